Background: an optimization exercise with open tools, aiming at small area, a short achievable clock period and few clock cycles. Do not read the settings as production practice.
RTL that was checked went through simulation tests only; none was proved equivalent to the original.
The runs stand in the order in which they began. Some may have run side by side, so a run need not build on the results above it, and the first need not be the original design.
The series may have gaps, and a smaller design here may also do less where the tests do not look.
Only the layout flow was run in runs 5, 6, 11 to 15 and 19; the RTL was not checked for function there.
Power and IR drop assume default switching activity.

## run.sh

```bash
#!/bin/bash
# synth_recipe.tcl (not shown) runs the flow's synth.tcl, then flattens the netlist and writes it again
# the make line also repeats each setting of config.mk as NAME=value (left out here)
make -C /OpenROAD-flow-scripts/flow DESIGN_CONFIG=/design/flow/config.mk WORK_HOME=/design/flow/orfs CLKGATE_MAP_FILE= SYNTH_SCRIPT=/design/flow/synth_recipe.tcl finish
```

## config.mk

```make
export PLATFORM = sky130hd
export DESIGN_NAME = fgc_segmenter
export DESIGN_NICKNAME = fgc_segmenter
export VERILOG_FILES = /design/flow/design.v
export SDC_FILE = /design/flow/constraint.sdc
export NUM_CORES = 4
export LEC_CHECK = 0
export CAP_MARGIN = 20
export CORE_MARGIN = 2
export CORE_UTILIZATION = 40
export SLEW_MARGIN = 20
```

## constraint.sdc

```tcl
create_clock -name core_clock -period 12.0 [get_ports {clk}]
set_input_delay 2.4000 -clock core_clock [delete_from_list [all_inputs] [get_ports {clk}]]
set_output_delay 2.4000 -clock core_clock [all_outputs]
set_load 0.01 [all_outputs]
```

## design.v

```verilog
module fgc_segmenter (
    input  wire        clk,
    input  wire        rst,           
    input  wire        start,
    input  wire [31:0] fw_len,
    input  wire [31:0] cursor_in,
    input  wire [31:0] req_in,
    input  wire [31:0] rewind_in,
    input  wire [31:0] maxpkt,
    input  wire [7:0]  version,
    input  wire        use_chk,
    output wire        busy,
    output reg         fw_rd,
    output reg  [23:0] fw_addr,
    input  wire [7:0]  fw_rdata,
    output reg         out_valid,
    output reg  [7:0]  out_data,
    input  wire        out_ready,
    output reg         done,
    output reg  [1:0]  result,        
    output reg  [3:0]  errcode,
    output reg  [31:0] res_cursor,
    output reg  [31:0] res_frames,
    output reg  [31:0] out_len
);
    localparam [3:0] ERR_FW_LEN_RANGE       = 4'd3;
    localparam [3:0] ERR_BAD_VERSION        = 4'd4;
    localparam [3:0] ERR_PAYLOAD_TOO_LONG   = 4'd5;
    localparam [3:0] ERR_BAD_MAX_PER_PACKET = 4'd7;
    localparam [3:0] S_IDLE  = 4'd0,
                     S_CLAMP = 4'd1,
                     S_SKIP  = 4'd2,
                     S_AVAIL = 4'd3,
                     S_FRAME = 4'd4,
                     S_HDR   = 4'd5,
                     S_RD    = 4'd6,
                     S_DATA  = 4'd7,
                     S_CSUM  = 4'd8,
                     S_FEND  = 4'd9;
    reg [3:0] state;
    reg [31:0] L_r, cur0_r, req_r, rew_r, max_r;
    reg [7:0]  ver_r;
    reg        chk_r;
    reg [31:0] eff;        
    reg [31:0] avail;      
    reg [31:0] cur;        
    reg [31:0] sent;       
    reg [31:0] k;          
    reg [31:0] kcnt;       
    reg        marker;
    reg        ext;
    reg [3:0]  hidx;       
    reg [7:0]  csum;
    reg [31:0] frames;
    reg [31:0] olen;
    assign busy = (state != S_IDLE);
    wire        err_fw_len  = (L_r > 32'h00FF_FFFF);
    wire        err_version = (ver_r < 8'd3);
    wire        err_max     = (max_r == 32'd0);
    wire [31:0] cur1 = cur0_r[31]    ? 32'd0 :
                       (cur0_r > L_r) ? L_r  : cur0_r;
    wire [31:0] eff_w = (ver_r < 8'd4) ? ((max_r < 32'd250) ? max_r : 32'd250) : max_r;
    wire [32:0] skip_sum = {1'b0, cur} + {1'b0, rew_r};
    wire        do_skip  = !rew_r[31] && (rew_r != 32'd0) && (skip_sum < {1'b0, L_r});
    wire [31:0] cur2 = do_skip ? skip_sum[31:0] : cur;
    wire [31:0] remain = L_r - cur;
    wire [31:0] avail_w = req_r[31]        ? 32'd0 :
                          (req_r < remain) ? req_r : remain;
    wire [31:0] first_chunk = (eff < avail_w) ? eff : avail_w;
    wire        err_long = (ver_r >= 8'd4) && (first_chunk > 32'd65531);
    wire [31:0] left_w   = avail - sent;
    wire [31:0] k_w      = (eff < left_w) ? eff : left_w;
    wire [15:0] plen     = k[15:0] + 16'd4;      
    wire [15:0] clen     = k[15:0] + 16'd1;      
    wire [7:0]  flags    = {6'd0, ext, chk_r};
    reg [7:0] hdr_byte;
    always @(*) begin
        case (hidx)
            4'd0:    hdr_byte = 8'hFF;
            4'd1:    hdr_byte = ver_r;
            4'd2:    hdr_byte = flags;
            4'd3:    hdr_byte = plen[15:8];
            4'd4:    hdr_byte = plen[7:0];
            4'd5:    hdr_byte = 8'h00;      
            4'd6:    hdr_byte = 8'h1D;
            4'd7:    hdr_byte = 8'h0C;      
            4'd8:    hdr_byte = 8'h02;
            4'd9:    hdr_byte = 8'h04;      
            4'd10:   hdr_byte = clen[15:8];
            4'd11:   hdr_byte = clen[7:0];
            default: hdr_byte = {7'd0, marker};
        endcase
    end
    always @(*) begin
        out_valid = 1'b0;
        out_data  = 8'h00;
        fw_rd     = 1'b0;
        fw_addr   = cur[23:0];
        case (state)
            S_HDR:  begin out_valid = 1'b1; out_data = hdr_byte; end
            S_RD:   fw_rd = 1'b1;
            S_DATA: begin out_valid = 1'b1; out_data = fw_rdata; end
            S_CSUM: begin out_valid = 1'b1; out_data = csum; end
            default: ;
        endcase
    end
    wire xfer = out_valid && out_ready;
    always @(posedge clk) begin
        if (rst) begin
            state      <= S_IDLE;
            done       <= 1'b0;
            result     <= 2'd0;
            errcode    <= 4'd0;
            res_cursor <= 32'd0;
            res_frames <= 32'd0;
            out_len    <= 32'd0;
        end else begin
            done <= 1'b0;
            if (xfer) begin
                csum <= csum ^ out_data;
                olen <= olen + 32'd1;
            end
            case (state)
                S_IDLE: begin
                    if (start) begin
                        L_r    <= fw_len;
                        cur0_r <= cursor_in;
                        req_r  <= req_in;
                        rew_r  <= rewind_in;
                        max_r  <= maxpkt;
                        ver_r  <= version;
                        chk_r  <= use_chk;
                        state  <= S_CLAMP;
                    end
                end
                S_CLAMP: begin
                    cur    <= cur1;
                    eff    <= eff_w;
                    sent   <= 32'd0;
                    frames <= 32'd0;
                    olen   <= 32'd0;
                    if (err_fw_len || err_version || err_max) begin
                        done       <= 1'b1;
                        result     <= 2'd2;
                        errcode    <= err_fw_len  ? ERR_FW_LEN_RANGE :
                                      err_version ? ERR_BAD_VERSION :
                                                    ERR_BAD_MAX_PER_PACKET;
                        res_cursor <= 32'd0;
                        res_frames <= 32'd0;
                        out_len    <= 32'd0;
                        state      <= S_IDLE;
                    end else begin
                        state <= S_SKIP;
                    end
                end
                S_SKIP: begin
                    cur   <= cur2;
                    state <= S_AVAIL;
                end
                S_AVAIL: begin
                    avail <= avail_w;
                    if (err_long) begin
                        done       <= 1'b1;
                        result     <= 2'd2;
                        errcode    <= ERR_PAYLOAD_TOO_LONG;
                        res_cursor <= 32'd0;
                        res_frames <= 32'd0;
                        out_len    <= 32'd0;
                        state      <= S_IDLE;
                    end else begin
                        state <= S_FRAME;
                    end
                end
                S_FRAME: begin
                    k      <= k_w;
                    kcnt   <= k_w;
                    marker <= (cur + k_w == L_r);
                    ext    <= (ver_r >= 8'd4) && (k_w >= 32'd252);
                    hidx   <= 4'd0;
                    csum   <= 8'h00;
                    state  <= S_HDR;
                end
                S_HDR: begin
                    if (xfer) begin
                        if (hidx == 4'd12) begin
                            if (kcnt != 32'd0) state <= S_RD;
                            else if (chk_r)    state <= S_CSUM;
                            else               state <= S_FEND;
                        end else if (hidx == 4'd2 && !ext) begin
                            hidx <= 4'd4;
                        end else begin
                            hidx <= hidx + 4'd1;
                        end
                    end
                end
                S_RD: begin
                    state <= S_DATA;
                end
                S_DATA: begin
                    if (xfer) begin
                        cur  <= cur + 32'd1;
                        kcnt <= kcnt - 32'd1;
                        if (kcnt == 32'd1) state <= chk_r ? S_CSUM : S_FEND;
                        else               state <= S_RD;
                    end
                end
                S_CSUM: begin
                    if (xfer) state <= S_FEND;
                end
                S_FEND: begin
                    frames <= frames + 32'd1;
                    sent   <= sent + k;
                    if (sent + k < avail) begin
                        state <= S_FRAME;
                    end else begin
                        done       <= 1'b1;
                        result     <= 2'd0;
                        errcode    <= 4'd0;
                        res_cursor <= cur;
                        res_frames <= frames + 32'd1;
                        out_len    <= olen;
                        state      <= S_IDLE;
                    end
                end
                default: state <= S_IDLE;
            endcase
        end
    end
endmodule
```

==> results.cfg, run 1 <==
[logic_synthesis]
ys_ff_latch = 544
netlist_area_um2 = 36700
synth_edf_count = 439
synth.area.top_cells = edfxtp_1 36%, ha_1 12%, dfxtp_1 5.7%
avgSynthCellArea_um2 = 9.78
synth_top_area_share_pct = 35.9
yosysUniqueCellTypes = 85
synthCells = 3758
synth_seq_area_share_pct = 41.6
yosys_warnings = 1
post-synth-top-area-cell = edfxtp_1
synthFlopType = edfxtp_1
async_flop_share_pct = 0

[routing]
via_per_inst = 5.81
wire_per_inst_um = 23.6
via_count = 30600
drtPass1Iterations = 6
ant_nets = 0
drtIter0Drc = 3045
totalWireLength_um = 124000
drt_drc_violations_left = 0

[clock_tree]
clk_latency_ns = 0.64
numCtsBuffers = 67
clock-sinks = 544
path_clk_slew_ns = 0.05
post-cts-setup-buffer-count = 0
tritoncts = done
ctsRootBufferMaster = clkbuf_16
holdBufCountCts = 0
cts_buffer_depth = 3
cts_resized = 0
h-tree-depth = 3

[grt]
use_met1_pct = 34.1
grt_usage_pct = 25.9
grt_max_degree = 167
top_usage_layer = met2
grt.met3_usage_pct = 3.82
grt_pass1_vias = 29700
antenna_found_initial = 4
grtUsageMet2_pct = 42.3
overflow = 0
grt_pass1_wl_um = 186000

[setup_path]
crit_top_cell = a21oi_1
critPathKind = flop to flop
cp.arrival_ns = 10.82
start_kind = flop
critPathRequiredTime_ns = 12.58
max_stage_delay_ns = 0.91
endpoint_kind = flop
slowest_stage = and2_2
cp_max_fo = 166

[power]
p_leak_nw = 17.0
power.total_mw = 6.16
p_per_area_nw_per_um2 = 142
irDropWorstVdd_mv = 0.119

[cells_and_area]
design_area_um2 = 43300
drive_above_1_share_pct = 5.83
finalNetCount = 4572
area_growth_pct = 17.8

[run_status]
status = timing/DRC/antenna clean

[hold_path]
min_path_type = flop to flop

[timing]
rsz0062_at_grt = false
period_share_pct = 85.3
fin_tns_setup_ns = 0
setup_ws_ns = 1.76
fin_crit_ns = 10.24
worst_pin_slew_ns = 1.40
drv_slew = 0
finClkSkew_ns = 0.0235
finalHoldViolations = 0
fmax_ghz = 0.0976
hold_ws_ns = 0.474
setup_viol = 0
maxSlewHeadroom_pct = 6.88

[place]
pre_cts_slack_ns = 1.99
port_buffers = 316
placed_area_um2 = 41100
dp_hpwl_um = 95900
gp_congestion = 0.977

[die]
core_area_um2 = 91400
io_pins = 319
num_rows = 111
start_util_pct = 40.2
dieWidth_um = 307
die_h_um = 307
dieArea_um2 = 94300

[flow_run]
max-cap-violations = 0
-- flip-flops by register name (all words and copies together), names as in the netlist, 3 cells and up --
| signal | flops |
|---|---|
| out_len | 32 |
| L_r | 32 |
| olen | 32 |
| frames | 32 |
| sent | 32 |
| rew_r | 32 |
| kcnt | 32 |
| req_r | 32 |
| res_cursor | 32 |
| hidx | 4 |
| max_r | 32 |
| errcode | 3 |
| ver_r | 8 |
| res_frames | 32 |
| cur | 32 |
| state | 4 |
| cur0_r | 32 |
| k | 32 |
| eff | 32 |
| csum | 8 |
| avail | 32 |
-- where the power goes --
group / internal, mW / switching (mW) / leakage [nW]
Sequential: 2.19 / 0.127 / 4.90
Clock: 1.18 / 0.874 / 1.06
Combinational: 0.689 / 1.10 / 11.0
Total: 4.06 / 2.10 / 17.0
-- per-stage QoR --
step | util (%) | std cells
2_1_floorplan | - | 3759
3_5_place_dp | 44.9 | 5149
5_1_grt | 47.3 | 5272
4_1_cts | 47.3 | 5271
6_report | 47.3 | 5274
3_3_place_gp | 44.9 | 5149
-- layout make-up --
class                   instances  area (um^2)
flip-flops and latches        544        15300
inverters                     247          927
clock inverters                33          388
multi-input cells            2818        19900
fillers                      8593        48100
well taps                    1186         1480
clock buffers                  89         1800
repair buffers                354         3470
diodes                          3         7.51
-- path summary, 6_finish.rpt --
check                                             from                  endpoint  slack (ns)  cells past startpoint
worst max-delay path                  cur[9]$_DFFE_PP_  out_len[11]$_SDFFE_PP0P_        1.76                     29
worst min-delay path            result[1]$_SDFFE_PP0P_    result[1]$_SDFFE_PP0P_        0.47                      2
worst max register to register        cur[9]$_DFFE_PP_  out_len[11]$_SDFFE_PP0P_        1.76                     29
worst min register to register  result[1]$_SDFFE_PP0P_    result[1]$_SDFFE_PP0P_        0.47                      2
-- cell usage after synthesis, drive strengths merged, types with 41 or more instances --
| library cell | instances |
|---|---|
| edfxtp | 439 |
| ha | 354 |
| nor2 | 308 |
| a21oi | 263 |
| inv | 247 |
| nand2 | 221 |
| o21ai | 186 |
| xnor2 | 163 |
| nand3 | 119 |
| a21o | 108 |
| dfxtp | 105 |
| xor2 | 103 |
| clkbuf | 91 |
| nor3 | 79 |
| nand4 | 76 |
| mux2i | 72 |
| and2 | 71 |
| buf | 59 |
| or2 | 46 |
| and3 | 43 |
| nor4 | 42 |
| nand2b | 41 |
-- kinds of logic (layout without fill, tap and decap cells) --
logic type,Yosys count,after routing,synth area share [%]
buf+inv,397,723,4.51
simple gates,1178,1178,16.3
other cells,1,5,0.0102
compound gates,937,937,16.9
xor+xnor,266,266,6.34
flops,544,544,41.6
mux,76,76,2.08
fa+ha+maj,359,359,12.3
-- placed cells by master, fill, tap and decap left out, types with 41 or more instances in the layout --
cell type / n
a21o_1: 108
nand3_1: 118
inv_1: 246
mux2i_1: 72
or2_2: 44
xnor2_1: 163
nand2_1: 221
dfxtp_1: 105
xor2_1: 103
and3_1: 43
a21oi_1: 262
clkbuf_16: 67
nor2_1: 304
clkdlybuf4s50_1: 315
nand4_1: 76
and2_1: 69
o21ai_0: 169
nand2b_1: 41
ha_1: 354
nor4_1: 41
edfxtp_1: 439
nor3_1: 77
-- critical path: cells and delay by family (launching register included) --
kind / cells / cell delay, ns
adder cells (fa/ha/maj): 3 / 1.06
buffers and inverters: 2 / 0.53
flip-flops: 1 / 0.65
XOR/XNOR: 1 / 0.33
AO/OA/AOI/OAI: 14 / 3.69
AND/OR/NAND/NOR: 9 / 3.70
-- layer usage --
layer  part of all wire (%)  vias up
met4                    4.7        0
met1                     43    14700
met3                    6.5      284
met2                     46     1112
met5                      0        -
li1                       -    14500
Testbench counts, summed over its fixed seeds: cycles 426,568.
==> inputs of run 2 (changes only) <==
==> design.v (replaced) <==
module fgc_segmenter (
    input  wire        clk,
    input  wire        rst,           
    input  wire        start,
    input  wire [31:0] fw_len,
    input  wire [31:0] cursor_in,
    input  wire [31:0] req_in,
    input  wire [31:0] rewind_in,
    input  wire [31:0] maxpkt,
    input  wire [7:0]  version,
    input  wire        use_chk,
    output wire        busy,
    output wire        fw_rd,
    output wire [23:0] fw_addr,
    input  wire [7:0]  fw_rdata,
    output wire        out_valid,
    output wire [7:0]  out_data,
    input  wire        out_ready,
    output reg         done,
    output wire [1:0]  result,
    output wire [3:0]  errcode,
    output wire [31:0] res_cursor,
    output wire [31:0] res_frames,
    output wire [31:0] out_len
);
    localparam [2:0] P_IDLE = 3'd0,
                     P_S1   = 3'd1,    
                     P_S2   = 3'd2,    
                     P_S3   = 3'd3,    
                     P_F    = 3'd4,    
                     P_H    = 3'd5,    
                     P_D    = 3'd6,    
                     P_C    = 3'd7;    
    reg [2:0]  pst;
    reg        busy_r;
    reg        drain;         
    reg [7:0]  ver;
    reg        chk;
    reg [23:0] cur;           
    reg        cneg, cbig;
    reg [23:0] left;          
    reg        qneg, qbig;
    reg [15:0] eff;           
    reg        mbig;
    reg [23:0] frames;        
    reg        rwok;
    reg [27:0] olen;          
    reg        lbig;
    reg [15:0] kc;            
    reg [3:0]  hidx;
    reg        ext, last, ends;
    reg [7:0]  csum;
    reg        p2v;
    reg [7:0]  o_d, s_d;
    reg        o_v, s_v;
    reg        r_err;
    reg [2:0]  r_code;
    assign busy       = busy_r;
    assign out_valid  = o_v;
    assign out_data   = o_d;
    assign result     = {r_err, 1'b0};
    assign errcode    = {1'b0, r_code};
    assign res_cursor = {8'd0, cur};
    assign res_frames = {8'd0, frames};
    assign out_len    = {4'd0, olen};
    assign fw_addr    = cur;
    wire accept = start && !busy_r;
    wire [23:0] L = olen[23:0];
    wire        c_gt   = cbig || (cur > L);
    wire [23:0] cur1   = cneg ? 24'd0 : (c_gt ? L : cur);
    wire        v_lt4  = (ver < 8'd4);
    wire [15:0] eff1   = v_lt4 ? ((mbig || eff > 16'd250) ? 16'd250 : eff)
                               : (mbig ? 16'hFFFF : eff);
    wire        e_len  = lbig;
    wire        e_ver  = (ver < 8'd3);
    wire        e_max  = !mbig && (eff == 16'd0);
    wire [24:0] sum    = {1'b0, cur} + {1'b0, frames};
    wire        do_skip = rwok && (sum < {1'b0, L});
    wire [23:0] rem    = L - cur;
    wire        q_ge   = qbig || (left >= rem);
    wire [23:0] avail  = qneg ? 24'd0 : (q_ge ? rem : left);
    wire        ends_w = qneg ? (rem == 24'd0) : q_ge;
    wire        e_long = !v_lt4 && (eff > 16'd65531) &&
                         ((left[23:16] != 8'd0) || (left[15:0] > 16'd65531));
    wire        adv     = !(p2v && s_v);
    wire        consume = p2v && !s_v;
    reg [7:0] hb;
    always @(*) begin
        case (hidx)
            4'd0:    hb = 8'hFF;
            4'd1:    hb = ver;
            4'd2:    hb = {6'd0, ext, chk};
            4'd3:    hb = kc[15:8];
            4'd4:    hb = kc[7:0];
            4'd5:    hb = 8'h00;
            4'd6:    hb = 8'h1D;
            4'd7:    hb = 8'h0C;
            4'd8:    hb = 8'h02;
            4'd9:    hb = 8'h04;
            4'd10:   hb = kc[15:8];
            4'd11:   hb = kc[7:0];
            default: hb = {7'd0, ends && last};
        endcase
    end
    wire [7:0] pb = (pst == P_H) ? hb : (pst == P_D) ? fw_rdata : csum;
    wire kc_nz    = (kc != 16'd0);
    wire rd_phase = ((pst == P_H) && (hidx == 4'd12)) || (pst == P_D);
    wire rd       = consume && rd_phase && kc_nz;
    assign fw_rd  = rd;
    wire fend = consume && ((rd_phase && !kc_nz && !chk) || (pst == P_C));
    wire to_c = consume && rd_phase && !kc_nz && chk;
    wire        le    = (left[23:16] == 8'd0) && (left[15:0] <= eff);
    wire [15:0] k     = le ? left[15:0] : eff;
    wire [15:0] k4    = k + 16'd4;
    wire        fstart = (pst == P_F && !e_long) || (fend && !last);
    wire ofree = !o_v || out_ready;
    always @(posedge clk) begin
        if (s_v) begin
            if (ofree) begin o_d <= s_d; o_v <= 1'b1; s_v <= 1'b0; end
        end else if (consume) begin
            if (ofree) begin o_d <= pb; o_v <= 1'b1; end
            else       begin s_d <= pb; s_v <= 1'b1; end
        end else if (ofree) begin
            o_v <= 1'b0;
        end
        done <= 1'b0;
        if (consume) begin
            olen <= olen + 28'd1;
            csum <= csum ^ pb;
            if (pst == P_H) begin
                if (hidx == 4'd2 && !ext) hidx <= 4'd4;
                else if (hidx != 4'd12)   hidx <= hidx + 4'd1;
                if (hidx == 4'd4 || hidx == 4'd5 || hidx == 4'd6 || hidx == 4'd11)
                    kc <= kc - 16'd1;
            end
        end
        if (rd) begin
            cur  <= cur + 24'd1;
            left <= left - 24'd1;
            kc   <= kc - 16'd1;
            pst  <= P_D;
        end
        if (to_c) pst <= P_C;
        if (fend && last) begin
            pst   <= P_C;
            p2v   <= 1'b0;
            drain <= 1'b1;
        end
        if (fstart) begin
            kc     <= k4;
            ext    <= !v_lt4 && (k4[15:8] != 8'd0);
            last   <= le;
            frames <= frames + 24'd1;
            csum   <= 8'd0;
            hidx   <= 4'd0;
            p2v    <= 1'b1;
            pst    <= P_H;
        end
        if (drain && !s_v && ofree) begin
            done   <= 1'b1;
            r_err  <= 1'b0;
            r_code <= 3'd0;
            busy_r <= 1'b0;
            drain  <= 1'b0;
            pst    <= P_IDLE;
        end
        case (pst)
            P_IDLE: if (accept) begin
                busy_r <= 1'b1;
                pst    <= P_S1;
                ver    <= version;
                chk    <= use_chk;
                olen   <= {4'd0, fw_len[23:0]};
                lbig   <= (fw_len[31:24] != 8'd0);
                cur    <= cursor_in[23:0];
                cneg   <= cursor_in[31];
                cbig   <= (cursor_in[30:24] != 7'd0);
                frames <= rewind_in[23:0];
                rwok   <= !rewind_in[31] && (rewind_in[30:24] == 7'd0);
                left   <= req_in[23:0];
                qneg   <= req_in[31];
                qbig   <= (req_in[30:24] != 7'd0);
                eff    <= maxpkt[15:0];
                mbig   <= (maxpkt[31:16] != 16'd0);
            end
            P_S1: begin
                cur <= cur1;
                eff <= eff1;
                if (e_len || e_ver || e_max) begin
                    done   <= 1'b1;
                    r_err  <= 1'b1;
                    r_code <= e_len ? 3'd3 : e_ver ? 3'd4 : 3'd7;
                    olen   <= 28'd0;
                    busy_r <= 1'b0;
                    pst    <= P_IDLE;
                end else begin
                    pst <= P_S2;
                end
            end
            P_S2: begin
                if (do_skip) cur <= sum[23:0];
                pst <= P_S3;
            end
            P_S3: begin
                left   <= avail;
                ends   <= ends_w;
                olen   <= 28'd0;
                frames <= 24'd0;
                pst    <= P_F;
            end
            P_F: if (e_long) begin
                done   <= 1'b1;
                r_err  <= 1'b1;
                r_code <= 3'd5;
                busy_r <= 1'b0;
                pst    <= P_IDLE;
            end
            default: ;
        endcase
        if (rst) begin
            pst    <= P_IDLE;
            busy_r <= 1'b0;
            done   <= 1'b0;
            drain  <= 1'b0;
            p2v    <= 1'b0;
            o_v    <= 1'b0;
            s_v    <= 1'b0;
        end
    end
endmodule
==> run 2 against run 1 <==
Effect of this change: final area fell by 55%; first-iteration DRC count fell by 57%; global-route usage fell by 0.083 points; clock power fell by 71%; critical path type is now flop to primary output.
==> results.cfg, run 2 <==
[logic_synthesis]
yosys_warnings = 1
post-synth-top-area-cell = edfxtp_1
yosysUniqueCellTypes = 80
synth_seq_area_share_pct = 32.0
ys_ff_latch = 192
synth_top_area_share_pct = 22.2
synthCells = 1844
yosysMostFrequentCell = nand2_1
async_flop_share_pct = 0
avgSynthCellArea_um2 = 8.45
synth_edf_count = 115
synthFlopType = edfxtp_1
synth.area.top_cells = edfxtp_1 22%, dfxtp_1 9.9%, ha_1 9.7%
synth_commonest_cells = 195 x nand2_1, 134 x o21ai_0, 121 x ha_1, 115 x edfxtp_1, 115 x nor2_1
netlist_area_um2 = 15600

[timing]
drv_slew = 0
hold_ws_ns = 0.469
period_share_pct = 50.8
setup_viol = 0
maxSlewHeadroom_pct = 24.7
finClkSkew_ns = 0.0206
fmax_ghz = 0.164
fin_crit_ns = 6.10
worst_pin_slew_ns = 1.12
fin_tns_setup_ns = 0
rsz0062_at_grt = false
finalHoldViolations = 0

[routing]
drt_drc_violations_left = 0
totalWireLength_um = 53600
via_per_inst = 5.71
via_count = 14900
drtIter0Drc = 1299
ant_nets = 0
drtPass1Iterations = 6
wire_per_inst_um = 20.5

[place]
gp_congestion = 0.919
dp_hpwl_um = 41800
port_buffers = 296

[clock_tree]
numCtsBuffers = 17
post-cts-setup-buffer-count = 0
path_clk_slew_ns = 0.09
cts_buffer_depth = 2
holdBufCountCts = 0
ctsRootBufferMaster = clkbuf_16
tritoncts = done
cts_resized = 0
h-tree-depth = 4
clk_latency_ns = 0.47
clock-sinks = 192

[grt]
overflow = 0
grt_usage_pct = 25.8
grt_max_degree = 69
grt_pass1_wl_um = 82000
grt_pass1_vias = 14200
antenna_found_initial = 1

[run_status]
status = timing/DRC/antenna clean

[setup_path]
critPathKind = flop to primary output
cp.arrival_ns = 3.70
start_kind = flop
critPathRequiredTime_ns = 9.60
endpoint_kind = primary output
cp_max_fo = 12

[die]
start_util_pct = 40.4
core_area_um2 = 38600
die_h_um = 201
dieArea_um2 = 40600
num_rows = 72
io_pins = 319
dieWidth_um = 201

[cells_and_area]
top_register = olen
drive_above_1_share_pct = 4.73
area_growth_pct = 24.5
largest_reg_flops = 28
finalNetCount = 2382
final_common_cell = clkdlybuf4s50_1
final_cell_mix = 296 x clkdlybuf4s50_1, 194 x nand2_1, 133 x o21ai_0
diodes = 0

[power]
p_leak_nw = 7.40
power.total_mw = 3.20
irDropWorstVdd_mv = 0.0964
p_per_area_nw_per_um2 = 165

[flow_run]
max-cap-violations = 0

[hold_path]
min_path_type = flop to flop
[run 2: critical path, stage by stage (launching register included)]
cell	delay [ns]
edfxtp_1	0.49
or4_4	0.59
or4_4	0.46
nor4_1	0.33
or2_1	0.54
inv_2	0.24
clkdlybuf4s50_1	0.57
[run 2: where the power goes]
group	switching [mW]	internal, mW	leakage (nW)	total, mW
Combinational	0.893	0.724	5.32	1.62
Clock	0.308	0.290	0.295	0.598
Sequential	0.180	0.804	1.79	0.985
Total	1.38	1.82	7.40	3.20
[run 2: path summary, 6_finish.rpt]
kind                         start               end  slack, ns  cells past startpoint
setup / recovery   kc[7]$_DFFE_PP_             fw_rd       5.90                      6
hold / removal       r_err$_DFF_P_     r_err$_DFF_P_       0.47                      1
hold reg to reg      r_err$_DFF_P_     r_err$_DFF_P_       0.47                      1
setup reg to reg  cur[5]$_DFFE_PP_  cur[8]$_DFFE_PP_       6.38                     18
[run 2: final cells by class]
cell class | instances | area, um^2
clock inverter | 14 | 136
sequential | 192 | 4990
multi-input combinational | 1437 | 9630
fill | 3725 | 19200
tap | 518 | 648
inverter | 117 | 444
clock buffer | 18 | 450
timing repair buffer | 313 | 3090
[run 2: layer usage]
metal / wire length [um] / part of all wire (%) / GRT usage, %
met2: 25300 / 47 / 42.5
met3: 3370 / 6.3 / 5.28
met1: 23500 / 44 / 34.0
met5: 13 / 0.024 / 0
met4: 1390 / 2.6 / 8.35
[run 2: through the flow]
stage / setup slack (ns) / util (%) / cell area [um^2] / cells
2_1_floorplan: 7.11 / - / 15700 / 1865
3_3_place_gp: 6.27 / 48.7 / 18800 / 2576
3_5_place_dp: 6.24 / 48.7 / 18800 / 2576
4_1_cts: 5.93 / 50.3 / 19400 / 2608
5_1_grt: 5.71 / 50.3 / 19400 / 2609
6_report: 5.90 / 50.3 / 19400 / 2609
[run 2: cell families (layout without fill, tap and decap cells)]
logic type / count (synthesis) / in the layout / share of synthesized area, %
simple gates: 629 / 629 / 20.0
buf+inv: 236 / 462 / 6.98
xor+xnor: 168 / 168 / 9.44
flops: 192 / 192 / 32.0
fa+ha+maj: 123 / 123 / 9.97
other cells: 1 / 22 / 0.0241
mux: 23 / 23 / 1.55
compound gates: 472 / 472 / 20.0
Testbench counts for the RTL of run 2, summed over its fixed seeds: cycles 219,099.
==> inputs of run 3 (changes only) <==
==> design.v (replaced) <==
module fgc_segmenter (
    input  wire        clk,
    input  wire        rst,           
    input  wire        start,
    input  wire [31:0] fw_len,
    input  wire [31:0] cursor_in,
    input  wire [31:0] req_in,
    input  wire [31:0] rewind_in,
    input  wire [31:0] maxpkt,
    input  wire [7:0]  version,
    input  wire        use_chk,
    output wire        busy,
    output wire        fw_rd,
    output wire [23:0] fw_addr,
    input  wire [7:0]  fw_rdata,
    output wire        out_valid,
    output wire [7:0]  out_data,
    input  wire        out_ready,
    output reg         done,
    output wire [1:0]  result,
    output wire [3:0]  errcode,
    output wire [31:0] res_cursor,
    output wire [31:0] res_frames,
    output wire [31:0] out_len
);
    localparam [3:0] P_IDLE = 4'd0,
                     P_S1   = 4'd1,    
                     P_S2   = 4'd2,    
                     P_S3   = 4'd3,    
                     P_S4   = 4'd4,    
                     P_S5   = 4'd5,    
                     P_F    = 4'd8,    
                     P_H    = 4'd9,    
                     P_D    = 4'd10,   
                     P_C    = 4'd11,   
                     P_E    = 4'd12;   
    reg [3:0]  pst;
    reg        busy_r;
    reg [7:0]  ver;
    reg        chk;
    reg [23:0] cur;           
    reg        cneg, cbig;
    reg [23:0] left;          
    reg        qneg, qbig;
    reg [15:0] eff;           
    reg        mbig;
    reg [23:0] frames;        
    reg        rwok;
    reg [27:0] olen;          
    reg        lbig;
    reg [15:0] kc;            
    reg        kz;            
    reg [3:0]  hidx;
    reg        ext, last, ends;
    reg [7:0]  csum;
    reg        p2v;           
    reg [7:0]  o_d, s_d;
    reg        o_v, s_v;
    reg        rd_r;
    reg        r_err;
    reg [2:0]  r_code;
    assign busy       = busy_r;
    assign out_valid  = o_v;
    assign out_data   = o_d;
    assign fw_rd      = rd_r;
    assign fw_addr    = cur;
    assign result     = {r_err, 1'b0};
    assign errcode    = {1'b0, r_code};
    assign res_cursor = {8'd0, cur};
    assign res_frames = {8'd0, frames};
    assign out_len    = {4'd0, olen};
    wire [23:0] L      = olen[23:0];
    wire        v_lt4  = (ver < 8'd4);
    wire        c_gt   = cbig || (cur > L);
    wire [23:0] cur1   = cneg ? 24'd0 : (c_gt ? L : cur);
    wire [15:0] eff1   = v_lt4 ? ((mbig || eff > 16'd250) ? 16'd250 : eff)
                               : (mbig ? 16'hFFFF : eff);
    wire        e_len  = lbig;
    wire        e_ver  = (ver < 8'd3);
    wire        e_max  = !mbig && (eff == 16'd0);
    wire [24:0] sum    = {1'b0, cur} + {1'b0, frames};
    wire        do_skip = rwok && (frames < L);
    wire [23:0] rem    = olen[23:0];
    wire        q_ge   = qbig || (left >= rem);
    wire [23:0] avail  = qneg ? 24'd0 : (q_ge ? rem : left);
    wire        ends_w = qneg ? (rem == 24'd0) : q_ge;
    wire        e_long = !v_lt4 && (eff > 16'd65531) &&
                         ((left[23:16] != 8'd0) || (left[15:0] > 16'd65531));
    wire        consume = p2v && !s_v;
    reg [7:0] hb;
    always @(*) begin
        case (hidx)
            4'd0:    hb = 8'hFF;
            4'd1:    hb = ver;
            4'd2:    hb = {6'd0, ext, chk};
            4'd3:    hb = kc[15:8];
            4'd4:    hb = kc[7:0];
            4'd5:    hb = 8'h00;
            4'd6:    hb = 8'h1D;
            4'd7:    hb = 8'h0C;
            4'd8:    hb = 8'h02;
            4'd9:    hb = 8'h04;
            4'd10:   hb = kc[15:8];
            4'd11:   hb = kc[7:0];
            default: hb = {7'd0, ends && last};
        endcase
    end
    wire [7:0] pb = (pst == P_H) ? hb : (pst == P_D) ? fw_rdata : csum;
    wire rd_phase = ((pst == P_H) && (hidx == 4'd12)) || (pst == P_D);
    wire rd       = consume && rd_phase && !kz;
    wire fend     = consume && ((rd_phase && kz && !chk) || (pst == P_C));
    wire to_c     = consume && rd_phase && kz && chk;
    wire        le     = (left[23:16] == 8'd0) && (left[15:0] <= eff);
    wire [15:0] k4     = le ? (left[15:0] + 16'd4) : (eff + 16'd4);
    wire        ext_w  = !v_lt4 && (le ? ((left[23:16] != 8'd0) || (left[15:0] >= 16'd252))
                                       : (eff >= 16'd252));
    wire        fstart = (pst == P_F && !e_long) || (fend && !last);
    wire ofree = !o_v || out_ready;
    wire accept = start && !busy_r;
    reg [3:0]  pst_n;
    reg        busy_n, done_n, p2v_n, kz_n, s_v_n, o_v_n;
    reg [15:0] kc_n;
    reg [3:0]  hidx_n;
    reg [23:0] cur_n, left_n, frames_n;
    reg [27:0] olen_n;
    reg [15:0] eff_n;
    reg [7:0]  csum_n, o_d_n, s_d_n;
    reg        ext_n, last_n, ends_n, rwok_n, r_err_n;
    reg [2:0]  r_code_n;
    always @(*) begin
        pst_n    = pst;
        busy_n   = busy_r;
        done_n   = 1'b0;
        p2v_n    = p2v;
        kc_n     = kc;
        kz_n     = kz;
        hidx_n   = hidx;
        cur_n    = cur;
        left_n   = left;
        frames_n = frames;
        olen_n   = olen;
        eff_n    = eff;
        csum_n   = csum;
        ext_n    = ext;
        last_n   = last;
        ends_n   = ends;
        rwok_n   = rwok;
        r_err_n  = r_err;
        r_code_n = r_code;
        o_d_n    = o_d;
        s_d_n    = s_d;
        o_v_n    = o_v;
        s_v_n    = s_v;
        if (s_v) begin
            if (ofree) begin o_d_n = s_d; o_v_n = 1'b1; s_v_n = 1'b0; end
        end else if (consume) begin
            if (ofree) begin o_d_n = pb; o_v_n = 1'b1; end
            else       begin s_d_n = pb; s_v_n = 1'b1; end
        end else if (ofree) begin
            o_v_n = 1'b0;
        end
        if (consume) begin
            olen_n = olen + 28'd1;
            csum_n = csum ^ pb;
            if (pst == P_H) begin
                if (hidx == 4'd2 && !ext) hidx_n = 4'd4;
                else if (hidx != 4'd12)   hidx_n = hidx + 4'd1;
                if (hidx == 4'd4 || hidx == 4'd5 || hidx == 4'd6 || hidx == 4'd11) begin
                    kc_n = kc - 16'd1;
                    kz_n = (kc == 16'd1);
                end
            end
        end
        if (rd) begin
            cur_n  = cur + 24'd1;
            left_n = left - 24'd1;
            kc_n   = kc - 16'd1;
            kz_n   = (kc == 16'd1);
            pst_n  = P_D;
        end
        if (to_c) pst_n = P_C;
        if (fend && last) begin
            pst_n = P_E;
            p2v_n = 1'b0;
        end
        if (fstart) begin
            kc_n     = k4;
            kz_n     = 1'b0;
            ext_n    = ext_w;
            last_n   = le;
            frames_n = frames + 24'd1;
            csum_n   = 8'd0;
            hidx_n   = 4'd0;
            p2v_n    = 1'b1;
            pst_n    = P_H;
        end
        if (pst == P_E && !s_v && ofree) begin
            done_n   = 1'b1;
            r_err_n  = 1'b0;
            r_code_n = 3'd0;
            busy_n   = 1'b0;
            pst_n    = P_IDLE;
        end
        case (pst)
            P_S1: begin
                cur_n = cur1;
                eff_n = eff1;
                if (e_len || e_ver || e_max) begin
                    done_n   = 1'b1;
                    r_err_n  = 1'b1;
                    r_code_n = e_len ? 3'd3 : e_ver ? 3'd4 : 3'd7;
                    olen_n   = 28'd0;
                    busy_n   = 1'b0;
                    pst_n    = P_IDLE;
                end else begin
                    pst_n = P_S2;
                end
            end
            P_S2: begin
                frames_n = sum[23:0];
                rwok_n   = rwok && !sum[24];
                pst_n    = P_S3;
            end
            P_S3: begin
                if (do_skip) cur_n = frames;
                pst_n = P_S4;
            end
            P_S4: begin
                olen_n = {4'd0, L - cur};
                pst_n  = P_S5;
            end
            P_S5: begin
                left_n   = avail;
                ends_n   = ends_w;
                olen_n   = 28'd0;
                frames_n = 24'd0;
                pst_n    = P_F;
            end
            P_F: if (e_long) begin
                done_n   = 1'b1;
                r_err_n  = 1'b1;
                r_code_n = 3'd5;
                busy_n   = 1'b0;
                pst_n    = P_IDLE;
            end
            default: ;
        endcase
        if (rst) begin
            pst_n  = P_IDLE;
            busy_n = 1'b0;
            done_n = 1'b0;
            p2v_n  = 1'b0;
            o_v_n  = 1'b0;
            s_v_n  = 1'b0;
        end
    end
    wire rd_n = p2v_n && !s_v_n && !kz_n &&
                (((pst_n == P_H) && (hidx_n == 4'd12)) || (pst_n == P_D));
    always @(posedge clk) begin
        pst    <= pst_n;
        busy_r <= busy_n;
        done   <= done_n;
        p2v    <= p2v_n;
        kc     <= kc_n;
        kz     <= kz_n;
        hidx   <= hidx_n;
        cur    <= cur_n;
        left   <= left_n;
        frames <= frames_n;
        olen   <= olen_n;
        eff    <= eff_n;
        csum   <= csum_n;
        ext    <= ext_n;
        last   <= last_n;
        ends   <= ends_n;
        rwok   <= rwok_n;
        r_err  <= r_err_n;
        r_code <= r_code_n;
        o_d    <= o_d_n;
        s_d    <= s_d_n;
        o_v    <= o_v_n;
        s_v    <= s_v_n;
        rd_r   <= rd_n && !rst;
        if (accept && !rst) begin
            busy_r <= 1'b1;
            pst    <= P_S1;
            ver    <= version;
            chk    <= use_chk;
            olen   <= {4'd0, fw_len[23:0]};
            lbig   <= (fw_len[31:24] != 8'd0);
            cur    <= cursor_in[23:0];
            cneg   <= cursor_in[31];
            cbig   <= (cursor_in[30:24] != 7'd0);
            frames <= rewind_in[23:0];
            rwok   <= !rewind_in[31] && (rewind_in[30:24] == 7'd0);
            left   <= req_in[23:0];
            qneg   <= req_in[31];
            qbig   <= (req_in[30:24] != 7'd0);
            eff    <= maxpkt[15:0];
            mbig   <= (maxpkt[31:16] != 16'd0);
        end
    end
endmodule
==> run 3 against run 2 <==
Effect of this change: sequential power shrank 2%; synthesized cell count grew 3.7%; non-clock buffer count increased by 2; utilization fell by 0.54 points; critical endpoint is now eff[13]$_DFFE_PP_.
==> results.cfg, run 3 <==
[logic_synthesis]
avgSynthCellArea_um2 = 8.66
synthCells = 1912
yosysMostFrequentCell = nor2_1
synth_seq_area_share_pct = 31.9
yosys_warnings = 1
synth_top_area_share_pct = 25.2
netlist_area_um2 = 16600
synthFlopType = edfxtp_1
yosysUniqueCellTypes = 93
synth_commonest_cells = 187 x nor2_1, 139 x edfxtp_1, 130 x a21oi_1, 124 x ha_1, 119 x o21ai_0
ys_ff_latch = 194
synth.area.top_cells = edfxtp_1 25%, ha_1 9.4%, dfxtp_1 6.6%
async_flop_share_pct = 0
synth_edf_count = 139
post-synth-top-area-cell = edfxtp_1

[setup_path]
start_kind = primary input
endpoint_kind = flop
critPathRequiredTime_ns = 12.22
max_stage_delay_ns = 0.87
slowest_stage = clkdlybuf4s50_1
path_cells = clkdlybuf4s50_1 > nand2b_4 > buf_4 > buf_4 > nand2_1 > o21a_1
cp_max_fo = 82
crit_top_cell = buf_4
cp.arrival_ns = 5.74
critPathKind = primary input to flop

[cells_and_area]
final_cell_mix = 296 x clkdlybuf4s50_1, 187 x nor2_1, 139 x edfxtp_1
n_fill_cell = 3941
drive_above_1_share_pct = 4.84
finalNonFillerCells = 2682
top_register = olen
final_common_cell = clkdlybuf4s50_1
finalNetCount = 2444
largest_reg_flops = 28
diodes = 0
area_growth_pct = 22.7

[power]
sw_frac_of_total_pct = 39.5
p_leak_nw = 7.49
p_per_area_nw_per_um2 = 136
p_seq_share_pct = 35.0
p_clk_share_pct = 22.0
switchingPower_mw = 1.09
irDropWorstVdd_mv = 0.0852
power.internal_mw = 1.67
pwr-share-comb_pct = 43.0

[timing]
drv_slew = 0
setup_viol = 0
fin_crit_ns = 5.52
fmax_ghz = 0.181
fin_tns_setup_ns = 0
period_share_pct = 46.0
finClkSkew_ns = 0.0143
finalHoldViolations = 0
worst_pin_slew_ns = 0.998
maxSlewHeadroom_pct = 33.1
setup_ws_ns = 6.48
rsz0062_at_grt = false

[routing]
via_per_inst = 5.94
via_count = 15900
wire_per_inst_um = 22.2
drtIter0Drc = 1379
totalWireLength_um = 59400
ant_nets = 0
drt_drc_violations_left = 0
drtPass1Iterations = 6

[clock_tree]
cts_resized = 0
holdBufCountCts = 0
path_clk_slew_ns = 0.07
post-cts-setup-buffer-count = 0
tritoncts = done
clk_latency_ns = 0.47
h-tree-depth = 4
cts_buffer_depth = 2
numCtsBuffers = 17
clock-sinks = 194
ctsRootBufferMaster = clkbuf_16

[grt]
grt_pass1_vias = 15500
grt_usage_pct = 26.8
overflow = 0
grt_max_degree = 83
grt_pass1_wl_um = 90000
antenna_found_initial = 0

[die]
num_rows = 74
core_area_um2 = 40800
dieWidth_um = 207
start_util_pct = 40.6
io_pins = 319
die_h_um = 207
dieArea_um2 = 43000

[place]
gp_congestion = 0.924
pre_cts_slack_ns = 5.99
port_buffers = 296
placedCellCount = 2649
dp_hpwl_um = 45400

[run_status]
status = timing/DRC/antenna clean

[hold_path]
min_path_type = flop to flop

[flow_run]
max-cap-violations = 0
[run 3: kinds of logic (layout without fill, tap and decap cells)]
family | Yosys count | count (layout) | synth area share [%]
xor gates and xnor gates | 162 | 162 | 8.57
muxes | 43 | 43 | 2.67
buffers and inverters | 224 | 441 | 6.36
and+or+nand+nor | 654 | 654 | 20.4
other | 1 | 22 | 0.0226
adders and majority gates | 126 | 126 | 9.61
DFF | 194 | 194 | 31.9
AOI/OAI and AO/OA | 508 | 508 | 20.5
[run 3: per-layer routing]
| metal | GRT usage [%] | share of wire [%] |
|---|---|---|
| met1 | 34.8 | 42 |
| met2 | 44.5 | 48 |
| met3 | 4.45 | 6.9 |
| met4 | 10.4 | 3.6 |
| met5 | 0 | 0 |
[run 3: power groups by stage]
stage	Clock (mW)	Combinational (mW)	Sequential, mW
after CTS	0.613	1.18	0.963
after global routing	0.635	1.30	0.973
after global placement	0	1.15	0.977
final	0.608	1.19	0.967
after detailed placement	0	1.17	0.976
after floorplan	0	0.786	0.913
[run 3: final timing paths]
kind / slack, ns / cells past startpoint / from / to
max reg2reg: 7.82 / 9 / pst[1]$_SDFF_PP0_ / frames[23]$_DFFE_PP_
min reg2reg: 0.46 / 2 / r_err$_DFF_P_ / r_err$_DFF_P_
min: 0.46 / 2 / r_err$_DFF_P_ / r_err$_DFF_P_
max: 6.48 / 6 / rst / eff[13]$_DFFE_PP_
[run 3: through the flow]
step / utilization, % / cell area, um^2 / hold slack (ns) / power, mW
2_1_floorplan: - / 16600 / 0.423 / 1.70
3_3_place_gp: 48.3 / 19700 / 0.436 / 2.13
3_5_place_dp: 48.3 / 19700 / 0.456 / 2.14
4_1_cts: 49.7 / 20300 / 0.468 / 2.75
5_1_grt: 49.8 / 20300 / 0.482 / 2.91
6_report: 49.8 / 20300 / 0.464 / 2.76
[run 3: worst max-delay path: cells and delay by family]
kind / cells / cell delay [ns]
buffers and inverters: 3 / 2.19
AND/OR/NAND/NOR: 2 / 0.87
AO/OA/AOI/OAI: 1 / 0.21
[run 3: final cells by class]
class	count	area [um^2]	area share (%)
multi-input combinational	1515	10300	50.8
inverter	94	353	1.74
clock inverter	12	113	0.554
clock buffer	20	479	2.36
tap	532	666	3.28
sequential	194	5280	26.0
timing repair buffer	315	3110	15.3
Testbench counts for the RTL of run 3, summed over its fixed seeds: cycles 219,739.
==> inputs of run 4 (changes only) <==
==> flow/run.sh (new file) <==
#!/bin/bash
# Standard ORFS layout (standard.sh, standard synthesis unchanged),
# with repair_timing asked for extra setup slack so it optimises the
# achieved period, not just the 12 ns constraint. The SDC is unchanged.
set -euo pipefail
export SETUP_SLACK_MARGIN=8.5
bash standard.sh synth > synth.log 2>&1
bash standard.sh > layout.log 2>&1
==> standard.sh (new file) <==
#!/bin/bash
# synth_recipe.tcl (not shown) runs the flow's synth.tcl, then flattens the netlist and writes it again
# the make line also repeats each setting of config.mk as NAME=value (left out here)
make -C /OpenROAD-flow-scripts/flow DESIGN_CONFIG=/design/flow/config.mk WORK_HOME=/design/flow/orfs CLKGATE_MAP_FILE= SYNTH_SCRIPT=/design/flow/synth_recipe.tcl "${@:-finish}"
removed: run.sh
==> run 4 against run 3 <==
Effect of this change: final cell count is 9.1% higher; largest power group unchanged; die area stayed put; sequential share of layout area is 2.6 points lower.
==> results.cfg, run 4 <==
[timing]
finalHoldViolations = 0
worst_pin_slew_ns = 1.11
hold_ws_ns = 0.448
rsz0062_at_grt = true
fmax_ghz = 0.270
maxSlewHeadroom_pct = 25.2
finClkSkew_ns = 0.0185
fin_tns_setup_ns = 0
fin_crit_ns = 3.70
setup_viol = 0
drv_slew = 0
period_share_pct = 30.9

[die]
die_h_um = 207
dieWidth_um = 207
start_util_pct = 40.6
num_rows = 74
io_pins = 319
core_area_um2 = 40800
dieArea_um2 = 43000

[setup_path]
crit_path_end = res_cursor[3]
crit_cells = 3
rr_endpoint = cur[17]$_DFFE_PP_
endpoint_kind = primary output
start_kind = flop
reg2reg_depth = 13
worstSetupStartpoint = cur[3]$_DFFE_PP_
cp_max_fo = 2
cp.arrival_ns = 1.30
critPathKind = flop to primary output
critPathRequiredTime_ns = 9.60
path_cells = buf_6 > buf_6 > buf_6
slowest_stage = edfxtp_1
max_stage_delay_ns = 0.44
crit_top_cell = buf_6
reg2reg_slack_ns = 8.54
reg2reg_from = cur[7]$_DFFE_PP_
crit_family = flip-flops
cp_num_buf_inv = 3

[logic_synthesis]
yosysMostFrequentCell = nor2_1
yosys_warnings = 1
synth.area.top_cells = edfxtp_1 25%, ha_1 9.4%, dfxtp_1 6.6%
synthFlopType = edfxtp_1
ys_ff_latch = 194
synth_commonest_cells = 187 x nor2_1, 139 x edfxtp_1, 130 x a21oi_1, 124 x ha_1, 119 x o21ai_0
async_flop_share_pct = 0
yosysUniqueCellTypes = 93
synth_seq_area_share_pct = 31.9
avgSynthCellArea_um2 = 8.66
synth_top_area_share_pct = 25.2
post-synth-top-area-cell = edfxtp_1
synthCells = 1912
netlist_area_um2 = 16600
synth_edf_count = 139

[power]
p_leak_nw = 9.11
irDropWorstVdd_mv = 0.110
power.internal_mw = 1.89
p_per_area_nw_per_um2 = 137
switchingPower_mw = 1.27
p_clk_share_pct = 18.9
p_seq_share_pct = 28.0
pwr-share-comb_pct = 53.1
sw_frac_of_total_pct = 40.2

[routing]
drtPass1Iterations = 5
drt_drc_violations_left = 0
via_count = 17700
ant_nets = 0
wire_per_inst_um = 23.7
totalWireLength_um = 69300
drtIter0Drc = 1651
via_per_inst = 6.06

[clock_tree]
ctsRootBufferMaster = clkbuf_16
tritoncts = done
path_clk_slew_ns = 0.09
holdBufCountCts = 0
numCtsBuffers = 17
h-tree-depth = 4
clk_latency_ns = 0.48
cts_buffer_depth = 2
clock-sinks = 194

[flow_run]
max-cap-violations = 0

[cells_and_area]
top_register = olen
n_fill_cell = 3697
diodes = 0
drive_above_1_share_pct = 23.6
largest_reg_flops = 28
final_cell_mix = 185 x nor2_1, 183 x buf_4, 177 x clkdlybuf4s50_1
area_growth_pct = 39.1
final_common_cell = nor2_1
finalNetCount = 2688

[grt]
grt_pass1_wl_um = 102000
grt_max_degree = 39
overflow = 0
grt_pass1_vias = 17100
antenna_found_initial = 1
grt_usage_pct = 30.6

[place]
gp_congestion = 0.917
port_buffers = 296
dp_hpwl_um = 45400

[hold_path]
min_path_type = flop to flop

[run_status]
status = timing/DRC/antenna clean
## run 4: cell count changes in the layout (fill, tap and decap cells not counted), sizes merged, moves of 3 or more
cell and delta:
buf +327, bufbuf +4, clkbuf +7, clkdlybuf4s15 +18
clkdlybuf4s50 -119, nand3 +3
## run 4: stage by stage
stage	instances	setup WS (ns)	util [%]	area (um^2)	total power [mW]
detailed placement	2649	5.82	48.7	19900	2.15
CTS	2869	8.30	54.6	22300	3.01
floorplan	1933	7.80	-	17000	1.72
global placement	2649	5.88	48.7	19900	2.14
global route	2926	8.27	56.4	23000	3.30
finish	2926	8.30	56.4	23000	3.16
## run 4: worst min-delay path by stage
stage | depth (start not counted) | endpoint | from | slack (ns)
after floorplan | 2 | r_err$_DFF_P_ | r_err$_DFF_P_ | 0.42
after global routing | 2 | r_err$_DFF_P_ | r_err$_DFF_P_ | 0.48
after global placement | 2 | r_err$_DFF_P_ | r_err$_DFF_P_ | 0.43
final | 2 | r_err$_DFF_P_ | r_err$_DFF_P_ | 0.45
after CTS | 2 | r_err$_DFF_P_ | r_err$_DFF_P_ | 0.45
after detailed placement | 2 | r_err$_DFF_P_ | r_err$_DFF_P_ | 0.44
## run 4: worst register-to-register path, stage by stage (launching register included)
cell,delay (ns)
edfxtp_1,0.43
buf_6,0.15
buf_6,0.12
buf_4,0.15
inv_2,0.08
ha_4,0.24
a2111oi_4,0.39
o21ai_2,0.12
a221oi_2,0.32
o221a_2,0.28
o21a_1,0.17
o21ai_2,0.09
a211o_4,0.43
nand3_4,0.19
## run 4: layout make-up
type,count,area [um^2],area share (%)
multi-input combinational,1519,10800,46.9
sequential,194,5390,23.4
clock buffer,20,469,2.04
timing repair inverter,2,32.5,0.141
tap,532,666,2.89
inverter,94,389,1.69
clock inverter,12,109,0.473
timing repair buffer,553,5190,22.5
## run 4: repair_timing
item | in CTS | in global routing
setup endpoints to repair | 355 | 177
setup buffers | 173 | 56
resized for setup | 605 | 99
pin swaps | 20 | 25
cloned | 15 | 1
## run 4: layer usage
layer  track usage, %  up-vias  part of all wire (%)
met5                0        -                     0
met4             17.0        0                   5.7
met3             5.42      211                   7.5
met2             51.5      946                    48
met1             36.9     8548                    39
li1                 -     8022                     -
## run 4: power groups by stage
stage / combinational (mW) / sequential, mW / clock [mW]
after detailed placement: 1.18 / 0.975 / 0
after floorplan: 0.807 / 0.915 / 0
final: 1.68 / 0.885 / 0.599
after global placement: 1.16 / 0.977 / 0
after CTS: 1.53 / 0.879 / 0.603
after global routing: 1.79 / 0.887 / 0.625
## run 4: cells by family after synthesis
kind of cell    Yosys count  synth area share [%]
fa+ha+maj               126                  9.61
xor+xnor                162                  8.57
flops                   194                  31.9
buf+inv                 224                  6.36
compound gates          508                  20.5
simple gates            654                  20.4
mux                      43                  2.67
other cells               1                0.0226
==> inputs of run 5 (changes only) <==
--- a/design.v
+++ b/design.v
@@ -31,2 +31,3 @@
                      P_S5   = 4'd5,    
+                     P_S6   = 4'd6,    
                      P_F    = 4'd8,    
@@ -73,4 +74,2 @@
     wire        v_lt4  = (ver < 8'd4);
-    wire        c_gt   = cbig || (cur > L);
-    wire [23:0] cur1   = cneg ? 24'd0 : (c_gt ? L : cur);
     wire [15:0] eff1   = v_lt4 ? ((mbig || eff > 16'd250) ? 16'd250 : eff)
@@ -80,8 +79,17 @@
     wire        e_max  = !mbig && (eff == 16'd0);
-    wire [24:0] sum    = {1'b0, cur} + {1'b0, frames};
-    wire        do_skip = rwok && (frames < L);
-    wire [23:0] rem    = olen[23:0];
-    wire        q_ge   = qbig || (left >= rem);
-    wire [23:0] avail  = qneg ? 24'd0 : (q_ge ? rem : left);
-    wire        ends_w = qneg ? (rem == 24'd0) : q_ge;
+    wire        st_s1  = (pst == P_S1);
+    wire        st_s2  = (pst == P_S2);
+    wire        st_s3  = (pst == P_S3);
+    wire        st_s4  = (pst == P_S4);
+    wire        st_s5  = (pst == P_S5);
+    wire        a_olen = st_s1 || st_s3 || st_s4 || st_s5;
+    wire        b_left = st_s5;
+    wire        inv    = st_s1 || st_s3 || st_s4 || st_s5;
+    wire        cin    = !(st_s2 || st_s3 || st_s5);
+    wire [23:0] a_w    = a_olen ? olen[23:0] : (st_s2 ? frames : 24'd0);
+    wire [23:0] b_w    = b_left ? (qneg ? 24'd0 : left) : cur;
+    wire [24:0] y      = {1'b0, a_w} + ({1'b0, b_w} ^ {25{inv}}) + {24'd0, cin};
+    wire        c_gt   = cbig || y[24];
+    wire        do_skip = rwok && !y[24];
+    wire        ends_w = (qbig && !qneg) || y[24];
     wire        e_long = !v_lt4 && (eff > 16'd65531) &&
@@ -112,6 +120,8 @@
     wire to_c     = consume && rd_phase && kz && chk;
-    wire        le     = (left[23:16] == 8'd0) && (left[15:0] <= eff);
-    wire [15:0] k4     = le ? (left[15:0] + 16'd4) : (eff + 16'd4);
-    wire        ext_w  = !v_lt4 && (le ? ((left[23:16] != 8'd0) || (left[15:0] >= 16'd252))
-                                       : (eff >= 16'd252));
+    reg         le;       
+    wire [23:0] left_dec = left - 24'd1;
+    wire [23:0] left_le  = rd ? left_dec : left;    
+    wire [15:0] k      = le ? left[15:0] : eff;
+    wire [15:0] k4     = {k[15:2] + 14'd1, k[1:0]};
+    wire        ext_w  = !v_lt4 && (le ? (left[15:0] >= 16'd252) : (eff >= 16'd252));
     wire        fstart = (pst == P_F && !e_long) || (fend && !last);
@@ -174,4 +184,4 @@
         if (rd) begin
-            cur_n  = cur + 24'd1;
-            left_n = left - 24'd1;
+            cur_n  = y[23:0];
+            left_n = left_dec;
             kc_n   = kc - 16'd1;
@@ -205,3 +215,4 @@
             P_S1: begin
-                cur_n = cur1;
+                if (cneg)      cur_n = 24'd0;
+                else if (c_gt) cur_n = L;
                 eff_n = eff1;
@@ -219,4 +230,5 @@
             P_S2: begin
-                frames_n = sum[23:0];
-                rwok_n   = rwok && !sum[24];
+                cur_n    = y[23:0];           
+                frames_n = cur;               
+                rwok_n   = rwok && !y[24];
                 pst_n    = P_S3;
@@ -224,3 +236,3 @@
             P_S3: begin
-                if (do_skip) cur_n = frames;
+                if (!do_skip) cur_n = frames;
                 pst_n = P_S4;
@@ -228,3 +240,3 @@
             P_S4: begin
-                olen_n = {4'd0, L - cur};
+                olen_n = {4'd0, y[23:0]};     
                 pst_n  = P_S5;
@@ -232,3 +244,3 @@
             P_S5: begin
-                left_n   = avail;
+                left_n   = ends_w ? L : (qneg ? 24'd0 : left);
                 ends_n   = ends_w;
@@ -236,2 +248,5 @@
                 frames_n = 24'd0;
+                pst_n    = P_S6;
+            end
+            P_S6: begin
                 pst_n    = P_F;
@@ -283,13 +298,9 @@
         rd_r   <= rd_n && !rst;
-        if (accept && !rst) begin
-            busy_r <= 1'b1;
-            pst    <= P_S1;
+        le     <= (left_le[23:16] == 8'd0) && (left_le[15:0] <= eff);
+        if (!busy_r) begin
             ver    <= version;
             chk    <= use_chk;
-            olen   <= {4'd0, fw_len[23:0]};
             lbig   <= (fw_len[31:24] != 8'd0);
-            cur    <= cursor_in[23:0];
             cneg   <= cursor_in[31];
             cbig   <= (cursor_in[30:24] != 7'd0);
-            frames <= rewind_in[23:0];
             rwok   <= !rewind_in[31] && (rewind_in[30:24] == 7'd0);
@@ -301,2 +312,11 @@
         end
+        if (accept) begin
+            olen   <= {4'd0, fw_len[23:0]};
+            cur    <= cursor_in[23:0];
+            frames <= rewind_in[23:0];
+        end
+        if (accept && !rst) begin
+            busy_r <= 1'b1;
+            pst    <= P_S1;
+        end
     end
==> run 5 against run 4 <==
Effect of this change: global-route usage up 3.6 points; via count down 6.4%; clock skew shrank 0.0044 ns; die area down 9.1%; still clean on timing, DRC and antenna; clock power fell by 1%; register-to-register slack got worse by 0.54 ns; synthesized cell count shrank 6.7%; combinational power is about 30% lower; largest cell class unchanged; final cell count is 8.9% lower; first-iteration DRC count is 20% higher; critical endpoint is now cur[19]$_DFF_P_; sequential share of layout area down 0.43 points.
==> results.cfg, run 5 <==
[logic_synthesis]
async_flop_share_pct = 0
synth_top_area_share_pct = 18.2
synth_commonest_cells = 208 x nor2_1, 166 x nand2_1, 104 x dfxtp_1, 96 x a21oi_1, 91 x edfxtp_1
synthFlopType = dfxtp_1
netlist_area_um2 = 15000
yosys_warnings = 1
yosysUniqueCellTypes = 93
synth.area.top_cells = edfxtp_1 18%, dfxtp_1 14%, nor2_1 5.2%
avgSynthCellArea_um2 = 8.42
synth_edf_count = 91
synth_seq_area_share_pct = 32.1
post-synth-top-area-cell = edfxtp_1
synthCells = 1784
ys_ff_latch = 195
yosysMostFrequentCell = nor2_1

[place]
dp_hpwl_um = 44500
port_buffers = 296
placedCellCount = 2432
gp_congestion = 0.935
pre_cts_slack_ns = 6.89

[cells_and_area]
final_common_cell = nor2_1
final_cell_mix = 203 x nor2_1, 178 x clkdlybuf4s50_1, 156 x buf_4
finalNetCount = 2417
final_util_pct = 59.6
finalNonFillerCells = 2666
drive_above_1_share_pct = 29.6
area_growth_pct = 45.8
largest_reg_flops = 28
n_fill_cell = 3244
top_register = olen

[routing]
ant_nets = 0
totalWireLength_um = 69000
wire_per_inst_um = 25.9
drtPass1Iterations = 9
drtIter0Drc = 1989
via_per_inst = 6.22
via_count = 16600
drt_drc_violations_left = 0

[clock_tree]
clk_latency_ns = 0.48
h-tree-depth = 4
path_clk_slew_ns = 0.09
numCtsBuffers = 17
tritoncts = done
ctsRootBufferMaster = clkbuf_16
clock-sinks = 195
cts_buffer_depth = 2

[timing]
setup_viol = 0
worst_pin_slew_ns = 1.17
period_share_pct = 33.3
drv_slew = 0
maxSlewHeadroom_pct = 21.6
fin_crit_ns = 4.00
setup_ws_ns = 8.00
fin_tns_setup_ns = 0
fmax_ghz = 0.250
rsz0062_at_grt = true
finClkSkew_ns = 0.0141
finalHoldViolations = 0

[setup_path]
endpoint_kind = flop
cp_max_fo = 5
critPathKind = flop to flop
start_kind = flop
critPathRequiredTime_ns = 12.36
rr_endpoint = cur[19]$_DFF_P_
cp.arrival_ns = 4.36
reg2reg_depth = 19
reg2reg_from = pst[0]$_SDFF_PP1_
reg2reg_slack_ns = 8.00

[grt]
grt_pass1_wl_um = 99900
grt_pass1_vias = 16000
grt_usage_pct = 34.2
antenna_found_initial = 4
overflow = 0
grt_max_degree = 59

[die]
core_area_um2 = 36800
start_util_pct = 40.8
io_pins = 319
dieArea_um2 = 39100
num_rows = 70
dieWidth_um = 198
die_h_um = 198

[run_status]
status = timing/DRC/antenna clean

[hold_path]
min_path_type = flop to flop
hp-start = csum[1]$_SDFFE_PN0P_
holdPathEnd = csum[1]$_SDFFE_PN0P_
holdPathStages = 2

[power]
power.total_mw = 2.62
p_leak_nw = 8.33
p_per_area_nw_per_um2 = 120
irDropWorstVdd_mv = 0.0901

[flow_run]
max-cap-violations = 0
run 5: power breakdown:
part | leakage [nW] | internal, mW | switching [mW] | total, mW
Clock | 0.277 | 0.277 | 0.316 | 0.592
Sequential | 1.74 | 0.772 | 0.0794 | 0.851
Combinational | 6.31 | 0.538 | 0.642 | 1.18
Total | 8.33 | 1.59 | 1.04 | 2.62
run 5: critical path, cell delays in order (launching register included):
cell and delay [ns]:
dfxtp_4 0.36, nor2b_4 0.18, nand2_4 0.10, buf_12 0.16, clkinv_8 0.05, buf_12 0.11
mux2i_4 0.25, xnor2_2 0.09, fa_2 0.36, inv_2 0.06, fa_2 0.20, nand2b_4 0.14
a21oi_4 0.07, o41ai_4 0.54, o21a_4 0.27, a21o_4 0.19, buf_4 0.12, nand2_2 0.11
a222oi_1 0.37, a31oi_1 0.13
run 5: kinds of logic after synthesis:
| group | Yosys count | share of synthesized area, % |
|---|---|---|
| and+or+nand+nor | 655 | 21.4 |
| AOI/OAI and AO/OA | 470 | 22.7 |
| buffers and inverters | 203 | 6.59 |
| DFF | 195 | 32.1 |
| xor gates and xnor gates | 140 | 8.16 |
| muxes | 68 | 4.63 |
| adders and majority gates | 52 | 4.43 |
| other | 1 | 0.0250 |
run 5: area by class of cell:
class	instances	area, um^2	share of cell area [%]
multi-input combinational	1416	10700	48.9
sequential	195	5030	22.9
timing repair buffer	507	4810	22.0
tap	468	586	2.67
clock buffer	17	425	1.94
inverter	47	189	0.862
clock inverter	15	143	0.651
antenna	1	2.50	0.0114
run 5: stage by stage:
step | hold slack (ns) | instance area (um^2)
after global routing | 0.511 | 21900
final | 0.493 | 21900
after CTS | 0.489 | 21300
after global placement | 0.467 | 18100
after floorplan | 0.427 | 15300
after detailed placement | 0.469 | 18100
run 5: how the worst max path moves through the flow:
| stage | start | to | slack (ns) |
|---|---|---|---|
| after floorplan | pst[1]$_SDFF_PP0_ | cur[12]$_DFF_P_ | 8.35 |
| after global placement | pst[0]$_SDFF_PP1_ | cur[23]$_DFF_P_ | 7.04 |
| after detailed placement | pst[0]$_SDFF_PP1_ | cur[23]$_DFF_P_ | 6.89 |
| after CTS | pst[2]$_SDFF_PP0_ | cur[20]$_DFF_P_ | 8.01 |
| after global routing | pst[2]$_SDFF_PP0_ | cur[5]$_DFF_P_ | 7.93 |
| final | pst[0]$_SDFF_PP1_ | cur[19]$_DFF_P_ | 8.00 |
run 5: layer usage:
metal	part of all wire [%]	vias up	GRT usage, %
li1	-	7337	-
met1	40	7969	43.6
met2	45	1025	54.3
met3	9.2	249	7.53
met4	5.4	6	17.4
met5	0.052	-	0
run 5: timing repair:
item	4_1_cts	5_1_grt
setup buffers	149	35
hold buffers	0	0
pin swaps	107	82
endpoints found under the setup margin	262	132
gates cloned	16	1
gates resized for setup	669	128
==> inputs of run 6 (changes only) <==
--- a/flow/run.sh
+++ b/flow/run.sh
@@ -5,3 +5,3 @@
 set -euo pipefail
-export SETUP_SLACK_MARGIN=8.5
+export SETUP_SLACK_MARGIN=8.0
 bash standard.sh synth > synth.log 2>&1
==> run 6 against run 5 <==
Effect of this change: still clean on timing, DRC and antenna; sequential power grew 7.4%; hold slack lost 0.00074 ns; die area is the same.
==> results.cfg, run 6 <==
[logic_synthesis]
avgSynthCellArea_um2 = 8.42
synthMuxAreaShare_pct = 4.63
yosys.area_share.simple_pct = 21.4
synthFlopType = dfxtp_1
ys_ff_latch = 195
yosys.area_share.xor_xnor_pct = 8.16
synth_fa_ha_area_share_pct = 4.43
synth_comb_area_leader = compound AO/OA/AOI/OAI gates
post-synth-top-area-cell = edfxtp_1
synth_edf_count = 91
synth.area.top_cells = edfxtp_1 18%, dfxtp_1 14%, nor2_1 5.2%
synth_commonest_cells = 208 x nor2_1, 166 x nand2_1, 104 x dfxtp_1, 96 x a21oi_1, 91 x edfxtp_1
yosys_warnings = 1
yosysMostFrequentCell = nor2_1
synth_compound_area_share_pct = 22.7
yosysUniqueCellTypes = 93
netlist_area_um2 = 15000
synth_top_area_share_pct = 18.2
synthCells = 1784
async_flop_share_pct = 0
synth_seq_area_share_pct = 32.1

[place]
pre_cts_slack_ns = 6.64
dp_hpwl_um = 47600
port_buffers = 296
gp_congestion = 0.938

[grt]
grt_pass1_vias = 14900
top_usage_layer = met2
grt_usage_pct = 33.1
grt.met3_usage_pct = 7.39
grt_max_degree = 59
grtUsageMet2_pct = 48.0
use_met1_pct = 47.4
overflow = 0
grt_pass1_wl_um = 95900
antenna_found_initial = 1

[timing]
finalHoldViolations = 0
fin_tns_setup_ns = 0
maxSlewHeadroom_pct = 22.1
worst_pin_slew_ns = 1.16
fmax_ghz = 0.240
setup_viol = 0
finClkSkew_ns = 0.0119
rsz0062_at_grt = true
setup_ws_ns = 7.84
period_share_pct = 34.7
drv_slew = 0
fin_crit_ns = 4.16

[clock_tree]
cts_buffer_depth = 2
path_clk_slew_ns = 0.08
h-tree-depth = 4
tritoncts = done
clk_latency_ns = 0.47
ctsRootBufferMaster = clkbuf_16
clock-sinks = 195
numCtsBuffers = 17

[hold_path]
hp-start = csum[2]$_SDFFE_PN0P_
holdPathStages = 2
min_path_type = flop to flop

[power]
p_per_area_nw_per_um2 = 122
irDropWorstVdd_mv = 0.106
power.total_mw = 2.47
p_leak_nw = 7.47

[die]
io_pins = 319
core_area_um2 = 36800
die_h_um = 198
start_util_pct = 40.8
num_rows = 70
dieArea_um2 = 39100
dieWidth_um = 198

[setup_path]
slowest_stage = o41ai_4
endpoint_kind = flop
cp_max_fo = 7
critPathRequiredTime_ns = 12.36
reg2reg_depth = 19
crit_cells = 19
crit_family = compound AO/OA/AOI/OAI gates
start_kind = flop
worstSetupStartpoint = pst[2]$_SDFF_PP0_
cp.arrival_ns = 4.52
reg2reg_from = pst[2]$_SDFF_PP0_
critPathKind = flop to flop
path_cells = nor2b_4 > nand2_4 > buf_12 > clkinv_8 > buf_12 > mux2i_4 > xnor2_2 > fa_2 > inv_2 > fa_2 > nand2b_4 > a21oi_4 > o41ai_4 > o21a_4 > a21o_4 > buf_6 > nand3b_4 > and3_4 > o22a_1
cp_num_buf_inv = 5
max_stage_delay_ns = 0.54

[routing]
via_count = 16100
drtPass1Iterations = 8
drtIter0Drc = 2415
ant_nets = 0
wire_per_inst_um = 26.2
totalWireLength_um = 67000
via_per_inst = 6.29
drt_drc_violations_left = 0

[cells_and_area]
finalNetCount = 2311
n_fill_cell = 3410
multi_input_area_um2 = 9860
final_cell_mix = 292 x clkdlybuf4s50_1, 206 x nor2_1, 160 x nand2_1
register_area_um2 = 4890
largest_reg_flops = 28
final_common_cell = clkdlybuf4s50_1
drive_above_1_share_pct = 15.5
area_growth_pct = 34.4
final_util_pct = 54.9
diodes = 0
top_register = olen

[flow_run]
max-cap-violations = 0

[run_status]
status = timing/DRC/antenna clean
[run 6: cell counts after synthesis]
No cell type changed its count.
[run 6: area by class of cell]
| cell class | instances | area share, % |
|---|---|---|
| Multi-Input combinational cell | 1413 | 48.8 |
| Inverter | 47 | 0.936 |
| Clock buffer | 21 | 2.39 |
| Clock inverter | 11 | 0.682 |
| Tap cell | 468 | 2.90 |
| Sequential cell | 195 | 24.2 |
| Timing Repair Buffer | 404 | 20.1 |
[run 6: routing by layer]
| metal | part of all wire [%] | wire length, um | up-vias |
|---|---|---|---|
| li1 | - | - | 7139 |
| met5 | 0.016 | 11 | - |
| met1 | 43 | 28800 | 7785 |
| met2 | 42 | 28000 | 1017 |
| met3 | 11 | 7670 | 146 |
| met4 | 3.8 | 2580 | 2 |
[run 6: path summary, 6_finish.rpt]
| check | endpoint | slack (ns) |
|---|---|---|
| worst min-delay path | csum[2]$_SDFFE_PN0P_ | 0.49 |
| worst max register to register | cur[20]$_DFF_P_ | 7.84 |
| worst min register to register | csum[2]$_SDFFE_PN0P_ | 0.49 |
| worst max-delay path | cur[20]$_DFF_P_ | 7.84 |
[run 6: cell families after synthesis]
logic type | Yosys count
AO/OA/AOI/OAI | 470
flip-flops | 195
multiplexers | 68
AND/OR/NAND/NOR | 655
buffers and inverters | 203
adder cells (fa/ha/maj) | 52
XOR/XNOR | 140
other | 1
[run 6: through the flow]
step                std cells  hold slack, ns  cell area, um^2
floorplan                1805           0.427            15100
global placement         2433           0.466            18000
detailed placement       2433           0.483            18000
CTS                      2515           0.493            19400
global route             2559           0.514            20200
finish                   2559           0.493            20200
[run 6: what timing repair did]
action | CTS | global route
gates cloned | 7 | 5
setup buffers | 43 | 39
endpoints found under the setup margin | 163 | 94
gates resized for setup | 98 | 90
pin swaps | 17 | 64
hold buffers | 0 | 0
[run 6: report_power, final]
part	internal (mW)	total, mW	switching [mW]
clock network	0.337	0.627	0.290
logic	0.425	0.932	0.507
registers	0.767	0.914	0.147
[run 6: worst min-delay path, stage by stage (launching register included)]
cell and delay [ns]:
dfxtp_1 0.32, o21ai_0 0.07, a21oi_1 0.06
==> inputs of run 7 (changes only) <==
--- a/design.v
+++ b/design.v
@@ -27,7 +27,10 @@
                      P_S1   = 4'd1,    
-                     P_S2   = 4'd2,    
-                     P_S3   = 4'd3,    
-                     P_S4   = 4'd4,    
-                     P_S5   = 4'd5,    
-                     P_S6   = 4'd6,    
+                     P_S1B  = 4'd2,    
+                     P_S2   = 4'd3,    
+                     P_S3   = 4'd4,    
+                     P_S3B  = 4'd5,    
+                     P_S4   = 4'd6,    
+                     P_S5   = 4'd7,    
+                     P_S5B  = 4'd13,   
+                     P_S6   = 4'd14,   
                      P_F    = 4'd8,    
@@ -79,17 +82,6 @@
     wire        e_max  = !mbig && (eff == 16'd0);
-    wire        st_s1  = (pst == P_S1);
-    wire        st_s2  = (pst == P_S2);
-    wire        st_s3  = (pst == P_S3);
-    wire        st_s4  = (pst == P_S4);
-    wire        st_s5  = (pst == P_S5);
-    wire        a_olen = st_s1 || st_s3 || st_s4 || st_s5;
-    wire        b_left = st_s5;
-    wire        inv    = st_s1 || st_s3 || st_s4 || st_s5;
-    wire        cin    = !(st_s2 || st_s3 || st_s5);
-    wire [23:0] a_w    = a_olen ? olen[23:0] : (st_s2 ? frames : 24'd0);
+    reg         a_olen, a_fr, b_left, inv, cin, yflag;
+    wire [23:0] a_w    = a_olen ? olen[23:0] : (a_fr ? frames : 24'd0);
     wire [23:0] b_w    = b_left ? (qneg ? 24'd0 : left) : cur;
     wire [24:0] y      = {1'b0, a_w} + ({1'b0, b_w} ^ {25{inv}}) + {24'd0, cin};
-    wire        c_gt   = cbig || y[24];
-    wire        do_skip = rwok && !y[24];
-    wire        ends_w = (qbig && !qneg) || y[24];
     wire        e_long = !v_lt4 && (eff > 16'd65531) &&
@@ -214,5 +206,3 @@
         case (pst)
-            P_S1: begin
-                if (cneg)      cur_n = 24'd0;
-                else if (c_gt) cur_n = L;
+            P_S1: begin                       
                 eff_n = eff1;
@@ -226,7 +216,12 @@
                 end else begin
-                    pst_n = P_S2;
+                    pst_n = P_S1B;
                 end
             end
-            P_S2: begin
-                cur_n    = y[23:0];           
+            P_S1B: begin                      
+                if (cneg)                cur_n = 24'd0;
+                else if (cbig || yflag)  cur_n = L;
+                pst_n = P_S2;
+            end
+            P_S2: begin                       
+                cur_n    = y[23:0];
                 frames_n = cur;               
@@ -235,7 +230,8 @@
             end
-            P_S3: begin
-                if (!do_skip) cur_n = frames;
+            P_S3: pst_n = P_S3B;              
+            P_S3B: begin                      
+                if (!rwok || yflag) cur_n = frames;
                 pst_n = P_S4;
             end
-            P_S4: begin
+            P_S4: begin                       
                 olen_n = {4'd0, y[23:0]};     
@@ -243,5 +239,6 @@
             end
-            P_S5: begin
-                left_n   = ends_w ? L : (qneg ? 24'd0 : left);
-                ends_n   = ends_w;
+            P_S5: pst_n = P_S5B;              
+            P_S5B: begin                      
+                ends_n   = (qbig && !qneg) || yflag;
+                left_n   = ((qbig && !qneg) || yflag) ? L : (qneg ? 24'd0 : left);
                 olen_n   = 28'd0;
@@ -250,5 +247,3 @@
             end
-            P_S6: begin
-                pst_n    = P_F;
-            end
+            P_S6: pst_n = P_F;
             P_F: if (e_long) begin
@@ -262,2 +257,6 @@
         endcase
+        if (accept) begin
+            busy_n = 1'b1;
+            pst_n  = P_S1;
+        end
         if (rst) begin
@@ -299,2 +298,8 @@
         le     <= (left_le[23:16] == 8'd0) && (left_le[15:0] <= eff);
+        yflag  <= y[24];
+        a_olen <= (pst_n == P_S1) || (pst_n == P_S3) || (pst_n == P_S4) || (pst_n == P_S5);
+        inv    <= (pst_n == P_S1) || (pst_n == P_S3) || (pst_n == P_S4) || (pst_n == P_S5);
+        a_fr   <= (pst_n == P_S2);
+        b_left <= (pst_n == P_S5);
+        cin    <= !((pst_n == P_S2) || (pst_n == P_S3) || (pst_n == P_S5));
         if (!busy_r) begin
@@ -317,6 +322,2 @@
         end
-        if (accept && !rst) begin
-            busy_r <= 1'b1;
-            pst    <= P_S1;
-        end
     end
==> run 7 against run 6 <==
Effect of this change: critical path depth decreased by 18; synthesized cell count decreased by 0.45%; utilization decreased by 3.7 points; via count decreased by 8.4%; clock power decreased by 7.7%; first-iteration DRC count decreased by 34%; synthesized area decreased by 1.7%; combinational power decreased by 7.1%; still clean on timing, DRC and antenna; final area decreased by 7.3%; sequential share of layout area increased by 2.3 points; final cell count decreased by 3.7%.
==> results.cfg, run 7 <==
[run_status]
status = timing/DRC/antenna clean

[logic_synthesis]
synthFlopType = dfxtp_1
post-synth-top-area-cell = edfxtp_1
synthCells = 1776
ys_ff_latch = 200
yosysUniqueCellTypes = 84
netlist_area_um2 = 14800
synth.area.top_cells = edfxtp_1 19%, dfxtp_1 15%, nor2_1 5.0%
yosysMostFrequentCell = nor2_1
synth_commonest_cells = 197 x nor2_1, 158 x nand2_1, 114 x clkbuf_1, 109 x dfxtp_1, 104 x a21oi_1
synth_top_area_share_pct = 18.5
yosys_warnings = 1
avgSynthCellArea_um2 = 8.32
synth_edf_count = 91
async_flop_share_pct = 0
synth_seq_area_share_pct = 33.3

[die]
io_pins = 319
start_util_pct = 40.4
core_area_um2 = 36500
dieArea_um2 = 38500
num_rows = 70
dieWidth_um = 196
die_h_um = 196

[power]
irDropWorstVdd_mv = 0.0888
p_leak_nw = 6.95
p_per_area_nw_per_um2 = 127
power.total_mw = 2.37

[cells_and_area]
final_cell_mix = 294 x clkdlybuf4s50_1, 196 x nor2_1, 157 x nand2_1
design_area_um2 = 18700
area_growth_pct = 26.7
finalNetCount = 2216
largest_reg_flops = 28
top_register = olen
drive_above_1_share_pct = 9.17
final_common_cell = clkdlybuf4s50_1
n_fill_cell = 3465
diodes = 0

[clock_tree]
h-tree-depth = 4
tritoncts = done
numCtsBuffers = 17
clk_latency_ns = 0.47
clock-sinks = 200
holdBufCountCts = 0
ctsRootBufferMaster = clkbuf_16
cts_buffer_depth = 2
path_clk_slew_ns = 0.08

[routing]
drtPass1Iterations = 8
via_per_inst = 5.98
via_count = 14700
totalWireLength_um = 56800
ant_nets = 0
wire_per_inst_um = 23.0
drt_drc_violations_left = 0
drtIter0Drc = 1592

[timing]
fin_tns_setup_ns = 0
finalHoldViolations = 0
drv_slew = 0
fmax_ghz = 0.252
hold_ws_ns = 0.506
maxSlewHeadroom_pct = 33.3
setup_viol = 0
period_share_pct = 33.1
finClkSkew_ns = 0.0148
worst_pin_slew_ns = 0.994
setup_ws_ns = 8.03
rsz0062_at_grt = true
fin_crit_ns = 3.97

[place]
port_buffers = 296
gp_congestion = 0.936
dp_hpwl_um = 41600
placed_area_um2 = 17700
pre_cts_slack_ns = 7.00

[setup_path]
endpoint_kind = primary output
reg2reg_from = inv$_DFF_P_
worstSetupStartpoint = olen[12]$_DFF_P_
crit_family = buffers and inverters
max_stage_delay_ns = 0.60
cp_max_fo = 9
critPathKind = flop to primary output
start_kind = flop
cp.arrival_ns = 1.57
path_cells = clkdlybuf4s50_1
slowest_stage = clkdlybuf4s50_1
cp_num_buf_inv = 1
critPathRequiredTime_ns = 9.60

[grt]
use_met1_pct = 38.4
grtUsageMet2_pct = 47.8
grt_usage_pct = 28.6
grt_max_degree = 89
grt_pass1_vias = 14000
grt.met3_usage_pct = 4.19
top_usage_layer = met2
antenna_found_initial = 1
grt_pass1_wl_um = 84300
overflow = 0

[hold_path]
min_path_type = flop to flop
hp-start = csum[2]$_SDFFE_PN0N_

[flow_run]
max-cap-violations = 0
-- run 7: cell types whose count changed after synthesis, moves of 11 or more --
cell,previous run,this run
a31o_2,0,16
buf_2,23,4
a221oi_1,46,58
o21a_1,24,36
mux2i_1,56,27
clkbuf_1,74,114
nor2_1,208,197
nor2b_1,25,42
nand2b_1,22,11
a211oi_1,15,4
o21ai_1,16,5
a22oi_1,23,5
-- run 7: path summary, 6_finish.rpt --
kind                          endpoint  slack (ns)  depth (start not counted)
setup reg to reg       cur[16]$_DFF_P_        8.12                         15
hold reg to reg   csum[2]$_SDFFE_PN0N_        0.51                          2
hold / removal    csum[2]$_SDFFE_PN0N_        0.51                          2
setup / recovery           out_len[12]        8.03                          1
-- run 7: final cells by class --
type | instances | area (um^2) | share of cell area [%]
tap | 468 | 586 | 3.13
timing repair buffer | 344 | 3420 | 18.3
multi-input combinational | 1369 | 8990 | 48.0
sequential | 200 | 4960 | 26.5
clock inverter | 15 | 138 | 0.736
inverter | 51 | 196 | 1.05
clock buffer | 17 | 425 | 2.27
-- run 7: logic make-up after synthesis --
logic type,share of synthesized area (%)
buf+inv,7.28
other cells,0.0254
compound gates,23.0
mux,2.59
flops,33.3
fa+ha+maj,4.51
simple gates,20.8
xor+xnor,8.48
-- run 7: metrics by stage --
stage                     instances  utilization (%)
after floorplan                1797                -
after global placement         2406             48.5
after detailed placement       2406             48.5
after CTS                      2449             50.6
after global routing           2464             51.2
final                          2464             51.2
-- run 7: what timing repair did --
item	in CTS	in global routing
cloned	0	4
pin swaps	1	5
setup buffers	11	11
setup endpoints to repair	78	25
gates resized for setup	45	22
-- run 7: routing by layer --
layer / wire length, um / vias to the layer above
met5: 0 / -
met4: 1590 / 0
met3: 3470 / 92
met2: 27000 / 672
met1: 24700 / 7114
li1: - / 6858
-- run 7: power breakdown --
| group | total, mW | internal, mW | switching (mW) |
|---|---|---|---|
| logic | 0.866 | 0.419 | 0.447 |
| clock network | 0.579 | 0.274 | 0.305 |
| registers | 0.924 | 0.785 | 0.140 |
Testbench counts for the RTL of run 7, summed over its fixed seeds: cycles 221,019.
==> inputs of run 8 (changes only) <==
--- a/flow/run.sh
+++ b/flow/run.sh
@@ -5,3 +5,3 @@
 set -euo pipefail
-export SETUP_SLACK_MARGIN=8.0
+export SETUP_SLACK_MARGIN=8.3
 bash standard.sh synth > synth.log 2>&1
==> run 8 against run 7 <==
Effect of this change: power is 3.4% higher; non-clock buffer count increased by 33; critical path depth up 8; final cell count grew 1.4%; utilization up 1.3 points; final area grew 2.5%; sequential power down 0.5%; via count grew 2.4%; die area unchanged; synthesized cell count stayed put; critical path type is now primary input to flop; largest cell class unchanged; highest routed layer unchanged.
==> results.cfg, run 8 <==
[routing]
drt_drc_violations_left = 0
drtPass1Iterations = 6
via_count = 15100
via_per_inst = 6.04
wire_per_inst_um = 22.8
totalWireLength_um = 57000
ant_nets = 0
drtIter0Drc = 1466

[logic_synthesis]
avgSynthCellArea_um2 = 8.32
synthFlopType = dfxtp_1
synthCells = 1776
synth_commonest_cells = 197 x nor2_1, 158 x nand2_1, 114 x clkbuf_1, 109 x dfxtp_1, 104 x a21oi_1
netlist_area_um2 = 14800
synth.area.top_cells = edfxtp_1 19%, dfxtp_1 15%, nor2_1 5.0%
yosys_warnings = 1
yosysMostFrequentCell = nor2_1
synth_edf_count = 91
post-synth-top-area-cell = edfxtp_1
async_flop_share_pct = 0
synth_seq_area_share_pct = 33.3
ys_ff_latch = 200
yosysUniqueCellTypes = 84
synth_top_area_share_pct = 18.5

[clock_tree]
h-tree-depth = 4
path_clk_slew_ns = 0.08
ctsRootBufferMaster = clkbuf_16
clock-sinks = 200
cts_buffer_depth = 2
clk_latency_ns = 0.46
numCtsBuffers = 17
holdBufCountCts = 0
tritoncts = done

[cells_and_area]
drive_above_1_share_pct = 12.9
largest_reg_flops = 28
finalNonFillerCells = 2498
area_growth_pct = 29.8
diodes = 0
final_common_cell = nor2_1
top_register = olen
finalNetCount = 2250
final_cell_mix = 194 x nor2_1, 177 x clkdlybuf4s50_1, 157 x nand2_1

[timing]
rsz0062_at_grt = true
maxSlewHeadroom_pct = 23.5
fin_crit_ns = 3.67
fmax_ghz = 0.272
period_share_pct = 30.6
finalHoldViolations = 0
worst_pin_slew_ns = 1.15
setup_viol = 0
drv_slew = 0
hold_ws_ns = 0.498
fin_tns_setup_ns = 0
finClkSkew_ns = 0.0122

[die]
die_h_um = 196
io_pins = 319
core_area_um2 = 36500
start_util_pct = 40.4
num_rows = 70
dieWidth_um = 196
dieArea_um2 = 38500

[setup_path]
critPathKind = primary input to flop
cp_max_fo = 5
cp.arrival_ns = 4.00
endpoint_kind = flop
start_kind = primary input
critPathRequiredTime_ns = 12.33

[power]
power.total_mw = 2.45
irDropWorstVdd_mv = 0.102
p_per_area_nw_per_um2 = 128
p_leak_nw = 7.37

[grt]
grt_pass1_vias = 14400
antenna_found_initial = 0
overflow = 0
grt_usage_pct = 28.7
grt_max_degree = 89
grt_pass1_wl_um = 84800

[place]
placedCellCount = 2406
dp_hpwl_um = 41100
port_buffers = 296
gp_congestion = 0.914

[hold_path]
min_path_type = flop to flop

[flow_run]
max-cap-violations = 0

[run_status]
status = timing/DRC/antenna clean
[run 8: cell counts after synthesis]
No cell type changed its count.
[run 8: critical path, stage by stage]
cell	delay (ns)
buf_2	0.14
nor2b_4	0.14
buf_12	0.12
or4_1	0.48
a31o_4	0.23
a21oi_4	0.17
buf_4	0.15
or4_1	0.09
o211ai_1	0.07
[run 8: final timing paths]
kind | from | to | slack [ns] | cells past startpoint
worst max-delay path | start | inv$_DFF_P_ | 8.33 | 9
worst min-delay path | csum[0]$_SDFFE_PN0N_ | csum[0]$_SDFFE_PN0N_ | 0.50 | 2
worst max register to register | qneg$_DFFE_PN_ | cur[16]$_DFF_P_ | 8.33 | 15
worst min register to register | csum[0]$_SDFFE_PN0N_ | csum[0]$_SDFFE_PN0N_ | 0.50 | 2
[run 8: metrics by stage]
step,utilization [%],setup slack [ns],area (um^2)
2_1_floorplan,-,8.01,14900
3_3_place_gp,48.6,7.18,17700
3_5_place_dp,48.6,7.13,17700
4_1_cts,51.7,8.27,18900
5_1_grt,52.5,8.26,19200
6_report,52.5,8.33,19200
[run 8: cell type report]
class | instances | area [um^2]
sequential | 200 | 5060
clock inverter | 14 | 175
timing repair inverter | 1 | 5.00
fill | 3525 | 17400
tap | 468 | 586
inverter | 51 | 196
clock buffer | 18 | 450
timing repair buffer | 377 | 3580
multi-input combinational | 1369 | 9120
[run 8: timing repair]
item,in CTS,in global routing
cloned,4,2
endpoints found under the setup margin,195,29
setup buffers,38,16
gates resized for setup,237,33
pin swaps,12,11
endpoints found under the hold margin,0,0
[run 8: report_power, final]
part	internal, mW	switching (mW)
sequential	0.792	0.127
clock	0.330	0.305
combinational	0.417	0.479
[run 8: cell families (layout without fill, tap and decap cells)]
logic type | count (synthesis) | after routing | share of synthesized area (%)
flip-flops | 200 | 200 | 33.3
other | 1 | 22 | 0.0254
XOR/XNOR | 143 | 143 | 8.48
AND/OR/NAND/NOR | 636 | 636 | 20.8
buffers and inverters | 228 | 461 | 7.28
multiplexers | 37 | 37 | 2.59
AO/OA/AOI/OAI | 479 | 479 | 23.0
adder cells (fa/ha/maj) | 52 | 52 | 4.51
[run 8: layer usage]
metal | global-route usage, % | vias to the layer above | routed length [um]
met2 | 47.4 | 742 | 27100
met1 | 37.9 | 7309 | 24100
li1 | - | 6927 | -
met5 | 0 | - | 0
met4 | 10.9 | 0 | 1780
met3 | 4.44 | 106 | 4010
==> inputs of run 9 (changes only) <==
==> flow/run.sh (replaced) <==
#!/bin/bash
# Standard ORFS layout (standard.sh, standard synthesis unchanged),
# with repair_timing asked for extra setup slack so it optimises the
# achieved period, not just the 12 ns constraint, and ports buffered with
# plain buffers. The SDC is unchanged.
set -euo pipefail
export SETUP_SLACK_MARGIN=8.3
export BUFFER_PORTS_ARGS="-buffer_cell sky130_fd_sc_hd__buf_2"
bash standard.sh synth > synth.log 2>&1
bash standard.sh > layout.log 2>&1
==> run 9 against run 8 <==
Effect of this change: still clean; hold slack lost 0.0045 ns; global-route usage shrank 1.2 points; via count shrank 1.4%; flip-flop and latch count is the same; utilization shrank 5.1 points; final cell count shrank 1.6%; sequential share of layout area grew 2.1 points; largest power group unchanged.
==> results.cfg, run 9 <==
[setup_path]
start_kind = primary input
cp_max_fo = 6
cp.arrival_ns = 4.05
slowest_stage = or4_1
critPathKind = primary input to flop
cp_num_buf_inv = 2
critPathRequiredTime_ns = 12.36
endpoint_kind = flop
crit_family = simple AND/OR/NAND/NOR gates
path_cells = buf_4 > nor2b_4 > buf_12 > or4_1 > a31o_2 > a21oi_4 > a22oi_2 > nor4_1
max_stage_delay_ns = 0.39

[timing]
setup_ws_ns = 8.31
worst_pin_slew_ns = 0.998
finalHoldViolations = 0
drv_slew = 0
maxSlewHeadroom_pct = 32.9
fin_tns_setup_ns = 0
fmax_ghz = 0.271
fin_crit_ns = 3.69
period_share_pct = 30.7
setup_viol = 0
finClkSkew_ns = 0.0172
rsz0062_at_grt = true

[power]
power.total_mw = 2.29
p_leak_nw = 6.97
p_per_area_nw_per_um2 = 132
irDropWorstVdd_mv = 0.105

[clock_tree]
tritoncts = done
numCtsBuffers = 17
ctsRootBufferMaster = clkbuf_16
clock-sinks = 200
holdBufCountCts = 0
path_clk_slew_ns = 0.08
h-tree-depth = 4
clk_latency_ns = 0.46
cts_buffer_depth = 2

[logic_synthesis]
synth_top_area_share_pct = 18.5
synth.area.top_cells = edfxtp_1 19%, dfxtp_1 15%, nor2_1 5.0%
synth_commonest_cells = 197 x nor2_1, 158 x nand2_1, 114 x clkbuf_1, 109 x dfxtp_1, 104 x a21oi_1
async_flop_share_pct = 0
synth_edf_count = 91
ys_ff_latch = 200
yosys_warnings = 1
synth_seq_area_share_pct = 33.3
yosysUniqueCellTypes = 84
netlist_area_um2 = 14800
post-synth-top-area-cell = edfxtp_1
avgSynthCellArea_um2 = 8.32
synthFlopType = dfxtp_1
synthCells = 1776
yosysMostFrequentCell = nor2_1

[die]
dieWidth_um = 196
die_h_um = 196
num_rows = 70
start_util_pct = 40.4
io_pins = 319
dieArea_um2 = 38500
core_area_um2 = 36500

[hold_path]
min_path_type = flop to flop

[routing]
ant_nets = 0
via_per_inst = 6.05
drtPass1Iterations = 6
totalWireLength_um = 55400
drtIter0Drc = 1497
via_count = 14900
wire_per_inst_um = 22.5
drt_drc_violations_left = 0

[grt]
grt_pass1_wl_um = 81900
grt_pass1_vias = 14000
grt_max_degree = 89
overflow = 0
antenna_found_initial = 1
grt_usage_pct = 27.6

[place]
dp_hpwl_um = 39500
gp_congestion = 0.931
placed_area_um2 = 16200
port_buffers = 296
placedCellCount = 2403
pre_cts_slack_ns = 7.51

[cells_and_area]
finalNetCount = 2211
largest_reg_flops = 28
area_growth_pct = 17.2
multi_input_area_um2 = 9060
final_cell_mix = 296 x buf_2, 196 x nor2_1, 156 x nand2_1
register_area_um2 = 4940
n_fill_cell = 3660
top_register = olen
diodes = 0
final_common_cell = buf_2
design_area_um2 = 17300
finalNonFillerCells = 2459
drive_above_1_share_pct = 23.4

[flow_run]
max-cap-violations = 0

[run_status]
status = timing/DRC/antenna clean
-- run 9: per-layer routing --
layer / wire length [um] / GRT usage [%] / vias to the layer above / share of wire, %
met4: 1880 / 9.68 / 2 / 3.4
met2: 26100 / 45.5 / 745 / 47
met3: 4490 / 4.92 / 122 / 8.1
li1: - / - / 6846 / -
met5: 11 / 0 / - / 0.020
met1: 22900 / 36.3 / 7159 / 41
-- run 9: kinds of logic after synthesis --
family	synth area share, %
AO/OA/AOI/OAI	23.0
flip-flops	33.3
multiplexers	2.59
adder cells (fa/ha/maj)	4.51
other	0.0254
XOR/XNOR	8.48
AND/OR/NAND/NOR	20.8
buffers and inverters	7.28
-- run 9: worst paths after layout --
| check | start | endpoint | slack (ns) | depth (start not counted) |
|---|---|---|---|---|
| min reg2reg | csum[0]$_SDFFE_PN0N_ | csum[0]$_SDFFE_PN0N_ | 0.49 | 2 |
| max reg2reg | b_left$_DFF_P_ | cur[16]$_DFF_P_ | 8.45 | 16 |
| max | start | rd_r$_DFF_P_ | 8.31 | 8 |
| min | csum[0]$_SDFFE_PN0N_ | csum[0]$_SDFFE_PN0N_ | 0.49 | 2 |
-- run 9: report_power, final --
group	total [mW]	switching [mW]	internal (mW)	leakage, nW
logic	0.782	0.443	0.339	4.91
registers	0.922	0.141	0.781	1.77
clock network	0.586	0.299	0.287	0.288
total	2.29	0.882	1.41	6.97
-- run 9: area by class of cell --
| class | instances | share of cell area [%] |
|---|---|---|
| clock buffers | 18 | 2.60 |
| clock inverters | 14 | 0.752 |
| inverters | 51 | 1.16 |
| multi-input cells | 1371 | 52.3 |
| flip-flops and latches | 200 | 28.5 |
| well taps | 468 | 3.38 |
| repair buffers | 335 | 11.2 |
| repair inverters | 2 | 0.0506 |
-- run 9: per-stage QoR --
step                      hold WS, ns  util, %
after floorplan                 0.406        -
after global placement          0.466     44.5
after detailed placement        0.482     44.5
after CTS                       0.494     46.8
after global routing            0.526     47.4
final                           0.493     47.4
-- run 9: repair_timing --
action / 4_1_cts / 5_1_grt
cloned: 6 / 4
endpoints found under the setup margin: 76 / 31
gates resized for setup: 29 / 30
setup buffers: 5 / 9
pin swaps: 5 / 7
-- run 9: worst register-to-register path, cell delays in order (launching register included) --
cell      delay [ns]
dfxtp_4         0.40
buf_12          0.18
nor2b_1         0.06
a31o_2          0.22
xnor2_1         0.17
fa_1            0.22
inv_1           0.06
fa_1            0.40
a21oi_1         0.20
o211ai_1        0.18
a311oi_2        0.31
buf_4           0.17
nor2_2          0.06
a311o_1         0.38
o311ai_2        0.13
o221ai_1        0.17
o21a_1          0.16
==> inputs of run 10 (changes only) <==
--- a/flow/run.sh
+++ b/flow/run.sh
@@ -7,3 +7,3 @@
 export SETUP_SLACK_MARGIN=8.3
-export BUFFER_PORTS_ARGS="-buffer_cell sky130_fd_sc_hd__buf_2"
+export BUFFER_PORTS_ARGS="-buffer_cell sky130_fd_sc_hd__buf_1"
 bash standard.sh synth > synth.log 2>&1
==> run 10 against run 9 <==
Effect of this change: still clean on timing, DRC and antenna; count of clock-buffer cells in the layout down 1; synthesized area unchanged; routed wire length up 0.29%; register-to-register slack worse by 0.03 ns; fmax up 0.29%; non-clock buffer count up 18; synthesized cell count unchanged; clock skew down 0.0048 ns; power up 0.33%.
==> results.cfg, run 10 <==
[timing]
drv_slew = 0
fin_tns_setup_ns = 0
rsz0062_at_grt = true
fin_crit_ns = 3.68
period_share_pct = 30.7
setup_viol = 0
maxSlewHeadroom_pct = 30.5
fmax_ghz = 0.272
worst_pin_slew_ns = 1.03
finClkSkew_ns = 0.0123
finalHoldViolations = 0

[routing]
drtPass1Iterations = 6
drt_drc_violations_left = 0
ant_nets = 0
via_count = 14900
via_per_inst = 6.02
drtIter0Drc = 1467
totalWireLength_um = 55500
wire_per_inst_um = 22.4

[place]
dp_hpwl_um = 39300
port_buffers = 296
gp_congestion = 0.937

[cells_and_area]
final_cell_mix = 294 x buf_1, 194 x nor2_1, 156 x nand2_1
final_common_cell = buf_1
drive_above_1_share_pct = 9.76
top_register = olen
final_util_pct = 47.0
largest_reg_flops = 28
finalNetCount = 2228
area_growth_pct = 16.3
diodes = 0

[power]
p_clk_share_pct = 26.1
p_per_area_nw_per_um2 = 134
power.internal_mw = 1.40
switchingPower_uw = 895
pwr-share-comb_pct = 33.6
sw_frac_of_total_pct = 38.9
p_seq_share_pct = 40.2
irDropWorstVdd_mv = 0.0888
p_leak_nw = 6.28

[grt]
grt_pass1_wl_um = 81800
grt_usage_pct = 27.8
overflow = 0
grt_max_degree = 89
antenna_found_initial = 0
grt_pass1_vias = 14200

[clock_tree]
holdBufCountCts = 0
path_clk_slew_ns = 0.08
tritoncts = done
cts_buffer_depth = 2
numCtsBuffers = 17
h-tree-depth = 4
clk_latency_ns = 0.47
ctsRootBufferMaster = clkbuf_16
clock-sinks = 200

[logic_synthesis]
yosysUniqueCellTypes = 84
synth_seq_area_share_pct = 33.3
avgSynthCellArea_um2 = 8.32
async_flop_share_pct = 0
yosysMostFrequentCell = nor2_1
synth.area.top_cells = edfxtp_1 19%, dfxtp_1 15%, nor2_1 5.0%
synth_edf_count = 91
netlist_area_um2 = 14800
synthFlopType = dfxtp_1
yosys_warnings = 1
post-synth-top-area-cell = edfxtp_1
synth_top_area_share_pct = 18.5
synth_commonest_cells = 197 x nor2_1, 158 x nand2_1, 114 x clkbuf_1, 109 x dfxtp_1, 104 x a21oi_1
ys_ff_latch = 200
synthCells = 1776

[setup_path]
endpoint_kind = flop
reg2reg_depth = 15
critPathRequiredTime_ns = 12.40
cp.arrival_ns = 4.08
start_kind = primary input
critPathKind = primary input to flop
cp_max_fo = 7

[run_status]
status = timing/DRC/antenna clean

[die]
start_util_pct = 40.4
io_pins = 319
num_rows = 70
dieWidth_um = 196
dieArea_um2 = 38500
core_area_um2 = 36500
die_h_um = 196

[hold_path]
min_path_type = flop to flop
holdPathStages = 2

[flow_run]
max-cap-violations = 0
==> run 10: power by group through the flow <==
stage	combinational (mW)	sequential, mW	clock (mW)
after floorplan	0.549	0.867	0
after global placement	0.700	0.933	0
after detailed placement	0.708	0.933	0
after CTS	0.743	0.920	0.606
after global routing	0.844	0.930	0.630
final	0.773	0.925	0.601
==> run 10: cell families after synthesis <==
| logic type | synth area share (%) |
|---|---|
| flip-flops | 33.3 |
| AND/OR/NAND/NOR | 20.8 |
| AO/OA/AOI/OAI | 23.0 |
| XOR/XNOR | 8.48 |
| adder cells (fa/ha/maj) | 4.51 |
| multiplexers | 2.59 |
| buffers and inverters | 7.28 |
| other | 0.0254 |
==> run 10: worst paths after layout <==
kind	start	to	slack (ns)
setup reg to reg	b_left$_DFF_P_	cur[16]$_DFF_P_	8.42
hold / removal	csum[2]$_SDFFE_PN0N_	csum[2]$_SDFFE_PN0N_	0.50
setup / recovery	start	a_fr$_DFF_P_	8.32
hold reg to reg	csum[2]$_SDFFE_PN0N_	csum[2]$_SDFFE_PN0N_	0.50
==> run 10: per-layer routing <==
layer | vias up | global-route usage, % | part of all wire, %
li1 | 6884 | - | -
met1 | 7116 | 35.8 | 41
met2 | 774 | 45.6 | 46
met3 | 137 | 6.02 | 8.7
met4 | 0 | 10.7 | 3.6
met5 | - | 0 | 0
==> run 10: area by class of cell <==
class,instances,area (um^2)
well taps,468,586
multi-input cells,1371,9090
flip-flops and latches,200,4940
clock buffers,17,425
clock inverters,15,160
inverters,51,196
repair inverters,1,5.00
repair buffers,353,1780
fillers,3647,19300
==> run 10: through the flow <==
stage	std cells	hold WS, ns	power [mW]	setup WS [ns]	area [um^2]
floorplan	1797	0.406	1.42	8.01	14900
global placement	2405	0.469	1.63	7.52	15900
finish	2476	0.500	2.30	8.32	17200
CTS	2447	0.498	2.27	8.26	16800
global route	2476	0.531	2.40	8.26	17200
detailed placement	2405	0.487	1.64	7.46	15900
==> run 10: timing repair <==
item | CTS | global route
gates resized for setup | 33 | 47
pin swaps | 2 | 15
setup buffers | 4 | 24
endpoints found under the hold margin | 0 | 0
gates cloned | 6 | 4
endpoints found under the setup margin | 78 | 42
==> run 10: critical path, cell delays in order <==
cell and delay, ns:
buf_6 0.11, nor2b_4 0.13, buf_12 0.13, or4_4 0.41, a31o_4 0.22, a21oi_4 0.27
nor2b_4 0.23, nand2_2 0.07, nor2_2 0.11
==> inputs of run 11 (changes only) <==
--- a/design.v
+++ b/design.v
@@ -299,7 +299,7 @@
         yflag  <= y[24];
-        a_olen <= (pst_n == P_S1) || (pst_n == P_S3) || (pst_n == P_S4) || (pst_n == P_S5);
-        inv    <= (pst_n == P_S1) || (pst_n == P_S3) || (pst_n == P_S4) || (pst_n == P_S5);
-        a_fr   <= (pst_n == P_S2);
-        b_left <= (pst_n == P_S5);
-        cin    <= !((pst_n == P_S2) || (pst_n == P_S3) || (pst_n == P_S5));
+        a_olen <= (pst == P_IDLE) || (pst == P_S2) || (pst == P_S3B) || (pst == P_S4);
+        inv    <= (pst == P_IDLE) || (pst == P_S2) || (pst == P_S3B) || (pst == P_S4);
+        a_fr   <= (pst == P_S1B);
+        b_left <= (pst == P_S4);
+        cin    <= !((pst == P_S1B) || (pst == P_S2) || (pst == P_S4));
         if (!busy_r) begin
--- a/flow/run.sh
+++ b/flow/run.sh
@@ -7,3 +7,3 @@
 export SETUP_SLACK_MARGIN=8.3
-export BUFFER_PORTS_ARGS="-buffer_cell sky130_fd_sc_hd__buf_1"
+export BUFFER_PORTS_ARGS="-buffer_cell sky130_fd_sc_hd__buf_2"
 bash standard.sh synth > synth.log 2>&1
==> run 11 against run 10 <==
Effect of this change: fmax is 0.53% lower; register-to-register slack worse by 0.03 ns; via count is 2.3% higher; setup slack worse by 0.020 ns; final area is 3.7% higher; largest cell class unchanged; highest routed layer unchanged.
==> results.cfg, run 11 <==
[run_status]
status = timing/DRC/antenna clean

[clock_tree]
ctsRootBufferMaster = clkbuf_16
numCtsBuffers = 17
cts_buffer_depth = 2
clk_latency_ns = 0.46
h-tree-depth = 4
path_clk_slew_ns = 0.08
tritoncts = done
clock-sinks = 200

[routing]
drt_drc_violations_left = 0
drtIter0Drc = 1415
totalWireLength_um = 59100
ant_nets = 0
wire_per_inst_um = 23.0
drtPass1Iterations = 6
via_per_inst = 5.94
via_count = 15300

[die]
num_rows = 71
start_util_pct = 40.2
dieWidth_um = 198
core_area_um2 = 37400
io_pins = 319
die_h_um = 198
dieArea_um2 = 39200

[logic_synthesis]
avgSynthCellArea_um2 = 8.21
ys_ff_latch = 200
post-synth-top-area-cell = edfxtp_1
synthCells = 1834
netlist_area_um2 = 15100
synthFlopType = dfxtp_1
async_flop_share_pct = 0
yosysUniqueCellTypes = 83
yosys_warnings = 1
synth_seq_area_share_pct = 32.7
synth.area.top_cells = edfxtp_1 18%, dfxtp_1 14%, nor2_1 5.4%
yosysMostFrequentCell = nor2_1
synth_edf_count = 91
synth_commonest_cells = 216 x nor2_1, 174 x nand2_1, 122 x a21oi_1, 109 x dfxtp_1, 94 x clkbuf_1
synth_top_area_share_pct = 18.2

[timing]
rsz0062_at_grt = true
finClkSkew_ns = 0.0125
setup_viol = 0
fin_tns_setup_ns = 0
period_share_pct = 30.8
worst_pin_slew_ns = 0.959
drv_slew = 0
fin_crit_ns = 3.70
maxSlewHeadroom_pct = 35.7
setup_ws_ns = 8.30
fmax_ghz = 0.270
finalHoldViolations = 0

[setup_path]
critPathRequiredTime_ns = 9.60
critPathKind = flop to primary output
cp.arrival_ns = 1.30
max_stage_delay_ns = 0.61
cp_max_fo = 7
path_cells = buf_2
endpoint_kind = primary output
start_kind = flop
slowest_stage = dfxtp_1
cp_num_buf_inv = 1
crit_family = flip-flops

[power]
power.internal_mw = 1.75
p_seq_share_pct = 32.0
pwr-share-comb_pct = 48.2
power.total_mw = 3.09
p_leak_nw = 7.06
p_clk_share_pct = 19.9
irDropWorstVdd_mv = 0.103
sw_frac_of_total_pct = 43.4
p_per_area_nw_per_um2 = 173
switchingPower_mw = 1.34

[grt]
overflow = 0
grt_pass1_wl_um = 86300
grt_max_degree = 59
grt_usage_pct = 29.2
grt_pass1_vias = 14400
antenna_found_initial = 0

[place]
gp_congestion = 0.923
pre_cts_slack_ns = 7.38
port_buffers = 296
placed_area_um2 = 16600
placedCellCount = 2508
dp_hpwl_um = 40700

[cells_and_area]
area_growth_pct = 18.4
top_register = olen
diodes = 0
final_cell_mix = 295 x buf_2, 213 x nor2_1, 173 x nand2_1
drive_above_1_share_pct = 24.1
finalNetCount = 2277
finalNonFillerCells = 2568
final_common_cell = buf_2
largest_reg_flops = 28
n_fill_cell = 3705
design_area_um2 = 17800

[hold_path]
min_path_type = flop to flop

[flow_run]
max-cap-violations = 0
## run 11: through the flow
step,hold slack (ns),utilization (%)
after floorplan,0.437,-
after global placement,0.469,44.3
after detailed placement,0.478,44.3
after CTS,0.489,46.9
after global routing,0.519,47.7
final,0.488,47.7
## run 11: cells by family after synthesis
| kind of cell | count (synthesis) | share of synthesized area (%) |
|---|---|---|
| adder cells (fa/ha/maj) | 52 | 4.42 |
| buffers and inverters | 225 | 7.16 |
| XOR/XNOR | 148 | 8.66 |
| AO/OA/AOI/OAI | 490 | 22.4 |
| AND/OR/NAND/NOR | 679 | 22.0 |
| flip-flops | 200 | 32.7 |
| multiplexers | 39 | 2.66 |
| other | 1 | 0.0249 |
## run 11: layer usage
layer	vias up	share of wire [%]	track usage (%)
met4	0	4.1	12.7
met3	133	8.2	5.91
li1	7044	-	-
met1	7324	41	37.4
met5	-	0	0
met2	751	47	47.7
## run 11: final timing paths
path                                           start                   end  slack, ns  cells past startpoint
worst max-delay path                olen[21]$_DFF_P_           out_len[21]       8.30                      1
worst min-delay path            csum[1]$_SDFFE_PN0N_  csum[1]$_SDFFE_PN0N_       0.49                      2
worst max register to register        qneg$_DFFE_PN_      olen[21]$_DFF_P_       8.39                     13
worst min register to register  csum[1]$_SDFFE_PN0N_  csum[1]$_SDFFE_PN0N_       0.49                      2
## run 11: cell type report
class	instances	area, um^2	area share (%)
clock buffer	17	425	2.39
clock inverter	15	175	0.983
inverter	47	181	1.02
multi-input combinational	1432	9400	52.7
sequential	200	4960	27.8
tap	511	639	3.59
timing repair buffer	345	2040	11.4
timing repair inverter	1	3.75	0.0211
## run 11: power by group through the flow
stage | logic [mW] | registers, mW | clock network [mW]
final | 1.49 | 0.987 | 0.613
after global routing | 1.61 | 0.995 | 0.647
after CTS | 1.41 | 0.976 | 0.621
after detailed placement | 1.34 | 0.989 | 0
after global placement | 1.33 | 0.988 | 0
after floorplan | 1.02 | 0.908 | 0
## run 11: repair_timing
| item | in CTS | in global routing |
|---|---|---|
| gates resized for setup | 44 | 44 |
| gates cloned | 6 | 3 |
| setup buffers | 13 | 6 |
| pin swaps | 8 | 6 |
| endpoints found under the setup margin | 70 | 35 |
| hold buffers | 0 | 0 |
==> inputs of run 12 (changes only) <==
--- a/flow/run.sh
+++ b/flow/run.sh
@@ -7,3 +7,3 @@
 export SETUP_SLACK_MARGIN=8.3
-export BUFFER_PORTS_ARGS="-buffer_cell sky130_fd_sc_hd__buf_2"
+export BUFFER_PORTS_ARGS="-buffer_cell sky130_fd_sc_hd__buf_1"
 bash standard.sh synth > synth.log 2>&1
--- a/config.mk
+++ b/config.mk
@@ -10,2 +10,4 @@
 export CORE_UTILIZATION = 40
+export CTS_CLUSTER_DIAMETER = 300
+export CTS_CLUSTER_SIZE = 100
 export SLEW_MARGIN = 20
==> run 12 against run 11 <==
Effect of this change: register-to-register slack lost 0.03 ns; count of clock-buffer cells in the layout is the same; power shrank 1.4%; critical path depth grew 15; final cell count shrank 0.16%; critical path type is now flop to flop.
==> results.cfg, run 12 <==
[grt]
overflow = 0
grt_pass1_wl_um = 86100
grt_max_degree = 53
grt_pass1_vias = 14400
grt_usage_pct = 29.0
antenna_found_initial = 1

[routing]
drt_drc_violations_left = 0
drtPass1Iterations = 8
ant_nets = 0
via_per_inst = 5.94
totalWireLength_um = 57900
via_count = 15200
wire_per_inst_um = 22.6
drtIter0Drc = 1309

[setup_path]
critPathKind = flop to flop
reg2reg_from = hidx[1]$_DFF_P_
critPathRequiredTime_ns = 12.35
endpoint_kind = flop
rr_endpoint = le$_DFF_P_
cp.arrival_ns = 3.99
start_kind = flop
cp_max_fo = 5
reg2reg_slack_ns = 8.36
reg2reg_depth = 16
crit_path_end = le$_DFF_P_
worstSetupStartpoint = hidx[1]$_DFF_P_

[timing]
rsz0062_at_grt = true
setup_viol = 0
finalHoldViolations = 0
fin_tns_setup_ns = 0
worst_pin_slew_ns = 0.915
drv_slew = 0
maxSlewHeadroom_pct = 38.5
finClkSkew_ns = 0.0167
period_share_pct = 30.3
fin_crit_ns = 3.64
fmax_ghz = 0.275

[logic_synthesis]
post-synth-top-area-cell = edfxtp_1
yosys_warnings = 1
synth_seq_area_share_pct = 32.7
synth_top_area_share_pct = 18.2
synth_commonest_cells = 216 x nor2_1, 174 x nand2_1, 122 x a21oi_1, 109 x dfxtp_1, 94 x clkbuf_1
yosysUniqueCellTypes = 83
synthCells = 1834
yosysMostFrequentCell = nor2_1
synth_edf_count = 91
async_flop_share_pct = 0
netlist_area_um2 = 15100
synth.area.top_cells = edfxtp_1 18%, dfxtp_1 14%, nor2_1 5.4%
ys_ff_latch = 200
avgSynthCellArea_um2 = 8.21
synthFlopType = dfxtp_1

[power]
pwr-share-comb_pct = 48.0
switchingPower_mw = 1.36
power.internal_mw = 1.68
irDropWorstVdd_mv = 0.117
p_clk_share_pct = 19.8
p_leak_nw = 6.24
p_seq_share_pct = 32.2
sw_frac_of_total_pct = 44.6
p_per_area_nw_per_um2 = 175

[place]
placedCellCount = 2506
port_buffers = 296
dp_hpwl_um = 40400
placed_area_um2 = 16200
gp_congestion = 0.938

[cells_and_area]
design_area_um2 = 17400
final_cell_mix = 293 x buf_1, 211 x nor2_1, 172 x nand2_1
finalNetCount = 2273
top_register = olen
diodes = 0
n_fill_cell = 3750
final_common_cell = buf_1
final_util_pct = 46.6
area_growth_pct = 15.8
finalNonFillerCells = 2564
largest_reg_flops = 28
drive_above_1_share_pct = 9.84

[clock_tree]
numCtsBuffers = 17
h-tree-depth = 4
path_clk_slew_ns = 0.08
clock-sinks = 200
cts_buffer_depth = 2
ctsRootBufferMaster = clkbuf_16
holdBufCountCts = 0
clk_latency_ns = 0.47
tritoncts = done

[flow_run]
max-cap-violations = 0

[die]
dieArea_um2 = 39200
start_util_pct = 40.2
io_pins = 319
die_h_um = 198
core_area_um2 = 37400
num_rows = 71
dieWidth_um = 198

[hold_path]
min_path_type = flop to flop

[run_status]
status = timing/DRC/antenna clean
[run 12: changes by cell type in the layout (fill, tap and decap cells not counted), sizes merged, moves of 2 or more]
cell,previous run,this run
clkinv,8,6
buf,339,335
inv,48,53
bufinv,3,1
bufbuf,3,5
clkinvlp,4,2
[run 12: how the worst min path moves through the flow]
stage,cells after the start,slack (ns),startpoint,to
2_1_floorplan,1,0.44,r_err$_DFF_P_,r_err$_DFF_P_
3_3_place_gp,2,0.47,csum[1]$_SDFFE_PN0N_,csum[1]$_SDFFE_PN0N_
3_5_place_dp,2,0.48,csum[1]$_SDFFE_PN0N_,csum[1]$_SDFFE_PN0N_
4_1_cts,2,0.49,csum[1]$_SDFFE_PN0N_,csum[1]$_SDFFE_PN0N_
5_1_grt,2,0.52,csum[1]$_SDFFE_PN0N_,csum[1]$_SDFFE_PN0N_
6_report,2,0.49,csum[1]$_SDFFE_PN0N_,csum[1]$_SDFFE_PN0N_
[run 12: kinds of logic (layout without fill, tap and decap cells)]
family	after synthesis	in the layout	synth area share, %
simple gates	679	681	22.0
compound gates	490	490	22.4
buf+inv	225	421	7.16
flops	200	200	32.7
xor+xnor	148	148	8.66
fa+ha+maj	52	52	4.42
mux	39	39	2.66
other cells	1	22	0.0249
[run 12: metal layers]
metal  vias up  wire, um  GRT usage [%]
li1       7034         -              -
met4         2      2190           10.6
met5         -        13              0
met3       123      5040           4.79
met2       805     27100           48.3
met1      7261     23600           37.8
[run 12: metrics by stage]
step / total power [mW] / hold WS [ns] / setup slack, ns
after floorplan: 1.93 / 0.437 / 8.22
after global placement: 2.29 / 0.470 / 7.43
after detailed placement: 2.30 / 0.483 / 7.35
after CTS: 2.97 / 0.494 / 8.29
after global routing: 3.21 / 0.523 / 8.25
final: 3.04 / 0.493 / 8.36
[run 12: cell type report]
class	instances	area, um^2	area share (%)
well taps	511	639	3.67
inverters	47	186	1.07
flip-flops and latches	200	4960	28.5
repair buffers	342	1650	9.45
clock buffers	17	425	2.44
multi-input cells	1432	9410	54.0
clock inverters	15	159	0.912
[run 12: power groups by stage]
stage | combinational [mW] | clock, mW | sequential, mW
finish | 1.46 | 0.603 | 0.980
global route | 1.58 | 0.637 | 0.990
CTS | 1.38 | 0.612 | 0.974
detailed placement | 1.31 | 0 | 0.987
global placement | 1.31 | 0 | 0.985
floorplan | 1.02 | 0 | 0.908
[run 12: what timing repair did]
action	CTS	global route
gates cloned	7	0
pin swaps	7	10
gates resized for setup	49	47
setup buffers	12	7
setup endpoints to repair	66	36
[run 12: worst max-delay path, cell delays in order (launching register included)]
cell      delay, ns
dfxtp_2        0.35
inv_2          0.10
ha_4           0.14
and3_4         0.22
a21oi_4        0.10
or3_1          0.34
or3_4          0.41
or3_4          0.35
xnor2_1        0.15
ha_1           0.38
nand2_2        0.09
nor2_2         0.12
nand3_2        0.12
nor2_2         0.16
a21oi_1        0.09
a221oi_2       0.30
nor4_1         0.10
==> inputs of run 13 (changes only) <==
--- a/flow/run.sh
+++ b/flow/run.sh
@@ -6,3 +6,3 @@
 set -euo pipefail
-export SETUP_SLACK_MARGIN=8.3
+export SETUP_SLACK_MARGIN=8.7
 export BUFFER_PORTS_ARGS="-buffer_cell sky130_fd_sc_hd__buf_1"
--- a/config.mk
+++ b/config.mk
@@ -10,4 +10,2 @@
 export CORE_UTILIZATION = 40
-export CTS_CLUSTER_DIAMETER = 300
-export CTS_CLUSTER_SIZE = 100
 export SLEW_MARGIN = 20
==> run 13 against run 12 <==
Effect of this change: still clean on timing, DRC and antenna; critical path depth grew 3; clock power is 3.6% higher; routed wire length is 3.0% higher; hold slack is essentially flat; critical endpoint unchanged; highest routed layer is now met4.
==> results.cfg, run 13 <==
[die]
core_area_um2 = 37400
num_rows = 71
die_h_um = 198
dieArea_um2 = 39200
dieWidth_um = 198
start_util_pct = 40.2
io_pins = 319

[cells_and_area]
top_register = olen
n_fill_cell = 3424
final_cell_mix = 208 x nor2_1, 180 x buf_1, 171 x nand2_1
finalNetCount = 2412
largest_reg_flops = 28
final_common_cell = nor2_1
drive_above_1_share_pct = 27.0
diodes = 0
area_growth_pct = 34.3

[clock_tree]
cts_buffer_depth = 2
clock-sinks = 200
clk_latency_ns = 0.48
tritoncts = done
ctsRootBufferMaster = clkbuf_16
numCtsBuffers = 17
h-tree-depth = 4
path_clk_slew_ns = 0.08
holdBufCountCts = 0

[setup_path]
slowest_stage = or3_4
reg2reg_slack_ns = 8.48
critPathRequiredTime_ns = 12.36
crit_cells = 19
max_stage_delay_ns = 0.39
critPathKind = flop to flop
cp_num_buf_inv = 4
reg2reg_depth = 19
endpoint_kind = flop
crit_family = simple AND/OR/NAND/NOR gates
cp.arrival_ns = 3.88
path_cells = inv_2 > ha_4 > and3_4 > a21oi_4 > or3_4 > buf_12 > or3_4 > buf_4 > buf_4 > nor4_4 > xor2_2 > ha_1 > nand2_1 > nor2_1 > nand3_2 > o221ai_2 > a21oi_2 > a221oi_2 > nor4_2
start_kind = flop
cp_max_fo = 3

[flow_run]
max-cap-violations = 0

[power]
p_leak_nw = 7.63
power.total_mw = 3.61
p_per_area_nw_per_um2 = 179
irDropWorstVdd_mv = 0.107

[timing]
maxSlewHeadroom_pct = 22.3
worst_pin_slew_ns = 1.15
fin_tns_setup_ns = 0
setup_viol = 0
finClkSkew_ns = 0.0204
fmax_ghz = 0.284
finalHoldViolations = 0
rsz0062_at_grt = true
fin_crit_ns = 3.52
drv_slew = 0
period_share_pct = 29.4

[grt]
grt_pass1_vias = 15300
overflow = 0
grt.met3_usage_pct = 4.96
use_met1_pct = 37.5
top_usage_layer = met2
antenna_found_initial = 0
grt_max_degree = 81
grt_usage_pct = 29.7
grtUsageMet2_pct = 49.8
grt_pass1_wl_um = 88900

[routing]
totalWireLength_um = 59700
drtIter0Drc = 1542
via_count = 16100
via_per_inst = 5.95
drtPass1Iterations = 6
ant_nets = 0
drt_drc_violations_left = 0
wire_per_inst_um = 22.1

[place]
port_buffers = 296
gp_congestion = 0.923
dp_hpwl_um = 40100

[hold_path]
min_path_type = flop to flop
holdPathStages = 2

[logic_synthesis]
yosysMostFrequentCell = nor2_1
yosys_warnings = 1
synth_commonest_cells = 216 x nor2_1, 174 x nand2_1, 122 x a21oi_1, 109 x dfxtp_1, 94 x clkbuf_1
async_flop_share_pct = 0
synthFlopType = dfxtp_1
netlist_area_um2 = 15100
synth_seq_area_share_pct = 32.7
synth.area.top_cells = edfxtp_1 18%, dfxtp_1 14%, nor2_1 5.4%
yosysUniqueCellTypes = 83
synth_top_area_share_pct = 18.2
synth_edf_count = 91
ys_ff_latch = 200
post-synth-top-area-cell = edfxtp_1
avgSynthCellArea_um2 = 8.21
synthCells = 1834

[run_status]
status = timing/DRC/antenna clean
-- run 13: cell counts after synthesis --
Identical to the previous run, type by type.
-- run 13: logic make-up after synthesis --
group                    share of synthesized area, %
XOR/XNOR                                         8.66
other                                          0.0249
flip-flops                                       32.7
AO/OA/AOI/OAI                                    22.4
buffers and inverters                            7.16
AND/OR/NAND/NOR                                  22.0
adder cells (fa/ha/maj)                          4.42
multiplexers                                     2.66
-- run 13: per-stage QoR --
stage	util (%)	cells	worst slack (ns)	area (um^2)	hold WS, ns
after floorplan	-	1855	8.22	15300	0.437
after global placement	43.6	2507	7.47	16300	0.468
after detailed placement	43.6	2507	7.44	16300	0.481
after CTS	52.0	2672	8.46	19400	0.493
after global routing	54.0	2703	8.33	20200	0.514
final	54.0	2703	8.48	20200	0.493
-- run 13: area by class of cell --
cell class / instances / area [um^2] / area share [%]
multi-input combinational: 1434 / 10100 / 49.8
sequential: 200 / 5160 / 25.5
timing repair buffer: 478 / 3550 / 17.6
tap: 511 / 639 / 3.16
clock buffer: 19 / 443 / 2.19
inverter: 47 / 184 / 0.910
clock inverter: 13 / 161 / 0.799
timing repair inverter: 1 / 6.26 / 0.0310
-- run 13: final timing paths --
kind / to / startpoint
worst max-delay path: le$_DFF_P_ / hidx[1]$_DFF_P_
worst min-delay path: csum[0]$_SDFFE_PN0N_ / csum[0]$_SDFFE_PN0N_
worst max register to register: le$_DFF_P_ / hidx[1]$_DFF_P_
worst min register to register: csum[0]$_SDFFE_PN0N_ / csum[0]$_SDFFE_PN0N_
-- run 13: routing by layer --
layer,vias up,wire length (um)
li1,7328,-
met1,7824,24400
met2,787,28700
met3,155,4150
met4,0,2460
met5,-,0
-- run 13: worst register-to-register path: cells and delay by family, from the launching register on --
kind	cells	cell delay, ns
AO/OA/AOI/OAI	4	0.53
XOR/XNOR	1	0.14
adder cells (fa/ha/maj)	2	0.45
buffers and inverters	4	0.50
flip-flops	1	0.34
AND/OR/NAND/NOR	8	1.47
-- run 13: where the power goes --
group	internal [mW]	total [mW]	switching [mW]
clock network	0.320	0.625	0.304
logic	0.933	2.05	1.12
registers	0.820	0.932	0.111
total	2.07	3.61	1.54
-- run 13: timing repair --
action / 4_1_cts / 5_1_grt
setup buffers: 120 / 30
setup endpoints to repair: 192 / 170
gates resized for setup: 397 / 121
cloned: 13 / 1
pin swaps: 36 / 53
==> inputs of run 14 (changes only) <==
--- a/design.v
+++ b/design.v
@@ -34,3 +34,2 @@
                      P_S5B  = 4'd13,   
-                     P_S6   = 4'd14,   
                      P_F    = 4'd8,    
@@ -114,3 +113,2 @@
     wire [23:0] left_dec = left - 24'd1;
-    wire [23:0] left_le  = rd ? left_dec : left;    
     wire [15:0] k      = le ? left[15:0] : eff;
@@ -245,5 +243,4 @@
                 frames_n = 24'd0;
-                pst_n    = P_S6;
+                pst_n    = P_F;
             end
-            P_S6: pst_n = P_F;
             P_F: if (e_long) begin
@@ -297,3 +294,3 @@
         rd_r   <= rd_n && !rst;
-        le     <= (left_le[23:16] == 8'd0) && (left_le[15:0] <= eff);
+        le     <= (left_n[23:16] == 8'd0) && (left_n[15:0] <= eff_n);
         yflag  <= y[24];
--- a/flow/run.sh
+++ b/flow/run.sh
@@ -6,3 +6,3 @@
 set -euo pipefail
-export SETUP_SLACK_MARGIN=8.7
+export SETUP_SLACK_MARGIN=8.3
 export BUFFER_PORTS_ARGS="-buffer_cell sky130_fd_sc_hd__buf_1"
==> run 14 against run 13 <==
Effect of this change: clock power decreased by 3%; sequential power decreased by 2%; clock skew decreased by 0.0053 ns; critical path depth down 18; register-to-register slack worse by 0.06 ns; global-route usage down 1.2 points; critical path type is now flop to primary output.
==> results.cfg, run 14 <==
[logic_synthesis]
yosys.area_share.xor_xnor_pct = 7.18
synthMuxAreaShare_pct = 3.94
ys_ff_latch = 200
synth_commonest_cells = 236 x nor2_1, 165 x nand2_1, 125 x dfxtp_1, 106 x clkbuf_1, 103 x a21oi_1
synthFlopType = dfxtp_1
yosys_warnings = 1
yosys.area_share.simple_pct = 22.6
avgSynthCellArea_um2 = 8.15
yosysUniqueCellTypes = 83
synth_compound_area_share_pct = 23.0
netlist_area_um2 = 14900
synth.area.top_cells = dfxtp_1 17%, edfxtp_1 15%, nor2_1 5.9%
synth_edf_count = 75
synthCells = 1828
synth_top_area_share_pct = 16.8
synth_comb_area_leader = compound AO/OA/AOI/OAI gates
async_flop_share_pct = 0
synth_seq_area_share_pct = 31.9
post-synth-top-area-cell = dfxtp_1
yosysMostFrequentCell = nor2_1
synth_fa_ha_area_share_pct = 4.47

[power]
pwr-share-comb_pct = 34.6
p_leak_nw = 6.31
sw_frac_of_total_pct = 39.9
power.total_mw = 2.33
p_per_area_nw_per_um2 = 135
p_clk_share_pct = 26.0
power.internal_mw = 1.40
irDropWorstVdd_mv = 0.103
p_seq_share_pct = 39.4
switchingPower_uw = 928

[die]
die_h_um = 197
io_pins = 319
dieWidth_um = 197
num_rows = 70
start_util_pct = 40.7
core_area_um2 = 36600
dieArea_um2 = 38800

[cells_and_area]
finalNetCount = 2273
design_area_um2 = 17300
register_area_um2 = 4810
multi_input_area_um2 = 9480
top_register = olen
final_cell_mix = 294 x buf_1, 235 x nor2_1, 163 x nand2_1
finalNonFillerCells = 2521
final_common_cell = buf_1
drive_above_1_share_pct = 10.8
area_growth_pct = 16.1
final_util_pct = 47.2
largest_reg_flops = 28
diodes = 0
n_fill_cell = 3644

[timing]
fin_crit_ns = 3.67
hold_ws_ns = 0.461
drv_slew = 0
finClkSkew_ns = 0.0151
setup_viol = 0
period_share_pct = 30.6
maxSlewHeadroom_pct = 25.8
setup_ws_ns = 8.33
worst_pin_slew_ns = 1.11
finalHoldViolations = 0
fmax_ghz = 0.273
rsz0062_at_grt = true
fin_tns_setup_ns = 0

[grt]
grt_pass1_wl_um = 85000
grt_pass1_vias = 14500
grt_usage_pct = 28.5
grt_max_degree = 66
overflow = 0
antenna_found_initial = 0

[place]
pre_cts_slack_ns = 7.10
dp_hpwl_um = 41100
port_buffers = 296
placedCellCount = 2459
gp_congestion = 0.959
placed_area_um2 = 16000

[setup_path]
start_kind = flop
endpoint_kind = primary output
critPathKind = flop to primary output
path_cells = buf_1
max_stage_delay_ns = 0.61
crit_family = flip-flops
cp_max_fo = 7
cp.arrival_ns = 1.27
slowest_stage = dfxtp_1
cp_num_buf_inv = 1
critPathRequiredTime_ns = 9.60

[run_status]
status = timing/DRC/antenna clean

[clock_tree]
numCtsBuffers = 17
cts_buffer_depth = 2
clock-sinks = 200
path_clk_slew_ns = 0.08
ctsRootBufferMaster = clkbuf_16
tritoncts = done
clk_latency_ns = 0.46
h-tree-depth = 4
holdBufCountCts = 0

[routing]
drtPass1Iterations = 9
ant_nets = 0
via_count = 15400
via_per_inst = 6.12
drt_drc_violations_left = 0
totalWireLength_um = 57200
drtIter0Drc = 1465
wire_per_inst_um = 22.7

[hold_path]
min_path_type = flop to flop

[flow_run]
max-cap-violations = 0
==> run 14: worst paths after layout <==
path	depth (start not counted)	slack, ns	startpoint	endpoint
worst max-delay path	1	8.33	olen[2]$_DFF_P_	out_len[2]
worst min-delay path	1	0.46	r_err$_DFF_P_	r_err$_DFF_P_
worst max register to register	14	8.42	left[4]$_DFF_P_	le$_DFF_P_
worst min register to register	1	0.46	r_err$_DFF_P_	r_err$_DFF_P_
==> run 14: cell families after synthesis <==
| logic type | after synthesis |
|---|---|
| simple gates | 693 |
| compound gates | 486 |
| buf+inv | 218 |
| flops | 200 |
| xor+xnor | 122 |
| mux | 56 |
| fa+ha+maj | 52 |
| other cells | 1 |
==> run 14: routing by layer <==
metal | vias up | track usage (%) | part of all wire (%)
met5 | - | 0 | 0
met2 | 819 | 46.4 | 46
met4 | 0 | 10.9 | 3.8
met3 | 128 | 4.83 | 8.5
li1 | 7086 | - | -
met1 | 7391 | 37.7 | 41
==> run 14: area by class of cell <==
| cell class | count | share of cell area, % |
|---|---|---|
| multi-input combinational | 1431 | 54.8 |
| sequential | 200 | 27.8 |
| timing repair buffer | 347 | 9.54 |
| tap | 468 | 3.39 |
| clock buffer | 18 | 2.54 |
| inverter | 42 | 0.934 |
| clock inverter | 14 | 0.927 |
| timing repair inverter | 1 | 0.0434 |
==> run 14: power groups by stage <==
stage	Combinational, mW	Clock, mW	Sequential [mW]
floorplan	0.568	0	0.857
global placement	0.733	0	0.922
detailed placement	0.736	0	0.922
CTS	0.757	0.616	0.908
global route	0.875	0.642	0.923
finish	0.805	0.606	0.917
==> run 14: repair_timing <==
item	CTS	global route
endpoints found under the setup margin	42	38
gates resized for setup	50	53
setup buffers	9	14
gates cloned	2	5
pin swaps	3	13
==> inputs of run 15 (changes only) <==
--- a/flow/run.sh
+++ b/flow/run.sh
@@ -7,2 +7,3 @@
 export SETUP_SLACK_MARGIN=8.3
+export TNS_END_PERCENT=10
 export BUFFER_PORTS_ARGS="-buffer_cell sky130_fd_sc_hd__buf_1"
==> run 15 against run 14 <==
Effect of this change: register-to-register slack got worse by 0.05 ns; sequential share of layout area rose by 0.32 points; synthesized area did not move; critical path depth did not move; die area did not move; routed wire length fell by 1.3%; global-route usage fell by 0.22 points; first-iteration DRC count fell by 1.7%; non-clock buffer count fell by 13; setup slack got worse by 0.053 ns; final area fell by 1.5%; flip-flop and latch count did not move.
==> results.cfg, run 15 <==
[routing]
via_per_inst = 6.05
totalWireLength_um = 56400
via_count = 15200
ant_nets = 0
drtIter0Drc = 1440
wire_per_inst_um = 22.5
drtPass1Iterations = 8
drt_drc_violations_left = 0

[setup_path]
start_kind = flop
cp_num_buf_inv = 1
rr_endpoint = rwok$_DFFE_PP_
worstSetupStartpoint = olen[13]$_DFF_P_
max_stage_delay_ns = 0.66
path_cells = buf_1
slowest_stage = dfxtp_1
reg2reg_slack_ns = 8.37
cp.arrival_ns = 1.32
endpoint_kind = primary output
reg2reg_from = inv$_DFF_P_
reg2reg_depth = 15
crit_cells = 1
crit_path_end = out_len[13]
critPathKind = flop to primary output
cp_max_fo = 9
critPathRequiredTime_ns = 9.60
crit_family = flip-flops

[place]
dp_hpwl_um = 41200
placed_area_um2 = 16000
gp_congestion = 0.942
port_buffers = 296
pre_cts_slack_ns = 7.18
placedCellCount = 2460

[logic_synthesis]
yosysMostFrequentCell = nor2_1
synth_compound_area_share_pct = 23.0
async_flop_share_pct = 0
yosys.area_share.simple_pct = 22.6
synth.area.top_cells = dfxtp_1 17%, edfxtp_1 15%, nor2_1 5.9%
ys_ff_latch = 200
avgSynthCellArea_um2 = 8.15
synth_seq_area_share_pct = 31.9
synthCells = 1828
yosysUniqueCellTypes = 83
yosys_warnings = 1
synthFlopType = dfxtp_1
synth_top_area_share_pct = 16.8
synthMuxAreaShare_pct = 3.94
synth_comb_area_leader = compound AO/OA/AOI/OAI gates
yosys.area_share.xor_xnor_pct = 7.18
synth_edf_count = 75
synth_fa_ha_area_share_pct = 4.47
post-synth-top-area-cell = dfxtp_1
netlist_area_um2 = 14900
synth_commonest_cells = 236 x nor2_1, 165 x nand2_1, 125 x dfxtp_1, 106 x clkbuf_1, 103 x a21oi_1

[timing]
fin_tns_setup_ns = 0
setup_ws_ns = 8.28
maxSlewHeadroom_pct = 30.3
drv_slew = 0
finalHoldViolations = 0
worst_pin_slew_ns = 1.04
setup_viol = 0
finClkSkew_ns = 0.0147
fin_crit_ns = 3.72
period_share_pct = 31.0
rsz0062_at_grt = true
fmax_ghz = 0.269

[run_status]
status = timing/DRC/antenna clean

[hold_path]
min_path_type = flop to flop

[clock_tree]
h-tree-depth = 4
clk_latency_ns = 0.46
clock-sinks = 200
ctsRootBufferMaster = clkbuf_16
path_clk_slew_ns = 0.08
cts_buffer_depth = 2
numCtsBuffers = 17
holdBufCountCts = 0
tritoncts = done

[power]
pwr-share-comb_pct = 34.4
switchingPower_uw = 917
power.total_mw = 2.28
p_per_area_nw_per_um2 = 134
power.internal_mw = 1.36
irDropWorstVdd_mv = 0.0826
p_seq_share_pct = 40.3
p_leak_nw = 6.19
sw_frac_of_total_pct = 40.2
p_clk_share_pct = 25.3

[grt]
antenna_found_initial = 0
grt_pass1_wl_um = 84300
grt_max_degree = 66
grt_usage_pct = 28.2
grt_pass1_vias = 14200
overflow = 0

[cells_and_area]
finalNonFillerCells = 2509
largest_reg_flops = 28
final_cell_mix = 296 x buf_1, 235 x nor2_1, 163 x nand2_1
design_area_um2 = 17000
diodes = 0
final_common_cell = buf_1
finalNetCount = 2261
n_fill_cell = 3729
drive_above_1_share_pct = 9.31
area_growth_pct = 14.3
top_register = olen

[flow_run]
max-cap-violations = 0

[die]
io_pins = 319
dieWidth_um = 197
start_util_pct = 40.7
num_rows = 70
core_area_um2 = 36600
dieArea_um2 = 38800
die_h_um = 197
run 15: timing repair:
action,in CTS,in global routing
gates resized for setup,39,42
gates cloned,1,4
hold endpoints to repair,0,0
pin swaps,1,7
setup buffers,5,7
endpoints found under the setup margin,63,42
run 15: power by group through the flow:
stage | Combinational, mW | Sequential [mW] | Clock, mW
after floorplan | 0.568 | 0.857 | 0
after detailed placement | 0.739 | 0.924 | 0
after CTS | 0.760 | 0.911 | 0.588
final | 0.784 | 0.918 | 0.576
after global placement | 0.738 | 0.924 | 0
after global routing | 0.856 | 0.924 | 0.613
run 15: metal layers:
| layer | up-vias | share of wire, % | track usage, % |
|---|---|---|---|
| met1 | 7244 | 42 | 37.5 |
| met2 | 754 | 47 | 46.1 |
| li1 | 7063 | - | - |
| met4 | 0 | 3.3 | 10.7 |
| met5 | - | 0 | 0 |
| met3 | 108 | 7.9 | 4.57 |
run 15: worst min path at each step:
stage / cells after the start / to / slack (ns) / startpoint
final: 1 / r_err$_DFF_P_ / 0.46 / r_err$_DFF_P_
after global routing: 1 / r_err$_DFF_P_ / 0.49 / r_err$_DFF_P_
after CTS: 1 / r_err$_DFF_P_ / 0.46 / r_err$_DFF_P_
after detailed placement: 1 / r_err$_DFF_P_ / 0.44 / r_err$_DFF_P_
after global placement: 1 / r_err$_DFF_P_ / 0.44 / r_err$_DFF_P_
after floorplan: 1 / r_err$_DFF_P_ / 0.43 / r_err$_DFF_P_
run 15: through the flow:
stage / utilization, % / hold WS [ns]
floorplan: - / 0.427
global placement: 43.8 / 0.443
detailed placement: 43.8 / 0.442
CTS: 45.8 / 0.461
global route: 46.5 / 0.492
finish: 46.5 / 0.460
run 15: cell families (layout without fill, tap and decap cells):
| family | count (synthesis) | in the layout |
|---|---|---|
| other | 1 | 22 |
| AOI/OAI and AO/OA | 486 | 486 |
| and+or+nand+nor | 693 | 693 |
| muxes | 56 | 56 |
| buffers and inverters | 218 | 410 |
| adders and majority gates | 52 | 52 |
| xor gates and xnor gates | 122 | 122 |
| DFF | 200 | 200 |
run 15: layout make-up:
cell class,instances,area (um^2),area share [%]
multi-input combinational,1431,9400,55.2
sequential,200,4790,28.1
timing repair buffer,334,1500,8.83
tap,468,586,3.44
clock buffer,17,425,2.50
inverter,42,165,0.971
clock inverter,15,138,0.809
timing repair inverter,2,12.5,0.0735
==> inputs of run 16 (changes only) <==
--- a/design.v
+++ b/design.v
@@ -117,2 +117,4 @@
     wire        fstart = (pst == P_F && !e_long) || (fend && !last);
+    wire kdec  = rd || (consume && (pst == P_H) &&
+                        (hidx == 4'd4 || hidx == 4'd5 || hidx == 4'd6 || hidx == 4'd11));
     wire ofree = !o_v || out_ready;
@@ -134,3 +136,3 @@
         p2v_n    = p2v;
-        kc_n     = kc;
+        kc_n     = kc - {15'd0, kdec};
         kz_n     = kz;
@@ -139,3 +141,3 @@
         left_n   = left;
-        frames_n = frames;
+        frames_n = frames + {23'd0, fstart};
         olen_n   = olen;
@@ -167,6 +169,4 @@
                 else if (hidx != 4'd12)   hidx_n = hidx + 4'd1;
-                if (hidx == 4'd4 || hidx == 4'd5 || hidx == 4'd6 || hidx == 4'd11) begin
-                    kc_n = kc - 16'd1;
+                if (hidx == 4'd4 || hidx == 4'd5 || hidx == 4'd6 || hidx == 4'd11)
                     kz_n = (kc == 16'd1);
-                end
             end
@@ -176,3 +176,2 @@
             left_n = left_dec;
-            kc_n   = kc - 16'd1;
             kz_n   = (kc == 16'd1);
@@ -190,3 +189,2 @@
             last_n   = le;
-            frames_n = frames + 24'd1;
             csum_n   = 8'd0;
--- a/flow/run.sh
+++ b/flow/run.sh
@@ -7,3 +7,2 @@
 export SETUP_SLACK_MARGIN=8.3
-export TNS_END_PERCENT=10
 export BUFFER_PORTS_ARGS="-buffer_cell sky130_fd_sc_hd__buf_1"
--- a/config.mk
+++ b/config.mk
@@ -9,3 +9,4 @@
 export CORE_MARGIN = 2
-export CORE_UTILIZATION = 40
+export CORE_UTILIZATION = 50
+export PLACE_DENSITY = 0.75
 export SLEW_MARGIN = 20
==> run 16 against run 15 <==
Effect of this change: combinational power rose by 2%; still clean; routed wire length fell by 7.3%; highest routed layer unchanged; flip-flop and latch count unchanged; via count increased by 0.60%; clock skew rose by 0.0026 ns.
==> results.cfg, run 16 <==
[run_status]
status = timing/DRC/antenna clean

[logic_synthesis]
synth_commonest_cells = 226 x nor2_1, 168 x nand2_1, 165 x dfxtp_1, 123 x a21oi_1, 100 x clkbuf_1
yosysMostFrequentCell = nor2_1
netlist_area_um2 = 14200
async_flop_share_pct = 0
synthFlopType = dfxtp_1
avgSynthCellArea_um2 = 7.91
synth_seq_area_share_pct = 30.6
ys_ff_latch = 200
synth_edf_count = 35
synthCells = 1798
post-synth-top-area-cell = dfxtp_1
yosys_warnings = 1
synth_top_area_share_pct = 23.2
synth.area.top_cells = dfxtp_1 23%, edfxtp_1 7.4%, nor2_1 6.0%
yosysUniqueCellTypes = 84

[setup_path]
start_kind = primary input
cp_max_fo = 2
reg2reg_slack_ns = 8.39
worstSetupStartpoint = out_ready
crit_family = simple AND/OR/NAND/NOR gates
slowest_stage = nor4bb_1
path_cells = buf_6 > nor2b_4 > nor2_4 > a2bb2oi_2 > o21a_1 > nor2b_1 > o221a_2 > nor4b_2 > mux2i_1 > nor4bb_1
crit_cells = 10
critPathKind = primary input to flop
cp.arrival_ns = 4.09
cp_num_buf_inv = 1
critPathRequiredTime_ns = 12.37
reg2reg_from = pst[1]$_DFF_P_
endpoint_kind = flop
max_stage_delay_ns = 0.30
reg2reg_depth = 16

[grt]
grt_max_degree = 66
antenna_found_initial = 0
overflow = 0
grt_pass1_wl_um = 79100
grt_usage_pct = 33.5
grt_pass1_vias = 14200

[flow_run]
max-cap-violations = 0

[clock_tree]
holdBufCountCts = 0
h-tree-depth = 4
clock-sinks = 200
numCtsBuffers = 17
clk_latency_ns = 0.47
cts_buffer_depth = 2
path_clk_slew_ns = 0.08
tritoncts = done
ctsRootBufferMaster = clkbuf_16

[timing]
fin_tns_setup_ns = 0
finClkSkew_ns = 0.0173
setup_viol = 0
fmax_ghz = 0.269
drv_slew = 0
worst_pin_slew_ns = 0.813
fin_crit_ns = 3.72
maxSlewHeadroom_pct = 45.8
rsz0062_at_grt = true
period_share_pct = 31.0
finalHoldViolations = 0

[cells_and_area]
finalNetCount = 2258
diodes = 0
n_fill_cell = 2575
final_common_cell = buf_1
final_cell_mix = 295 x buf_1, 219 x nor2_1, 167 x nand2_1
drive_above_1_share_pct = 11.9
finalNonFillerCells = 2415
largest_reg_flops = 28
area_growth_pct = 16.6
top_register = olen

[hold_path]
holdPathStages = 1
hp-start = r_err$_DFF_P_
min_path_type = flop to flop

[routing]
wire_per_inst_um = 21.7
totalWireLength_um = 52300
drt_drc_violations_left = 0
ant_nets = 0
drtPass1Iterations = 8
drtIter0Drc = 2016
via_per_inst = 6.32
via_count = 15300

[die]
io_pins = 319
dieWidth_um = 173
num_rows = 61
dieArea_um2 = 29800
die_h_um = 173
start_util_pct = 50.9
core_area_um2 = 27900

[place]
placedCellCount = 2338
dp_hpwl_um = 37700
gp_congestion = 1.00
port_buffers = 296

[power]
p_seq_share_pct = 39.5
p_per_area_nw_per_um2 = 140
pwr-share-comb_pct = 34.4
switchingPower_uw = 926
irDropWorstVdd_mv = 0.114
p_leak_nw = 6.10
power.internal_mw = 1.39
sw_frac_of_total_pct = 40.0
p_clk_share_pct = 26.1
[run 16: cell types whose count changed after synthesis, moves of 12 or more]
cell      delta
dfxtp_1     +40
edfxtp_1    -40
o21ai_0     +14
a21oi_1     +20
nor3_1      +12
xnor2_1     +32
a31o_2      -20
xor2_1      -31
[run 16: kinds of logic (layout without fill, tap and decap cells)]
logic type	after synthesis	count (layout)	share of synthesized area (%)
adders and majority gates	53	53	4.77
xor gates and xnor gates	123	123	7.57
and+or+nand+nor	682	684	22.9
buffers and inverters	206	422	7.13
other	1	22	0.0264
DFF	200	200	30.6
muxes	54	54	4.04
AOI/OAI and AO/OA	479	479	22.9
[run 16: final timing paths]
path	end
setup / recovery	rd_r$_DFF_P_
hold / removal	r_err$_DFF_P_
setup reg to reg	le$_DFF_P_
hold reg to reg	r_err$_DFF_P_
[run 16: routing by layer]
metal | share of wire [%] | global-route usage, % | vias up | wire length [um]
met5 | 0 | 0 | - | 0
met4 | 3.2 | 14.1 | 0 | 1670
met3 | 11 | 7.06 | 128 | 5740
met2 | 45 | 51.7 | 993 | 23300
met1 | 41 | 45.4 | 7206 | 21600
li1 | - | - | 6933 | -
[run 16: what timing repair did]
item | in CTS | in global routing
pin swaps | 12 | 27
gates cloned | 4 | 2
setup buffers | 20 | 19
endpoints found under the setup margin | 75 | 41
resized for setup | 53 | 77
[run 16: area by class of cell]
| cell class | count | area, um^2 | share of cell area (%) |
|---|---|---|---|
| flip-flops and latches | 200 | 4410 | 26.6 |
| clock inverters | 11 | 128 | 0.769 |
| multi-input cells | 1415 | 9340 | 56.3 |
| inverters | 31 | 133 | 0.799 |
| repair inverters | 2 | 16.3 | 0.0980 |
| repair buffers | 357 | 1630 | 9.80 |
| clock buffers | 21 | 472 | 2.84 |
| well taps | 378 | 473 | 2.85 |
[run 16: through the flow]
stage	hold slack [ns]	util [%]	total power, mW	setup WS [ns]	area, um^2
after detailed placement	0.460	54.4	1.64	6.68	15200
final	0.481	59.4	2.32	8.28	16600
after CTS	0.479	57.8	2.25	8.20	16100
after floorplan	0.406	-	1.39	8.14	14300
after global placement	0.456	54.4	1.63	6.75	15200
after global routing	0.483	59.4	2.42	8.19	16600
[run 16: power groups by stage]
stage / combinational [mW] / clock (mW) / sequential (mW)
global route: 0.863 / 0.639 / 0.920
CTS: 0.738 / 0.610 / 0.902
floorplan: 0.538 / 0 / 0.852
finish: 0.798 / 0.605 / 0.915
global placement: 0.720 / 0 / 0.914
detailed placement: 0.721 / 0 / 0.916
Testbench counts for the RTL of run 16, summed over its fixed seeds: cycles 220,699.
==> inputs of run 17 (changes only) <==
--- a/config.mk
+++ b/config.mk
@@ -9,4 +9,3 @@
 export CORE_MARGIN = 2
-export CORE_UTILIZATION = 50
-export PLACE_DENSITY = 0.75
+export CORE_UTILIZATION = 40
 export SLEW_MARGIN = 20
==> run 17 against run 16 <==
Effect of this change: still clean; register-to-register slack improved by 0.05 ns; count of clock-buffer cells in the layout is 1 lower; utilization shrank 12 points; largest cell class unchanged; largest power group unchanged; highest routed layer unchanged.
==> results.cfg, run 17 <==
[timing]
setup_viol = 0
finalHoldViolations = 0
period_share_pct = 30.8
maxSlewHeadroom_pct = 42.8
fmax_ghz = 0.270
fin_crit_ns = 3.70
drv_slew = 0
fin_tns_setup_ns = 0
worst_pin_slew_ns = 0.858
rsz0062_at_grt = true
finClkSkew_ns = 0.0134

[clock_tree]
cts_buffer_depth = 2
clk_latency_ns = 0.47
clock-sinks = 200
path_clk_slew_ns = 0.07
tritoncts = done
ctsRootBufferMaster = clkbuf_16
numCtsBuffers = 17
h-tree-depth = 4

[power]
p_seq_share_pct = 39.2
power.internal_mw = 1.41
irDropWorstVdd_mv = 0.113
power.total_mw = 2.35
sw_frac_of_total_pct = 39.8
p_per_area_nw_per_um2 = 141
pwr-share-comb_pct = 33.6
switchingPower_uw = 933
p_leak_nw = 6.12
p_clk_share_pct = 27.2

[routing]
wire_per_inst_um = 22.5
drtIter0Drc = 1397
dr.max_layer_used = met4
drt_drc_violations_left = 0
wl_met1_um = 25600
totalWireLength_um = 56000
via_count = 14900
dr_wl_met2_um = 24600
dr_wl_met3_um = 4460
via_per_inst = 5.97
drtPass1Iterations = 5
ant_nets = 0

[grt]
overflow = 0
grt_usage_pct = 29.7
grt_max_degree = 78
grt_pass1_wl_um = 82900
antenna_found_initial = 0
grt_pass1_vias = 13800

[setup_path]
start_kind = primary input
critPathRequiredTime_ns = 12.36
max_stage_delay_ns = 0.30
critPathKind = primary input to flop
cp.arrival_ns = 4.06
cp_max_fo = 2
path_cells = buf_6 > nor2b_4 > nor2_4 > a2bb2oi_2 > o21a_1 > nor2b_1 > o221a_2 > nor4b_4 > mux2i_1 > nor4bb_1
slowest_stage = o221a_2
endpoint_kind = flop

[logic_synthesis]
yosysUniqueCellTypes = 84
synthFlopType = dfxtp_1
synth_edf_count = 35
yosysMostFrequentCell = nor2_1
synth_seq_area_share_pct = 30.6
synthCells = 1798
synth_commonest_cells = 226 x nor2_1, 168 x nand2_1, 165 x dfxtp_1, 123 x a21oi_1, 100 x clkbuf_1
synth.area.top_cells = dfxtp_1 23%, edfxtp_1 7.4%, nor2_1 6.0%
avgSynthCellArea_um2 = 7.91
synth_top_area_share_pct = 23.2
post-synth-top-area-cell = dfxtp_1
ys_ff_latch = 200
netlist_area_um2 = 14200
yosys_warnings = 1
async_flop_share_pct = 0

[die]
core_area_um2 = 35300
num_rows = 69
dieWidth_um = 193
die_h_um = 193
io_pins = 319
dieArea_um2 = 37100
start_util_pct = 40.3

[cells_and_area]
finalNetCount = 2252
multi_input_area_um2 = 9270
final_common_cell = buf_1
diodes = 0
largest_reg_flops = 28
register_area_um2 = 4420
drive_above_1_share_pct = 11.7
top_register = olen
area_growth_pct = 17.1
n_fill_cell = 3597
final_cell_mix = 295 x buf_1, 219 x nor2_1, 165 x nand2_1

[place]
port_buffers = 296
gp_congestion = 0.964
dp_hpwl_um = 41100

[run_status]
status = timing/DRC/antenna clean

[flow_run]
max-cap-violations = 0

[hold_path]
min_path_type = flop to flop
## run 17: cell counts after synthesis
No cell type changed its count.
## run 17: worst paths after layout
check	startpoint	end	slack [ns]	cells after the start
max	out_ready	rd_r$_DFF_P_	8.30	10
min reg2reg	r_err$_DFF_P_	r_err$_DFF_P_	0.48	1
min	r_err$_DFF_P_	r_err$_DFF_P_	0.48	1
max reg2reg	pst[1]$_DFF_P_	le$_DFF_P_	8.44	16
## run 17: cell families after synthesis
| group | after synthesis | share of synthesized area, % |
|---|---|---|
| and+or+nand+nor | 682 | 22.9 |
| AOI/OAI and AO/OA | 479 | 22.9 |
| buffers and inverters | 206 | 7.13 |
| DFF | 200 | 30.6 |
| xor gates and xnor gates | 123 | 7.57 |
| muxes | 54 | 4.04 |
| adders and majority gates | 53 | 4.77 |
| other | 1 | 0.0264 |
## run 17: stage by stage
step	hold WS [ns]	area, um^2	util (%)	std cells	setup WS (ns)
after CTS	0.492	16300	46.2	2475	8.22
after global routing	0.520	16700	47.2	2492	8.17
final	0.479	16700	47.2	2492	8.30
after detailed placement	0.474	15300	43.3	2422	7.21
after floorplan	0.406	14300	-	1819	8.14
after global placement	0.465	15300	43.3	2422	7.35
## run 17: timing repair
item,in CTS,in global routing
setup endpoints to repair,76,34
resized for setup,73,60
hold buffers,0,0
cloned,5,0
endpoints found under the hold margin,0,0
setup buffers,16,17
pin swaps,11,22
## run 17: routing by layer
| metal | GRT usage, % | vias up |
|---|---|---|
| li1 | - | 6917 |
| met1 | 42.3 | 7148 |
| met2 | 45.3 | 744 |
| met3 | 5.33 | 72 |
| met4 | 9.66 | 0 |
| met5 | 0 | - |
## run 17: cell type report
class	count	area share, %
tap	461	3.46
timing repair inverter	2	0.0676
timing repair buffer	352	9.69
inverter	31	0.796
clock buffer	20	2.81
sequential	200	26.5
multi-input combinational	1414	55.7
clock inverter	12	0.947
## run 17: critical path: cells and delay by family
kind / cells / cell delay [ns]
multiplexers: 1 / 0.11
AND/OR/NAND/NOR: 5 / 0.83
buffers and inverters: 1 / 0.10
AO/OA/AOI/OAI: 3 / 0.62
## run 17: power by group through the flow
stage | clock (mW) | combinational, mW | sequential [mW]
after CTS | 0.641 | 0.747 | 0.911
final | 0.637 | 0.788 | 0.920
after detailed placement | 0 | 0.722 | 0.924
after global placement | 0 | 0.730 | 0.923
after global routing | 0.666 | 0.862 | 0.926
after floorplan | 0 | 0.538 | 0.852
==> inputs of run 18 (changes only) <==
--- a/flow/run.sh
+++ b/flow/run.sh
@@ -6,3 +6,3 @@
 set -euo pipefail
-export SETUP_SLACK_MARGIN=8.3
+export SETUP_SLACK_MARGIN=8.4
 export BUFFER_PORTS_ARGS="-buffer_cell sky130_fd_sc_hd__buf_1"
==> run 18 against run 17 <==
Effect of this change: via count grew 1.3%; critical endpoint unchanged; power shrank 1.9%; routed wire length shrank 1.6%; fmax shrank 0.50%; register-to-register slack lost 0.05 ns; final cell count grew 0.28%; die area is the same.
==> results.cfg, run 18 <==
[clock_tree]
cts_buffer_depth = 2
path_clk_slew_ns = 0.08
clock-sinks = 200
holdBufCountCts = 0
numCtsBuffers = 17
h-tree-depth = 4
tritoncts = done
clk_latency_ns = 0.47
ctsRootBufferMaster = clkbuf_16

[timing]
finClkSkew_ns = 0.0195
finalHoldViolations = 0
period_share_pct = 31.0
fin_tns_setup_ns = 0
setup_ws_ns = 8.28
drv_slew = 0
maxSlewHeadroom_pct = 42.8
fmax_ghz = 0.269
rsz0062_at_grt = true
hold_ws_ns = 0.491
fin_crit_ns = 3.72
worst_pin_slew_ns = 0.859
setup_viol = 0

[logic_synthesis]
ys_ff_latch = 200
synth_edf_count = 35
async_flop_share_pct = 0
synth.area.top_cells = dfxtp_1 23%, edfxtp_1 7.4%, nor2_1 6.0%
synthCells = 1798
synth_commonest_cells = 226 x nor2_1, 168 x nand2_1, 165 x dfxtp_1, 123 x a21oi_1, 100 x clkbuf_1
post-synth-top-area-cell = dfxtp_1
yosys.area_share.xor_xnor_pct = 7.57
synth_fa_ha_area_share_pct = 4.77
synth_comb_area_leader = compound AO/OA/AOI/OAI gates
netlist_area_um2 = 14200
synth_compound_area_share_pct = 22.9
yosysUniqueCellTypes = 84
yosysMostFrequentCell = nor2_1
synth_top_area_share_pct = 23.2
yosys_warnings = 1
synthMuxAreaShare_pct = 4.04
avgSynthCellArea_um2 = 7.91
yosys.area_share.simple_pct = 22.9
synth_seq_area_share_pct = 30.6
synthFlopType = dfxtp_1

[routing]
wire_per_inst_um = 22.1
via_per_inst = 6.03
drtIter0Drc = 1228
via_count = 15100
drtPass1Iterations = 7
totalWireLength_um = 55100
drt_drc_violations_left = 0
ant_nets = 0

[grt]
grt_usage_pct = 29.2
grt_max_degree = 82
grt_pass1_vias = 13900
antenna_found_initial = 0
grt_pass1_wl_um = 82300
overflow = 0

[place]
pre_cts_slack_ns = 6.73
dp_hpwl_um = 39900
port_buffers = 296
placed_area_um2 = 15300
gp_congestion = 0.933
placedCellCount = 2422

[cells_and_area]
final_cell_mix = 294 x buf_1, 218 x nor2_1, 166 x nand2_1
design_area_um2 = 16900
largest_reg_flops = 28
drive_above_1_share_pct = 13.9
n_fill_cell = 3566
diodes = 0
final_common_cell = buf_1
multi_input_area_um2 = 9400
finalNetCount = 2259
final_util_pct = 47.7
finalNonFillerCells = 2499
register_area_um2 = 4470
top_register = olen
area_growth_pct = 18.5

[die]
die_h_um = 193
num_rows = 69
dieWidth_um = 193
dieArea_um2 = 37100
start_util_pct = 40.3
core_area_um2 = 35300
io_pins = 319

[power]
irDropWorstVdd_mv = 0.110
power.total_mw = 2.30
p_per_area_nw_per_um2 = 137
p_leak_nw = 6.14

[setup_path]
worstSetupStartpoint = out_ready
reg2reg_from = qneg$_DFFE_PN_
critPathRequiredTime_ns = 12.37
critPathKind = primary input to flop
start_kind = primary input
endpoint_kind = flop
cp_max_fo = 2
cp.arrival_ns = 4.08

[flow_run]
max-cap-violations = 0

[hold_path]
hp-start = csum[1]$_SDFFE_PN0N_
min_path_type = flop to flop

[run_status]
status = timing/DRC/antenna clean
-- run 18: cell counts after synthesis --
Identical to the previous run, type by type.
-- run 18: layer usage --
metal	up-vias	part of all wire, %	track usage [%]
met2	774	44	44.5
met1	7253	44	41.0
met4	0	3.0	10.7
met3	94	8.6	5.26
li1	6952	-	-
met5	-	0	0
-- run 18: what timing repair did --
item                                    in CTS  in global routing
setup buffers                               24                 14
endpoints found under the setup margin     119                 50
pin swaps                                   20                 41
resized for setup                          122                 69
cloned                                       6                  1
-- run 18: worst max-delay path, cell delays in order --
cell,delay [ns]
buf_6,0.10
nor2b_4,0.13
nor2_4,0.05
a2bb2oi_2,0.14
o21a_1,0.20
nor2b_1,0.13
o221a_2,0.30
nor4b_4,0.22
mux2i_1,0.12
nor4bb_1,0.29
-- run 18: report_power, final --
part | total (mW) | internal, mW | switching, mW
registers | 0.919 | 0.759 | 0.161
logic | 0.798 | 0.334 | 0.463
clock network | 0.584 | 0.284 | 0.300
-- run 18: layout make-up --
cell class | instances | area share, %
sequential | 200 | 26.5
timing repair buffer | 358 | 10.0
timing repair inverter | 2 | 0.0817
tap | 461 | 3.42
clock inverter | 13 | 0.668
clock buffer | 19 | 2.70
multi-input combinational | 1415 | 55.8
inverter | 31 | 0.787
-- run 18: cell families after synthesis --
logic type	count (synthesis)
other	1
buffers and inverters	206
AND/OR/NAND/NOR	682
XOR/XNOR	123
flip-flops	200
AO/OA/AOI/OAI	479
adder cells (fa/ha/maj)	53
multiplexers	54
-- run 18: path summary, 6_finish.rpt --
kind | to | slack (ns) | cells after the start
max | rd_r$_DFF_P_ | 8.28 | 10
min | csum[1]$_SDFFE_PN0N_ | 0.49 | 2
max reg2reg | rwok$_DFFE_PP_ | 8.39 | 16
min reg2reg | csum[1]$_SDFFE_PN0N_ | 0.49 | 2
==> inputs of run 19 (changes only) <==
--- a/design.v
+++ b/design.v
@@ -62,2 +62,3 @@
     reg        rd_r;
+    reg        ocy;           
     reg        r_err;
@@ -142,3 +143,3 @@
         frames_n = frames + {23'd0, fstart};
-        olen_n   = olen;
+        olen_n   = {olen[27:8] + {19'd0, ocy}, olen[7:0]};
         eff_n    = eff;
@@ -164,3 +165,3 @@
         if (consume) begin
-            olen_n = olen + 28'd1;
+            olen_n[7:0] = olen[7:0] + 8'd1;
             csum_n = csum ^ pb;
@@ -292,2 +293,3 @@
         rd_r   <= rd_n && !rst;
+        ocy    <= consume && (olen[7:0] == 8'hFF);
         le     <= (left_n[23:16] == 8'd0) && (left_n[15:0] <= eff_n);
--- a/flow/run.sh
+++ b/flow/run.sh
@@ -6,3 +6,3 @@
 set -euo pipefail
-export SETUP_SLACK_MARGIN=8.4
+export SETUP_SLACK_MARGIN=8.3
 export BUFFER_PORTS_ARGS="-buffer_cell sky130_fd_sc_hd__buf_1"
==> run 19 against run 18 <==
Effect of this change: first-iteration DRC count grew 15%; critical path depth rose by 4; hold slack better by 0.0014 ns; clock power increased by about 50%; routed wire length rose by 0.40%; global-route usage fell by 0.40 points; critical path type is now flop to flop; critical endpoint is now olen[22]$_DFF_P_; largest power group unchanged.
==> results.cfg, run 19 <==
[timing]
drv_slew = 0
setup_ws_ns = 8.29
fin_crit_ns = 3.71
period_share_pct = 30.9
worst_pin_slew_ns = 1.11
maxSlewHeadroom_pct = 25.8
finalHoldViolations = 0
fmax_ghz = 0.269
rsz0062_at_grt = true
setup_viol = 0
fin_tns_setup_ns = 0
hold_ws_ns = 0.493
finClkSkew_ns = 0.0145

[power]
irDropWorstVdd_mv = 0.0925
p_seq_share_pct = 35.5
switchingPower_uw = 929
p_per_area_nw_per_um2 = 150
sw_frac_of_total_pct = 36.1
power.internal_mw = 1.64
p_leak_nw = 6.46
power.total_mw = 2.57
pwr-share-comb_pct = 30.5
p_clk_share_pct = 34.0

[logic_synthesis]
synth_top_area_share_pct = 23.5
yosysUniqueCellTypes = 78
netlist_area_um2 = 14100
synth_commonest_cells = 208 x nor2_1, 166 x dfxtp_1, 146 x nand2_1, 102 x clkbuf_1, 96 x a21oi_1
avgSynthCellArea_um2 = 8.05
yosysMostFrequentCell = nor2_1
synth_seq_area_share_pct = 31.0
ys_ff_latch = 201
synth_edf_count = 35
async_flop_share_pct = 0
synthCells = 1755
synthFlopType = dfxtp_1
synth.area.top_cells = dfxtp_1 24%, edfxtp_1 7.4%, nor2_1 5.5%
post-synth-top-area-cell = dfxtp_1
yosys_warnings = 1

[cells_and_area]
area_growth_pct = 21.6
finalNonFillerCells = 2475
largest_reg_flops = 28
multi_input_area_um2 = 9210
top_register = olen
n_fill_cell = 3377
finalNetCount = 2237
drive_above_1_share_pct = 13.3
final_common_cell = buf_1
diodes = 0
register_area_um2 = 4440
final_cell_mix = 295 x buf_1, 204 x nor2_1, 145 x nand2_1

[clock_tree]
path_clk_slew_ns = 0.07
tritoncts = done
ctsRootBufferMaster = clkbuf_16
h-tree-depth = 1
clock-sinks = 201
cts_buffer_depth = 3
numCtsBuffers = 25
holdBufCountCts = 0
clk_latency_ns = 0.55

[place]
gp_congestion = 0.940
pre_cts_slack_ns = 7.37
dp_hpwl_um = 38700
port_buffers = 296
placedCellCount = 2380

[routing]
wire_per_inst_um = 22.4
via_count = 14800
via_per_inst = 6.00
ant_nets = 0
drtIter0Drc = 1416
drtPass1Iterations = 5
drt_drc_violations_left = 0
totalWireLength_um = 55300

[die]
core_area_um2 = 34600
num_rows = 68
dieWidth_um = 192
io_pins = 319
die_h_um = 192
dieArea_um2 = 36800
start_util_pct = 40.8

[grt]
antenna_found_initial = 0
grt_pass1_vias = 13900
grt_usage_pct = 28.8
grt_max_degree = 84
overflow = 0
grt_pass1_wl_um = 81800

[setup_path]
path_cells = clkinv_4 > a31o_4 > xnor2_2 > fa_2 > inv_2 > fa_2 > a211oi_2 > o21ai_2 > a2111o_1 > a311oi_4 > o311ai_2 > xor2_1 > a221oi_2 > nor2_1
critPathKind = flop to flop
crit_top_cell = fa_2
cp.arrival_ns = 4.15
critPathRequiredTime_ns = 12.44
cp_max_fo = 3
max_stage_delay_ns = 0.51
endpoint_kind = flop
start_kind = flop
slowest_stage = a2111o_1

[hold_path]
min_path_type = flop to flop

[flow_run]
max-cap-violations = 0

[run_status]
status = timing/DRC/antenna clean
==> run 19: cell types whose count changed in the layout (fill, tap and decap cells not counted), sizes merged, moves of 13 or more <==
cell | before | now
xor2 | 39 | 62
nand2 | 168 | 146
nand3 | 51 | 64
a21oi | 124 | 96
a31o | 1 | 24
nor2 | 228 | 208
xnor2 | 84 | 56
==> run 19: power by group through the flow <==
stage | clock [mW] | combinational [mW] | sequential [mW]
global placement | 0 | 0.715 | 0.916
CTS | 0.884 | 0.746 | 0.907
global route | 0.910 | 0.858 | 0.918
detailed placement | 0 | 0.719 | 0.916
floorplan | 0 | 0.547 | 0.852
finish | 0.875 | 0.786 | 0.913
==> run 19: cells by family (layout without fill, tap and decap cells) <==
kind of cell / after synthesis / after routing / share of synthesized area (%)
AND/OR/NAND/NOR: 658 / 658 / 22.5
AO/OA/AOI/OAI: 469 / 469 / 23.5
flip-flops: 201 / 201 / 31.0
buffers and inverters: 200 / 444 / 6.75
XOR/XNOR: 118 / 118 / 7.32
adder cells (fa/ha/maj): 55 / 55 / 4.98
multiplexers: 53 / 53 / 3.98
other: 1 / 22 / 0.0265
==> run 19: stage by stage <==
stage / util (%) / cell area [um^2]
2_1_floorplan: - / 14200
3_3_place_gp: 44.1 / 15300
3_5_place_dp: 44.1 / 15300
4_1_cts: 48.3 / 16700
5_1_grt: 49.6 / 17200
6_report: 49.6 / 17200
==> run 19: critical path, delay by kind of cell, from the launching register on <==
family,cells,cell delay (ns)
buf+inv,2,0.15
fa+ha+maj,2,0.64
flops,1,0.44
simple gates,1,0.07
compound gates,7,1.98
xor+xnor,2,0.32
==> run 19: metal layers <==
layer | global-route usage (%) | part of all wire, %
met1 | 37.0 | 42
met3 | 4.51 | 7.3
met4 | 12.3 | 4.7
met2 | 47.8 | 46
met5 | 0 | 0
==> run 19: path summary, 6_finish.rpt <==
kind	startpoint	cells past startpoint	slack, ns	endpoint
hold reg to reg	csum[2]$_SDFFE_PN0N_	2	0.49	csum[2]$_SDFFE_PN0N_
setup / recovery	qneg$_DFFE_PN_	14	8.29	olen[22]$_DFF_P_
setup reg to reg	qneg$_DFFE_PN_	14	8.29	olen[22]$_DFF_P_
hold / removal	csum[2]$_SDFFE_PN0N_	2	0.49	csum[2]$_SDFFE_PN0N_
==> run 19: final cells by class <==
class,count,share of cell area [%]
clock inverters,15,1.49
repair buffers,365,10.9
multi-input cells,1375,53.7
clock buffers,31,4.01
repair inverters,2,0.0583
flip-flops and latches,201,25.8
well taps,455,3.32
inverters,31,0.736
==> run 19: what timing repair did <==
item                                    4_1_cts  5_1_grt
setup buffers                                12       27
endpoints found under the setup margin       83       41
pin swaps                                     6       16
hold endpoints to repair                      0        0
gates cloned                                  8        2
resized for setup                            69       50
==> inputs of run 20 (changes only) <==
--- a/design.v
+++ b/design.v
@@ -62,3 +62,2 @@
     reg        rd_r;
-    reg        ocy;           
     reg        r_err;
@@ -143,3 +142,3 @@
         frames_n = frames + {23'd0, fstart};
-        olen_n   = {olen[27:8] + {19'd0, ocy}, olen[7:0]};
+        olen_n   = olen;
         eff_n    = eff;
@@ -165,3 +164,3 @@
         if (consume) begin
-            olen_n[7:0] = olen[7:0] + 8'd1;
+            olen_n = olen + 28'd1;
             csum_n = csum ^ pb;
@@ -293,3 +292,2 @@
         rd_r   <= rd_n && !rst;
-        ocy    <= consume && (olen[7:0] == 8'hFF);
         le     <= (left_n[23:16] == 8'd0) && (left_n[15:0] <= eff_n);
--- a/config.mk
+++ b/config.mk
@@ -10,2 +10,3 @@
 export CORE_UTILIZATION = 40
+export CTS_BUF_LIST = sky130_fd_sc_hd__clkbuf_8 sky130_fd_sc_hd__clkbuf_16
 export SLEW_MARGIN = 20
==> run 20 against run 19 <==
Effect of this change: still clean on timing, DRC and antenna; clock skew fell by 0.00090 ns; clock power fell by 27%; setup slack improved by 0.017 ns; count of clock-buffer cells in the layout fell by 12; global-route usage rose by 0.95 points; largest cell class unchanged; largest power group unchanged.
==> results.cfg, run 20 <==
[run_status]
status = timing/DRC/antenna clean

[power]
power.total_mw = 2.34
switchingPower_uw = 932
irDropWorstVdd_mv = 0.113
power.internal_mw = 1.41
p_leak_nw = 6.12
sw_frac_of_total_pct = 39.8
p_seq_share_pct = 39.2
p_clk_share_pct = 27.1
p_per_area_nw_per_um2 = 141
pwr-share-comb_pct = 33.6

[logic_synthesis]
synthFlopType = dfxtp_1
synth_edf_count = 35
post-synth-top-area-cell = dfxtp_1
netlist_area_um2 = 14200
yosys_warnings = 1
yosysMostFrequentCell = nor2_1
avgSynthCellArea_um2 = 7.91
async_flop_share_pct = 0
synth_seq_area_share_pct = 30.6
synthCells = 1798
ys_ff_latch = 200
synth_commonest_cells = 226 x nor2_1, 168 x nand2_1, 165 x dfxtp_1, 123 x a21oi_1, 100 x clkbuf_1
synth.area.top_cells = dfxtp_1 23%, edfxtp_1 7.4%, nor2_1 6.0%
synth_top_area_share_pct = 23.2
yosysUniqueCellTypes = 84

[routing]
drtPass1Iterations = 6
totalWireLength_um = 56000
ant_nets = 0
drtIter0Drc = 1385
wire_per_inst_um = 22.5
drt_drc_violations_left = 0
via_count = 14900
via_per_inst = 5.97

[cells_and_area]
finalNonFillerCells = 2492
final_cell_mix = 295 x buf_1, 219 x nor2_1, 165 x nand2_1
diodes = 0
n_fill_cell = 3597
finalNetCount = 2252
area_growth_pct = 17.1
register_area_um2 = 4420
final_common_cell = buf_1
largest_reg_flops = 28
drive_above_1_share_pct = 11.7
final_util_pct = 47.2
multi_input_area_um2 = 9270
top_register = olen
design_area_um2 = 16700

[timing]
worst_pin_slew_ns = 0.851
maxSlewHeadroom_pct = 43.3
setup_ws_ns = 8.30
drv_slew = 0
rsz0062_at_grt = true
fin_tns_setup_ns = 0
fmax_ghz = 0.271
finClkSkew_ns = 0.0136
finalHoldViolations = 0
setup_viol = 0
period_share_pct = 30.8
fin_crit_ns = 3.70
hold_ws_ns = 0.480

[flow_run]
max-cap-violations = 0

[die]
dieWidth_um = 193
dieArea_um2 = 37100
core_area_um2 = 35300
num_rows = 69
die_h_um = 193
start_util_pct = 40.3
io_pins = 319

[grt]
grt_max_degree = 78
grt_usage_pct = 29.7
antenna_found_initial = 0
grt_pass1_vias = 13800
grt_pass1_wl_um = 82900
overflow = 0

[setup_path]
critPathRequiredTime_ns = 12.37
endpoint_kind = flop
critPathKind = primary input to flop
cp.arrival_ns = 4.06
max_stage_delay_ns = 0.30
cp_max_fo = 2
slowest_stage = o221a_2
start_kind = primary input
path_cells = buf_6 > nor2b_4 > nor2_4 > a2bb2oi_2 > o21a_1 > nor2b_1 > o221a_2 > nor4b_4 > mux2i_1 > nor4bb_1

[place]
placed_area_um2 = 15300
gp_congestion = 0.964
port_buffers = 296
placedCellCount = 2422
pre_cts_slack_ns = 7.21
dp_hpwl_um = 41100

[clock_tree]
path_clk_slew_ns = 0.08
clock-sinks = 200
numCtsBuffers = 17
clk_latency_ns = 0.47
ctsRootBufferMaster = clkbuf_16
h-tree-depth = 4
tritoncts = done
cts_buffer_depth = 2

[hold_path]
min_path_type = flop to flop
==> run 20: repair_timing <==
item / CTS / global route
hold endpoints to repair: 0 / 0
gates cloned: 5 / 0
pin swaps: 11 / 22
setup endpoints to repair: 76 / 34
setup buffers: 16 / 17
hold buffers: 0 / 0
gates resized for setup: 73 / 60
==> run 20: cell families after synthesis <==
| kind of cell | share of synthesized area (%) |
|---|---|
| AO/OA/AOI/OAI | 22.9 |
| multiplexers | 4.04 |
| adder cells (fa/ha/maj) | 4.77 |
| other | 0.0264 |
| buffers and inverters | 7.13 |
| XOR/XNOR | 7.57 |
| flip-flops | 30.6 |
| AND/OR/NAND/NOR | 22.9 |
==> run 20: power by group through the flow <==
| stage | Combinational [mW] | Clock (mW) | Sequential [mW] |
|---|---|---|---|
| finish | 0.788 | 0.636 | 0.920 |
| global route | 0.862 | 0.665 | 0.926 |
| CTS | 0.747 | 0.640 | 0.911 |
| detailed placement | 0.722 | 0 | 0.924 |
| global placement | 0.730 | 0 | 0.923 |
| floorplan | 0.538 | 0 | 0.852 |
==> run 20: area by class of cell <==
type / instances / share of cell area (%)
clock buffers: 19 / 2.79
clock inverters: 13 / 0.969
inverters: 31 / 0.796
multi-input cells: 1414 / 55.7
flip-flops and latches: 200 / 26.5
well taps: 461 / 3.46
repair buffers: 352 / 9.69
repair inverters: 2 / 0.0676
==> run 20: worst max-delay path: cells and delay by family <==
kind	cells	cell delay (ns)
AO/OA/AOI/OAI	3	0.62
buffers and inverters	1	0.10
multiplexers	1	0.11
AND/OR/NAND/NOR	5	0.83
==> run 20: path summary, 6_finish.rpt <==
path | startpoint | end | slack (ns) | cells after the start
max | out_ready | rd_r$_DFF_P_ | 8.30 | 10
min | r_err$_DFF_P_ | r_err$_DFF_P_ | 0.48 | 1
max reg2reg | pst[1]$_DFF_P_ | le$_DFF_P_ | 8.44 | 16
min reg2reg | r_err$_DFF_P_ | r_err$_DFF_P_ | 0.48 | 1
==> run 20: routing by layer <==
layer  vias up  share of wire (%)  track usage, %
met5         -                  0               0
met3        81                7.8            5.33
met2       735                 44            45.3
met1      7147                 46            42.3
li1       6919                  -               -
met4         0                2.6            9.66
Testbench counts for the RTL of run 20, summed over its fixed seeds: cycles 220,699.
==> inputs of run 21 (changes only) <==
--- a/flow/run.sh
+++ b/flow/run.sh
@@ -6,3 +6,3 @@
 set -euo pipefail
-export SETUP_SLACK_MARGIN=8.3
+export SETUP_SLACK_MARGIN=8.2
 export BUFFER_PORTS_ARGS="-buffer_cell sky130_fd_sc_hd__buf_1"
--- a/config.mk
+++ b/config.mk
@@ -10,3 +10,2 @@
 export CORE_UTILIZATION = 40
-export CTS_BUF_LIST = sky130_fd_sc_hd__clkbuf_8 sky130_fd_sc_hd__clkbuf_16
 export SLEW_MARGIN = 20
==> run 21 against run 20 <==
Effect of this change: die area is the same; via count grew 0.37%; power shrank 2.1%; clock power shrank 6.0%; synthesized cell count is the same; critical path depth shrank 9; hold slack lost 0.0084 ns; clock skew grew 0.0026 ns; still clean; critical path type is now flop to primary output; utilization shrank 0.39 points; flip-flop and latch count is the same; sequential power shrank 0.5%.
==> results.cfg, run 21 <==
[power]
p_seq_share_pct = 39.9
sw_frac_of_total_pct = 40.7
p_leak_nw = 6.06
pwr-share-comb_pct = 34.1
power.internal_mw = 1.36
irDropWorstVdd_mv = 0.106
switchingPower_uw = 934
p_per_area_nw_per_um2 = 139
p_clk_share_pct = 26.1

[setup_path]
critPathRequiredTime_ns = 9.60
cp.arrival_ns = 1.37
max_stage_delay_ns = 0.67
start_kind = flop
path_cells = buf_1
cp_num_buf_inv = 1
critPathKind = flop to primary output
cp_max_fo = 7
endpoint_kind = primary output
reg2reg_slack_ns = 8.34
slowest_stage = dfxtp_1
crit_family = flip-flops

[routing]
via_per_inst = 6.01
ant_nets = 0
totalWireLength_um = 55900
wire_per_inst_um = 22.5
via_count = 14900
drtIter0Drc = 1499
drt_drc_violations_left = 0
drtPass1Iterations = 5

[logic_synthesis]
synth_top_area_share_pct = 23.2
avgSynthCellArea_um2 = 7.91
post-synth-top-area-cell = dfxtp_1
netlist_area_um2 = 14200
synth_seq_area_share_pct = 30.6
synthFlopType = dfxtp_1
synthCells = 1798
ys_ff_latch = 200
yosysMostFrequentCell = nor2_1
synth_edf_count = 35
synth.area.top_cells = dfxtp_1 23%, edfxtp_1 7.4%, nor2_1 6.0%
synth_commonest_cells = 226 x nor2_1, 168 x nand2_1, 165 x dfxtp_1, 123 x a21oi_1, 100 x clkbuf_1
async_flop_share_pct = 0
yosysUniqueCellTypes = 84
yosys_warnings = 1

[grt]
grt.met3_usage_pct = 5.44
grt_max_degree = 64
grt_usage_pct = 29.5
grt_pass1_vias = 14000
top_usage_layer = met2
use_met1_pct = 40.9
antenna_found_initial = 0
grt_pass1_wl_um = 82700
overflow = 0
grtUsageMet2_pct = 44.7

[timing]
hold_ws_ns = 0.471
fin_tns_setup_ns = 0
period_share_pct = 31.4
finClkSkew_ns = 0.0162
rsz0062_at_grt = true
worst_pin_slew_ns = 0.833
maxSlewHeadroom_pct = 44.5
fmax_ghz = 0.266
finalHoldViolations = 0
drv_slew = 0
fin_crit_ns = 3.77
setup_ws_ns = 8.23
setup_viol = 0

[cells_and_area]
finalNonFillerCells = 2487
top_register = olen
n_fill_cell = 3600
final_cell_mix = 295 x buf_1, 222 x nor2_1, 167 x nand2_1
final_common_cell = buf_1
design_area_um2 = 16500
diodes = 0
largest_reg_flops = 28
finalNetCount = 2247
area_growth_pct = 16.1
drive_above_1_share_pct = 9.97

[die]
core_area_um2 = 35300
io_pins = 319
die_h_um = 193
num_rows = 69
start_util_pct = 40.3
dieArea_um2 = 37100
dieWidth_um = 193

[place]
port_buffers = 296
placed_area_um2 = 15300
placedCellCount = 2422
gp_congestion = 0.972
pre_cts_slack_ns = 7.17
dp_hpwl_um = 40600

[clock_tree]
clock-sinks = 200
cts_buffer_depth = 2
numCtsBuffers = 17
clk_latency_ns = 0.47
holdBufCountCts = 0
h-tree-depth = 4
ctsRootBufferMaster = clkbuf_16
path_clk_slew_ns = 0.09
tritoncts = done

[flow_run]
max-cap-violations = 0

[hold_path]
min_path_type = flop to flop

[run_status]
status = timing/DRC/antenna clean
run 21: changes by cell type in the layout (fill, tap and decap cells not counted), moves of 3 or more:
cell        change
clkinvlp_4      +3
buf_6           -5
dfxtp_1        +22
buf_4           -3
nor2_1          +3
dfxtp_4         -5
dfxtp_2        -17
run 21: logic make-up (layout without fill, tap and decap cells):
family / count (synthesis) / count (layout) / share of synthesized area [%]
fa+ha+maj: 53 / 53 / 4.77
other cells: 1 / 22 / 0.0264
mux: 54 / 54 / 4.04
simple gates: 682 / 684 / 22.9
buf+inv: 206 / 411 / 7.13
xor+xnor: 123 / 123 / 7.57
compound gates: 479 / 479 / 22.9
flops: 200 / 200 / 30.6
run 21: stage by stage:
| step | power [mW] | util [%] |
|---|---|---|
| floorplan | 1.39 | - |
| global placement | 1.65 | 43.3 |
| detailed placement | 1.65 | 43.3 |
| CTS | 2.26 | 45.9 |
| global route | 2.40 | 46.8 |
| finish | 2.29 | 46.8 |
run 21: path summary, 6_finish.rpt:
path / from / to / cells after the start
max: olen[5]$_DFF_P_ / out_len[5] / 1
min: r_err$_DFF_P_ / r_err$_DFF_P_ / 1
max reg2reg: inv$_DFF_P_ / olen[22]$_DFF_P_ / 16
min reg2reg: r_err$_DFF_P_ / r_err$_DFF_P_ / 1
run 21: power groups by stage:
stage                     logic, mW  clock network, mW  registers, mW
after floorplan               0.538                  0          0.852
after global placement        0.727                  0          0.921
after CTS                     0.747              0.604          0.909
after global routing          0.850              0.623          0.923
after detailed placement      0.724                  0          0.923
final                         0.782              0.598          0.915
run 21: repair_timing:
item	4_1_cts	5_1_grt
setup buffers	11	16
resized for setup	50	48
endpoints found under the setup margin	59	31
gates cloned	6	0
pin swaps	7	11
run 21: routing by layer:
| metal | vias to the layer above | share of wire [%] |
|---|---|---|
| met2 | 753 | 44 |
| li1 | 6912 | - |
| met4 | 0 | 3.6 |
| met3 | 107 | 8.3 |
| met1 | 7165 | 45 |
| met5 | - | 0 |
run 21: cell type report:
type	count	area, um^2	area share (%)
Clock buffer	21	472	2.86
Clock inverter	11	109	0.659
Inverter	31	128	0.773
Multi-Input combinational cell	1415	9270	56.1
Sequential cell	200	4380	26.5
Tap cell	461	577	3.49
Timing Repair Buffer	346	1570	9.48
Timing Repair inverter	2	13.8	0.0833
==> inputs of run 22 (changes only) <==
--- a/flow/run.sh
+++ b/flow/run.sh
@@ -6,3 +6,3 @@
 set -euo pipefail
-export SETUP_SLACK_MARGIN=8.2
+export SETUP_SLACK_MARGIN=8.25
 export BUFFER_PORTS_ARGS="-buffer_cell sky130_fd_sc_hd__buf_1"
==> run 22 against run 21 <==
Effect of this change: sequential share of layout area decreased by 0.14 points; final area is 0.71% higher; fmax grew 0.93%; flip-flop and latch count unchanged; synthesized area unchanged; via count down 0.27%; non-clock buffer count grew 4; setup slack improved by 0.035 ns; first-iteration DRC count shrank 16%; power increased by 1.0%; critical endpoint is now out_len[4].
==> results.cfg, run 22 <==
[timing]
fin_crit_ns = 3.73
maxSlewHeadroom_pct = 45.1
worst_pin_slew_ns = 0.823
fin_tns_setup_ns = 0
setup_viol = 0
finalHoldViolations = 0
drv_slew = 0
setup_ws_ns = 8.27
rsz0062_at_grt = true
finClkSkew_ns = 0.0186
hold_ws_ns = 0.469
period_share_pct = 31.1
fmax_ghz = 0.268

[cells_and_area]
multi_input_area_um2 = 9340
n_fill_cell = 3593
drive_above_1_share_pct = 10.9
final_common_cell = buf_1
finalNetCount = 2251
area_growth_pct = 16.9
final_cell_mix = 295 x buf_1, 223 x nor2_1, 167 x nand2_1
finalNonFillerCells = 2491
diodes = 0
top_register = olen
largest_reg_flops = 28
register_area_um2 = 4390

[setup_path]
crit_family = flip-flops
start_kind = flop
max_stage_delay_ns = 0.66
critPathRequiredTime_ns = 9.60
reg2reg_slack_ns = 8.36
cp.arrival_ns = 1.33
slowest_stage = dfxtp_1
endpoint_kind = primary output
cp_max_fo = 8
critPathKind = flop to primary output
cp_num_buf_inv = 1
path_cells = buf_1
crit_cells = 1
reg2reg_depth = 16

[logic_synthesis]
synthFlopType = dfxtp_1
netlist_area_um2 = 14200
post-synth-top-area-cell = dfxtp_1
yosysMostFrequentCell = nor2_1
ys_ff_latch = 200
yosys_warnings = 1
async_flop_share_pct = 0
synth_top_area_share_pct = 23.2
synth.area.top_cells = dfxtp_1 23%, edfxtp_1 7.4%, nor2_1 6.0%
avgSynthCellArea_um2 = 7.91
yosysUniqueCellTypes = 84
synth_edf_count = 35
synth_seq_area_share_pct = 30.6
synthCells = 1798
synth_commonest_cells = 226 x nor2_1, 168 x nand2_1, 165 x dfxtp_1, 123 x a21oi_1, 100 x clkbuf_1

[grt]
antenna_found_initial = 0
grt_max_degree = 64
grt_pass1_vias = 14000
grt_pass1_wl_um = 82700
overflow = 0
grt_usage_pct = 29.5

[routing]
totalWireLength_um = 56000
wire_per_inst_um = 22.5
ant_nets = 0
drtPass1Iterations = 7
via_count = 14900
via_per_inst = 5.98
drtIter0Drc = 1256
drt_drc_violations_left = 0

[die]
num_rows = 69
die_h_um = 193
core_area_um2 = 35300
dieWidth_um = 193
start_util_pct = 40.3
dieArea_um2 = 37100
io_pins = 319

[hold_path]
min_path_type = flop to flop
holdPathStages = 1

[flow_run]
max-cap-violations = 0

[clock_tree]
h-tree-depth = 4
clk_latency_ns = 0.48
tritoncts = done
clock-sinks = 200
path_clk_slew_ns = 0.08
holdBufCountCts = 0
cts_buffer_depth = 2
numCtsBuffers = 17
ctsRootBufferMaster = clkbuf_16

[place]
pre_cts_slack_ns = 7.17
gp_congestion = 0.972
port_buffers = 296
placedCellCount = 2422
dp_hpwl_um = 40600

[power]
irDropWorstVdd_mv = 0.108
power.total_mw = 2.32
p_leak_nw = 6.10
p_per_area_nw_per_um2 = 139

[run_status]
status = timing/DRC/antenna clean
-- run 22: where the power goes --
group	switching, mW	total [mW]	internal [mW]
clock	0.306	0.598	0.292
sequential	0.163	0.917	0.754
combinational	0.473	0.804	0.331
-- run 22: cell families after synthesis --
logic type,Yosys count,share of synthesized area (%)
compound gates,479,22.9
simple gates,682,22.9
buf+inv,206,7.13
fa+ha+maj,53,4.77
flops,200,30.6
mux,54,4.04
xor+xnor,123,7.57
other cells,1,0.0264
-- run 22: area by class of cell --
cell class	instances	area share [%]
sequential	200	26.4
clock inverter	11	0.654
inverter	31	0.767
clock buffer	21	2.84
tap	461	3.47
multi-input combinational	1415	56.1
timing repair inverter	2	0.0827
timing repair buffer	350	9.67
-- run 22: path summary, 6_finish.rpt --
kind                                 startpoint              end
worst max-delay path            olen[4]$_DFF_P_       out_len[4]
worst min-delay path              r_err$_DFF_P_    r_err$_DFF_P_
worst max register to register      inv$_DFF_P_  cur[22]$_DFF_P_
worst min register to register    r_err$_DFF_P_    r_err$_DFF_P_
-- run 22: layer usage --
metal | share of wire [%] | global-route usage, % | up-vias
li1 | - | - | 6907
met1 | 45 | 40.8 | 7119
met3 | 8.3 | 5.49 | 114
met5 | 0 | 0 | -
met4 | 3.6 | 13.0 | 0
met2 | 43 | 44.6 | 756
-- run 22: through the flow --
stage / util (%) / cell area (um^2)
after floorplan: - / 14300
after detailed placement: 43.3 / 15300
after global placement: 43.3 / 15300
after CTS: 46.0 / 16300
final: 47.1 / 16600
after global routing: 47.1 / 16600
-- run 22: timing repair --
item | CTS | global route
resized for setup | 58 | 62
hold endpoints to repair | 0 | 0
setup buffers | 15 | 16
pin swaps | 9 | 19
endpoints found under the setup margin | 65 | 32
cloned | 6 | 0

## separate check: timing with driven ports
Ports are ideal in the flow. The routed layouts listed here were re-timed in OpenROAD. Step 1, drivers: a clkbuf_16 drives clk and a buf_2 each remaining input, both assumed. Step 2, shift: input delay + t, output delay - t, t = (earliest + latest rising clock arrival at the registers) / 2. This alone moves slack from input paths to output paths. Three values: ideal ports, drivers, drivers and shift; two values: the first two.
run | t (ns) | setup WS [ns] | clock arrival spread, ns | slew at the worst register clock pin (ns)
run 1 | 0.700 | 1.758 / 1.758 / 1.758 | 0.024 / 0.024 | 0.07 / 0.07
run 2 | 0.518 | 5.905 / 5.846 / 6.364 | 0.021 / 0.020 | 0.09 / 0.09
run 3 | 0.518 | 6.476 / 6.506 / 5.988 | 0.015 / 0.014 | 0.09 / 0.09
run 4 | 0.524 | 8.298 / 8.243 / 7.980 | 0.018 / 0.019 | 0.09 / 0.09
run 5 | 0.528 | 7.998 / 7.998 / 7.991 | 0.015 / 0.015 | 0.09 / 0.09
run 6 | 0.518 | 7.841 / 7.841 / 7.600 | 0.012 / 0.013 | 0.08 / 0.08
run 7 | 0.520 | 8.031 / 7.975 / 7.565 | 0.015 / 0.015 | 0.08 / 0.08
run 8 | 0.519 | 8.329 / 8.277 / 7.846 | 0.012 / 0.012 | 0.08 / 0.08
run 9 | 0.512 | 8.311 / 8.262 / 7.830 | 0.017 / 0.017 | 0.08 / 0.08
run 10 | 0.516 | 8.321 / 8.269 / 7.821 | 0.013 / 0.012 | 0.08 / 0.08
run 11 | 0.513 | 8.302 / 8.243 / 7.821 | 0.014 / 0.014 | 0.08 / 0.08
run 12 | 0.514 | 8.359 / 8.307 / 7.860 | 0.017 / 0.016 | 0.09 / 0.09
run 13 | 0.520 | 8.477 / 8.472 / 8.083 | 0.021 / 0.021 | 0.09 / 0.09
run 14 | 0.516 | 8.330 / 8.272 / 8.047 | 0.016 / 0.016 | 0.08 / 0.08
run 15 | 0.512 | 8.277 / 8.221 / 7.860 | 0.015 / 0.015 | 0.08 / 0.08
run 16 | 0.515 | 8.280 / 8.258 / 7.784 | 0.017 / 0.018 | 0.08 / 0.08
run 17 | 0.520 | 8.303 / 8.253 / 7.799 | 0.014 / 0.013 | 0.09 / 0.09
run 18 | 0.519 | 8.285 / 8.303 / 7.784 | 0.019 / 0.020 | 0.09 / 0.09
run 19 | 0.596 | 8.288 / 8.270 / 7.884 | 0.014 / 0.014 | 0.07 / 0.07
run 20 | 0.522 | 8.305 / 8.250 / 7.799 | 0.014 / 0.014 | 0.09 / 0.09
run 21 | 0.518 | 8.234 / 8.178 / 7.781 | 0.016 / 0.016 | 0.09 / 0.09
run 22 | 0.522 | 8.269 / 8.214 / 7.781 | 0.018 / 0.019 | 0.09 / 0.09
After both steps every run listed still meets setup and hold. The setup slack of run 20, which loses most, moves by -0.055 ns with the drivers and by -0.506 ns with both steps.
